Source: an optimization exercise on an open RTL-to-GDS flow (aim: small area, a short achievable clock period and few clock cycles). Production flows keep margins and buffers that such runs may drop. The RTL was checked by simulation tests, not by an equivalence proof against the original design. Runs are listed by start time; runs that overlapped did not see each other's results, and the first one shown may already differ from the original design. The series may have gaps, and a smaller design here may also do less where the tests do not look. Power and IR drop assume default switching activity.

[design.v]
module can_codec (
    input  wire        clk,
    input  wire        rst,           
    input  wire        cmd_valid,
    input  wire [63:0] cmd_word,
    output wire        cmd_ready,
    input  wire        rx_load,
    input  wire [31:0] rx_id,
    input  wire [7:0]  rx_len,
    input  wire [63:0] rx_data,       
    output wire [7:0]  proto,
    output reg         txv,
    output reg  [31:0] txf_id,
    output reg  [7:0]  txf_len,
    output reg  [63:0] txf_data,
    output reg  [31:0] rxf_id,
    output reg  [7:0]  rxf_len,
    output reg  [63:0] rxf_data,
    output reg  [7:0]  meas_addr,
    output reg  [31:0] meas_v,
    output reg  [31:0] meas_i,
    output reg  [31:0] meas_t,
    output reg  [31:0] meas_s,
    output reg  [31:0] meas_c,
    output reg  [7:0]  meas_p,
    output reg  [7:0]  status
);
    localparam [7:0] OP_SELECT = 8'h01, OP_REQV = 8'h02, OP_REQI = 8'h03,
                     OP_REQT = 8'h04, OP_REQF = 8'h05, OP_REQC = 8'h06,
                     OP_SETV = 8'h07, OP_SETI = 8'h08, OP_MODELOW = 8'h09,
                     OP_MODEHIGH = 8'h0A, OP_MODEAUTO = 8'h0B,
                     OP_ENABLE = 8'h0C, OP_DISABLE = 8'h0D, OP_PARSE = 8'h0E;
    localparam [7:0] ST_IDLE = 8'h00, ST_FRAME = 8'h01, ST_UNSUPPORTED = 8'h02,
                     ST_SELECT_OK = 8'h03, ST_SELECT_REJ = 8'h04, ST_OK = 8'h05,
                     ST_UNKNOWN = 8'h06, ST_INVALID = 8'h07, ST_ILLEGAL = 8'h08;
    localparam PROTO_INIT = 1'b0;     
    localparam [31:0] MASK_A = 32'h9FE0_0000, MASK_B = 32'h9FFC_0000;
    localparam [31:0] EXP_A  = 32'h8240_0000, EXP_B  = 32'h8180_0000;
    localparam [31:0] IDRD_A = 32'h8240_0000, IDRD_B = 32'h8180_0000;
    localparam [31:0] IDCT_A = 32'h8240_2000, IDCT_B = 32'h8180_0400;
    localparam [31:0] AF_A   = 32'h001F_C000, AF_B   = 32'h0003_F800;
    localparam [7:0]  PREAMBLE_A = 8'h12, MARK0_B = 8'hA5, MARK1_B = 8'h5A;
    localparam [7:0]  CA_VOLT = 8'h62, CA_CURR = 8'h30, CA_TEMP = 8'h31,
                      CA_FLAGS = 8'h32, CA_CAP = 8'h33, CA_SETV = 8'h40,
                      CA_SETI = 8'h41, CA_MODE = 8'h42, CA_POWER = 8'h43;
    localparam [15:0] CB_VOLT = 16'h0101, CB_CURR = 16'h0102, CB_TEMP = 16'h0103,
                      CB_FLAGS = 16'h0104, CB_CAP = 16'h0105, CB_SETV = 16'h0201,
                      CB_SETI = 16'h0202, CB_MODE = 16'h0203, CB_POWER = 16'h0204;
    localparam [15:0] MODE_LOW = 16'h0001, MODE_HIGH = 16'h0002, MODE_AUTO = 16'h0000;
    localparam [7:0]  PWRA_ON = 8'h01, PWRA_OFF = 8'h00, PWRB_ON = 8'h55, PWRB_OFF = 8'hAA;
    localparam [2:0] F_NONE = 3'd0, F_VOLT = 3'd1, F_CURR = 3'd2, F_TEMP = 3'd3,
                     F_FLAGS = 3'd4, F_CAP = 3'd5;
    reg        proto_b;               
    reg        busy;                  
    reg [6:0]  div_cnt;               
    reg [67:0] div_num;               
    reg [10:0] div_rem;               
    reg [9:0]  div_d;                 
    reg [2:0]  div_field;             
    reg        div_neg;               
    reg        div_zero;              
    reg [6:0]  div_addr;              
    assign proto     = {7'd0, proto_b};
    assign cmd_ready = ~busy;
    wire       accept = cmd_valid & cmd_ready;
    wire [7:0] op     = cmd_word[7:0];
    wire [6:0] a7     = cmd_word[14:8];
    wire [7:0] tag    = cmd_word[23:16];
    wire [31:0] value = cmd_word[63:32];
    wire is_req  = (op >= OP_REQV) && (op <= OP_REQC);
    wire [31:0] tmpl = proto_b ? (is_req ? IDRD_B : IDCT_B) : (is_req ? IDRD_A : IDCT_A);
    wire [31:0] enc_id = proto_b ? ((tmpl & ~AF_B) | ({25'd0, a7} << 11))
                                 : ((tmpl & ~AF_A) | ({25'd0, a7} << 14));
    reg [15:0] enc_code;
    always @(*) begin
        case (op)
            OP_REQV:  enc_code = proto_b ? CB_VOLT  : {8'd0, CA_VOLT};
            OP_REQI:  enc_code = proto_b ? CB_CURR  : {8'd0, CA_CURR};
            OP_REQT:  enc_code = proto_b ? CB_TEMP  : {8'd0, CA_TEMP};
            OP_REQF:  enc_code = proto_b ? CB_FLAGS : {8'd0, CA_FLAGS};
            OP_REQC:  enc_code = proto_b ? CB_CAP   : {8'd0, CA_CAP};
            OP_SETV:  enc_code = proto_b ? CB_SETV  : {8'd0, CA_SETV};
            OP_SETI:  enc_code = proto_b ? CB_SETI  : {8'd0, CA_SETI};
            OP_MODELOW, OP_MODEHIGH, OP_MODEAUTO:
                      enc_code = proto_b ? CB_MODE  : {8'd0, CA_MODE};
            default:  enc_code = proto_b ? CB_POWER : {8'd0, CA_POWER};
        endcase
    end
    wire [31:0] enc_hdr = proto_b ? {MARK0_B, MARK1_B, enc_code}
                                  : {PREAMBLE_A, enc_code[7:0], 16'h0000};
    wire [9:0]  mul_m  = (op == OP_SETV && !proto_b) ? 10'd1000 : 10'd100;
    wire        v_sign = value[31];
    wire [7:0]  v_exp  = value[30:23];
    wire [23:0] v_mant = {1'b1, value[22:0]};
    wire [33:0] prod   = v_mant * mul_m;
    reg [2:0] prod_shift;             
    always @(*) begin
        if (prod[33])      prod_shift = 3'd0;
        else if (prod[32]) prod_shift = 3'd1;
        else if (prod[31]) prod_shift = 3'd2;
        else if (prod[30]) prod_shift = 3'd3;
        else               prod_shift = 3'd4;
    end
    wire [33:0] prod_n   = prod << prod_shift;
    wire [23:0] pm       = prod_n[33:10];
    wire        pg       = prod_n[9];
    wire        ps       = |prod_n[8:0];
    wire [24:0] pm_r     = {1'b0, pm} + {24'd0, pg & (ps | pm[0])};
    wire signed [10:0] sc_sh = $signed({3'd0, v_exp}) - 11'sd140 - $signed({8'd0, prod_shift});
    reg  [31:0] set_body;
    reg  [55:0] sc_wide;
    always @(*) begin
        sc_wide  = 56'd0;
        set_body = 32'd0;
        if (v_exp == 8'hFF || v_exp == 8'h00 || v_sign) begin
            set_body = 32'd0;               
        end else if (sc_sh >= 0) begin
            if (sc_sh <= 11'sd7) begin
                sc_wide = {31'd0, pm_r} << sc_sh[2:0];
                set_body = (sc_wide[55:31] == 25'd0) ? sc_wide[31:0] : 32'd0;
            end else begin
                set_body = 32'd0;           
            end
        end else begin
            if (sc_sh >= -11'sd24) begin
                sc_wide = {31'd0, pm_r} >> (-sc_sh);
                set_body = sc_wide[31:0];
            end else begin
                set_body = 32'd0;
            end
        end
    end
    reg [31:0] enc_body;
    always @(*) begin
        case (op)
            OP_SETV, OP_SETI: enc_body = set_body;
            OP_MODELOW:       enc_body = {16'd0, MODE_LOW};
            OP_MODEHIGH:      enc_body = {16'd0, MODE_HIGH};
            OP_MODEAUTO:      enc_body = {16'd0, MODE_AUTO};
            OP_ENABLE:        enc_body = {24'd0, proto_b ? PWRB_ON  : PWRA_ON};
            OP_DISABLE:       enc_body = {24'd0, proto_b ? PWRB_OFF : PWRA_OFF};
            default:          enc_body = 32'd0;
        endcase
    end
    wire        dec_match = proto_b ? ((rxf_id & MASK_B) == EXP_B) : ((rxf_id & MASK_A) == EXP_A);
    wire        dec_valid = dec_match && (rxf_len == 8'd8);
    wire [6:0]  dec_addr  = proto_b ? rxf_id[17:11] : rxf_id[20:14];
    wire [15:0] dec_code  = proto_b ? rxf_data[47:32] : {8'd0, rxf_data[55:48]};
    wire [31:0] dec_raw   = rxf_data[31:0];
    reg [2:0] dec_field;
    always @(*) begin
        if (proto_b) begin
            case (dec_code)
                CB_VOLT:  dec_field = F_VOLT;
                CB_CURR:  dec_field = F_CURR;
                CB_TEMP:  dec_field = F_TEMP;
                CB_FLAGS: dec_field = F_FLAGS;
                CB_CAP:   dec_field = F_CAP;
                default:  dec_field = F_NONE;
            endcase
        end else begin
            case (dec_code[7:0])
                CA_VOLT:  dec_field = F_VOLT;
                CA_CURR:  dec_field = F_CURR;
                CA_TEMP:  dec_field = F_TEMP;
                CA_FLAGS: dec_field = F_FLAGS;
                CA_CAP:   dec_field = F_CAP;
                default:  dec_field = F_NONE;
            endcase
        end
    end
    wire [9:0] dec_div = !proto_b ? 10'd1000 :
                         (dec_field == F_TEMP || dec_field == F_CAP) ? 10'd10 : 10'd100;
    wire        raw_neg = (dec_field == F_TEMP) && dec_raw[31];
    wire [31:0] raw_mag = raw_neg ? (~dec_raw + 32'd1) : dec_raw;
    reg [6:0] q_pos;                  
    integer k;
    always @(*) begin
        q_pos = 7'd0;
        for (k = 0; k < 68; k = k + 1)
            if (div_num[k]) q_pos = k[6:0];
    end
    wire [67:0] q_norm  = div_num << (7'd67 - q_pos);
    wire [23:0] q_mant  = q_norm[67:44];
    wire        q_guard = q_norm[43];
    wire        q_stick = (|q_norm[42:0]) | (div_rem != 11'd0);
    wire [24:0] q_mr    = {1'b0, q_mant} + {24'd0, q_guard & (q_stick | q_mant[0])};
    wire [7:0]  q_exp   = q_pos + 8'd91 + {7'd0, q_mr[24]};
    wire [31:0] q_float = div_zero ? 32'd0 : {1'b0, q_exp, q_mr[24] ? 23'd0 : q_mr[22:0]};
    wire [31:0] q_int   = div_num[67:36];
    wire [31:0] q_temp  = div_neg ? (~q_int + 32'd1) : q_int;
    wire [10:0] div_t   = {div_rem[9:0], div_num[67]};
    wire        div_ge  = div_t >= {1'b0, div_d};
    wire [10:0] div_nr  = div_ge ? (div_t - {1'b0, div_d}) : div_t;
    always @(posedge clk) begin
        if (rst) begin
            proto_b   <= PROTO_INIT;
            busy      <= 1'b0;
            div_cnt   <= 7'd0;
            div_num   <= 68'd0;
            div_rem   <= 11'd0;
            div_d     <= 10'd0;
            div_field <= F_NONE;
            div_neg   <= 1'b0;
            div_zero  <= 1'b0;
            div_addr  <= 7'd0;
            txv       <= 1'b0;
            txf_id    <= 32'd0;
            txf_len   <= 8'd0;
            txf_data  <= 64'd0;
            rxf_id    <= 32'd0;
            rxf_len   <= 8'd0;
            rxf_data  <= 64'd0;
            meas_addr <= 8'd0;
            meas_v    <= 32'd0;
            meas_i    <= 32'd0;
            meas_t    <= 32'd0;
            meas_s    <= 32'd0;
            meas_c    <= 32'd0;
            meas_p    <= 8'd0;
            status    <= ST_IDLE;
        end else if (busy) begin
            div_num <= {div_num[66:0], div_ge};
            div_rem <= div_nr;
            div_cnt <= div_cnt - 7'd1;
            if (div_cnt == 7'd0) begin
                busy      <= 1'b0;
                div_num   <= div_num;
                div_rem   <= div_rem;
                meas_addr <= {1'b0, div_addr};
                meas_p    <= 8'h01 | (div_field == F_VOLT ? 8'h02 : 8'h00)
                                   | (div_field == F_CURR ? 8'h04 : 8'h00)
                                   | (div_field == F_TEMP ? 8'h08 : 8'h00)
                                   | (div_field == F_CAP  ? 8'h20 : 8'h00);
                meas_v    <= (div_field == F_VOLT) ? q_float : 32'd0;
                meas_i    <= (div_field == F_CURR) ? q_float : 32'd0;
                meas_c    <= (div_field == F_CAP)  ? q_float : 32'd0;
                meas_t    <= (div_field == F_TEMP) ? q_temp  : 32'd0;
                meas_s    <= 32'd0;
                status    <= ST_OK;
            end
        end else begin
            if (rx_load) begin
                rxf_id   <= rx_id;
                rxf_len  <= rx_len;
                rxf_data <= rx_data;
            end
            if (accept) begin
                case (op)
                    OP_SELECT: begin
                        if (tag == 8'h00 || tag == 8'h01) begin
                            proto_b <= tag[0];
                            status  <= ST_SELECT_OK;
                        end else begin
                            status  <= ST_SELECT_REJ;
                        end
                    end
                    OP_REQV, OP_REQI, OP_REQT, OP_REQF, OP_REQC,
                    OP_SETV, OP_SETI, OP_MODELOW, OP_MODEHIGH,
                    OP_ENABLE, OP_DISABLE: begin
                        txf_id   <= enc_id;
                        txf_len  <= 8'd8;
                        txf_data <= {enc_hdr, enc_body};
                        txv      <= 1'b1;
                        status   <= ST_FRAME;
                    end
                    OP_MODEAUTO: begin
                        if (proto_b) begin        
                            txf_id   <= enc_id;
                            txf_len  <= 8'd8;
                            txf_data <= {enc_hdr, enc_body};
                            txv      <= 1'b1;
                            status   <= ST_FRAME;
                        end else begin
                            txv      <= 1'b0;
                            status   <= ST_UNSUPPORTED;
                        end
                    end
                    OP_PARSE: begin
                        meas_addr <= 8'd0;
                        meas_v    <= 32'd0;
                        meas_i    <= 32'd0;
                        meas_t    <= 32'd0;
                        meas_s    <= 32'd0;
                        meas_c    <= 32'd0;
                        meas_p    <= 8'd0;
                        if (!dec_valid) begin
                            status <= ST_INVALID;
                        end else begin
                            if (!proto_b)                
                                rxf_data[47:32] <= 16'h0000;
                            case (dec_field)
                                F_NONE: status <= ST_UNKNOWN;
                                F_FLAGS: begin
                                    meas_addr <= {1'b0, dec_addr};
                                    meas_s    <= dec_raw;
                                    meas_p    <= 8'h11;
                                    status    <= ST_OK;
                                end
                                default: begin
                                    busy      <= 1'b1;
                                    div_cnt   <= 7'd68;
                                    div_num   <= {raw_mag, 36'd0};
                                    div_rem   <= 11'd0;
                                    div_d     <= dec_div;
                                    div_field <= dec_field;
                                    div_neg   <= raw_neg;
                                    div_zero  <= (dec_raw == 32'd0);
                                    div_addr  <= dec_addr;
                                end
                            endcase
                        end
                    end
                    default: status <= ST_ILLEGAL;
                endcase
            end
        end
    end
endmodule
[run.sh]
#!/bin/bash
# synth_recipe.tcl (not shown) runs the flow's synth.tcl, then flattens the netlist and writes it again
# the make line also repeats each setting of config.mk as NAME=value (left out here)
make -C /OpenROAD-flow-scripts/flow DESIGN_CONFIG=/design/flow/config.mk WORK_HOME=/design/flow/orfs CLKGATE_MAP_FILE= SYNTH_SCRIPT=/design/flow/synth_recipe.tcl finish
[config.mk]
export PLATFORM = sky130hd
export DESIGN_NAME = can_codec
export DESIGN_NICKNAME = can_codec
export VERILOG_FILES = /design/flow/design.v
export SDC_FILE = /design/flow/constraint.sdc
export NUM_CORES = 4
export LEC_CHECK = 0
export CAP_MARGIN = 20
export CORE_MARGIN = 2
export CORE_UTILIZATION = 40
export SLEW_MARGIN = 20
[constraint.sdc]
create_clock -name core_clock -period 14.0 [get_ports {clk}]
set_input_delay 2.8000 -clock core_clock [delete_from_list [all_inputs] [get_ports {clk}]]
set_output_delay 2.8000 -clock core_clock [all_outputs]
set_load 0.01 [all_outputs]
==> results of run 1 <==
==> per-stage QoR <==
stage / cells / area (µm²) / worst slack (ns) / hold WS, ns
3_3_place_gp: 6264 / 42300 / 0.324 / 0.437
5_1_grt: 6356 / 44100 / 0.0693 / 0.471
4_1_cts: 6355 / 44100 / 0.910 / 0.454
2_1_floorplan: 4913 / 36800 / 1.28 / 0.440
3_5_place_dp: 6264 / 42300 / 0.319 / 0.445
6_report: 6356 / 44100 / 0.795 / 0.452
==> power groups by stage <==
stage	sequential (mW)	clock, mW	combinational, mW
after floorplan	1.33	0	2.24
after global placement	1.33	0	3.21
after detailed placement	1.33	0	3.20
after CTS	1.30	1.46	3.22
after global routing	1.30	1.51	3.56
final	1.30	1.44	3.31
==> cell usage after synthesis (60+ instances only) <==
master and instances:
sky130_fd_sc_hd__fa_1 109, sky130_fd_sc_hd__mux2i_1 165, sky130_fd_sc_hd__o21ai_0 173, sky130_fd_sc_hd__inv_1 224
sky130_fd_sc_hd__nor4_1 60, sky130_fd_sc_hd__xor2_1 64, sky130_fd_sc_hd__nand2_1 539, sky130_fd_sc_hd__dfxtp_1 443
sky130_fd_sc_hd__nand3_1 178, sky130_fd_sc_hd__a22oi_1 179, sky130_fd_sc_hd__a21oi_1 373, sky130_fd_sc_hd__nor3_1 114
sky130_fd_sc_hd__buf_4 63, sky130_fd_sc_hd__ha_1 120, sky130_fd_sc_hd__clkbuf_1 314, sky130_fd_sc_hd__xnor2_1 94
sky130_fd_sc_hd__and2_1 66, sky130_fd_sc_hd__nor2_1 558, sky130_fd_sc_hd__a211oi_1 76
==> cell type report <==
class / instances / area, µm²
Tap cell: 1176 / 1470
Timing Repair Buffer: 612 / 5930
Fill cell: 9074 / 46000
Multi-Input combinational cell: 3805 / 25200
Inverter: 229 / 862
Clock inverter: 22 / 377
Sequential cell: 443 / 8870
Clock buffer: 69 / 1370
==> sequential cells by signal (all words and copies together), names as in the netlist, 3 cells and up <==
register	count
div_addr	7
meas_t	32
div_d	5
txf_data	47
div_rem	11
meas_p	6
rxf_id	32
meas_v	31
meas_s	32
meas_c	31
rxf_data	64
meas_addr	7
div_num	68
div_cnt	7
rxf_len	8
meas_i	31
div_field	3
txf_id	11
status	4
==> cell families (layout without fill, tap and decap cells) <==
group	Yosys count	in the layout	share of synthesized area, %
AOI/OAI and AO/OA	1320	1320	24.3
xor gates and xnor gates	159	159	3.86
adders and majority gates	229	229	10.1
buffers and inverters	665	932	7.59
DFF	443	443	24.3
muxes	225	225	6.98
other	2	75	0.0206
and+or+nand+nor	1797	1797	22.9
==> worst paths after layout <==
path / start / end / cells past startpoint
setup / recovery: cmd_word[4] / txf_data[6] / 32
hold / removal: meas_i[21] / meas_i[21] / 2
setup reg to reg: proto_b / txf_data[6] / 31
hold reg to reg: meas_i[21] / meas_i[21] / 2
==> worst max-delay path, delay by kind of cell <==
family / cells / cell delay, ns
AND/OR/NAND/NOR: 11 / 4.29
XOR/XNOR: 1 / 0.19
multiplexers: 2 / 0.76
AO/OA/AOI/OAI: 6 / 2.09
adder cells (fa/ha/maj): 6 / 2.47
buffers and inverters: 6 / 1.03
==> layer usage <==
| layer | wire length [µm] | track usage, % |
|---|---|---|
| met1 | 61600 | 39.5 |
| met2 | 65100 | 46.6 |
| met3 | 10900 | 5.46 |
| met4 | 3330 | 6.76 |
| met5 | 83 | 0 |
==> run notes, run 1 <==
Vias post-DR - 37700
Transition at the pin with the smallest max-transition slack - 1.14 ns
Critical path's largest stage delay - 0.74 ns
Fin Setup TNS - 0 ns
Starting utilization of the core area - 40.5%
Setup CP Type - in -> reg
Via/cell ratio - 5.94
Worst relative slew slack - 23.4%
Violation count after the first detailed-routing iteration - 4160
Die span in y - 306 µm
Sequential area share after synthesis - 24.3%
Clock network fraction of design power - 23.8%
First-pass GRT wire length - 215000 µm
Synth area leaders - sky130_fd_sc_hd__dfxtp_1, sky130_fd_sc_hd__fa_1, sky130_fd_sc_hd__nor2_1, sky130_fd_sc_hd__nand2_1, sky130_fd_sc_hd__a21oi_1
Relative contribution of sequential cells to total power - 21.5%
PortBufs - 512
Largest net degree at the start of global routing - 142
Detailed-routing iteration count for the pre-antenna-repair pass - 6
Synth unique cells - 106
CP most frequent cell - sky130_fd_sc_hd__fa_1
Total die area - 93600 µm²
CTS HTree Levels - 2
Unrepaired setup endpoints after global routing - no
Syn_area_per_cell - 7.54 µm²
Gr ovfl total - 0
Commonest register cell after synthesis - sky130_fd_sc_hd__dfxtp_1
Global Route Usage Sum - 28.8%
Count of warnings emitted by yosys - 1
Diodes inserted - 0
Std-Cell Core Area - 90100 µm²
Clock transition at the register clock pins on the worst setup and hold paths after CTS - 0.06 ns
Number of synthesized register bits - 443
Number of rows in the core area - 110
Highest net fanout along the worst path - 25
Count of pins on the block boundary - 574
Total Power Consumption - 6.05 mW
CTS buffer count - 49
Classification of the worst-slack hold path - reg -> reg
Post-detailed-route wirelength per cell - 22.2 µm
Number of gates resized after CTS - 0
Library cell occupying the most area in the post-synthesis netlist - sky130_fd_sc_hd__dfxtp_1
Cells after Synth - 4840
Static leakage power - 16.7 nW
Post-DP HPWL - 107000 µm
Slack of the worst reg-to-reg path - 3.33 ns
Startpoint type of the worst setup path - input pin
Post-synth EDFFs - 0
Layout cell share with drive strength beyond 1 - 6.41%
Final Critical Period - 13.21 ns
Fmax - 75.7 MHz
Clock Sinks - 443
Antenna violations before repair - 7
Wirelength, routed - 141000 µm
Hold violation count in the final report - 0
Utilization after layout - 49.0%
Pins over their slew limit - 0
Run status - complete, no violations
Top-area cell type share of the netlist area - 24.3%
Share of flip-flops with an asynchronous set or reset after synthesis - 0%
# Post-CTS Setup Buffers - 0
Number of nets in the final layout - 5541
Worst clock skew - 0.0393 ns
Kind of capture point of the worst setup path - flip-flop
Worst EP arrival - 13.67 ns
Most common cell after layout, fill and taps aside - sky130_fd_sc_hd__nor2_1
Area grow syn2layout - 21.0%
Worst path required time - 14.47 ns
Highest-count cells in the layout ignoring fill and taps - sky130_fd_sc_hd__nor2_1, sky130_fd_sc_hd__nand2_1, sky130_fd_sc_hd__clkdlybuf4s50_1
P_sw - 2.75 mW
Power per cell area - 137 nW/µm²
CTS Hold Bufs - 0
Vias in the first global route - 34800
Fraction of power consumed by combinational cells - 54.7%
Syn Std Cell Area - 36500 µm²
Final setup violation count - 0
Number of max-capacitance violations reported - 0
Placer's final routability congestion estimate - 1.00
Insertion delay to the later sink of the worst-skew pair - 0.63 ns
Residual antenna-violating net count after detailed routing - 0
Switching power share of the total - 45.4%
TritonCTS clock tree - built
Final worst path period share - 94.3%
CTS max path bufs - 3
DRC violation count after routing - 0
Worst vdd rail ir drop - 0.000171 V
CP max stage cell - sky130_fd_sc_hd__nor2_1
Cell at the root of the clock tree - sky130_fd_sc_hd__clkbuf_16
P_int - 3.30 mW
Overall die width - 306 µm
Testbench counts, summed over its fixed seeds: cycles 161,961.
==> inputs of run 2 (changes only) <==
==> design.v (replaced) <==
module can_codec (
    input  wire        clk,
    input  wire        rst,           
    input  wire        cmd_valid,
    input  wire [63:0] cmd_word,
    output wire        cmd_ready,
    input  wire        rx_load,
    input  wire [31:0] rx_id,
    input  wire [7:0]  rx_len,
    input  wire [63:0] rx_data,       
    output wire [7:0]  proto,
    output reg         txv,
    output wire [31:0] txf_id,
    output wire [7:0]  txf_len,
    output wire [63:0] txf_data,
    output reg  [31:0] rxf_id,
    output reg  [7:0]  rxf_len,
    output reg  [63:0] rxf_data,
    output wire [7:0]  meas_addr,
    output wire [31:0] meas_v,
    output wire [31:0] meas_i,
    output wire [31:0] meas_t,
    output wire [31:0] meas_s,
    output wire [31:0] meas_c,
    output wire [7:0]  meas_p,
    output wire [7:0]  status
);
    localparam [3:0] ST_IDLE = 4'h0, ST_FRAME = 4'h1, ST_UNSUPPORTED = 4'h2,
                     ST_SELECT_OK = 4'h3, ST_SELECT_REJ = 4'h4, ST_OK = 4'h5,
                     ST_UNKNOWN = 4'h6, ST_INVALID = 4'h7, ST_ILLEGAL = 4'h8;
    localparam integer STEPS = 7;     
    localparam [2:0]   NCYC  = 3'd4;  
    function [7:0] dstep125;    
        input [7:0] t;
        begin
            case (t)
                8'd0: dstep125 = {1'b0, 7'd0};
                8'd1: dstep125 = {1'b0, 7'd1};
                8'd2: dstep125 = {1'b0, 7'd2};
                8'd3: dstep125 = {1'b0, 7'd3};
                8'd4: dstep125 = {1'b0, 7'd4};
                8'd5: dstep125 = {1'b0, 7'd5};
                8'd6: dstep125 = {1'b0, 7'd6};
                8'd7: dstep125 = {1'b0, 7'd7};
                8'd8: dstep125 = {1'b0, 7'd8};
                8'd9: dstep125 = {1'b0, 7'd9};
                8'd10: dstep125 = {1'b0, 7'd10};
                8'd11: dstep125 = {1'b0, 7'd11};
                8'd12: dstep125 = {1'b0, 7'd12};
                8'd13: dstep125 = {1'b0, 7'd13};
                8'd14: dstep125 = {1'b0, 7'd14};
                8'd15: dstep125 = {1'b0, 7'd15};
                8'd16: dstep125 = {1'b0, 7'd16};
                8'd17: dstep125 = {1'b0, 7'd17};
                8'd18: dstep125 = {1'b0, 7'd18};
                8'd19: dstep125 = {1'b0, 7'd19};
                8'd20: dstep125 = {1'b0, 7'd20};
                8'd21: dstep125 = {1'b0, 7'd21};
                8'd22: dstep125 = {1'b0, 7'd22};
                8'd23: dstep125 = {1'b0, 7'd23};
                8'd24: dstep125 = {1'b0, 7'd24};
                8'd25: dstep125 = {1'b0, 7'd25};
                8'd26: dstep125 = {1'b0, 7'd26};
                8'd27: dstep125 = {1'b0, 7'd27};
                8'd28: dstep125 = {1'b0, 7'd28};
                8'd29: dstep125 = {1'b0, 7'd29};
                8'd30: dstep125 = {1'b0, 7'd30};
                8'd31: dstep125 = {1'b0, 7'd31};
                8'd32: dstep125 = {1'b0, 7'd32};
                8'd33: dstep125 = {1'b0, 7'd33};
                8'd34: dstep125 = {1'b0, 7'd34};
                8'd35: dstep125 = {1'b0, 7'd35};
                8'd36: dstep125 = {1'b0, 7'd36};
                8'd37: dstep125 = {1'b0, 7'd37};
                8'd38: dstep125 = {1'b0, 7'd38};
                8'd39: dstep125 = {1'b0, 7'd39};
                8'd40: dstep125 = {1'b0, 7'd40};
                8'd41: dstep125 = {1'b0, 7'd41};
                8'd42: dstep125 = {1'b0, 7'd42};
                8'd43: dstep125 = {1'b0, 7'd43};
                8'd44: dstep125 = {1'b0, 7'd44};
                8'd45: dstep125 = {1'b0, 7'd45};
                8'd46: dstep125 = {1'b0, 7'd46};
                8'd47: dstep125 = {1'b0, 7'd47};
                8'd48: dstep125 = {1'b0, 7'd48};
                8'd49: dstep125 = {1'b0, 7'd49};
                8'd50: dstep125 = {1'b0, 7'd50};
                8'd51: dstep125 = {1'b0, 7'd51};
                8'd52: dstep125 = {1'b0, 7'd52};
                8'd53: dstep125 = {1'b0, 7'd53};
                8'd54: dstep125 = {1'b0, 7'd54};
                8'd55: dstep125 = {1'b0, 7'd55};
                8'd56: dstep125 = {1'b0, 7'd56};
                8'd57: dstep125 = {1'b0, 7'd57};
                8'd58: dstep125 = {1'b0, 7'd58};
                8'd59: dstep125 = {1'b0, 7'd59};
                8'd60: dstep125 = {1'b0, 7'd60};
                8'd61: dstep125 = {1'b0, 7'd61};
                8'd62: dstep125 = {1'b0, 7'd62};
                8'd63: dstep125 = {1'b0, 7'd63};
                8'd64: dstep125 = {1'b0, 7'd64};
                8'd65: dstep125 = {1'b0, 7'd65};
                8'd66: dstep125 = {1'b0, 7'd66};
                8'd67: dstep125 = {1'b0, 7'd67};
                8'd68: dstep125 = {1'b0, 7'd68};
                8'd69: dstep125 = {1'b0, 7'd69};
                8'd70: dstep125 = {1'b0, 7'd70};
                8'd71: dstep125 = {1'b0, 7'd71};
                8'd72: dstep125 = {1'b0, 7'd72};
                8'd73: dstep125 = {1'b0, 7'd73};
                8'd74: dstep125 = {1'b0, 7'd74};
                8'd75: dstep125 = {1'b0, 7'd75};
                8'd76: dstep125 = {1'b0, 7'd76};
                8'd77: dstep125 = {1'b0, 7'd77};
                8'd78: dstep125 = {1'b0, 7'd78};
                8'd79: dstep125 = {1'b0, 7'd79};
                8'd80: dstep125 = {1'b0, 7'd80};
                8'd81: dstep125 = {1'b0, 7'd81};
                8'd82: dstep125 = {1'b0, 7'd82};
                8'd83: dstep125 = {1'b0, 7'd83};
                8'd84: dstep125 = {1'b0, 7'd84};
                8'd85: dstep125 = {1'b0, 7'd85};
                8'd86: dstep125 = {1'b0, 7'd86};
                8'd87: dstep125 = {1'b0, 7'd87};
                8'd88: dstep125 = {1'b0, 7'd88};
                8'd89: dstep125 = {1'b0, 7'd89};
                8'd90: dstep125 = {1'b0, 7'd90};
                8'd91: dstep125 = {1'b0, 7'd91};
                8'd92: dstep125 = {1'b0, 7'd92};
                8'd93: dstep125 = {1'b0, 7'd93};
                8'd94: dstep125 = {1'b0, 7'd94};
                8'd95: dstep125 = {1'b0, 7'd95};
                8'd96: dstep125 = {1'b0, 7'd96};
                8'd97: dstep125 = {1'b0, 7'd97};
                8'd98: dstep125 = {1'b0, 7'd98};
                8'd99: dstep125 = {1'b0, 7'd99};
                8'd100: dstep125 = {1'b0, 7'd100};
                8'd101: dstep125 = {1'b0, 7'd101};
                8'd102: dstep125 = {1'b0, 7'd102};
                8'd103: dstep125 = {1'b0, 7'd103};
                8'd104: dstep125 = {1'b0, 7'd104};
                8'd105: dstep125 = {1'b0, 7'd105};
                8'd106: dstep125 = {1'b0, 7'd106};
                8'd107: dstep125 = {1'b0, 7'd107};
                8'd108: dstep125 = {1'b0, 7'd108};
                8'd109: dstep125 = {1'b0, 7'd109};
                8'd110: dstep125 = {1'b0, 7'd110};
                8'd111: dstep125 = {1'b0, 7'd111};
                8'd112: dstep125 = {1'b0, 7'd112};
                8'd113: dstep125 = {1'b0, 7'd113};
                8'd114: dstep125 = {1'b0, 7'd114};
                8'd115: dstep125 = {1'b0, 7'd115};
                8'd116: dstep125 = {1'b0, 7'd116};
                8'd117: dstep125 = {1'b0, 7'd117};
                8'd118: dstep125 = {1'b0, 7'd118};
                8'd119: dstep125 = {1'b0, 7'd119};
                8'd120: dstep125 = {1'b0, 7'd120};
                8'd121: dstep125 = {1'b0, 7'd121};
                8'd122: dstep125 = {1'b0, 7'd122};
                8'd123: dstep125 = {1'b0, 7'd123};
                8'd124: dstep125 = {1'b0, 7'd124};
                8'd125: dstep125 = {1'b1, 7'd0};
                8'd126: dstep125 = {1'b1, 7'd1};
                8'd127: dstep125 = {1'b1, 7'd2};
                8'd128: dstep125 = {1'b1, 7'd3};
                8'd129: dstep125 = {1'b1, 7'd4};
                8'd130: dstep125 = {1'b1, 7'd5};
                8'd131: dstep125 = {1'b1, 7'd6};
                8'd132: dstep125 = {1'b1, 7'd7};
                8'd133: dstep125 = {1'b1, 7'd8};
                8'd134: dstep125 = {1'b1, 7'd9};
                8'd135: dstep125 = {1'b1, 7'd10};
                8'd136: dstep125 = {1'b1, 7'd11};
                8'd137: dstep125 = {1'b1, 7'd12};
                8'd138: dstep125 = {1'b1, 7'd13};
                8'd139: dstep125 = {1'b1, 7'd14};
                8'd140: dstep125 = {1'b1, 7'd15};
                8'd141: dstep125 = {1'b1, 7'd16};
                8'd142: dstep125 = {1'b1, 7'd17};
                8'd143: dstep125 = {1'b1, 7'd18};
                8'd144: dstep125 = {1'b1, 7'd19};
                8'd145: dstep125 = {1'b1, 7'd20};
                8'd146: dstep125 = {1'b1, 7'd21};
                8'd147: dstep125 = {1'b1, 7'd22};
                8'd148: dstep125 = {1'b1, 7'd23};
                8'd149: dstep125 = {1'b1, 7'd24};
                8'd150: dstep125 = {1'b1, 7'd25};
                8'd151: dstep125 = {1'b1, 7'd26};
                8'd152: dstep125 = {1'b1, 7'd27};
                8'd153: dstep125 = {1'b1, 7'd28};
                8'd154: dstep125 = {1'b1, 7'd29};
                8'd155: dstep125 = {1'b1, 7'd30};
                8'd156: dstep125 = {1'b1, 7'd31};
                8'd157: dstep125 = {1'b1, 7'd32};
                8'd158: dstep125 = {1'b1, 7'd33};
                8'd159: dstep125 = {1'b1, 7'd34};
                8'd160: dstep125 = {1'b1, 7'd35};
                8'd161: dstep125 = {1'b1, 7'd36};
                8'd162: dstep125 = {1'b1, 7'd37};
                8'd163: dstep125 = {1'b1, 7'd38};
                8'd164: dstep125 = {1'b1, 7'd39};
                8'd165: dstep125 = {1'b1, 7'd40};
                8'd166: dstep125 = {1'b1, 7'd41};
                8'd167: dstep125 = {1'b1, 7'd42};
                8'd168: dstep125 = {1'b1, 7'd43};
                8'd169: dstep125 = {1'b1, 7'd44};
                8'd170: dstep125 = {1'b1, 7'd45};
                8'd171: dstep125 = {1'b1, 7'd46};
                8'd172: dstep125 = {1'b1, 7'd47};
                8'd173: dstep125 = {1'b1, 7'd48};
                8'd174: dstep125 = {1'b1, 7'd49};
                8'd175: dstep125 = {1'b1, 7'd50};
                8'd176: dstep125 = {1'b1, 7'd51};
                8'd177: dstep125 = {1'b1, 7'd52};
                8'd178: dstep125 = {1'b1, 7'd53};
                8'd179: dstep125 = {1'b1, 7'd54};
                8'd180: dstep125 = {1'b1, 7'd55};
                8'd181: dstep125 = {1'b1, 7'd56};
                8'd182: dstep125 = {1'b1, 7'd57};
                8'd183: dstep125 = {1'b1, 7'd58};
                8'd184: dstep125 = {1'b1, 7'd59};
                8'd185: dstep125 = {1'b1, 7'd60};
                8'd186: dstep125 = {1'b1, 7'd61};
                8'd187: dstep125 = {1'b1, 7'd62};
                8'd188: dstep125 = {1'b1, 7'd63};
                8'd189: dstep125 = {1'b1, 7'd64};
                8'd190: dstep125 = {1'b1, 7'd65};
                8'd191: dstep125 = {1'b1, 7'd66};
                8'd192: dstep125 = {1'b1, 7'd67};
                8'd193: dstep125 = {1'b1, 7'd68};
                8'd194: dstep125 = {1'b1, 7'd69};
                8'd195: dstep125 = {1'b1, 7'd70};
                8'd196: dstep125 = {1'b1, 7'd71};
                8'd197: dstep125 = {1'b1, 7'd72};
                8'd198: dstep125 = {1'b1, 7'd73};
                8'd199: dstep125 = {1'b1, 7'd74};
                8'd200: dstep125 = {1'b1, 7'd75};
                8'd201: dstep125 = {1'b1, 7'd76};
                8'd202: dstep125 = {1'b1, 7'd77};
                8'd203: dstep125 = {1'b1, 7'd78};
                8'd204: dstep125 = {1'b1, 7'd79};
                8'd205: dstep125 = {1'b1, 7'd80};
                8'd206: dstep125 = {1'b1, 7'd81};
                8'd207: dstep125 = {1'b1, 7'd82};
                8'd208: dstep125 = {1'b1, 7'd83};
                8'd209: dstep125 = {1'b1, 7'd84};
                8'd210: dstep125 = {1'b1, 7'd85};
                8'd211: dstep125 = {1'b1, 7'd86};
                8'd212: dstep125 = {1'b1, 7'd87};
                8'd213: dstep125 = {1'b1, 7'd88};
                8'd214: dstep125 = {1'b1, 7'd89};
                8'd215: dstep125 = {1'b1, 7'd90};
                8'd216: dstep125 = {1'b1, 7'd91};
                8'd217: dstep125 = {1'b1, 7'd92};
                8'd218: dstep125 = {1'b1, 7'd93};
                8'd219: dstep125 = {1'b1, 7'd94};
                8'd220: dstep125 = {1'b1, 7'd95};
                8'd221: dstep125 = {1'b1, 7'd96};
                8'd222: dstep125 = {1'b1, 7'd97};
                8'd223: dstep125 = {1'b1, 7'd98};
                8'd224: dstep125 = {1'b1, 7'd99};
                8'd225: dstep125 = {1'b1, 7'd100};
                8'd226: dstep125 = {1'b1, 7'd101};
                8'd227: dstep125 = {1'b1, 7'd102};
                8'd228: dstep125 = {1'b1, 7'd103};
                8'd229: dstep125 = {1'b1, 7'd104};
                8'd230: dstep125 = {1'b1, 7'd105};
                8'd231: dstep125 = {1'b1, 7'd106};
                8'd232: dstep125 = {1'b1, 7'd107};
                8'd233: dstep125 = {1'b1, 7'd108};
                8'd234: dstep125 = {1'b1, 7'd109};
                8'd235: dstep125 = {1'b1, 7'd110};
                8'd236: dstep125 = {1'b1, 7'd111};
                8'd237: dstep125 = {1'b1, 7'd112};
                8'd238: dstep125 = {1'b1, 7'd113};
                8'd239: dstep125 = {1'b1, 7'd114};
                8'd240: dstep125 = {1'b1, 7'd115};
                8'd241: dstep125 = {1'b1, 7'd116};
                8'd242: dstep125 = {1'b1, 7'd117};
                8'd243: dstep125 = {1'b1, 7'd118};
                8'd244: dstep125 = {1'b1, 7'd119};
                8'd245: dstep125 = {1'b1, 7'd120};
                8'd246: dstep125 = {1'b1, 7'd121};
                8'd247: dstep125 = {1'b1, 7'd122};
                8'd248: dstep125 = {1'b1, 7'd123};
                8'd249: dstep125 = {1'b1, 7'd124};
                8'd250: dstep125 = {1'b1, 7'd125};
                8'd251: dstep125 = {1'b1, 7'd126};
                8'd252: dstep125 = {1'b1, 7'd127};
                8'd253: dstep125 = {1'b1, 7'd0};
                8'd254: dstep125 = {1'b1, 7'd1};
                8'd255: dstep125 = {1'b1, 7'd2};
                default: dstep125 = 8'd0;
            endcase
        end
    endfunction
    function [5:0] dstep25;    
        input [5:0] t;
        begin
            case (t)
                6'd0: dstep25 = {1'b0, 5'd0};
                6'd1: dstep25 = {1'b0, 5'd1};
                6'd2: dstep25 = {1'b0, 5'd2};
                6'd3: dstep25 = {1'b0, 5'd3};
                6'd4: dstep25 = {1'b0, 5'd4};
                6'd5: dstep25 = {1'b0, 5'd5};
                6'd6: dstep25 = {1'b0, 5'd6};
                6'd7: dstep25 = {1'b0, 5'd7};
                6'd8: dstep25 = {1'b0, 5'd8};
                6'd9: dstep25 = {1'b0, 5'd9};
                6'd10: dstep25 = {1'b0, 5'd10};
                6'd11: dstep25 = {1'b0, 5'd11};
                6'd12: dstep25 = {1'b0, 5'd12};
                6'd13: dstep25 = {1'b0, 5'd13};
                6'd14: dstep25 = {1'b0, 5'd14};
                6'd15: dstep25 = {1'b0, 5'd15};
                6'd16: dstep25 = {1'b0, 5'd16};
                6'd17: dstep25 = {1'b0, 5'd17};
                6'd18: dstep25 = {1'b0, 5'd18};
                6'd19: dstep25 = {1'b0, 5'd19};
                6'd20: dstep25 = {1'b0, 5'd20};
                6'd21: dstep25 = {1'b0, 5'd21};
                6'd22: dstep25 = {1'b0, 5'd22};
                6'd23: dstep25 = {1'b0, 5'd23};
                6'd24: dstep25 = {1'b0, 5'd24};
                6'd25: dstep25 = {1'b1, 5'd0};
                6'd26: dstep25 = {1'b1, 5'd1};
                6'd27: dstep25 = {1'b1, 5'd2};
                6'd28: dstep25 = {1'b1, 5'd3};
                6'd29: dstep25 = {1'b1, 5'd4};
                6'd30: dstep25 = {1'b1, 5'd5};
                6'd31: dstep25 = {1'b1, 5'd6};
                6'd32: dstep25 = {1'b1, 5'd7};
                6'd33: dstep25 = {1'b1, 5'd8};
                6'd34: dstep25 = {1'b1, 5'd9};
                6'd35: dstep25 = {1'b1, 5'd10};
                6'd36: dstep25 = {1'b1, 5'd11};
                6'd37: dstep25 = {1'b1, 5'd12};
                6'd38: dstep25 = {1'b1, 5'd13};
                6'd39: dstep25 = {1'b1, 5'd14};
                6'd40: dstep25 = {1'b1, 5'd15};
                6'd41: dstep25 = {1'b1, 5'd16};
                6'd42: dstep25 = {1'b1, 5'd17};
                6'd43: dstep25 = {1'b1, 5'd18};
                6'd44: dstep25 = {1'b1, 5'd19};
                6'd45: dstep25 = {1'b1, 5'd20};
                6'd46: dstep25 = {1'b1, 5'd21};
                6'd47: dstep25 = {1'b1, 5'd22};
                6'd48: dstep25 = {1'b1, 5'd23};
                6'd49: dstep25 = {1'b1, 5'd24};
                6'd50: dstep25 = {1'b1, 5'd25};
                6'd51: dstep25 = {1'b1, 5'd26};
                6'd52: dstep25 = {1'b1, 5'd27};
                6'd53: dstep25 = {1'b1, 5'd28};
                6'd54: dstep25 = {1'b1, 5'd29};
                6'd55: dstep25 = {1'b1, 5'd30};
                6'd56: dstep25 = {1'b1, 5'd31};
                6'd57: dstep25 = {1'b1, 5'd0};
                6'd58: dstep25 = {1'b1, 5'd1};
                6'd59: dstep25 = {1'b1, 5'd2};
                6'd60: dstep25 = {1'b1, 5'd3};
                6'd61: dstep25 = {1'b1, 5'd4};
                6'd62: dstep25 = {1'b1, 5'd5};
                6'd63: dstep25 = {1'b1, 5'd6};
                default: dstep25 = 6'd0;
            endcase
        end
    endfunction
    function [3:0] dstep5;    
        input [3:0] t;
        begin
            case (t)
                4'd0: dstep5 = {1'b0, 3'd0};
                4'd1: dstep5 = {1'b0, 3'd1};
                4'd2: dstep5 = {1'b0, 3'd2};
                4'd3: dstep5 = {1'b0, 3'd3};
                4'd4: dstep5 = {1'b0, 3'd4};
                4'd5: dstep5 = {1'b1, 3'd0};
                4'd6: dstep5 = {1'b1, 3'd1};
                4'd7: dstep5 = {1'b1, 3'd2};
                4'd8: dstep5 = {1'b1, 3'd3};
                4'd9: dstep5 = {1'b1, 3'd4};
                4'd10: dstep5 = {1'b1, 3'd5};
                4'd11: dstep5 = {1'b1, 3'd6};
                4'd12: dstep5 = {1'b1, 3'd7};
                4'd13: dstep5 = {1'b1, 3'd0};
                4'd14: dstep5 = {1'b1, 3'd1};
                4'd15: dstep5 = {1'b1, 3'd2};
                default: dstep5 = 4'd0;
            endcase
        end
    endfunction
    reg        proto_b;               
    reg  [3:0] st;                    
    reg        p_wait;                
    reg  [1:0] s_ph;                  
    reg        tx_on;                 
    reg        tx_p;                  
    reg  [3:0] tx_k;                  
    reg  [6:0] tx_a;                  
    reg [31:0] tx_body;               
    reg  [2:0] m_f;                   
    reg  [6:0] m_a;
    reg [31:0] m_val;
    reg        dv_ok;                 
    reg  [2:0] dv_cnt;                
    reg  [1:0] dv_d;                  
    reg        dv_t;                  
    reg        dv_neg;                
    reg        dv_z;                  
    reg  [4:0] dv_lz;                 
    reg  [6:0] dv_r;                  
    reg [31:0] dv_q;                  
    assign cmd_ready = !(p_wait || s_ph != 2'd0);
    assign proto     = {7'd0, proto_b};
    assign status    = {4'd0, st};
    wire       acc    = cmd_ready;
    wire       cmd    = acc && cmd_valid;
    wire       load   = acc && rx_load;
    wire [7:0] op     = cmd_word[7:0];
    wire [6:0] a7     = cmd_word[14:8];
    wire [7:0] tag    = cmd_word[23:16];
    wire [31:0] value = cmd_word[63:32];
    wire tx_req = (tx_k < 4'd5);
    reg [15:0] code_b;
    reg [7:0]  code_a;
    always @(*) begin
        case (tx_k)
            4'd0: begin code_a = 8'h62; code_b = 16'h0101; end
            4'd1: begin code_a = 8'h30; code_b = 16'h0102; end
            4'd2: begin code_a = 8'h31; code_b = 16'h0103; end
            4'd3: begin code_a = 8'h32; code_b = 16'h0104; end
            4'd4: begin code_a = 8'h33; code_b = 16'h0105; end
            4'd5: begin code_a = 8'h40; code_b = 16'h0201; end
            4'd6: begin code_a = 8'h41; code_b = 16'h0202; end
            4'd7: begin code_a = 8'h42; code_b = 16'h0203; end
            default: begin code_a = 8'h43; code_b = 16'h0204; end
        endcase
    end
    assign txf_len  = {4'd0, tx_on, 3'd0};
    assign txf_id   = !tx_on ? 32'd0 :
                      tx_p ? (tx_req ? 32'h8180_0000 : 32'h8180_0400) | ({25'd0, tx_a} << 11)
                           : (tx_req ? 32'h8240_0000 : 32'h8240_2000) | ({25'd0, tx_a} << 14);
    assign txf_data[31:0]  = tx_body;
    assign txf_data[63:32] = !tx_on ? 32'd0 :
                             tx_p ? {8'hA5, 8'h5A, code_b} : {8'h12, code_a, 16'h0000};
    assign meas_addr = {1'b0, m_a};
    assign meas_v = (m_f == 3'd1) ? m_val : 32'd0;
    assign meas_i = (m_f == 3'd2) ? m_val : 32'd0;
    assign meas_t = (m_f == 3'd3) ? m_val : 32'd0;
    assign meas_s = (m_f == 3'd4) ? m_val : 32'd0;
    assign meas_c = (m_f == 3'd5) ? m_val : 32'd0;
    assign meas_p = {2'b00, m_f == 3'd5, m_f == 3'd4, m_f == 3'd3, m_f == 3'd2,
                     m_f == 3'd1, m_f != 3'd0};
    reg  [3:0] e_k;
    always @(*) begin
        case (op[3:0])
            4'h2: e_k = 4'd0;  4'h3: e_k = 4'd1;  4'h4: e_k = 4'd2;
            4'h5: e_k = 4'd3;  4'h6: e_k = 4'd4;  4'h7: e_k = 4'd5;
            4'h8: e_k = 4'd6;  4'h9, 4'hA, 4'hB: e_k = 4'd7;
            default: e_k = 4'd8;
        endcase
    end
    reg [31:0] e_body;
    always @(*) begin
        case (op[3:0])
            4'h7, 4'h8: e_body = value;           
            4'h9:       e_body = 32'h0000_0001;
            4'hA:       e_body = 32'h0000_0002;
            4'hC:       e_body = proto_b ? 32'h55 : 32'h01;
            4'hD:       e_body = proto_b ? 32'hAA : 32'h00;
            default:    e_body = 32'd0;
        endcase
    end
    wire        v_sign = tx_body[31];
    wire [7:0]  v_exp  = tx_body[30:23];
    wire [33:0] v_m    = {10'd0, 1'b1, tx_body[22:0]};
    wire        m1000  = !tx_p && (tx_k == 4'd5);   
    wire [33:0] sp_a   = m1000 ? (v_m << 10) : (v_m << 9);
    wire [33:0] sp_b   = m1000 ? ~(v_m << 4) : (v_m << 8);
    wire [33:0] sp_c   = m1000 ? ~(v_m << 3) : (v_m << 5);
    wire [33:0] sp     = sp_a + sp_b + sp_c + (m1000 ? 34'd2 : 34'd0);
    wire        sp_hi  = sp[33];
    wire [23:0] sp_m   = sp_hi ? sp[33:10] : sp[32:9];
    wire        sp_g   = sp_hi ? sp[9] : sp[8];
    wire        sp_s   = (sp_hi & sp[8]) | (|sp[7:0]);
    wire [24:0] sp_mr  = {1'b0, sp_m} + {24'd0, sp_g & (sp_s | sp_m[0])};
    wire [8:0]  sp_rs  = {1'b0, m1000 ? 8'd148 : 8'd151} - {8'd0, sp_hi} - {1'b0, v_exp}
                         - {8'd0, sp_mr[24]};
    wire        sp_ok  = !v_sign && v_exp != 8'h00 && v_exp != 8'hFF && !sp_rs[8] &&
                         sp_rs[7:5] == 3'd0;
    wire [31:0] sp_h1  = {sp_ok, 3'd0, sp_rs[4:0], sp_mr[24] ? 23'd0 : sp_mr[22:0]};
    wire [30:0] sp_x   = {1'b1, tx_body[22:0], 7'd0};
    wire [30:0] sp_y   = sp_x >> tx_body[27:23];
    wire [31:0] sp_h2  = tx_body[31] ? {1'b0, sp_y} : 32'd0;
    wire        d_match = proto_b ? ((rxf_id & 32'h9FFC_0000) == 32'h8180_0000)
                                  : ((rxf_id & 32'h9FE0_0000) == 32'h8240_0000);
    wire        d_valid = d_match && (rxf_len == 8'd8);
    wire [6:0]  d_addr  = proto_b ? rxf_id[17:11] : rxf_id[20:14];
    wire [7:0]  ca = rxf_data[55:48];
    wire [15:0] cb = rxf_data[47:32];
    wire f_v = proto_b ? (cb == 16'h0101) : (ca == 8'h62);
    wire f_i = proto_b ? (cb == 16'h0102) : (ca == 8'h30);
    wire f_t = proto_b ? (cb == 16'h0103) : (ca == 8'h31);
    wire f_s = proto_b ? (cb == 16'h0104) : (ca == 8'h32);
    wire f_c = proto_b ? (cb == 16'h0105) : (ca == 8'h33);
    wire [2:0] d_f = f_v ? 3'd1 : f_i ? 3'd2 : f_t ? 3'd3 : f_s ? 3'd4 : f_c ? 3'd5 : 3'd0;
    wire [31:0] raw = rxf_data[31:0];
    reg [31:0] nn;
    reg [4:0]  nz;
    always @(*) begin
        nn = raw;
        nz[4] = (nn[31:16] == 16'd0); if (nz[4]) nn = {nn[15:0], 16'd0};
        nz[3] = (nn[31:24] == 8'd0);  if (nz[3]) nn = {nn[23:0], 8'd0};
        nz[2] = (nn[31:28] == 4'd0);  if (nz[2]) nn = {nn[27:0], 4'd0};
        nz[1] = (nn[31:30] == 2'd0);  if (nz[1]) nn = {nn[29:0], 2'd0};
        nz[0] = (nn[31] == 1'b0);     if (nz[0]) nn = {nn[30:0], 1'b0};
    end
    wire        i_neg = f_t && raw[31];
    wire [1:0]  i_d   = !proto_b ? 2'd0 : (f_c || f_t) ? 2'd2 : 2'd1;
    wire [31:0] i_x   = f_t ? (raw ^ {32{i_neg}}) : nn;
    reg  [35:0] i_rq;
    always @(*) begin
        case ({f_t, i_d})
            3'b000, 3'b100: i_rq = {i_x, 4'd0};        
            3'b001:         i_rq = {2'd0, i_x, 2'd0};  
            3'b110:         i_rq = {1'd0, i_x, 3'd0};  
            default:        i_rq = {4'd0, i_x};        
        endcase
    end
    reg  [6:0]  c125;
    reg  [4:0]  c25;
    reg  [2:0]  c5;
    reg  [STEPS-1:0] q125, q25, q5;
    reg  [7:0]  o125;
    reg  [5:0]  o25;
    reg  [3:0]  o5;
    integer j;
    always @(*) begin
        c125 = dv_r;
        c25  = dv_r[4:0];
        c5   = dv_r[2:0];
        for (j = 0; j < STEPS; j = j + 1) begin
            o125 = dstep125({c125, dv_q[31-j]});
            o25  = dstep25({c25, dv_q[31-j]});
            o5   = dstep5({c5, dv_q[31-j]});
            c125 = o125[6:0];  q125[STEPS-1-j] = o125[7];
            c25  = o25[4:0];   q25[STEPS-1-j]  = o25[5];
            c5   = o5[2:0];    q5[STEPS-1-j]   = o5[3];
        end
    end
    wire [6:0]       s_r = (dv_d == 2'd0) ? c125 : (dv_d == 2'd1) ? {2'd0, c25} : {4'd0, c5};
    wire [STEPS-1:0] s_b = (dv_d == 2'd0) ? q125 : (dv_d == 2'd1) ? q25 : q5;
    wire [31:0]      s_q = {dv_q[31-STEPS:0], s_b};
    wire [27:0] Q     = dv_q[27:0];
    wire        q_hi  = Q[25];
    wire [23:0] q_m   = q_hi ? Q[25:2] : Q[24:1];
    wire        q_g   = q_hi ? Q[1] : Q[0];
    wire        q_st  = (q_hi & Q[0]) | (dv_r != 7'd0) | (dv_q[31:28] != 4'd0);
    wire [24:0] q_mr  = {1'b0, q_m} + {24'd0, q_g & (q_st | q_m[0])};
    wire [7:0]  q_adj = (dv_d == 2'd0) ? 8'd124 : (dv_d == 2'd1) ? 8'd127 : 8'd130;
    wire [7:0]  q_e   = q_adj + 8'd24 + {7'd0, q_hi} + {7'd0, q_mr[24]} - {3'd0, dv_lz};
    wire [31:0] q_fl  = dv_z ? 32'd0 : {1'b0, q_e, q_mr[24] ? 23'd0 : q_mr[22:0]};
    wire [27:0] tq    = (dv_d == 2'd0) ? {3'd0, Q[27:3]} : Q;
    wire        t_e   = (dv_d == 2'd0) ? (Q[2:0] == 3'd7 && dv_r == 7'd124)
                                       : (dv_q[31] && dv_r == 7'd4);
    wire [31:0] q_tm  = dv_neg ? (~{4'd0, tq} + {31'd0, !t_e}) : {4'd0, tq};
    wire [31:0] q_res = dv_t ? q_tm : q_fl;
    wire        dv_fin = dv_ok && (dv_cnt == 3'd0);
    always @(posedge clk) begin
        if (rst) begin
            proto_b <= 1'b0;
            st      <= ST_IDLE;
            p_wait  <= 1'b0;
            s_ph    <= 2'd0;
            txv     <= 1'b0;
            tx_on   <= 1'b0;
            tx_p    <= 1'b0;
            tx_k    <= 4'd0;
            tx_a    <= 7'd0;
            tx_body <= 32'd0;
            m_f     <= 3'd0;
            m_a     <= 7'd0;
            rxf_id  <= 32'd0;
            rxf_len <= 8'd0;
            rxf_data <= 64'd0;
            dv_ok   <= 1'b0;
        end else begin
            if (!dv_ok) begin
                dv_ok  <= 1'b1;
                dv_cnt <= NCYC;
                dv_d   <= i_d;
                dv_t   <= f_t;
                dv_neg <= i_neg;
                dv_z   <= !nn[31];
                dv_lz  <= nz;
                dv_r   <= {3'd0, i_rq[35:32]};
                dv_q   <= i_rq[31:0];
            end else if (dv_cnt != 3'd0) begin
                dv_cnt <= dv_cnt - 3'd1;
                dv_r   <= s_r;
                dv_q   <= s_q;
            end
            if (s_ph == 2'd1) begin
                s_ph    <= 2'd2;
                tx_body <= sp_h1;
            end
            if (s_ph == 2'd2) begin
                s_ph    <= 2'd0;
                tx_body <= sp_h2;
            end
            if (p_wait && dv_fin) begin
                p_wait <= 1'b0;
                st     <= ST_OK;
                m_f    <= d_f;
                m_a    <= d_addr;
                m_val  <= q_res;
            end
            if (load) begin
                rxf_id   <= rx_id;
                rxf_len  <= rx_len;
                rxf_data <= rx_data;
                dv_ok    <= 1'b0;
            end
            if (cmd) begin
                case (op)
                    8'h01: begin
                        if (tag[7:1] == 7'd0) begin
                            proto_b <= tag[0];
                            st      <= ST_SELECT_OK;
                            dv_ok   <= 1'b0;
                        end else begin
                            st      <= ST_SELECT_REJ;
                        end
                    end
                    8'h02, 8'h03, 8'h04, 8'h05, 8'h06, 8'h07, 8'h08,
                    8'h09, 8'h0A, 8'h0C, 8'h0D: begin
                        tx_on   <= 1'b1;
                        tx_p    <= proto_b;
                        tx_k    <= e_k;
                        tx_a    <= a7;
                        tx_body <= e_body;
                        txv     <= 1'b1;
                        st      <= ST_FRAME;
                        s_ph    <= {1'b0, (op[3:1] == 3'b011) || (op[3:0] == 4'h8)};
                    end
                    8'h0B: begin
                        if (proto_b) begin
                            tx_on   <= 1'b1;
                            tx_p    <= 1'b1;
                            tx_k    <= 4'd7;
                            tx_a    <= a7;
                            tx_body <= 32'd0;
                            txv     <= 1'b1;
                            st      <= ST_FRAME;
                        end else begin
                            txv     <= 1'b0;
                            st      <= ST_UNSUPPORTED;
                        end
                    end
                    8'h0E: begin
                        m_f <= 3'd0;
                        m_a <= 7'd0;
                        if (!d_valid) begin
                            st <= ST_INVALID;
                        end else begin
                            if (!proto_b)
                                rxf_data[47:32] <= 16'h0000;
                            if (d_f == 3'd0) begin
                                st <= ST_UNKNOWN;
                            end else if (f_s) begin
                                st    <= ST_OK;
                                m_f   <= 3'd4;
                                m_a   <= d_addr;
                                m_val <= raw;
                            end else if (dv_fin) begin
                                st    <= ST_OK;
                                m_f   <= d_f;
                                m_a   <= d_addr;
                                m_val <= q_res;
                            end else begin
                                p_wait <= 1'b1;
                            end
                        end
                    end
                    default: st <= ST_ILLEGAL;
                endcase
            end
        end
    end
endmodule
--- a/config.mk
+++ b/config.mk
@@ -6,4 +6,5 @@
 export NUM_CORES = 4
 export LEC_CHECK = 0
+export ABC_AREA = 1
 export CAP_MARGIN = 20
 export CORE_MARGIN = 2
==> run 2 against run 1 <==
  * Highest routed layer unchanged
  * Via count is 16% lower
  * Critical path type is now reg -> reg
  * Clock power is 43% lower
  * Largest cell class unchanged
  * Worst setup slack better by 3.5 ns
==> run notes, run 2 <==
Run status - complete, no violations
Syn Std Cell Area - 28200 µm²
Setup CP Type - reg -> reg
Count of pins on the block boundary - 574
RR Endpoint - tx_body[31]
Clock Sinks - 266
Vias post-DR - 31600
GR met2 Demand/Resource - 48.5%
Reg-to-Reg Start - tx_k[3]
CP max stage cell - sky130_fd_sc_hd__fa_1
Utilization after layout - 49.6%
Unrepaired setup endpoints after global routing - no
GRT met1 Usage - 39.0%
Clock transition at the register clock pins on the worst setup and hold paths after CTS - 0.06 ns
DRC violation count after routing - 0
Fmax - 103 MHz
Fin Setup TNS - 0 ns
Top delay family on crit path - simple AND/OR/NAND/NOR gates
Most common cell after layout, fill and taps aside - sky130_fd_sc_hd__nand2_1
Cells after Synth - 4546
Library cell with the highest instance count after synthesis - sky130_fd_sc_hd__nand2_1
Final worst path period share - 69.3%
Power per cell area - 171 nW/µm²
Post-DP HPWL - 87500 µm
Starting utilization of the core area - 40.3%
Worst vdd rail ir drop - 0.000285 V
Critical path's largest stage delay - 0.56 ns
Number of rows in the core area - 97
Worst clock skew - 0.0155 ns
Count of cells along the worst register-to-register path - 44
CTS max path bufs - 3
Placer's final routability congestion estimate - 0.945
Transition at the pin with the smallest max-transition slack - 1.07 ns
Number of synthesized register bits - 266
Count of warnings emitted by yosys - 1
TritonCTS clock tree - built
Final Critical Period - 9.70 ns
CP most frequent cell - sky130_fd_sc_hd__nand2_1
CTS buffer count - 31
Number of nets in the final layout - 5243
PortBufs - 512
Highest net fanout along the worst path - 66
Cell depth of the worst min-delay path - 2
Total die area - 72800 µm²
Worst path bufs/invs - 6
Area grow syn2layout - 22.9%
Classification of the worst-slack hold path - reg -> reg
Detailed-routing iteration count for the pre-antenna-repair pass - 6
Post-detailed-route wirelength per cell - 19.1 µm
End of the worst hold path - rxf_id[7]
Library cell occupying the most area in the post-synthesis netlist - sky130_fd_sc_hd__nand2_1
Final setup violation count - 0
Static leakage power - 15.6 nW
Pins over their slew limit - 0
Largest net degree at the start of global routing - 97
Cell types with the highest counts after synthesis - sky130_fd_sc_hd__nand2_1, sky130_fd_sc_hd__inv_1, sky130_fd_sc_hd__nor2_1
Violation count after the first detailed-routing iteration - 3157
Cell at the root of the clock tree - sky130_fd_sc_hd__clkbuf_16
Post-place setup slack - 4.38 ns
Top reg by flops - rxf_data
CTS HTree Levels - 1
Post-route cell area - 34700 µm²
Startpoint type of the worst setup path - flip-flop
Final cell count without fillers - 5876
Post-synth EDFFs - 84
Synth unique cells - 74
Insertion delay to the later sink of the worst-skew pair - 0.61 ns
Residual antenna-violating net count after detailed routing - 0
Std-Cell Core Area - 70000 µm²
Number of gates resized after CTS - 0
Setup slack of the critical path after layout - 4.30 ns
Vias in the first global route - 29300
Worst relative slew slack - 28.5%
Met3 track utilization from global routing - 5.39%
Die span in y - 270 µm
Antenna violations before repair - 8
Flip-flop count of the largest register, all copies and words added - 64
Hold violation count in the final report - 0
Number of max-capacitance violations reported - 0
Kind of capture point of the worst setup path - flip-flop
Share of flip-flops with an asynchronous set or reset after synthesis - 0%
Slack of the worst reg-to-reg path - 4.30 ns
Number of filler cells placed in the layout - 7347
Worst path required time - 14.52 ns
Wirelength, routed - 112000 µm
# Post-CTS Setup Buffers - 0
Syn_area_per_cell - 6.21 µm²
Most congested layer reported by global routing - met2
Top-area cell type share of the netlist area - 13.9%
Highest-count cells in the layout ignoring fill and taps - sky130_fd_sc_hd__nand2_1, sky130_fd_sc_hd__inv_1, sky130_fd_sc_hd__clkdlybuf4s50_1
First-pass GRT wire length - 172000 µm
Gr ovfl total - 0
Sequential area share after synthesis - 21.8%
Overall die width - 270 µm
Startpoint of the lowest-slack hold path - rxf_id[7]
Layout cell share with drive strength beyond 1 - 5.62%
Placed cell count - 5811
Synth area leaders - sky130_fd_sc_hd__nand2_1, sky130_fd_sc_hd__dfxtp_1, sky130_fd_sc_hd__edfxtp_1, sky130_fd_sc_hd__o21ai_0, sky130_fd_sc_hd__inv_1
Commonest register cell after synthesis - sky130_fd_sc_hd__dfxtp_1
Global Route Usage Sum - 29.4%
CTS Hold Bufs - 0
Via/cell ratio - 5.37
Worst EP arrival - 10.23 ns
Area post-placement - 33700 µm²
## run 2: cell types whose count changed in the layout (fill, tap and decap cells not counted), moves of 63 or more
cell | previous run | this run
sky130_fd_sc_hd__nand2_1 | 537 | 1043
sky130_fd_sc_hd__inv_1 | 224 | 527
sky130_fd_sc_hd__o21ai_0 | 171 | 453
sky130_fd_sc_hd__dfxtp_1 | 441 | 180
sky130_fd_sc_hd__a22oi_1 | 179 | 2
sky130_fd_sc_hd__mux2i_1 | 165 | 55
sky130_fd_sc_hd__edfxtp_1 | 0 | 84
sky130_fd_sc_hd__fa_1 | 109 | 26
sky130_fd_sc_hd__xnor2_1 | 92 | 10
sky130_fd_sc_hd__nor2_1 | 555 | 475
sky130_fd_sc_hd__nand3_1 | 178 | 247
sky130_fd_sc_hd__a211oi_1 | 76 | 10
sky130_fd_sc_hd__and2_1 | 66 | 1
sky130_fd_sc_hd__nor3_1 | 112 | 49
## run 2: final cells by class
type	instances	area, µm²	area share (%)
antenna	7	17.5	0.0504
clock buffer	46	953	2.75
clock inverter	12	85.1	0.245
inverter	574	2160	6.23
multi-input combinational	3484	18800	54.1
sequential	266	6170	17.8
tap	940	1180	3.39
timing repair buffer	547	5390	15.5
## run 2: through the flow
step	power [mW]	hold slack, ns
after global routing	6.58	0.477
final	5.94	0.462
after CTS	5.93	0.462
after global placement	5.04	0.450
after floorplan	4.16	0.445
after detailed placement	5.08	0.453
## run 2: where the power goes
group	switching [mW]	total, mW	internal (mW)	leakage [nW]
registers	0.0885	0.964	0.876	2.28
logic	2.81	4.15	1.34	12.8
clock network	0.355	0.827	0.472	0.521
## run 2: worst max-delay path by stage
stage                     startpoint          end  depth (start not counted)
after floorplan              tx_k[3]  tx_body[31]                         49
after global placement       tx_k[3]  tx_body[31]                         44
after detailed placement     tx_k[3]  tx_body[31]                         44
after CTS                    tx_k[3]  tx_body[31]                         44
after global routing         tx_k[3]  tx_body[31]                         47
final                        tx_k[3]  tx_body[31]                         44
## run 2: worst min-delay path, cell delays in order, from the launching register on
cell,delay [ns]
sky130_fd_sc_hd__dfxtp_1,0.31
sky130_fd_sc_hd__nand2_1,0.06
sky130_fd_sc_hd__a21oi_1,0.05
## run 2: per-layer routing
| metal | up-vias | wire (µm) | share of wire [%] |
|---|---|---|---|
| met5 | - | 27 | 0.024 |
| met4 | 4 | 3640 | 3.2 |
| met3 | 173 | 8710 | 7.8 |
| met2 | 1100 | 51100 | 46 |
| met1 | 14500 | 48800 | 43 |
| li1 | 15800 | - | - |
## run 2: cells by family after synthesis
family	Yosys count	share of synthesized area, %
flops	266	21.8
compound gates	1120	22.9
simple gates	2044	31.3
fa+ha+maj	167	8.09
buf+inv	847	12.5
mux	55	1.95
other cells	1	0.0133
xor+xnor	46	1.43
Testbench counts for the RTL of run 2, summed over its fixed seeds: cycles 23,039.
==> inputs of run 3 (changes only) <==
--- a/design.v
+++ b/design.v
@@ -395,4 +395,5 @@
     reg        p_wait;                
     reg  [1:0] s_ph;                  
+    reg        sp_hi;                 
     reg        tx_on;                 
     reg        tx_p;                  
@@ -465,5 +466,5 @@
     always @(*) begin
         case (op[3:0])
-            4'h7, 4'h8: e_body = value;           
+            4'h7, 4'h8: e_body = a_body;          
             4'h9:       e_body = 32'h0000_0001;
             4'hA:       e_body = 32'h0000_0002;
@@ -473,25 +474,33 @@
         endcase
     end
-    wire        v_sign = tx_body[31];
-    wire [7:0]  v_exp  = tx_body[30:23];
-    wire [33:0] v_m    = {10'd0, 1'b1, tx_body[22:0]};
+    wire        a_m1000 = !proto_b && (op[3:0] == 4'h7);
+    wire [7:0]  a_exp   = value[30:23];
+    wire [23:0] a_mt    = {1'b1, value[22:0]};
+    wire [7:0]  a_rs    = (a_m1000 ? 8'd148 : 8'd151) - a_exp;
+    wire        a_ok    = !value[31] && (a_m1000 ? (a_exp >= 8'd115 && a_exp <= 8'd148)
+                                                 : (a_exp >= 8'd118 && a_exp <= 8'd151));
+    wire        a_hi    = a_m1000 ? (a_mt >= 24'd8589935) : (a_mt >= 24'd10737419);
+    wire [31:0] a_body  = {a_ok, a_rs[5:0], 2'b00, value[22:0]};
+    wire [34:0] v_m    = {11'd0, 1'b1, tx_body[22:0]};
     wire        m1000  = !tx_p && (tx_k == 4'd5);   
-    wire [33:0] sp_a   = m1000 ? (v_m << 10) : (v_m << 9);
-    wire [33:0] sp_b   = m1000 ? ~(v_m << 4) : (v_m << 8);
-    wire [33:0] sp_c   = m1000 ? ~(v_m << 3) : (v_m << 5);
-    wire [33:0] sp     = sp_a + sp_b + sp_c + (m1000 ? 34'd2 : 34'd0);
-    wire        sp_hi  = sp[33];
-    wire [23:0] sp_m   = sp_hi ? sp[33:10] : sp[32:9];
-    wire        sp_g   = sp_hi ? sp[9] : sp[8];
-    wire        sp_s   = (sp_hi & sp[8]) | (|sp[7:0]);
-    wire [24:0] sp_mr  = {1'b0, sp_m} + {24'd0, sp_g & (sp_s | sp_m[0])};
-    wire [8:0]  sp_rs  = {1'b0, m1000 ? 8'd148 : 8'd151} - {8'd0, sp_hi} - {1'b0, v_exp}
-                         - {8'd0, sp_mr[24]};
-    wire        sp_ok  = !v_sign && v_exp != 8'h00 && v_exp != 8'hFF && !sp_rs[8] &&
-                         sp_rs[7:5] == 3'd0;
-    wire [31:0] sp_h1  = {sp_ok, 3'd0, sp_rs[4:0], sp_mr[24] ? 23'd0 : sp_mr[22:0]};
-    wire [30:0] sp_x   = {1'b1, tx_body[22:0], 7'd0};
-    wire [30:0] sp_y   = sp_x >> tx_body[27:23];
-    wire [31:0] sp_h2  = tx_body[31] ? {1'b0, sp_y} : 32'd0;
+    wire [34:0] sp_a   = m1000 ? (v_m << 10) : (v_m << 9);
+    wire [34:0] sp_b   = m1000 ? ~(v_m << 4) : (v_m << 8);
+    wire [34:0] sp_c   = m1000 ? ~(v_m << 3) : (v_m << 5);
+    wire [34:0] sp_k   = (m1000 ? 35'd2 : 35'd0) + (sp_hi ? 35'd512 : 35'd256);
+    wire [34:0] sp_s1  = sp_a ^ sp_b ^ sp_c;
+    wire [34:0] sp_c1  = {(sp_a[33:0] & sp_b[33:0]) | (sp_a[33:0] & sp_c[33:0]) |
+                          (sp_b[33:0] & sp_c[33:0]), 1'b0};
+    wire [34:0] sp_s2  = sp_s1 ^ sp_c1 ^ sp_k;
+    wire [34:0] sp_c2  = {(sp_s1[33:0] & sp_c1[33:0]) | (sp_s1[33:0] & sp_k[33:0]) |
+                          (sp_c1[33:0] & sp_k[33:0]), 1'b0};
+    wire [34:0] sp     = sp_s2 + sp_c2;
+    wire        sp_tie = sp_hi ? (sp[9:0] == 10'd0) : (sp[8:0] == 9'd0);
+    wire [24:0] sp_mr  = sp_hi ? {sp[34:11], sp[10] & !sp_tie} : {sp[33:10], sp[9] & !sp_tie};
+    wire [31:0] sp_h1  = {tx_body[31:25], sp_mr};
+    wire        sp_ov  = tx_body[24];
+    wire [6:0]  sp_rs  = {1'b0, tx_body[30:25]} - {6'd0, sp_hi} - {6'd0, sp_ov};
+    wire [30:0] sp_x   = {1'b1, sp_ov ? 23'd0 : tx_body[22:0], 7'd0};
+    wire [30:0] sp_y   = sp_x >> sp_rs[4:0];
+    wire [31:0] sp_h2  = (tx_body[31] && sp_rs[6:5] == 2'b00) ? {1'b0, sp_y} : 32'd0;
     wire        d_match = proto_b ? ((rxf_id & 32'h9FFC_0000) == 32'h8180_0000)
                                   : ((rxf_id & 32'h9FE0_0000) == 32'h8240_0000);
@@ -560,6 +569,8 @@
     wire [24:0] q_mr  = {1'b0, q_m} + {24'd0, q_g & (q_st | q_m[0])};
     wire [7:0]  q_adj = (dv_d == 2'd0) ? 8'd124 : (dv_d == 2'd1) ? 8'd127 : 8'd130;
-    wire [7:0]  q_e   = q_adj + 8'd24 + {7'd0, q_hi} + {7'd0, q_mr[24]} - {3'd0, dv_lz};
-    wire [31:0] q_fl  = dv_z ? 32'd0 : {1'b0, q_e, q_mr[24] ? 23'd0 : q_mr[22:0]};
+    wire [7:0]  q_e0  = q_adj + 8'd24 + {7'd0, q_hi} - {3'd0, dv_lz};
+    wire [7:0]  q_e1  = q_adj + 8'd25 + {7'd0, q_hi} - {3'd0, dv_lz};
+    wire        q_ov  = (q_m == 24'hFFFFFF) && q_g;    
+    wire [31:0] q_fl  = dv_z ? 32'd0 : {1'b0, q_ov ? q_e1 : q_e0, q_mr[22:0]};
     wire [27:0] tq    = (dv_d == 2'd0) ? {3'd0, Q[27:3]} : Q;
     wire        t_e   = (dv_d == 2'd0) ? (Q[2:0] == 3'd7 && dv_r == 7'd124)
@@ -644,4 +655,5 @@
                         st      <= ST_FRAME;
                         s_ph    <= {1'b0, (op[3:1] == 3'b011) || (op[3:0] == 4'h8)};
+                        sp_hi   <= a_hi;
                     end
                     8'h0B: begin
--- a/config.mk
+++ b/config.mk
@@ -10,3 +10,5 @@
 export CORE_MARGIN = 2
 export CORE_UTILIZATION = 40
+export SETUP_SLACK_MARGIN = 5
 export SLEW_MARGIN = 20
+export TNS_END_PERCENT = 100
==> run 3 against run 2 <==
  * Sequential power grew 0.5%
  * First-iteration DRC count decreased by 2.5%
  * Highest routed layer unchanged
  * Fmax rose by 34%
  * Clock skew rose by 0.017 ns
  * Wire length rose by 6.1%
  * Clock power is 16% higher
  * Sequential cell count rose by 1
  * Via count increased by 2.0%
  * Total power fell by 3.8%
  * Still clean on timing, DRC and antenna
==> run notes, run 3 <==
P_int - 2.65 mW
Violation count after the first detailed-routing iteration - 3077
Footprint of the multi-input gates - 18700 µm²
Via/cell ratio - 5.44
Sequential area share after synthesis - 21.9%
Worst EP arrival - 7.56 ns
Starting utilization of the core area - 40.5%
TritonCTS clock tree - built
Global Route Usage Sum - 31.4%
Most common cell after layout, fill and taps aside - sky130_fd_sc_hd__nand2_1
Worst path required time - 14.31 ns
First-pass GRT wire length - 180000 µm
Synth area leaders - sky130_fd_sc_hd__nand2_1, sky130_fd_sc_hd__dfxtp_1, sky130_fd_sc_hd__edfxtp_1, sky130_fd_sc_hd__o21ai_0, sky130_fd_sc_hd__inv_1
Adder-cell share of the synthesized area - 9.35%
Number of rows in the core area - 97
Antenna violations before repair - 14
CTS max path bufs - 3
Insertion delay to the later sink of the worst-skew pair - 0.58 ns
# Post-CTS Setup Buffers - 0
Number of synthesized register bits - 267
PortBufs - 512
Number of filler cells placed in the layout - 7383
FF/Latch Area - 6200 µm²
Syn_area_per_cell - 6.18 µm²
Setup CP Type - in -> reg
Clock Sinks - 267
DRC violation count after routing - 0
CTS Hold Bufs - 0
Number of nets in the final layout - 5313
Utilization after layout - 50.0%
Xor/xnor cell area share of the yosys netlist - 1.17%
Power per cell area - 163 nW/µm²
Worst relative slew slack - 21.3%
Fraction of the mapped netlist area in compound gates - 23.7%
Clock network fraction of design power - 16.7%
Count of pins on the block boundary - 574
Hold violation count in the final report - 0
Cells after Synth - 4586
Transition at the pin with the smallest max-transition slack - 1.18 ns
Syn Std Cell Area - 28300 µm²
Final Critical Period - 7.25 ns
Top-area cell type share of the netlist area - 13.8%
Unrepaired setup endpoints after global routing - no
Smallest hold slack - 0.462 ns
Overall die width - 270 µm
Fraction of power consumed by combinational cells - 66.3%
Top reg by flops - rxf_data
Critical path's largest stage delay - 0.90 ns
CP max stage cell - sky130_fd_sc_hd__nor4_1
Area post-placement - 33800 µm²
Highest net fanout along the worst path - 32
Top delay family on crit path - simple AND/OR/NAND/NOR gates
Fmax - 138 MHz
CP cell instances - clkdlybuf4s50_1 -> nor4_1 -> inv_1 -> nor3_1 -> nand2_1 -> a2111oi_0 -> buf_4 -> nand2_1 -> buf_4 -> clkinv_1 -> o221ai_1 -> a21oi_1 -> a31o_2 -> inv_1
Cell types with the highest counts after synthesis - sky130_fd_sc_hd__nand2_1, sky130_fd_sc_hd__inv_1, sky130_fd_sc_hd__nor2_1
Post-detailed-route wirelength per cell - 20.1 µm
Fin Setup TNS - 0 ns
Largest net degree at the start of global routing - 91
Die span in y - 270 µm
Multiplexer fraction of the synthesized cell area - 0.919%
Number of max-capacitance violations reported - 0
Number of gates resized after CTS - 0
Post-route cell area - 35000 µm²
Library cell with the highest instance count after synthesis - sky130_fd_sc_hd__nand2_1
Run status - complete, no violations
Worst path bufs/invs - 6
Pins over their slew limit - 0
Post-synth EDFFs - 85
CTS HTree Levels - 2
CTS buffer count - 35
Library cell occupying the most area in the post-synthesis netlist - sky130_fd_sc_hd__nand2_1
Final setup violation count - 0
Kind of capture point of the worst setup path - flip-flop
Vias in the first global route - 29500
Gr ovfl total - 0
Area grow syn2layout - 23.7%
Detailed-routing iteration count for the pre-antenna-repair pass - 6
Total die area - 73000 µm²
Std-Cell Core Area - 70000 µm²
Startpoint type of the worst setup path - input pin
Vias post-DR - 32200
Worst clock skew - 0.0326 ns
Placer's final routability congestion estimate - 0.962
Highest-count cells in the layout ignoring fill and taps - sky130_fd_sc_hd__nand2_1, sky130_fd_sc_hd__inv_1, sky130_fd_sc_hd__clkdlybuf4s50_1
Classification of the worst-slack hold path - reg -> reg
Commonest register cell after synthesis - sky130_fd_sc_hd__dfxtp_1
Share of synthesized cell area in and, or, nand and nor gates - 30.1%
Worst vdd rail ir drop - 0.000235 V
Post-DP HPWL - 93900 µm
Clock transition at the register clock pins on the worst setup and hold paths after CTS - 0.06 ns
Count of warnings emitted by yosys - 1
Slack of the worst reg-to-reg path - 6.79 ns
Switching power share of the total - 53.7%
P_sw - 3.07 mW
Layout cell share with drive strength beyond 1 - 5.83%
Share of flip-flops with an asynchronous set or reset after synthesis - 0%
Flip-flop count of the largest register, all copies and words added - 64
Residual antenna-violating net count after detailed routing - 0
Wirelength, routed - 119000 µm
Static leakage power - 15.8 nW
Relative contribution of sequential cells to total power - 16.9%
Main combinational cell family by area after synthesis - simple AND/OR/NAND/NOR gates
Synth unique cells - 74
Cell at the root of the clock tree - sky130_fd_sc_hd__clkbuf_16
Final worst path period share - 51.8%
[run 3: cell count changes after synthesis, sizes merged, moves of 14 or more]
cell and change:
mux2i -29, xor2 -14, a21oi -21, inv +45, o221ai +21, nor2 +38
nand2 -16, ha +26, o22ai +20, nand3 -52, nand4 -19, o21ai +42
o2111ai -15
[run 3: cell families (layout without fill, tap and decap cells)]
family / count (synthesis) / count (layout)
other: 1 / 57
flip-flops: 267 / 267
AND/OR/NAND/NOR: 2009 / 2009
AO/OA/AOI/OAI: 1159 / 1159
multiplexers: 26 / 26
adder cells (fa/ha/maj): 195 / 195
buffers and inverters: 891 / 1225
XOR/XNOR: 38 / 38
[run 3: final timing paths]
kind | from | end | cells after the start
max | cmd_word[4] | m_val[20] | 14
min | txv | txv | 2
max reg2reg | rxf_data[31] | flip-flop | 30
min reg2reg | txv | txv | 2
[run 3: layer usage]
layer | part of all wire (%) | GRT usage, % | vias to the layer above | wire length [µm]
met5 | 0.073 | 0 | - | 87
met4 | 3.2 | 10.3 | 12 | 3870
met3 | 8.6 | 6.58 | 186 | 10300
met2 | 46 | 51.2 | 1278 | 54200
met1 | 42 | 41.3 | 14800 | 50600
li1 | - | - | 15900 | -
[run 3: final cells by class]
class / count / area share, %
Clock inverter: 11 / 0.439
Clock buffer: 51 / 3.02
Tap cell: 940 / 3.36
Sequential cell: 267 / 17.7
Inverter: 616 / 6.60
Timing Repair Buffer: 547 / 15.4
Antenna cell: 5 / 0.0357
Multi-Input combinational cell: 3479 / 53.5
[run 3: per-stage QoR]
stage	total power, mW	worst slack (ns)	instances
global placement	4.71	6.20	5849
finish	5.72	6.75	5916
global route	6.30	6.06	5915
floorplan	3.84	7.65	4637
CTS	5.71	6.78	5911
detailed placement	4.74	6.22	5849
[run 3: power by group through the flow]
stage          logic (mW)  clock network [mW]  registers, mW
3_5_place_dp         3.76                   0          0.983
4_1_cts              3.78               0.965          0.968
6_report             3.79               0.957          0.969
2_1_floorplan        2.90                   0          0.944
5_1_grt              4.33               0.996          0.977
3_3_place_gp         3.73                   0          0.983
[run 3: worst reg2reg max path, delay by kind of cell, from the launching register on]
kind,cells,cell delay (ns)
simple gates,14,2.70
buf+inv,9,2.47
compound gates,6,1.44
flops,1,0.31
fa+ha+maj,1,0.17
Testbench counts for the RTL of run 3, summed over its fixed seeds: cycles 23,039.
==> inputs of run 4 (changes only) <==
--- a/design.v
+++ b/design.v
@@ -30,5 +30,5 @@
                      ST_UNKNOWN = 4'h6, ST_INVALID = 4'h7, ST_ILLEGAL = 4'h8;
     localparam integer STEPS = 7;     
-    localparam [2:0]   NCYC  = 3'd4;  
+    localparam [2:0]   NCYC  = 3'd3;  
     function [7:0] dstep125;    
         input [7:0] t;
@@ -401,7 +401,8 @@
     reg  [6:0] tx_a;                  
     reg [31:0] tx_body;               
-    reg  [2:0] m_f;                   
+    reg  [5:0] m_p;                   
     reg  [6:0] m_a;
-    reg [31:0] m_val;
+    reg [31:0] m_val;                 
+    reg        m_inc;
     reg        dv_ok;                 
     reg  [2:0] dv_cnt;                
@@ -410,4 +411,5 @@
     reg        dv_neg;                
     reg        dv_z;                  
+    reg  [1:0] dv_qh;                 
     reg  [4:0] dv_lz;                 
     reg  [6:0] dv_r;                  
@@ -447,11 +449,9 @@
                              tx_p ? {8'hA5, 8'h5A, code_b} : {8'h12, code_a, 16'h0000};
     assign meas_addr = {1'b0, m_a};
-    assign meas_v = (m_f == 3'd1) ? m_val : 32'd0;
-    assign meas_i = (m_f == 3'd2) ? m_val : 32'd0;
-    assign meas_t = (m_f == 3'd3) ? m_val : 32'd0;
-    assign meas_s = (m_f == 3'd4) ? m_val : 32'd0;
-    assign meas_c = (m_f == 3'd5) ? m_val : 32'd0;
-    assign meas_p = {2'b00, m_f == 3'd5, m_f == 3'd4, m_f == 3'd3, m_f == 3'd2,
-                     m_f == 3'd1, m_f != 3'd0};
+    can_codec_meas u_meas (
+        .m_val(m_val), .m_inc(m_inc), .m_p(m_p[5:1]),
+        .meas_v(meas_v), .meas_i(meas_i), .meas_t(meas_t), .meas_s(meas_s), .meas_c(meas_c)
+    );
+    assign meas_p = {2'b00, m_p};
     reg  [3:0] e_k;
     always @(*) begin
@@ -500,7 +500,5 @@
     wire        sp_ov  = tx_body[24];
     wire [6:0]  sp_rs  = {1'b0, tx_body[30:25]} - {6'd0, sp_hi} - {6'd0, sp_ov};
-    wire [30:0] sp_x   = {1'b1, sp_ov ? 23'd0 : tx_body[22:0], 7'd0};
-    wire [30:0] sp_y   = sp_x >> sp_rs[4:0];
-    wire [31:0] sp_h2  = (tx_body[31] && sp_rs[6:5] == 2'b00) ? {1'b0, sp_y} : 32'd0;
+    wire [31:0] sp_x   = {1'b0, 1'b1, sp_ov ? 23'd0 : tx_body[22:0], 7'd0};
     wire        d_match = proto_b ? ((rxf_id & 32'h9FFC_0000) == 32'h8180_0000)
                                   : ((rxf_id & 32'h9FE0_0000) == 32'h8240_0000);
@@ -515,30 +513,42 @@
     wire f_c = proto_b ? (cb == 16'h0105) : (ca == 8'h33);
     wire [2:0] d_f = f_v ? 3'd1 : f_i ? 3'd2 : f_t ? 3'd3 : f_s ? 3'd4 : f_c ? 3'd5 : 3'd0;
+    wire [5:0] d_p = {f_c, f_s, f_t, f_i, f_v, 1'b1};
     wire [31:0] raw = rxf_data[31:0];
+    wire        sh_sp = (s_ph == 2'd2);
     reg [31:0] nn;
     reg [4:0]  nz;
+    integer    k;
     always @(*) begin
-        nn = raw;
-        nz[4] = (nn[31:16] == 16'd0); if (nz[4]) nn = {nn[15:0], 16'd0};
-        nz[3] = (nn[31:24] == 8'd0);  if (nz[3]) nn = {nn[23:0], 8'd0};
-        nz[2] = (nn[31:28] == 4'd0);  if (nz[2]) nn = {nn[27:0], 4'd0};
-        nz[1] = (nn[31:30] == 2'd0);  if (nz[1]) nn = {nn[29:0], 2'd0};
-        nz[0] = (nn[31] == 1'b0);     if (nz[0]) nn = {nn[30:0], 1'b0};
+        for (k = 0; k < 32; k = k + 1)
+            nn[k] = sh_sp ? sp_x[31-k] : raw[k];
+        nz[4] = sh_sp ? sp_rs[4] : (nn[31:16] == 16'd0); if (nz[4]) nn = {nn[15:0], 16'd0};
+        nz[3] = sh_sp ? sp_rs[3] : (nn[31:24] == 8'd0);  if (nz[3]) nn = {nn[23:0], 8'd0};
+        nz[2] = sh_sp ? sp_rs[2] : (nn[31:28] == 4'd0);  if (nz[2]) nn = {nn[27:0], 4'd0};
+        nz[1] = sh_sp ? sp_rs[1] : (nn[31:30] == 2'd0);  if (nz[1]) nn = {nn[29:0], 2'd0};
+        nz[0] = sh_sp ? sp_rs[0] : (nn[31] == 1'b0);     if (nz[0]) nn = {nn[30:0], 1'b0};
     end
+    reg [31:0] sp_y;
+    always @(*)
+        for (k = 0; k < 32; k = k + 1)
+            sp_y[k] = nn[31-k];
+    wire [31:0] sp_h2  = (tx_body[31] && sp_rs[6:5] == 2'b00) ? sp_y : 32'd0;
     wire        i_neg = f_t && raw[31];
     wire [1:0]  i_d   = !proto_b ? 2'd0 : (f_c || f_t) ? 2'd2 : 2'd1;
     wire [31:0] i_x   = f_t ? (raw ^ {32{i_neg}}) : nn;
-    reg  [35:0] i_rq;
+    wire [4:0]  i_th  = i_x[31:27];
+    wire [1:0]  i_qh  = (i_th >= 5'd15) ? 2'd3 : (i_th >= 5'd10) ? 2'd2 : (i_th >= 5'd5) ? 2'd1 : 2'd0;
+    wire [2:0]  i_rh  = i_th - {i_qh, 2'b00} - {3'd0, i_qh};
+    reg  [38:0] i_rq;                 
     always @(*) begin
         case ({f_t, i_d})
-            3'b000, 3'b100: i_rq = {i_x, 4'd0};        
-            3'b001:         i_rq = {2'd0, i_x, 2'd0};  
-            3'b110:         i_rq = {1'd0, i_x, 3'd0};  
-            default:        i_rq = {4'd0, i_x};        
+            3'b000, 3'b100: i_rq = {1'd0, i_x, 6'd0};           
+            3'b001:         i_rq = {3'd0, i_x, 4'd0};           
+            3'b110:         i_rq = {4'd0, i_rh, i_x[26:0], 5'd0};  
+            default:        i_rq = {5'd0, i_x, 2'd0};           
         endcase
     end
-    reg  [6:0]  c125;
-    reg  [4:0]  c25;
-    reg  [2:0]  c5;
+    reg  [6:0]  c125, t125;
+    reg  [4:0]  c25, t25;
+    reg  [2:0]  c5, t5;
     reg  [STEPS-1:0] q125, q25, q5;
     reg  [7:0]  o125;
@@ -550,4 +560,5 @@
         c25  = dv_r[4:0];
         c5   = dv_r[2:0];
+        t125 = 7'd0; t25 = 5'd0; t5 = 3'd0;
         for (j = 0; j < STEPS; j = j + 1) begin
             o125 = dstep125({c125, dv_q[31-j]});
@@ -557,4 +568,7 @@
             c25  = o25[4:0];   q25[STEPS-1-j]  = o25[5];
             c5   = o5[2:0];    q5[STEPS-1-j]   = o5[3];
+            if (j == 4) begin
+                t125 = c125; t25 = c25; t5 = c5;
+            end
         end
     end
@@ -562,20 +576,22 @@
     wire [STEPS-1:0] s_b = (dv_d == 2'd0) ? q125 : (dv_d == 2'd1) ? q25 : q5;
     wire [31:0]      s_q = {dv_q[31-STEPS:0], s_b};
-    wire [27:0] Q     = dv_q[27:0];
+    wire [6:0]  R     = (dv_d == 2'd0) ? t125 : (dv_d == 2'd1) ? {2'd0, t25} : {4'd0, t5};
+    wire [31:0] QL    = {dv_q[26:0], s_b[STEPS-1:STEPS-5]};
+    wire [25:0] Q     = QL[25:0];
+    wire [5:0]  L     = QL[31:26];
     wire        q_hi  = Q[25];
-    wire [23:0] q_m   = q_hi ? Q[25:2] : Q[24:1];
+    wire [22:0] q_m   = q_hi ? Q[24:2] : Q[23:1];
     wire        q_g   = q_hi ? Q[1] : Q[0];
-    wire        q_st  = (q_hi & Q[0]) | (dv_r != 7'd0) | (dv_q[31:28] != 4'd0);
-    wire [24:0] q_mr  = {1'b0, q_m} + {24'd0, q_g & (q_st | q_m[0])};
-    wire [7:0]  q_adj = (dv_d == 2'd0) ? 8'd124 : (dv_d == 2'd1) ? 8'd127 : 8'd130;
-    wire [7:0]  q_e0  = q_adj + 8'd24 + {7'd0, q_hi} - {3'd0, dv_lz};
-    wire [7:0]  q_e1  = q_adj + 8'd25 + {7'd0, q_hi} - {3'd0, dv_lz};
-    wire        q_ov  = (q_m == 24'hFFFFFF) && q_g;    
-    wire [31:0] q_fl  = dv_z ? 32'd0 : {1'b0, q_ov ? q_e1 : q_e0, q_mr[22:0]};
-    wire [27:0] tq    = (dv_d == 2'd0) ? {3'd0, Q[27:3]} : Q;
-    wire        t_e   = (dv_d == 2'd0) ? (Q[2:0] == 3'd7 && dv_r == 7'd124)
-                                       : (dv_q[31] && dv_r == 7'd4);
-    wire [31:0] q_tm  = dv_neg ? (~{4'd0, tq} + {31'd0, !t_e}) : {4'd0, tq};
+    wire        q_st  = (q_hi & Q[0]) | (R != 7'd0) | (L != 6'd0);
+    wire        q_up  = q_g & (q_st | q_m[0]);
+    wire [7:0]  q_adj = (dv_d == 2'd0) ? 8'd148 : (dv_d == 2'd1) ? 8'd151 : 8'd154;
+    wire [7:0]  q_e   = q_adj + {7'd0, q_hi} - {3'd0, dv_lz};
+    wire [31:0] q_fl  = dv_z ? 32'd0 : {1'b0, q_e, q_m};
+    wire [27:0] tq    = (dv_d == 2'd0) ? {5'd0, Q[25:3]} : {dv_qh, Q};
+    wire        t_e   = (dv_d == 2'd0) ? (Q[2:0] == 3'd7 && R == 7'd124)
+                                       : (L[5] && R == 7'd4);
+    wire [31:0] q_tm  = {32{dv_neg}} ^ {4'd0, tq};
     wire [31:0] q_res = dv_t ? q_tm : q_fl;
+    wire        q_inc = dv_t ? (dv_neg && !t_e) : (q_up && !dv_z);
     wire        dv_fin = dv_ok && (dv_cnt == 3'd0);
     always @(posedge clk) begin
@@ -591,5 +607,5 @@
             tx_a    <= 7'd0;
             tx_body <= 32'd0;
-            m_f     <= 3'd0;
+            m_p     <= 6'd0;
             m_a     <= 7'd0;
             rxf_id  <= 32'd0;
@@ -598,5 +614,5 @@
             dv_ok   <= 1'b0;
         end else begin
-            if (!dv_ok) begin
+            if (!dv_ok && !sh_sp) begin
                 dv_ok  <= 1'b1;
                 dv_cnt <= NCYC;
@@ -606,5 +622,6 @@
                 dv_z   <= !nn[31];
                 dv_lz  <= nz;
-                dv_r   <= {3'd0, i_rq[35:32]};
+                dv_qh  <= i_qh;
+                dv_r   <= i_rq[38:32];
                 dv_q   <= i_rq[31:0];
             end else if (dv_cnt != 3'd0) begin
@@ -624,7 +641,8 @@
                 p_wait <= 1'b0;
                 st     <= ST_OK;
-                m_f    <= d_f;
+                m_p    <= d_p;
                 m_a    <= d_addr;
                 m_val  <= q_res;
+                m_inc  <= q_inc;
             end
             if (load) begin
@@ -672,5 +690,5 @@
                     end
                     8'h0E: begin
-                        m_f <= 3'd0;
+                        m_p <= 6'd0;
                         m_a <= 7'd0;
                         if (!d_valid) begin
@@ -683,12 +701,14 @@
                             end else if (f_s) begin
                                 st    <= ST_OK;
-                                m_f   <= 3'd4;
+                                m_p   <= 6'h11;
                                 m_a   <= d_addr;
                                 m_val <= raw;
+                                m_inc <= 1'b0;
                             end else if (dv_fin) begin
                                 st    <= ST_OK;
-                                m_f   <= d_f;
+                                m_p   <= d_p;
                                 m_a   <= d_addr;
                                 m_val <= q_res;
+                                m_inc <= q_inc;
                             end else begin
                                 p_wait <= 1'b1;
@@ -702,2 +722,19 @@
     end
 endmodule
+module can_codec_meas (
+    input  wire [31:0] m_val,
+    input  wire        m_inc,
+    input  wire [4:0]  m_p,
+    output wire [31:0] meas_v,
+    output wire [31:0] meas_i,
+    output wire [31:0] meas_t,
+    output wire [31:0] meas_s,
+    output wire [31:0] meas_c
+);
+    wire [31:0] m_out = m_val + {31'd0, m_inc};
+    assign meas_v = m_p[0] ? m_out : 32'd0;
+    assign meas_i = m_p[1] ? m_out : 32'd0;
+    assign meas_t = m_p[2] ? m_out : 32'd0;
+    assign meas_s = m_p[3] ? m_out : 32'd0;
+    assign meas_c = m_p[4] ? m_out : 32'd0;
+endmodule
==> flow/run.sh (new file) <==
#!/bin/bash
# The standard layout (standard.sh), with two changes to how it is made:
# timing repair aims well below the 14 ns clock (the clock period and the
# constraints stay the design's; only the repair target moves), and the
# port buffers are the smallest buffer cell.
set -euo pipefail
bash standard.sh SETUP_SLACK_MARGIN=8.5 TNS_END_PERCENT=100 \
    'BUFFER_PORTS_ARGS=-buffer_cell sky130_fd_sc_hd__buf_1' finish > standard_finish.log 2>&1
==> standard.sh (new file) <==
#!/bin/bash
# synth_recipe.tcl (not shown) runs the flow's synth.tcl, then flattens the netlist and writes it again
# the make line also repeats each setting of config.mk as NAME=value (left out here)
make -C /OpenROAD-flow-scripts/flow DESIGN_CONFIG=/design/flow/config.mk WORK_HOME=/design/flow/orfs CLKGATE_MAP_FILE= SYNTH_SCRIPT=/design/flow/synth_recipe.tcl "${@:-finish}"
--- a/config.mk
+++ b/config.mk
@@ -10,5 +10,4 @@
 export CORE_MARGIN = 2
 export CORE_UTILIZATION = 40
-export SETUP_SLACK_MARGIN = 5
 export SLEW_MARGIN = 20
-export TNS_END_PERCENT = 100
+export SYNTH_HIERARCHICAL = 1
removed: run.sh
==> run 4 against run 3 <==
  * Sequential cell count increased by 12
  * Fmax increased by 4.1%
  * Critical path type is now reg -> reg
  * Count of clock-buffer cells in the layout decreased by 5
  * Still clean on timing, DRC and antenna
  * Non-clock buffer count increased by 195
==> run notes, run 4 <==
Library cell with the highest instance count after synthesis - sky130_fd_sc_hd__nand2_1
Most common cell after layout, fill and taps aside - sky130_fd_sc_hd__nand2_1
Worst path required time - 14.46 ns
First-pass GRT wire length - 180000 µm
CTS max path bufs - 3
Number of nets in the final layout - 5397
Critical path's largest stage delay - 0.53 ns
Number of rows in the core area - 97
CP most frequent cell - sky130_fd_sc_hd__buf_4
Pins over their slew limit - 0
Number of filler cells placed in the layout - 7302
Starting utilization of the core area - 40.3%
Post-route cell area - 34700 µm²
Violation count after the first detailed-routing iteration - 3608
Count of warnings emitted by yosys - 7
Post-synth EDFFs - 88
Residual antenna-violating net count after detailed routing - 0
Largest net degree at the start of global routing - 79
Transition at the pin with the smallest max-transition slack - 1.16 ns
Worst relative slew slack - 22.7%
Overall die width - 269 µm
Fraction of the mapped netlist area in compound gates - 21.9%
Share of flip-flops with an asynchronous set or reset after synthesis - 0%
Vias post-DR - 33500
TritonCTS clock tree - built
Fin Setup TNS - 0 ns
Post-detailed-route wirelength per cell - 20.9 µm
Total Power Consumption - 6.93 mW
P_int - 3.23 mW
Top-area cell type share of the netlist area - 13.6%
Worst vdd rail ir drop - 0.000227 V
Xor/xnor cell area share of the yosys netlist - 1.90%
Post-DP HPWL - 94000 µm
Kind of capture point of the worst setup path - flip-flop
Main combinational cell family by area after synthesis - simple AND/OR/NAND/NOR gates
Worst clock skew - 0.0148 ns
Setup CP Type - reg -> reg
Multiplexer fraction of the synthesized cell area - 0.393%
Number of synthesized register bits - 279
Final setup violation count - 0
Commonest register cell after synthesis - sky130_fd_sc_hd__dfxtp_1
Final Critical Period - 6.97 ns
Insertion delay to the later sink of the worst-skew pair - 0.58 ns
Syn Std Cell Area - 28000 µm²
Highest-count cells in the layout ignoring fill and taps - sky130_fd_sc_hd__nand2_1, sky130_fd_sc_hd__buf_1, sky130_fd_sc_hd__inv_1
Classification of the worst-slack hold path - reg -> reg
Share of synthesized cell area in and, or, nand and nor gates - 31.4%
Die span in y - 269 µm
Critical Path Source - sp_hi
Relative contribution of sequential cells to total power - 14.8%
Gr ovfl total - 0
Cells after Synth - 4463
Reg-to-Reg Start - sp_hi
Wirelength, routed - 125000 µm
Static leakage power - 15.1 nW
Flip-flop count of the largest register, all copies and words added - 64
Startpoint of the lowest-slack hold path - rxf_data[58]
Clock network fraction of design power - 14.1%
Layout cell share with drive strength beyond 1 - 15.0%
Placer's final routability congestion estimate - 1.00
Clock Sinks - 279
Fraction of power consumed by combinational cells - 71.1%
Detailed-routing iteration count for the pre-antenna-repair pass - 6
Count of pins on the block boundary - 574
Area grow syn2layout - 23.6%
Hold violation count in the final report - 0
Sequential area share after synthesis - 23.1%
Startpoint type of the worst setup path - flip-flop
CTS HTree Levels - 2
CTS buffer count - 35
Fmax - 144 MHz
Run status - complete, no violations
Library cell occupying the most area in the post-synthesis netlist - sky130_fd_sc_hd__dfxtp_1
Cell types with the highest counts after synthesis - sky130_fd_sc_hd__nand2_1, sky130_fd_sc_hd__nor2_1, sky130_fd_sc_hd__inv_1
Unrepaired setup endpoints after global routing - yes
Synth unique cells - 66
DRC violation count after routing - 0
Clock transition at the register clock pins on the worst setup and hold paths after CTS - 0.06 ns
Syn_area_per_cell - 6.28 µm²
Top reg by flops - rxf_data
Power per cell area - 200 nW/µm²
Adder-cell share of the synthesized area - 9.17%
Worst path bufs/invs - 12
Synth area leaders - sky130_fd_sc_hd__dfxtp_1, sky130_fd_sc_hd__nand2_1, sky130_fd_sc_hd__edfxtp_1, sky130_fd_sc_hd__o21ai_0, sky130_fd_sc_hd__ha_1
Global Route Usage Sum - 32.5%
Number of max-capacitance violations reported - 0
Via/cell ratio - 5.58
Area post-placement - 30500 µm²
Top delay family on crit path - simple AND/OR/NAND/NOR gates
Std-Cell Core Area - 69700 µm²
Cell at the root of the clock tree - sky130_fd_sc_hd__clkbuf_16
Antenna violations before repair - 10
Worst EP arrival - 7.43 ns
Total die area - 72200 µm²
P_sw - 3.69 mW
Final worst path period share - 49.8%
PortBufs - 512
Switching power share of the total - 53.3%
Highest net fanout along the worst path - 8
CP max stage cell - sky130_fd_sc_hd__fa_1
Vias in the first global route - 29300
==> run 4: cells by family (layout without fill, tap and decap cells) <==
family	count (synthesis)	count (layout)
and+or+nand+nor	2053	2059
AOI/OAI and AO/OA	1054	1056
buffers and inverters	814	1353
DFF	279	279
adders and majority gates	190	190
xor gates and xnor gates	61	61
muxes	11	11
other	1	62
==> run 4: power by group through the flow <==
stage	combinational [mW]	clock, mW	sequential [mW]
6_report	4.92	0.978	1.03
5_1_grt	5.47	1.01	1.04
4_1_cts	4.14	0.981	1.02
3_5_place_dp	3.85	0	1.05
3_3_place_gp	3.82	0	1.05
2_1_floorplan	3.00	0	1.01
==> run 4: layout make-up <==
type / instances / area [µm²] / share of cell area [%]
repair buffers: 742 / 3790 / 10.9
well taps: 940 / 1180 / 3.39
multi-input cells: 3429 / 19900 / 57.3
inverters: 548 / 2120 / 6.13
diodes: 10 / 25.0 / 0.0722
clock buffers: 46 / 988 / 2.85
clock inverters: 17 / 214 / 0.617
flip-flops and latches: 279 / 6470 / 18.7
==> run 4: timing repair <==
item | in CTS | in global routing
resized for setup | 175 | 249
hold buffers | 0 | 0
endpoints found under the setup margin | 142 | 149
setup buffers | 80 | 98
cloned | 9 | 1
pin swaps | 62 | 118
==> run 4: through the flow <==
step / setup WS, ns / utilization, % / hold WS, ns / cells
final: 7.03 / 49.8 / 0.465 / 6011
after global routing: 6.83 / 49.8 / 0.478 / 6008
after CTS: 7.53 / 47.3 / 0.466 / 5902
after detailed placement: 5.69 / 43.8 / 0.456 / 5750
after global placement: 5.74 / 43.8 / 0.448 / 5750
after floorplan: 8.23 / - / 0.448 / 4514
==> run 4: worst register-to-register path: cells and delay by family (launching register included) <==
kind            cells  cell delay (ns)
compound gates      4             0.64
fa+ha+maj           4             1.38
buf+inv            12             1.23
flops               1             0.43
simple gates       26             3.17
==> run 4: modules after synthesis (local to each module, per instance) <==
module / times used / cells inside / flops+latches
can_codec_meas: 1 / 399 / 0
can_codec: 1 / 4064 / 279
==> run 4: layer usage <==
layer / global-route usage (%) / share of wire [%] / vias up
li1: - / - / 15900
met1: 43.3 / 41 / 15700
met2: 49.1 / 44 / 1658
met3: 7.84 / 10 / 289
met4: 15.8 / 5.3 / 2
met5: 0 / 0.0088 / -
==> run 4: final timing paths <==
| kind | slack (ns) | cells past startpoint | end |
|---|---|---|---|
| hold / removal | 0.46 | 2 | rxf_data[58] |
| setup reg to reg | 7.03 | 46 | flip-flop |
| setup / recovery | 7.03 | 46 | flip-flop |
| hold reg to reg | 0.46 | 2 | rxf_data[58] |
Testbench counts for the RTL of run 4, summed over its fixed seeds: cycles 20,831.
==> inputs of run 5 (changes only) <==
--- a/design.v
+++ b/design.v
@@ -30,5 +30,4 @@
                      ST_UNKNOWN = 4'h6, ST_INVALID = 4'h7, ST_ILLEGAL = 4'h8;
     localparam integer STEPS = 7;     
-    localparam [2:0]   NCYC  = 3'd3;  
     function [7:0] dstep125;    
         input [7:0] t;
@@ -391,4 +390,5 @@
         end
     endfunction
+    localparam [2:0]   NCYC  = 3'd3;  
     reg        proto_b;               
     reg  [3:0] st;                    
@@ -412,4 +412,7 @@
     reg        dv_z;                  
     reg  [1:0] dv_qh;                 
+    reg  [4:0] ld_lz;
+    reg        fd_t;                  
+    reg  [1:0] fd_d;                  
     reg  [4:0] dv_lz;                 
     reg  [6:0] dv_r;                  
@@ -477,15 +480,14 @@
     wire [7:0]  a_exp   = value[30:23];
     wire [23:0] a_mt    = {1'b1, value[22:0]};
-    wire [7:0]  a_rs    = (a_m1000 ? 8'd148 : 8'd151) - a_exp;
-    wire        a_ok    = !value[31] && (a_m1000 ? (a_exp >= 8'd115 && a_exp <= 8'd148)
-                                                 : (a_exp >= 8'd118 && a_exp <= 8'd151));
     wire        a_hi    = a_m1000 ? (a_mt >= 24'd8589935) : (a_mt >= 24'd10737419);
+    wire [8:0]  a_rs    = {1'b0, a_m1000 ? 8'd148 : 8'd151} - {1'b0, a_exp} - {8'd0, a_hi};
+    wire        a_ok    = !value[31] && (a_rs <= 9'd33);
     wire [31:0] a_body  = {a_ok, a_rs[5:0], 2'b00, value[22:0]};
-    wire [34:0] v_m    = {11'd0, 1'b1, tx_body[22:0]};
     wire        m1000  = !tx_p && (tx_k == 4'd5);   
-    wire [34:0] sp_a   = m1000 ? (v_m << 10) : (v_m << 9);
-    wire [34:0] sp_b   = m1000 ? ~(v_m << 4) : (v_m << 8);
+    wire [34:0] v_m    = {11'd0, 1'b1, tx_body[22:0]};
+    wire [34:0] sp_a   = v_m << 10;
+    wire [34:0] sp_b   = m1000 ? ~(v_m << 4) : ~(v_m << 8);
     wire [34:0] sp_c   = m1000 ? ~(v_m << 3) : (v_m << 5);
-    wire [34:0] sp_k   = (m1000 ? 35'd2 : 35'd0) + (sp_hi ? 35'd512 : 35'd256);
+    wire [34:0] sp_k   = (m1000 ? 35'd2 : 35'd1) + (sp_hi ? 35'd512 : 35'd256);
     wire [34:0] sp_s1  = sp_a ^ sp_b ^ sp_c;
     wire [34:0] sp_c1  = {(sp_a[33:0] & sp_b[33:0]) | (sp_a[33:0] & sp_c[33:0]) |
@@ -499,6 +501,7 @@
     wire [31:0] sp_h1  = {tx_body[31:25], sp_mr};
     wire        sp_ov  = tx_body[24];
-    wire [6:0]  sp_rs  = {1'b0, tx_body[30:25]} - {6'd0, sp_hi} - {6'd0, sp_ov};
-    wire [31:0] sp_x   = {1'b0, 1'b1, sp_ov ? 23'd0 : tx_body[22:0], 7'd0};
+    wire [5:0]  sp_rs  = tx_body[30:25];
+    wire [31:0] sp_x   = sp_ov ? 32'h8000_0000 : {2'b01, tx_body[22:0], 7'd0};
+    wire        sp_v   = tx_body[31] && !sp_rs[5] && !(sp_ov && sp_rs == 6'd0);
     wire        d_match = proto_b ? ((rxf_id & 32'h9FFC_0000) == 32'h8180_0000)
                                   : ((rxf_id & 32'h9FE0_0000) == 32'h8240_0000);
@@ -516,24 +519,24 @@
     wire [31:0] raw = rxf_data[31:0];
     wire        sh_sp = (s_ph == 2'd2);
-    reg [31:0] nn;
-    reg [4:0]  nz;
-    integer    k;
+    wire [4:0]  nz     = sh_sp ? sp_rs[4:0] : ld_lz;
+    reg  [31:0] nn;
+    integer     k;
     always @(*) begin
         for (k = 0; k < 32; k = k + 1)
             nn[k] = sh_sp ? sp_x[31-k] : raw[k];
-        nz[4] = sh_sp ? sp_rs[4] : (nn[31:16] == 16'd0); if (nz[4]) nn = {nn[15:0], 16'd0};
-        nz[3] = sh_sp ? sp_rs[3] : (nn[31:24] == 8'd0);  if (nz[3]) nn = {nn[23:0], 8'd0};
-        nz[2] = sh_sp ? sp_rs[2] : (nn[31:28] == 4'd0);  if (nz[2]) nn = {nn[27:0], 4'd0};
-        nz[1] = sh_sp ? sp_rs[1] : (nn[31:30] == 2'd0);  if (nz[1]) nn = {nn[29:0], 2'd0};
-        nz[0] = sh_sp ? sp_rs[0] : (nn[31] == 1'b0);     if (nz[0]) nn = {nn[30:0], 1'b0};
+        if (nz[4]) nn = {nn[15:0], 16'd0};
+        if (nz[3]) nn = {nn[23:0], 8'd0};
+        if (nz[2]) nn = {nn[27:0], 4'd0};
+        if (nz[1]) nn = {nn[29:0], 2'd0};
+        if (nz[0]) nn = {nn[30:0], 1'b0};
     end
-    reg [31:0] sp_y;
+    reg  [31:0] sp_y;
     always @(*)
         for (k = 0; k < 32; k = k + 1)
             sp_y[k] = nn[31-k];
-    wire [31:0] sp_h2  = (tx_body[31] && sp_rs[6:5] == 2'b00) ? sp_y : 32'd0;
-    wire        i_neg = f_t && raw[31];
-    wire [1:0]  i_d   = !proto_b ? 2'd0 : (f_c || f_t) ? 2'd2 : 2'd1;
-    wire [31:0] i_x   = f_t ? (raw ^ {32{i_neg}}) : nn;
+    wire [31:0] sp_h2  = sp_v ? sp_y : 32'd0;
+    wire        i_neg = fd_t && raw[31];
+    wire [1:0]  i_d   = fd_d;
+    wire [31:0] i_x   = fd_t ? (raw ^ {32{i_neg}}) : nn;
     wire [4:0]  i_th  = i_x[31:27];
     wire [1:0]  i_qh  = (i_th >= 5'd15) ? 2'd3 : (i_th >= 5'd10) ? 2'd2 : (i_th >= 5'd5) ? 2'd1 : 2'd0;
@@ -541,5 +544,5 @@
     reg  [38:0] i_rq;                 
     always @(*) begin
-        case ({f_t, i_d})
+        case ({fd_t, i_d})
             3'b000, 3'b100: i_rq = {1'd0, i_x, 6'd0};           
             3'b001:         i_rq = {3'd0, i_x, 4'd0};           
@@ -573,7 +576,7 @@
         end
     end
-    wire [6:0]       s_r = (dv_d == 2'd0) ? c125 : (dv_d == 2'd1) ? {2'd0, c25} : {4'd0, c5};
     wire [STEPS-1:0] s_b = (dv_d == 2'd0) ? q125 : (dv_d == 2'd1) ? q25 : q5;
-    wire [31:0]      s_q = {dv_q[31-STEPS:0], s_b};
+    wire [6:0]  s_r   = (dv_d == 2'd0) ? c125 : (dv_d == 2'd1) ? {2'd0, c25} : {4'd0, c5};
+    wire [31:0] s_q   = {dv_q[31-STEPS:0], s_b};
     wire [6:0]  R     = (dv_d == 2'd0) ? t125 : (dv_d == 2'd1) ? {2'd0, t25} : {4'd0, t5};
     wire [31:0] QL    = {dv_q[26:0], s_b[STEPS-1:STEPS-5]};
@@ -595,4 +598,20 @@
     wire        q_inc = dv_t ? (dv_neg && !t_e) : (q_up && !dv_z);
     wire        dv_fin = dv_ok && (dv_cnt == 3'd0);
+    wire [31:0] lx  = rx_data[31:0];
+    wire        lz4 = (lx[31:16] == 16'd0);
+    wire [15:0] ly1 = lz4 ? lx[15:0] : lx[31:16];
+    wire        lz3 = (ly1[15:8] == 8'd0);
+    wire [7:0]  ly2 = lz3 ? ly1[7:0] : ly1[15:8];
+    wire        lz2 = (ly2[7:4] == 4'd0);
+    wire [3:0]  ly3 = lz2 ? ly2[3:0] : ly2[7:4];
+    wire        lz1 = (ly3[3:2] == 2'd0);
+    wire [1:0]  ly4 = lz1 ? ly3[1:0] : ly3[3:2];
+    wire [4:0]  l_lz = {lz4, lz3, lz2, lz1, !ly4[1]};
+    wire        n_p  = cmd ? tag[0] : proto_b;
+    wire [7:0]  n_ca = cmd ? rxf_data[55:48] : rx_data[55:48];
+    wire [15:0] n_cb = cmd ? rxf_data[47:32] : rx_data[47:32];
+    wire        n_t  = n_p ? (n_cb == 16'h0103) : (n_ca == 8'h31);
+    wire        n_c  = n_p ? (n_cb == 16'h0105) : (n_ca == 8'h33);
+    wire [1:0]  n_d  = !n_p ? 2'd0 : (n_t || n_c) ? 2'd2 : 2'd1;
     always @(posedge clk) begin
         if (rst) begin
@@ -613,4 +632,7 @@
             rxf_data <= 64'd0;
             dv_ok   <= 1'b0;
+            ld_lz   <= 5'd0;
+            fd_t    <= 1'b0;
+            fd_d    <= 2'd0;
         end else begin
             if (!dv_ok && !sh_sp) begin
@@ -618,8 +640,8 @@
                 dv_cnt <= NCYC;
                 dv_d   <= i_d;
-                dv_t   <= f_t;
+                dv_t   <= fd_t;
                 dv_neg <= i_neg;
                 dv_z   <= !nn[31];
-                dv_lz  <= nz;
+                dv_lz  <= ld_lz;
                 dv_qh  <= i_qh;
                 dv_r   <= i_rq[38:32];
@@ -651,4 +673,7 @@
                 rxf_data <= rx_data;
                 dv_ok    <= 1'b0;
+                ld_lz    <= l_lz;
+                fd_t     <= n_t;
+                fd_d     <= n_d;
             end
             if (cmd) begin
@@ -659,4 +684,6 @@
                             st      <= ST_SELECT_OK;
                             dv_ok   <= 1'b0;
+                            fd_t    <= n_t;
+                            fd_d    <= n_d;
                         end else begin
                             st      <= ST_SELECT_REJ;
==> run 5 against run 4 <==
  * Non-clock buffer count decreased by 23
  * Final cell count shrank 1.3%
  * Count of clock-buffer cells in the layout decreased by 1
  * Total power is 10% lower
  * Still clean on timing, DRC and antenna
  * Sequential share of layout area up 0.57 points
==> run notes, run 5 <==
Run status - complete, no violations
Die span in y - 268 µm
Commonest register cell after synthesis - sky130_fd_sc_hd__dfxtp_1
Std-Cell Core Area - 68800 µm²
Clock network fraction of design power - 15.6%
Flip-flop count of the largest register, all copies and words added - 64
Power per cell area - 181 nW/µm²
Violation count after the first detailed-routing iteration - 3901
Highest-count cells in the layout ignoring fill and taps - sky130_fd_sc_hd__nand2_1, sky130_fd_sc_hd__buf_1, sky130_fd_sc_hd__nor2_1
CP max stage cell - sky130_fd_sc_hd__edfxtp_1
Unrepaired setup endpoints after global routing - yes
Number of synthesized register bits - 287
Pins over their slew limit - 0
Post-synth EDFFs - 88
Kind of capture point of the worst setup path - flip-flop
Clock transition at the register clock pins on the worst setup and hold paths after CTS - 0.06 ns
First-pass GRT wire length - 176000 µm
Worst relative slew slack - 27.7%
Starting utilization of the core area - 40.6%
Placer's final routability congestion estimate - 0.997
Highest net fanout along the worst path - 4
Final Critical Period - 5.65 ns
Setup CP Type - reg -> reg
Final worst path period share - 40.3%
Switching power share of the total - 51.1%
Number of rows in the core area - 96
Gr ovfl total - 0
Syn_area_per_cell - 6.33 µm²
Worst path required time - 14.45 ns
Top reg by flops - rxf_data
Transition at the pin with the smallest max-transition slack - 1.08 ns
Synth area leaders - sky130_fd_sc_hd__nand2_1, sky130_fd_sc_hd__dfxtp_1, sky130_fd_sc_hd__edfxtp_1, sky130_fd_sc_hd__ha_1, sky130_fd_sc_hd__o21ai_0
Sequential area share after synthesis - 23.7%
Number of max-capacitance violations reported - 0
Worst EP arrival - 6.10 ns
Cell at the root of the clock tree - sky130_fd_sc_hd__clkbuf_16
Global Route Usage Sum - 31.8%
Count of warnings emitted by yosys - 7
Library cell occupying the most area in the post-synthesis netlist - sky130_fd_sc_hd__nand2_1
Fmax - 177 MHz
Static leakage power - 14.6 nW
Layout cell share with drive strength beyond 1 - 14.9%
Worst vdd rail ir drop - 0.000246 V
Syn Std Cell Area - 27900 µm²
Vias in the first global route - 28700
Total die area - 72000 µm²
Share of flip-flops with an asynchronous set or reset after synthesis - 0%
Overall die width - 268 µm
Cells after Synth - 4411
Slack of the worst reg-to-reg path - 8.35 ns
CTS HTree Levels - 2
Post-DP HPWL - 92600 µm
Cell types with the highest counts after synthesis - sky130_fd_sc_hd__nand2_1, sky130_fd_sc_hd__nor2_1, sky130_fd_sc_hd__inv_1
Detailed-routing iteration count for the pre-antenna-repair pass - 7
CTS Hold Bufs - 0
Number of filler cells placed in the layout - 7160
CTS buffer count - 35
P_sw - 3.19 mW
CP most frequent cell - sky130_fd_sc_hd__nand2_2
TritonCTS clock tree - built
Final setup violation count - 0
Wirelength, routed - 123000 µm
FF/Latch Area - 6640 µm²
Largest net degree at the start of global routing - 85
Fin Setup TNS - 0 ns
Synth unique cells - 71
Vias post-DR - 33100
DRC violation count after routing - 0
Top-area cell type share of the netlist area - 14.5%
Post-detailed-route wirelength per cell - 20.7 µm
Utilization after layout - 50.1%
CTS max path bufs - 3
Most common cell after layout, fill and taps aside - sky130_fd_sc_hd__nand2_1
Count of pins on the block boundary - 574
Insertion delay to the later sink of the worst-skew pair - 0.58 ns
Critical path's largest stage delay - 0.44 ns
PortBufs - 512
Classification of the worst-slack hold path - reg -> reg
Footprint of the multi-input gates - 19700 µm²
Residual antenna-violating net count after detailed routing - 0
P_int - 3.05 mW
Number of nets in the final layout - 5333
Relative contribution of sequential cells to total power - 16.6%
Hold violation count in the final report - 0
Via/cell ratio - 5.58
Total Power Consumption - 6.23 mW
Area grow syn2layout - 23.4%
Library cell with the highest instance count after synthesis - sky130_fd_sc_hd__nand2_1
Clock Sinks - 287
Antenna violations before repair - 14
Startpoint type of the worst setup path - flip-flop
Fraction of power consumed by combinational cells - 67.9%
Worst clock skew - 0.0324 ns
run 5: power groups by stage:
stage          Combinational (mW)  Sequential, mW  Clock, mW
4_1_cts                      3.57            1.03      0.977
3_3_place_gp                 3.12            1.05          0
6_report                     4.23            1.03      0.971
2_1_floorplan                2.46            1.01          0
3_5_place_dp                 3.14            1.05          0
5_1_grt                      4.66            1.04       1.00
run 5: routing by layer:
layer | wire length, µm | up-vias | GRT usage, % | part of all wire, %
met3 | 13000 | 257 | 6.40 | 11
met5 | 58 | - | 0 | 0.047
met2 | 52600 | 1717 | 47.1 | 43
met1 | 52100 | 15400 | 44.9 | 42
met4 | 5170 | 8 | 12.9 | 4.2
li1 | - | 15700 | - | -
run 5: through the flow:
step / std cells / hold WS (ns) / instance area (µm²) / setup slack [ns]
6_report: 5933 / 0.469 / 34500 / 8.35
3_3_place_gp: 5687 / 0.453 / 30300 / 6.60
4_1_cts: 5840 / 0.467 / 33000 / 8.40
5_1_grt: 5930 / 0.484 / 34500 / 7.98
2_1_floorplan: 4462 / 0.406 / 28100 / 8.41
3_5_place_dp: 5687 / 0.458 / 30300 / 6.55
run 5: per-module statistics from Yosys (local to each module, per instance):
module          flip-flops and latches  cell area, µm²  cells inside
can_codec                          287           26300          4012
can_codec_meas                       0            1650           399
run 5: timing repair:
action	4_1_cts	5_1_grt
gates cloned	7	3
setup buffers	83	76
gates resized for setup	198	241
pin swaps	91	150
setup endpoints to repair	113	77
run 5: cells by family (layout without fill, tap and decap cells):
family          count (synthesis)  count (layout)  synth area share [%]
compound gates               1053            1053                  21.8
xor+xnor                       69              69                  2.16
fa+ha+maj                     198             198                  9.60
buf+inv                       779            1305                  11.5
flops                         287             287                  23.7
mux                            15              15                 0.538
other cells                     1              65                0.0134
simple gates                 2009            2010                  30.6
run 5: worst max-delay path, delay by kind of cell, from the launching register on:
kind	cells	cell delay, ns
and+or+nand+nor	41	3.41
adders and majority gates	4	0.80
AOI/OAI and AO/OA	1	0.13
buffers and inverters	9	0.72
DFF	1	0.44
run 5: area by class of cell:
class	instances	share of cell area [%]
clock inverter	18	0.577
sequential	287	19.2
antenna	13	0.0944
multi-input combinational	3397	57.1
timing repair buffer	719	10.8
clock buffer	45	2.88
tap	931	3.38
timing repair inverter	3	0.0436
inverter	520	5.92
run 5: path summary, 6_finish.rpt:
check | from | endpoint | depth (start not counted)
max reg2reg | dv_q[31] | flip-flop | 55
max | dv_q[31] | flip-flop | 55
min | rxf_data[57] | rxf_data[57] | 2
min reg2reg | rxf_data[57] | rxf_data[57] | 2
Testbench counts for the RTL of run 5, summed over its fixed seeds: cycles 20,831.
==> inputs of run 6 (changes only) <==
--- a/design.v
+++ b/design.v
@@ -519,36 +519,22 @@
     wire [31:0] raw = rxf_data[31:0];
     wire        sh_sp = (s_ph == 2'd2);
-    wire [4:0]  nz     = sh_sp ? sp_rs[4:0] : ld_lz;
-    reg  [31:0] nn;
-    integer     k;
-    always @(*) begin
-        for (k = 0; k < 32; k = k + 1)
-            nn[k] = sh_sp ? sp_x[31-k] : raw[k];
-        if (nz[4]) nn = {nn[15:0], 16'd0};
-        if (nz[3]) nn = {nn[23:0], 8'd0};
-        if (nz[2]) nn = {nn[27:0], 4'd0};
-        if (nz[1]) nn = {nn[29:0], 2'd0};
-        if (nz[0]) nn = {nn[30:0], 1'b0};
-    end
+    wire [4:0]  l_lz, i_lz;
+    wire        n_t, i_t, i_neg;
+    wire [1:0]  n_d, i_d, i_qh;
+    wire [31:0] nn;
+    wire [38:0] i_rq;                 
+    can_codec_init u_init (
+        .rx_data(rx_data), .rxf_data(rxf_data), .proto_b(proto_b), .tag0(tag[0]),
+        .load(load), .from_rx(dv_ok), .ld_lz(ld_lz), .fd_t(fd_t), .fd_d(fd_d),
+        .sh_sp(sh_sp), .sp_x(sp_x), .sp_rs(sp_rs[4:0]),
+        .l_lz(l_lz), .n_t(n_t), .n_d(n_d), .i_lz(i_lz), .i_t(i_t), .i_d(i_d),
+        .i_neg(i_neg), .nn(nn), .i_qh(i_qh), .i_rq(i_rq)
+    );
     reg  [31:0] sp_y;
+    integer     k;
     always @(*)
         for (k = 0; k < 32; k = k + 1)
             sp_y[k] = nn[31-k];
     wire [31:0] sp_h2  = sp_v ? sp_y : 32'd0;
-    wire        i_neg = fd_t && raw[31];
-    wire [1:0]  i_d   = fd_d;
-    wire [31:0] i_x   = fd_t ? (raw ^ {32{i_neg}}) : nn;
-    wire [4:0]  i_th  = i_x[31:27];
-    wire [1:0]  i_qh  = (i_th >= 5'd15) ? 2'd3 : (i_th >= 5'd10) ? 2'd2 : (i_th >= 5'd5) ? 2'd1 : 2'd0;
-    wire [2:0]  i_rh  = i_th - {i_qh, 2'b00} - {3'd0, i_qh};
-    reg  [38:0] i_rq;                 
-    always @(*) begin
-        case ({fd_t, i_d})
-            3'b000, 3'b100: i_rq = {1'd0, i_x, 6'd0};           
-            3'b001:         i_rq = {3'd0, i_x, 4'd0};           
-            3'b110:         i_rq = {4'd0, i_rh, i_x[26:0], 5'd0};  
-            default:        i_rq = {5'd0, i_x, 2'd0};           
-        endcase
-    end
     reg  [6:0]  c125, t125;
     reg  [4:0]  c25, t25;
@@ -598,20 +584,4 @@
     wire        q_inc = dv_t ? (dv_neg && !t_e) : (q_up && !dv_z);
     wire        dv_fin = dv_ok && (dv_cnt == 3'd0);
-    wire [31:0] lx  = rx_data[31:0];
-    wire        lz4 = (lx[31:16] == 16'd0);
-    wire [15:0] ly1 = lz4 ? lx[15:0] : lx[31:16];
-    wire        lz3 = (ly1[15:8] == 8'd0);
-    wire [7:0]  ly2 = lz3 ? ly1[7:0] : ly1[15:8];
-    wire        lz2 = (ly2[7:4] == 4'd0);
-    wire [3:0]  ly3 = lz2 ? ly2[3:0] : ly2[7:4];
-    wire        lz1 = (ly3[3:2] == 2'd0);
-    wire [1:0]  ly4 = lz1 ? ly3[1:0] : ly3[3:2];
-    wire [4:0]  l_lz = {lz4, lz3, lz2, lz1, !ly4[1]};
-    wire        n_p  = cmd ? tag[0] : proto_b;
-    wire [7:0]  n_ca = cmd ? rxf_data[55:48] : rx_data[55:48];
-    wire [15:0] n_cb = cmd ? rxf_data[47:32] : rx_data[47:32];
-    wire        n_t  = n_p ? (n_cb == 16'h0103) : (n_ca == 8'h31);
-    wire        n_c  = n_p ? (n_cb == 16'h0105) : (n_ca == 8'h33);
-    wire [1:0]  n_d  = !n_p ? 2'd0 : (n_t || n_c) ? 2'd2 : 2'd1;
     always @(posedge clk) begin
         if (rst) begin
@@ -636,12 +606,12 @@
             fd_d    <= 2'd0;
         end else begin
-            if (!dv_ok && !sh_sp) begin
-                dv_ok  <= 1'b1;
+            if (load || (!dv_ok && !sh_sp)) begin
+                dv_ok  <= dv_ok || !load;
                 dv_cnt <= NCYC;
                 dv_d   <= i_d;
-                dv_t   <= fd_t;
+                dv_t   <= i_t;
                 dv_neg <= i_neg;
                 dv_z   <= !nn[31];
-                dv_lz  <= ld_lz;
+                dv_lz  <= i_lz;
                 dv_qh  <= i_qh;
                 dv_r   <= i_rq[38:32];
@@ -672,5 +642,4 @@
                 rxf_len  <= rx_len;
                 rxf_data <= rx_data;
-                dv_ok    <= 1'b0;
                 ld_lz    <= l_lz;
                 fd_t     <= n_t;
@@ -766,2 +735,83 @@
     assign meas_c = m_p[4] ? m_out : 32'd0;
 endmodule
+module can_codec_init (
+    input  wire [63:0] rx_data,
+    input  wire [63:0] rxf_data,
+    input  wire        proto_b,
+    input  wire        tag0,
+    input  wire        load,
+    input  wire        from_rx,         
+    input  wire [4:0]  ld_lz,
+    input  wire        fd_t,
+    input  wire [1:0]  fd_d,
+    input  wire        sh_sp,
+    input  wire [31:0] sp_x,
+    input  wire [4:0]  sp_rs,
+    output wire [4:0]  l_lz,
+    output wire        n_t,
+    output wire [1:0]  n_d,
+    output wire [4:0]  i_lz,
+    output wire        i_t,
+    output wire [1:0]  i_d,
+    output wire        i_neg,
+    output reg  [31:0] nn,
+    output wire [1:0]  i_qh,
+    output reg  [38:0] i_rq
+);
+    wire [31:0] lx  = rx_data[31:0];
+    wire        lz4 = (lx[31:16] == 16'd0);
+    wire [15:0] ly1 = lz4 ? lx[15:0] : lx[31:16];
+    wire        lz3 = (ly1[15:8] == 8'd0);
+    wire [7:0]  ly2 = lz3 ? ly1[7:0] : ly1[15:8];
+    wire        lz2 = (ly2[7:4] == 4'd0);
+    wire [3:0]  ly3 = lz2 ? ly2[3:0] : ly2[7:4];
+    wire        lz1 = (ly3[3:2] == 2'd0);
+    wire [1:0]  ly4 = lz1 ? ly3[1:0] : ly3[3:2];
+    assign l_lz = {lz4, lz3, lz2, lz1, !ly4[1]};
+    wire        n_p  = load ? proto_b : tag0;
+    wire [7:0]  n_ca = load ? rx_data[55:48] : rxf_data[55:48];
+    wire [15:0] n_cb = load ? rx_data[47:32] : rxf_data[47:32];
+    assign n_t = n_p ? (n_cb == 16'h0103) : (n_ca == 8'h31);
+    wire        n_c  = n_p ? (n_cb == 16'h0105) : (n_ca == 8'h33);
+    assign n_d = !n_p ? 2'd0 : (n_t || n_c) ? 2'd2 : 2'd1;
+    wire        r_t  = proto_b ? (rx_data[47:32] == 16'h0103) : (rx_data[55:48] == 8'h31);
+    wire        r_c  = proto_b ? (rx_data[47:32] == 16'h0105) : (rx_data[55:48] == 8'h33);
+    wire [1:0]  r_d  = !proto_b ? 2'd0 : (r_t || r_c) ? 2'd2 : 2'd1;
+    wire [31:0] i_raw  = from_rx ? rx_data[31:0] : rxf_data[31:0];
+    assign i_lz = from_rx ? l_lz : ld_lz;
+    assign i_t = from_rx ? r_t : fd_t;
+    assign i_d = from_rx ? r_d : fd_d;
+    assign i_neg = i_t && i_raw[31];
+    wire [4:0]  nz     = sh_sp ? sp_rs[4:0] : i_t ? 5'd0 : i_lz;
+    integer     k;
+    always @(*) begin
+        for (k = 0; k < 32; k = k + 1)
+            nn[k] = sh_sp ? sp_x[31-k] : (i_raw[k] ^ i_neg);
+        if (nz[4]) nn = {nn[15:0], 16'd0};
+        if (nz[3]) nn = {nn[23:0], 8'd0};
+        if (nz[2]) nn = {nn[27:0], 4'd0};
+        if (nz[1]) nn = {nn[29:0], 2'd0};
+        if (nz[0]) nn = {nn[30:0], 1'b0};
+    end
+    wire [31:0] i_x   = nn;
+    wire [4:0]  i_th  = i_raw[31:27] ^ {5{i_neg}};
+    reg  [1:0]  qh;
+    reg  [2:0]  i_rh;
+    always @(*) begin
+        case (i_th)
+            5'd0, 5'd1, 5'd2, 5'd3, 5'd4:      begin qh = 2'd0; i_rh = i_th[2:0]; end
+            5'd5, 5'd6, 5'd7, 5'd8, 5'd9:      begin qh = 2'd1; i_rh = i_th[2:0] - 3'd5; end
+            5'd10, 5'd11, 5'd12, 5'd13, 5'd14: begin qh = 2'd2; i_rh = i_th[2:0] - 3'd2; end
+            default:                           begin qh = 2'd3; i_rh = i_th[2:0] - 3'd7; end
+        endcase
+    end
+    assign i_qh = qh;
+    always @(*) begin
+        case ({i_t, i_d})
+            3'b000, 3'b100: i_rq = {1'd0, i_x, 6'd0};           
+            3'b001:         i_rq = {3'd0, i_x, 4'd0};           
+            3'b110:         i_rq = {4'd0, i_rh, i_x[26:0], 5'd0};  
+            default:        i_rq = {5'd0, i_x, 2'd0};           
+        endcase
+    end
+endmodule
==> run 6 against run 5 <==
  * Still clean
  * Clock skew grew 0.0042 ns
  * Via count grew 7.8%
  * First-iteration DRC count grew 0.51%
  * Clock power grew 5%
  * Largest cell class unchanged
  * Largest power group unchanged
  * Highest routed layer unchanged
==> run notes, run 6 <==
CP max stage cell - sky130_fd_sc_hd__o21ai_4
Setup CP Type - in -> reg
Global Route Usage Sum - 29.4%
Cell depth of the worst min-delay path - 2
Transition at the pin with the smallest max-transition slack - 1.11 ns
TritonCTS clock tree - built
Top reg by flops - rxf_data
Smallest hold slack - 0.464 ns
Count of warnings emitted by yosys - 8
Clock Sinks - 295
Via/cell ratio - 5.49
Count of pins on the block boundary - 574
Vias post-DR - 35700
Total die area - 78600 µm²
Fmax - 166 MHz
Count of cells along the worst register-to-register path - 32
Post-DP HPWL - 91800 µm
Starting utilization of the core area - 40.3%
Static leakage power - 16.5 nW
PortBufs - 512
Syn_area_per_cell - 6.12 µm²
Final worst path period share - 43.1%
Reg-to-Reg Start - dv_q[30]
Post-synth EDFFs - 88
CTS max path bufs - 3
Run status - complete, no violations
Number of rows in the core area - 101
Antenna violations before repair - 7
Worst clock skew - 0.0366 ns
Post-detailed-route wirelength per cell - 19.0 µm
Critical path's largest stage delay - 0.29 ns
Gr ovfl total - 0
Post-place setup slack - 6.28 ns
Commonest register cell after synthesis - sky130_fd_sc_hd__dfxtp_1
Placed cell count - 6278
Highest net fanout along the worst path - 7
Library cell with the highest instance count after synthesis - sky130_fd_sc_hd__nand2_1
End of the worst hold path - ld_lz[3]
Insertion delay to the later sink of the worst-skew pair - 0.59 ns
Library cell occupying the most area in the post-synthesis netlist - sky130_fd_sc_hd__nand2_1
CTS Hold Bufs - 0
Cells after Synth - 4986
CTS HTree Levels - 2
Synth area leaders - sky130_fd_sc_hd__nand2_1, sky130_fd_sc_hd__dfxtp_1, sky130_fd_sc_hd__edfxtp_1, sky130_fd_sc_hd__nand3_1, sky130_fd_sc_hd__ha_1
Std-Cell Core Area - 75800 µm²
Utilization after layout - 49.3%
Highest-count cells in the layout ignoring fill and taps - sky130_fd_sc_hd__nand2_1, sky130_fd_sc_hd__nor2_1, sky130_fd_sc_hd__buf_1
Vias in the first global route - 31600
Share of flip-flops with an asynchronous set or reset after synthesis - 0%
Worst vdd rail ir drop - 0.000138 V
Die span in y - 280 µm
Area post-placement - 33000 µm²
Startpoint type of the worst setup path - input pin
Placer's final routability congestion estimate - 0.959
Synth unique cells - 78
Setup slack of the critical path after layout - 7.96 ns
Residual antenna-violating net count after detailed routing - 0
Total Power Consumption - 5.74 mW
Overall die width - 280 µm
Clock transition at the register clock pins on the worst setup and hold paths after CTS - 0.06 ns
Number of nets in the final layout - 5852
Sequential area share after synthesis - 22.2%
Final cell count without fillers - 6496
Unrepaired setup endpoints after global routing - yes
Top-area cell type share of the netlist area - 16.2%
Wirelength, routed - 123000 µm
Fin Setup TNS - 0 ns
Hold violation count in the final report - 0
Post-route cell area - 37300 µm²
Startpoint of the lowest-slack hold path - ld_lz[3]
Flip-flop count of the largest register, all copies and words added - 64
Cell at the root of the clock tree - sky130_fd_sc_hd__clkbuf_16
CTS buffer count - 36
Area grow syn2layout - 22.3%
Syn Std Cell Area - 30500 µm²
Largest net degree at the start of global routing - 90
Slack of the worst reg-to-reg path - 8.36 ns
Final Critical Period - 6.04 ns
Worst path required time - 14.45 ns
Violation count after the first detailed-routing iteration - 3921
Layout cell share with drive strength beyond 1 - 16.3%
Number of max-capacitance violations reported - 0
Detailed-routing iteration count for the pre-antenna-repair pass - 8
Worst EP arrival - 6.49 ns
DRC violation count after routing - 0
First-pass GRT wire length - 183000 µm
Number of synthesized register bits - 295
Kind of capture point of the worst setup path - flip-flop
Most common cell after layout, fill and taps aside - sky130_fd_sc_hd__nand2_1
Power per cell area - 154 nW/µm²
Worst relative slew slack - 25.5%
Classification of the worst-slack hold path - reg -> reg
Final setup violation count - 0
Pins over their slew limit - 0
Cell types with the highest counts after synthesis - sky130_fd_sc_hd__nand2_1, sky130_fd_sc_hd__nor2_1, sky130_fd_sc_hd__inv_1
==> run 6: changes by cell type in the layout (fill, tap and decap cells not counted), sizes merged, moves of 20 or more <==
| cell | before | now |
|---|---|---|
| and2 | 2 | 33 |
| nand4 | 30 | 66 |
| or2 | 31 | 54 |
| o21ai | 464 | 405 |
| a221oi | 33 | 13 |
| nand2 | 1137 | 1403 |
| buf | 710 | 670 |
| a21oi | 278 | 307 |
| o22ai | 64 | 18 |
| nor2 | 520 | 588 |
| nand3 | 224 | 500 |
| inv | 505 | 537 |
==> run 6: per-module statistics from Yosys (local to each module, per instance) <==
module | cells inside | copies in the design | flip-flops and latches
can_codec | 3444 | 1 | 295
can_codec_meas | 399 | 1 | 0
can_codec_init | 1143 | 1 | 0
==> run 6: report_power, final <==
group          leakage (nW)  total [mW]  internal, mW  switching [mW]
combinational          13.3        3.68          1.23            2.44
sequential             2.56        1.05         0.967          0.0850
clock                 0.601        1.02         0.589           0.427
==> run 6: logic make-up after synthesis <==
kind of cell | Yosys count | synth area share [%]
AND/OR/NAND/NOR | 2720 | 39.6
AO/OA/AOI/OAI | 884 | 16.3
buffers and inverters | 836 | 11.7
flip-flops | 295 | 22.2
adder cells (fa/ha/maj) | 193 | 8.55
XOR/XNOR | 53 | 1.52
multiplexers | 3 | 0.0983
other | 2 | 0.0246
==> run 6: per-layer routing <==
layer  up-vias  routed length [µm]  track usage [%]
met5         -                  53                0
met3       260               10600             5.11
met4         8                3880             8.30
met2      1511               56500             47.9
li1      17300                   -                -
met1     16600               52300             39.9
==> run 6: final cells by class <==
| cell class | instances | area, µm² |
|---|---|---|
| Multi-Input combinational cell | 3927 | 22400 |
| Inverter | 547 | 2110 |
| Sequential cell | 295 | 6790 |
| Timing Repair Buffer | 676 | 3570 |
| Fill cell | 7943 | 38500 |
| Tap cell | 978 | 1220 |
| Antenna cell | 3 | 7.51 |
| Timing Repair inverter | 4 | 22.5 |
| Clock buffer | 46 | 970 |
| Clock inverter | 20 | 262 |
==> run 6: how the worst max path moves through the flow <==
stage | start | cells after the start | to
final | rx_data[22] | 31 | flip-flop
after global routing | rx_data[22] | 31 | flip-flop
after global placement | cmd_word[4] | 11 | m_val[26]
after CTS | rx_data[21] | 31 | flip-flop
after detailed placement | cmd_word[4] | 11 | m_val[26]
after floorplan | rx_data[28] | 31 | flip-flop
==> run 6: what timing repair did <==
action | 4_1_cts | 5_1_grt
gates cloned | 19 | 3
pin swaps | 111 | 129
setup buffers | 75 | 51
hold endpoints to repair | 0 | 0
gates resized for setup | 241 | 275
setup endpoints to repair | 165 | 128
==> run 6: worst max-delay path, delay by kind of cell <==
kind / cells / cell delay (ns)
buf+inv: 3 / 0.37
compound gates: 1 / 0.29
fa+ha+maj: 1 / 0.17
simple gates: 26 / 2.82
Testbench counts for the RTL of run 6, summed over its fixed seeds: cycles 18,623.
==> inputs of run 7 (changes only) <==
--- a/design.v
+++ b/design.v
@@ -481,6 +481,10 @@
     wire [23:0] a_mt    = {1'b1, value[22:0]};
     wire        a_hi    = a_m1000 ? (a_mt >= 24'd8589935) : (a_mt >= 24'd10737419);
-    wire [8:0]  a_rs    = {1'b0, a_m1000 ? 8'd148 : 8'd151} - {1'b0, a_exp} - {8'd0, a_hi};
-    wire        a_ok    = !value[31] && (a_rs <= 9'd33);
+    wire [7:0]  a_rs0   = (a_m1000 ? 8'd148 : 8'd151) - a_exp;
+    wire [7:0]  a_rs1   = (a_m1000 ? 8'd147 : 8'd150) - a_exp;
+    wire        a_ok0   = a_m1000 ? (a_exp >= 8'd115 && a_exp <= 8'd148) : (a_exp >= 8'd118 && a_exp <= 8'd151);
+    wire        a_ok1   = a_m1000 ? (a_exp >= 8'd114 && a_exp <= 8'd147) : (a_exp >= 8'd117 && a_exp <= 8'd150);
+    wire [5:0]  a_rs    = a_hi ? a_rs1[5:0] : a_rs0[5:0];
+    wire        a_ok    = !value[31] && (a_hi ? a_ok1 : a_ok0);
     wire [31:0] a_body  = {a_ok, a_rs[5:0], 2'b00, value[22:0]};
     wire        m1000  = !tx_p && (tx_k == 4'd5);   
@@ -519,22 +523,36 @@
     wire [31:0] raw = rxf_data[31:0];
     wire        sh_sp = (s_ph == 2'd2);
-    wire [4:0]  l_lz, i_lz;
-    wire        n_t, i_t, i_neg;
-    wire [1:0]  n_d, i_d, i_qh;
-    wire [31:0] nn;
-    wire [38:0] i_rq;                 
-    can_codec_init u_init (
-        .rx_data(rx_data), .rxf_data(rxf_data), .proto_b(proto_b), .tag0(tag[0]),
-        .load(load), .from_rx(dv_ok), .ld_lz(ld_lz), .fd_t(fd_t), .fd_d(fd_d),
-        .sh_sp(sh_sp), .sp_x(sp_x), .sp_rs(sp_rs[4:0]),
-        .l_lz(l_lz), .n_t(n_t), .n_d(n_d), .i_lz(i_lz), .i_t(i_t), .i_d(i_d),
-        .i_neg(i_neg), .nn(nn), .i_qh(i_qh), .i_rq(i_rq)
-    );
-    reg  [31:0] sp_y;
+    wire [4:0]  nz     = sh_sp ? sp_rs[4:0] : ld_lz;
+    reg  [31:0] nn;
     integer     k;
+    always @(*) begin
+        for (k = 0; k < 32; k = k + 1)
+            nn[k] = sh_sp ? sp_x[31-k] : raw[k];
+        if (nz[4]) nn = {nn[15:0], 16'd0};
+        if (nz[3]) nn = {nn[23:0], 8'd0};
+        if (nz[2]) nn = {nn[27:0], 4'd0};
+        if (nz[1]) nn = {nn[29:0], 2'd0};
+        if (nz[0]) nn = {nn[30:0], 1'b0};
+    end
+    reg  [31:0] sp_y;
     always @(*)
         for (k = 0; k < 32; k = k + 1)
             sp_y[k] = nn[31-k];
     wire [31:0] sp_h2  = sp_v ? sp_y : 32'd0;
+    wire        i_neg = fd_t && raw[31];
+    wire [1:0]  i_d   = fd_d;
+    wire [31:0] i_x   = fd_t ? (raw ^ {32{i_neg}}) : nn;
+    wire [4:0]  i_th  = i_x[31:27];
+    wire [1:0]  i_qh  = (i_th >= 5'd15) ? 2'd3 : (i_th >= 5'd10) ? 2'd2 : (i_th >= 5'd5) ? 2'd1 : 2'd0;
+    wire [2:0]  i_rh  = i_th - {i_qh, 2'b00} - {3'd0, i_qh};
+    reg  [38:0] i_rq;                 
+    always @(*) begin
+        case ({fd_t, i_d})
+            3'b000, 3'b100: i_rq = {1'd0, i_x, 6'd0};           
+            3'b001:         i_rq = {3'd0, i_x, 4'd0};           
+            3'b110:         i_rq = {4'd0, i_rh, i_x[26:0], 5'd0};  
+            default:        i_rq = {5'd0, i_x, 2'd0};           
+        endcase
+    end
     reg  [6:0]  c125, t125;
     reg  [4:0]  c25, t25;
@@ -584,4 +602,20 @@
     wire        q_inc = dv_t ? (dv_neg && !t_e) : (q_up && !dv_z);
     wire        dv_fin = dv_ok && (dv_cnt == 3'd0);
+    wire [31:0] lx  = rx_data[31:0];
+    wire        lz4 = (lx[31:16] == 16'd0);
+    wire [15:0] ly1 = lz4 ? lx[15:0] : lx[31:16];
+    wire        lz3 = (ly1[15:8] == 8'd0);
+    wire [7:0]  ly2 = lz3 ? ly1[7:0] : ly1[15:8];
+    wire        lz2 = (ly2[7:4] == 4'd0);
+    wire [3:0]  ly3 = lz2 ? ly2[3:0] : ly2[7:4];
+    wire        lz1 = (ly3[3:2] == 2'd0);
+    wire [1:0]  ly4 = lz1 ? ly3[1:0] : ly3[3:2];
+    wire [4:0]  l_lz = {lz4, lz3, lz2, lz1, !ly4[1]};
+    wire        n_p  = cmd ? tag[0] : proto_b;
+    wire [7:0]  n_ca = cmd ? rxf_data[55:48] : rx_data[55:48];
+    wire [15:0] n_cb = cmd ? rxf_data[47:32] : rx_data[47:32];
+    wire        n_t  = n_p ? (n_cb == 16'h0103) : (n_ca == 8'h31);
+    wire        n_c  = n_p ? (n_cb == 16'h0105) : (n_ca == 8'h33);
+    wire [1:0]  n_d  = !n_p ? 2'd0 : (n_t || n_c) ? 2'd2 : 2'd1;
     always @(posedge clk) begin
         if (rst) begin
@@ -602,24 +636,7 @@
             rxf_data <= 64'd0;
             dv_ok   <= 1'b0;
-            ld_lz   <= 5'd0;
-            fd_t    <= 1'b0;
-            fd_d    <= 2'd0;
         end else begin
-            if (load || (!dv_ok && !sh_sp)) begin
-                dv_ok  <= dv_ok || !load;
-                dv_cnt <= NCYC;
-                dv_d   <= i_d;
-                dv_t   <= i_t;
-                dv_neg <= i_neg;
-                dv_z   <= !nn[31];
-                dv_lz  <= i_lz;
-                dv_qh  <= i_qh;
-                dv_r   <= i_rq[38:32];
-                dv_q   <= i_rq[31:0];
-            end else if (dv_cnt != 3'd0) begin
-                dv_cnt <= dv_cnt - 3'd1;
-                dv_r   <= s_r;
-                dv_q   <= s_q;
-            end
+            if (!dv_ok && !sh_sp)
+                dv_ok  <= 1'b1;
             if (s_ph == 2'd1) begin
                 s_ph    <= 2'd2;
@@ -635,6 +652,4 @@
                 m_p    <= d_p;
                 m_a    <= d_addr;
-                m_val  <= q_res;
-                m_inc  <= q_inc;
             end
             if (load) begin
@@ -642,7 +657,5 @@
                 rxf_len  <= rx_len;
                 rxf_data <= rx_data;
-                ld_lz    <= l_lz;
-                fd_t     <= n_t;
-                fd_d     <= n_d;
+                dv_ok    <= 1'b0;
             end
             if (cmd) begin
@@ -653,6 +666,4 @@
                             st      <= ST_SELECT_OK;
                             dv_ok   <= 1'b0;
-                            fd_t    <= n_t;
-                            fd_d    <= n_d;
                         end else begin
                             st      <= ST_SELECT_REJ;
@@ -669,5 +680,4 @@
                         st      <= ST_FRAME;
                         s_ph    <= {1'b0, (op[3:1] == 3'b011) || (op[3:0] == 4'h8)};
-                        sp_hi   <= a_hi;
                     end
                     8'h0B: begin
@@ -699,12 +709,8 @@
                                 m_p   <= 6'h11;
                                 m_a   <= d_addr;
-                                m_val <= raw;
-                                m_inc <= 1'b0;
                             end else if (dv_fin) begin
                                 st    <= ST_OK;
                                 m_p   <= d_p;
                                 m_a   <= d_addr;
-                                m_val <= q_res;
-                                m_inc <= q_inc;
                             end else begin
                                 p_wait <= 1'b1;
@@ -717,4 +723,41 @@
         end
     end
+    wire        c_sel   = cmd && (op == 8'h01) && (tag[7:1] == 7'd0);
+    wire        c_par   = cmd && (op == 8'h0E) && d_valid;
+    always @(posedge clk) begin
+        if (!dv_ok && !sh_sp) begin
+            dv_cnt <= NCYC;
+            dv_d   <= i_d;
+            dv_t   <= fd_t;
+            dv_neg <= i_neg;
+            dv_z   <= !nn[31];
+            dv_lz  <= ld_lz;
+            dv_qh  <= i_qh;
+            dv_r   <= i_rq[38:32];
+            dv_q   <= i_rq[31:0];
+        end else if (dv_cnt != 3'd0) begin
+            dv_cnt <= dv_cnt - 3'd1;
+            dv_r   <= s_r;
+            dv_q   <= s_q;
+        end
+        if (load) begin
+            ld_lz <= l_lz;
+            fd_t  <= n_t;
+            fd_d  <= n_d;
+        end
+        if (c_sel) begin
+            fd_t  <= n_t;
+            fd_d  <= n_d;
+        end
+        if (cmd)
+            sp_hi <= a_hi;
+        if (c_par && f_s) begin
+            m_val <= raw;
+            m_inc <= 1'b0;
+        end else if ((c_par && dv_fin) || (p_wait && dv_fin)) begin
+            m_val <= q_res;
+            m_inc <= q_inc;
+        end
+    end
 endmodule
 module can_codec_meas (
@@ -735,83 +778,2 @@
     assign meas_c = m_p[4] ? m_out : 32'd0;
 endmodule
-module can_codec_init (
-    input  wire [63:0] rx_data,
-    input  wire [63:0] rxf_data,
-    input  wire        proto_b,
-    input  wire        tag0,
-    input  wire        load,
-    input  wire        from_rx,         
-    input  wire [4:0]  ld_lz,
-    input  wire        fd_t,
-    input  wire [1:0]  fd_d,
-    input  wire        sh_sp,
-    input  wire [31:0] sp_x,
-    input  wire [4:0]  sp_rs,
-    output wire [4:0]  l_lz,
-    output wire        n_t,
-    output wire [1:0]  n_d,
-    output wire [4:0]  i_lz,
-    output wire        i_t,
-    output wire [1:0]  i_d,
-    output wire        i_neg,
-    output reg  [31:0] nn,
-    output wire [1:0]  i_qh,
-    output reg  [38:0] i_rq
-);
-    wire [31:0] lx  = rx_data[31:0];
-    wire        lz4 = (lx[31:16] == 16'd0);
-    wire [15:0] ly1 = lz4 ? lx[15:0] : lx[31:16];
-    wire        lz3 = (ly1[15:8] == 8'd0);
-    wire [7:0]  ly2 = lz3 ? ly1[7:0] : ly1[15:8];
-    wire        lz2 = (ly2[7:4] == 4'd0);
-    wire [3:0]  ly3 = lz2 ? ly2[3:0] : ly2[7:4];
-    wire        lz1 = (ly3[3:2] == 2'd0);
-    wire [1:0]  ly4 = lz1 ? ly3[1:0] : ly3[3:2];
-    assign l_lz = {lz4, lz3, lz2, lz1, !ly4[1]};
-    wire        n_p  = load ? proto_b : tag0;
-    wire [7:0]  n_ca = load ? rx_data[55:48] : rxf_data[55:48];
-    wire [15:0] n_cb = load ? rx_data[47:32] : rxf_data[47:32];
-    assign n_t = n_p ? (n_cb == 16'h0103) : (n_ca == 8'h31);
-    wire        n_c  = n_p ? (n_cb == 16'h0105) : (n_ca == 8'h33);
-    assign n_d = !n_p ? 2'd0 : (n_t || n_c) ? 2'd2 : 2'd1;
-    wire        r_t  = proto_b ? (rx_data[47:32] == 16'h0103) : (rx_data[55:48] == 8'h31);
-    wire        r_c  = proto_b ? (rx_data[47:32] == 16'h0105) : (rx_data[55:48] == 8'h33);
-    wire [1:0]  r_d  = !proto_b ? 2'd0 : (r_t || r_c) ? 2'd2 : 2'd1;
-    wire [31:0] i_raw  = from_rx ? rx_data[31:0] : rxf_data[31:0];
-    assign i_lz = from_rx ? l_lz : ld_lz;
-    assign i_t = from_rx ? r_t : fd_t;
-    assign i_d = from_rx ? r_d : fd_d;
-    assign i_neg = i_t && i_raw[31];
-    wire [4:0]  nz     = sh_sp ? sp_rs[4:0] : i_t ? 5'd0 : i_lz;
-    integer     k;
-    always @(*) begin
-        for (k = 0; k < 32; k = k + 1)
-            nn[k] = sh_sp ? sp_x[31-k] : (i_raw[k] ^ i_neg);
-        if (nz[4]) nn = {nn[15:0], 16'd0};
-        if (nz[3]) nn = {nn[23:0], 8'd0};
-        if (nz[2]) nn = {nn[27:0], 4'd0};
-        if (nz[1]) nn = {nn[29:0], 2'd0};
-        if (nz[0]) nn = {nn[30:0], 1'b0};
-    end
-    wire [31:0] i_x   = nn;
-    wire [4:0]  i_th  = i_raw[31:27] ^ {5{i_neg}};
-    reg  [1:0]  qh;
-    reg  [2:0]  i_rh;
-    always @(*) begin
-        case (i_th)
-            5'd0, 5'd1, 5'd2, 5'd3, 5'd4:      begin qh = 2'd0; i_rh = i_th[2:0]; end
-            5'd5, 5'd6, 5'd7, 5'd8, 5'd9:      begin qh = 2'd1; i_rh = i_th[2:0] - 3'd5; end
-            5'd10, 5'd11, 5'd12, 5'd13, 5'd14: begin qh = 2'd2; i_rh = i_th[2:0] - 3'd2; end
-            default:                           begin qh = 2'd3; i_rh = i_th[2:0] - 3'd7; end
-        endcase
-    end
-    assign i_qh = qh;
-    always @(*) begin
-        case ({i_t, i_d})
-            3'b000, 3'b100: i_rq = {1'd0, i_x, 6'd0};           
-            3'b001:         i_rq = {3'd0, i_x, 4'd0};           
-            3'b110:         i_rq = {4'd0, i_rh, i_x[26:0], 5'd0};  
-            default:        i_rq = {5'd0, i_x, 2'd0};           
-        endcase
-    end
-endmodule
==> run 7 against run 6 <==
  * Sequential power about the same
  * Register-to-register slack worse by 0.38 ns
  * Final cell count down 11%
  * Combinational power up 5%
  * Sequential share of layout area up 1.8 points
  * Clock power down 8%
  * Fmax up 0.32%
==> run notes, run 7 <==
Final cell count without fillers - 5749
Overall die width - 265 µm
Utilization after layout - 49.6%
Layout cell share with drive strength beyond 1 - 13.2%
Number of rows in the core area - 95
Vias post-DR - 31700
Highest net fanout along the worst path - 5
Commonest register cell after synthesis - sky130_fd_sc_hd__dfxtp_1
Setup CP Type - reg -> reg
Library cell with the highest instance count after synthesis - sky130_fd_sc_hd__nand2_1
Count of pins on the block boundary - 574
Highest-count cells in the layout ignoring fill and taps - sky130_fd_sc_hd__nand2_1, sky130_fd_sc_hd__buf_1, sky130_fd_sc_hd__inv_1
Top reg by flops - rxf_data
Starting utilization of the core area - 40.5%
FF/Latch Area - 6670 µm²
DRC violation count after routing - 0
Hold violation count in the final report - 0
Top-area cell type share of the netlist area - 14.3%
Final worst path period share - 43.0%
Global Route Usage Sum - 30.8%
Antenna violations before repair - 18
Via/cell ratio - 5.52
Share of synthesized cell area in and, or, nand and nor gates - 28.9%
Std-Cell Core Area - 67400 µm²
Classification of the worst-slack hold path - reg -> reg
Clock transition at the register clock pins on the worst setup and hold paths after CTS - 0.06 ns
Static leakage power - 14.5 nW
Critical path's largest stage delay - 0.45 ns
CTS max path bufs - 3
Detailed-routing iteration count for the pre-antenna-repair pass - 8
Worst clock skew - 0.0271 ns
Number of max-capacitance violations reported - 0
Run status - complete, no violations
CTS HTree Levels - 2
Startpoint of the lowest-slack hold path - ld_lz[2]
Final Critical Period - 6.02 ns
Number of nets in the final layout - 5203
Post-detailed-route wirelength per cell - 20.1 µm
Unrepaired setup endpoints after global routing - yes
Worst vdd rail ir drop - 0.000197 V
Worst EP arrival - 6.46 ns
Cell types with the highest counts after synthesis - sky130_fd_sc_hd__nand2_1, sky130_fd_sc_hd__inv_1, sky130_fd_sc_hd__o21ai_0
Insertion delay to the later sink of the worst-skew pair - 0.57 ns
Final setup violation count - 0
Most common cell after layout, fill and taps aside - sky130_fd_sc_hd__nand2_1
Library cell occupying the most area in the post-synthesis netlist - sky130_fd_sc_hd__dfxtp_1
Post-synth EDFFs - 92
Area grow syn2layout - 22.6%
Pins over their slew limit - 0
Total Power Consumption - 5.83 mW
Syn Std Cell Area - 27300 µm²
Multiplexer fraction of the synthesized cell area - 0.513%
Setup slack of the critical path after layout - 7.98 ns
PortBufs - 512
Slack of the worst reg-to-reg path - 7.98 ns
Number of filler cells placed in the layout - 7046
Cells after Synth - 4278
Worst path bufs/invs - 14
Synth unique cells - 71
Power per cell area - 174 nW/µm²
Top delay family on crit path - simple AND/OR/NAND/NOR gates
Gr ovfl total - 0
Post-place setup slack - 7.07 ns
Reg-to-Reg Start - dv_r[1]
Kind of capture point of the worst setup path - flip-flop
Residual antenna-violating net count after detailed routing - 0
Share of flip-flops with an asynchronous set or reset after synthesis - 0%
Fmax - 166 MHz
CP most frequent cell - sky130_fd_sc_hd__nand2_2
Count of warnings emitted by yosys - 7
Clock Sinks - 287
Placer's final routability congestion estimate - 0.993
Xor/xnor cell area share of the yosys netlist - 2.15%
End of the worst hold path - dv_lz[2]
Largest net degree at the start of global routing - 102
CP max stage cell - sky130_fd_sc_hd__edfxtp_1
Number of synthesized register bits - 287
Worst relative slew slack - 14.9%
Syn_area_per_cell - 6.38 µm²
CTS buffer count - 36
TritonCTS clock tree - built
Fraction of the mapped netlist area in compound gates - 22.6%
Count of cells along the worst register-to-register path - 55
Transition at the pin with the smallest max-transition slack - 1.26 ns
Synth area leaders - sky130_fd_sc_hd__dfxtp_1, sky130_fd_sc_hd__nand2_1, sky130_fd_sc_hd__edfxtp_1, sky130_fd_sc_hd__o21ai_0, sky130_fd_sc_hd__ha_1
Adder-cell share of the synthesized area - 9.61%
Post-DP HPWL - 86700 µm
Footprint of the multi-input gates - 18700 µm²
Flip-flop count of the largest register, all copies and words added - 64
Placed cell count - 5507
Die span in y - 265 µm
Worst path required time - 14.44 ns
Sequential area share after synthesis - 24.4%
Main combinational cell family by area after synthesis - simple AND/OR/NAND/NOR gates
Vias in the first global route - 28200
Cell at the root of the clock tree - sky130_fd_sc_hd__clkbuf_16
Wirelength, routed - 115000 µm
First-pass GRT wire length - 169000 µm
Startpoint type of the worst setup path - flip-flop
Violation count after the first detailed-routing iteration - 2856
Fin Setup TNS - 0 ns
Total die area - 70300 µm²
Cell depth of the worst min-delay path - 0
run 7: cell count changes in the layout (fill, tap and decap cells not counted), moves of 20 or more:
cell | before | now
sky130_fd_sc_hd__nand3_2 | 65 | 34
sky130_fd_sc_hd__nand2_2 | 171 | 70
sky130_fd_sc_hd__nor2_1 | 513 | 429
sky130_fd_sc_hd__nand2_4 | 60 | 28
sky130_fd_sc_hd__o22ai_1 | 18 | 55
sky130_fd_sc_hd__o221ai_1 | 2 | 25
sky130_fd_sc_hd__buf_1 | 488 | 508
sky130_fd_sc_hd__buf_4 | 135 | 168
sky130_fd_sc_hd__a21oi_2 | 28 | 8
sky130_fd_sc_hd__nand2_1 | 1163 | 952
sky130_fd_sc_hd__nand4_1 | 66 | 26
sky130_fd_sc_hd__or2_2 | 43 | 22
sky130_fd_sc_hd__nand3_1 | 419 | 153
sky130_fd_sc_hd__o21ai_0 | 333 | 452
run 7: worst register-to-register path: cells and delay by family (launching register included):
family,cells,cell delay [ns]
AND/OR/NAND/NOR,30,2.63
buffers and inverters,14,1.22
adder cells (fa/ha/maj),5,0.97
AO/OA/AOI/OAI,6,0.65
flip-flops,1,0.45
run 7: per-stage QoR:
stage | area (µm²) | hold WS (ns)
6_report | 33500 | 0.450
3_3_place_gp | 29700 | 0.429
5_1_grt | 33500 | 0.467
3_5_place_dp | 29700 | 0.433
4_1_cts | 32100 | 0.450
2_1_floorplan | 27500 | 0.418
run 7: where the power goes:
group          switching (mW)  total, mW  internal [mW]
Clock                   0.401      0.938          0.537
Combinational            2.47       3.86           1.38
Sequential             0.0871       1.04          0.950
Total                    2.96       5.83           2.87
run 7: cells by family after synthesis:
logic type,Yosys count
and+or+nand+nor,1849
AOI/OAI and AO/OA,1082
buffers and inverters,784
DFF,287
adders and majority gates,194
xor gates and xnor gates,67
muxes,14
other,1
run 7: worst max path at each step:
stage / endpoint / slack (ns) / from / cells past startpoint
3_3_place_gp: m_val[3] / 7.09 / cmd_word[5] / 11
6_report: flip-flop / 7.98 / dv_r[1] / 55
3_5_place_dp: m_val[3] / 7.07 / cmd_word[5] / 11
4_1_cts: flip-flop / 8.25 / dv_r[2] / 56
2_1_floorplan: tx_body[29] / 8.51 / cmd_word[38] / 14
5_1_grt: flip-flop / 7.65 / dv_r[1] / 54
run 7: per-module statistics from Yosys, one instance, submodules excluded:
module / flip-flops and latches / cells
can_codec: 287 / 3879
can_codec_meas: 0 / 399
run 7: layout make-up:
class | count | area share [%]
inverter | 538 | 6.28
timing repair inverter | 3 | 0.0524
sequential | 287 | 19.9
timing repair buffer | 711 | 10.9
clock buffer | 51 | 3.07
clock inverter | 15 | 0.426
multi-input combinational | 3260 | 56.0
tap | 873 | 3.26
antenna | 11 | 0.0823
run 7: layer usage:
metal	part of all wire, %	wire length, µm	global-route usage, %	vias up
met2	45	51700	48.8	1453
li1	-	-	-	15200
met1	41	47700	40.7	14700
met5	0.068	78	0	-
met4	4.4	5130	12.9	12
met3	9.3	10700	6.40	266
run 7: what timing repair did:
item	4_1_cts	5_1_grt
setup endpoints to repair	105	94
pin swaps	57	117
hold buffers	0	0
setup buffers	81	73
cloned	7	3
gates resized for setup	164	179
Testbench counts for the RTL of run 7, summed over its fixed seeds: cycles 20,831.
==> inputs of run 8 (changes only) <==
--- a/flow/run.sh
+++ b/flow/run.sh
@@ -5,4 +5,4 @@
 # port buffers are the smallest buffer cell.
 set -euo pipefail
-bash standard.sh SETUP_SLACK_MARGIN=8.5 TNS_END_PERCENT=100 \
+bash standard.sh SETUP_SLACK_MARGIN=8.0 TNS_END_PERCENT=100 \
     'BUFFER_PORTS_ARGS=-buffer_cell sky130_fd_sc_hd__buf_1' finish > standard_finish.log 2>&1
==> run 8 against run 7 <==
  * Sequential share of layout area grew 0.76 points
  * First-iteration DRC count grew 10%
  * Combinational power shrank 8.0%
  * Register-to-register slack gained 0.15 ns
  * Fmax grew 2.5%
  * Design area shrank 3.7%
  * Wire length shrank 3.7%
  * Clock skew shrank 0.0046 ns
  * Total power shrank 4.4%
  * Core utilization shrank 1.8 points
  * Highest routed layer unchanged
==> run notes, run 8 <==
Run status - complete, no violations
Syn Std Cell Area - 27300 µm²
Vias in the first global route - 27300
Share of flip-flops with an asynchronous set or reset after synthesis - 0%
Share of synthesized cell area in and, or, nand and nor gates - 28.9%
Kind of capture point of the worst setup path - flip-flop
Total die area - 70300 µm²
Sequential area share after synthesis - 24.4%
Via/cell ratio - 5.47
Startpoint of the lowest-slack hold path - ld_lz[0]
Cell at the root of the clock tree - sky130_fd_sc_hd__clkbuf_16
Static leakage power - 14.0 nW
First-pass GRT wire length - 163000 µm
Critical path's largest stage delay - 0.39 ns
Vias post-DR - 31000
CTS max path bufs - 3
Library cell occupying the most area in the post-synthesis netlist - sky130_fd_sc_hd__dfxtp_1
DRC violation count after routing - 0
Largest net degree at the start of global routing - 97
Cell depth of the worst min-delay path - 0
Die span in y - 265 µm
Starting utilization of the core area - 40.5%
Area grow syn2layout - 18.1%
Transition at the pin with the smallest max-transition slack - 1.10 ns
Footprint of the multi-input gates - 18300 µm²
Setup slack of the critical path after layout - 8.13 ns
TritonCTS clock tree - built
Reg-to-Reg Start - dv_r[0]
Top reg by flops - rxf_data
Number of filler cells placed in the layout - 7123
Post-DP HPWL - 86200 µm
Count of cells along the worst register-to-register path - 51
Global Route Usage Sum - 29.7%
CP max stage cell - sky130_fd_sc_hd__edfxtp_1
Highest-count cells in the layout ignoring fill and taps - sky130_fd_sc_hd__nand2_1, sky130_fd_sc_hd__buf_1, sky130_fd_sc_hd__inv_1
Post-detailed-route wirelength per cell - 19.6 µm
Classification of the worst-slack hold path - reg -> reg
Adder-cell share of the synthesized area - 9.61%
Violation count after the first detailed-routing iteration - 3141
Antenna violations before repair - 6
Cell types with the highest counts after synthesis - sky130_fd_sc_hd__nand2_1, sky130_fd_sc_hd__inv_1, sky130_fd_sc_hd__o21ai_0
Main combinational cell family by area after synthesis - simple AND/OR/NAND/NOR gates
Synth unique cells - 71
PortBufs - 512
Overall die width - 265 µm
Library cell with the highest instance count after synthesis - sky130_fd_sc_hd__nand2_1
Highest net fanout along the worst path - 5
Worst EP arrival - 6.32 ns
Syn_area_per_cell - 6.38 µm²
Hold violation count in the final report - 0
Number of synthesized register bits - 287
Synth area leaders - sky130_fd_sc_hd__dfxtp_1, sky130_fd_sc_hd__nand2_1, sky130_fd_sc_hd__edfxtp_1, sky130_fd_sc_hd__o21ai_0, sky130_fd_sc_hd__ha_1
Insertion delay to the later sink of the worst-skew pair - 0.57 ns
Post-synth EDFFs - 92
Worst relative slew slack - 26.5%
Top-area cell type share of the netlist area - 14.3%
Residual antenna-violating net count after detailed routing - 0
Startpoint type of the worst setup path - flip-flop
Final Critical Period - 5.87 ns
Setup CP Type - reg -> reg
Final worst path period share - 41.9%
Power per cell area - 173 nW/µm²
CTS HTree Levels - 2
Cells after Synth - 4278
Commonest register cell after synthesis - sky130_fd_sc_hd__dfxtp_1
Fraction of the mapped netlist area in compound gates - 22.6%
Fin Setup TNS - 0 ns
Number of nets in the final layout - 5118
Worst path required time - 14.45 ns
Multiplexer fraction of the synthesized cell area - 0.513%
Final setup violation count - 0
Count of pins on the block boundary - 574
Number of max-capacitance violations reported - 0
CTS Hold Bufs - 0
Detailed-routing iteration count for the pre-antenna-repair pass - 6
Layout cell share with drive strength beyond 1 - 9.92%
Gr ovfl total - 0
Worst clock skew - 0.0224 ns
Post-place setup slack - 6.78 ns
Pins over their slew limit - 0
Flip-flop count of the largest register, all copies and words added - 64
Xor/xnor cell area share of the yosys netlist - 2.15%
Wirelength, routed - 111000 µm
Std-Cell Core Area - 67400 µm²
Fmax - 170 MHz
Unrepaired setup endpoints after global routing - yes
End of the worst hold path - dv_lz[0]
Placer's final routability congestion estimate - 1.01
Most common cell after layout, fill and taps aside - sky130_fd_sc_hd__nand2_1
Count of warnings emitted by yosys - 7
Slack of the worst reg-to-reg path - 8.13 ns
Number of rows in the core area - 95
FF/Latch Area - 6670 µm²
CTS buffer count - 36
Clock Sinks - 287
Clock transition at the register clock pins on the worst setup and hold paths after CTS - 0.06 ns
Worst vdd rail ir drop - 0.000144 V
CP most frequent cell - sky130_fd_sc_hd__nand2_1
-- run 8: cell counts after synthesis --
No cell type changed its count.
-- run 8: power by group --
group | leakage, nW | switching (mW) | internal (mW) | total, mW
Sequential | 2.56 | 0.0865 | 0.950 | 1.04
Clock | 0.599 | 0.396 | 0.593 | 0.989
Combinational | 10.8 | 2.33 | 1.22 | 3.55
-- run 8: how the worst max path moves through the flow --
stage,startpoint,cells past startpoint,slack (ns),end
4_1_cts,dv_q[30],50,7.90,flip-flop
3_5_place_dp,dv_r[0],50,6.78,flip-flop
3_3_place_gp,dv_r[0],50,6.85,flip-flop
5_1_grt,dv_r[2],53,7.65,flip-flop
2_1_floorplan,dv_r[0],52,8.32,flip-flop
6_report,dv_r[0],51,8.13,flip-flop
-- run 8: routing by layer --
layer  vias up  GRT usage [%]  part of all wire, %
li1      15000              -                    -
met1     14300           41.1                   43
met2      1399           46.9                   44
met3       209           4.97                  8.8
met4         2           9.79                  3.5
met5         -              0                0.012
-- run 8: timing repair --
action,in CTS,in global routing
resized for setup,54,149
pin swaps,11,63
setup buffers,23,50
gates cloned,2,5
endpoints found under the setup margin,62,39
-- run 8: metrics by stage --
stage	instances	utilization [%]	hold slack, ns	total power, mW	instance area, µm²
finish	5659	47.8	0.457	5.58	32200
global route	5657	47.8	0.477	6.03	32200
CTS	5597	46.3	0.457	5.15	31200
detailed placement	5507	44.0	0.440	4.06	29600
global placement	5507	44.0	0.432	4.03	29600
floorplan	4329	-	0.418	3.34	27500
-- run 8: cells by family after synthesis --
family                     count (synthesis)
AOI/OAI and AO/OA                       1082
xor gates and xnor gates                  67
adders and majority gates                194
buffers and inverters                    784
DFF                                      287
muxes                                     14
other                                      1
and+or+nand+nor                         1849
-- run 8: Yosys stat by module (local to each module, per instance) --
module / area (µm²) / copies in the design / flops+latches / cells inside
can_codec_meas: 1650 / 1 / 0 / 399
can_codec: 25600 / 1 / 287 / 3879
-- run 8: cell type report --
cell class	instances	share of cell area, %
Clock buffer	51	3.20
Inverter	538	6.39
Antenna cell	7	0.0544
Timing Repair inverter	2	0.0388
Tap cell	873	3.39
Multi-Input combinational cell	3260	56.7
Clock inverter	14	0.645
Timing Repair Buffer	627	8.92
Sequential cell	287	20.7
-- run 8: critical path: cells and delay by family (launching register included) --
family | cells | cell delay [ns]
simple gates | 33 | 3.22
fa+ha+maj | 5 | 0.98
buf+inv | 9 | 0.76
flops | 1 | 0.39
compound gates | 4 | 0.36
==> inputs of run 9 (changes only) <==
--- a/config.mk
+++ b/config.mk
@@ -9,5 +9,5 @@
 export CAP_MARGIN = 20
 export CORE_MARGIN = 2
-export CORE_UTILIZATION = 40
+export CORE_UTILIZATION = 55
 export SLEW_MARGIN = 20
 export SYNTH_HIERARCHICAL = 1
==> run 9 against run 8 <==
  * Clock power down 3.7%
  * Core utilization up 18 points
  * Clock skew up 0.028 ns
  * Combinational power down 2%
  * Sequential share of layout area up 0.14 points
  * Total power down 2.0%
  * Global-route usage up 9.2 points
  * Critical path type unchanged
  * Highest routed layer unchanged
==> run notes, run 9 <==
Run status - complete, no violations
Number of max-capacitance violations reported - 0
Worst clock skew - 0.0507 ns
Post-detailed-route wirelength per cell - 19.4 µm
P_int - 2.70 mW
Clock transition at the register clock pins on the worst setup and hold paths after CTS - 0.06 ns
Slack of the worst reg-to-reg path - 8.18 ns
Worst EP arrival - 6.26 ns
Setup slack of the critical path after layout - 8.18 ns
Library cell occupying the most area in the post-synthesis netlist - sky130_fd_sc_hd__dfxtp_1
Fraction of power consumed by combinational cells - 63.7%
Fmax - 172 MHz
Commonest register cell after synthesis - sky130_fd_sc_hd__dfxtp_1
Die span in y - 227 µm
Gr ovfl total - 0
PortBufs - 512
Violation count after the first detailed-routing iteration - 3451
Area grow syn2layout - 17.2%
Unrepaired setup endpoints after global routing - yes
DRC violation count after routing - 0
Worst relative slew slack - 26.5%
Vias post-DR - 31100
Residual antenna-violating net count after detailed routing - 0
Relative contribution of sequential cells to total power - 18.9%
CTS HTree Levels - 2
Flip-flop count of the largest register, all copies and words added - 64
Std-Cell Core Area - 49000 µm²
Post-DP HPWL - 81600 µm
Vias in the first global route - 27500
Reg-to-Reg Start - dv_r[0]
Pins over their slew limit - 0
Kind of capture point of the worst setup path - flip-flop
CTS buffer count - 34
Transition at the pin with the smallest max-transition slack - 1.09 ns
Cell types with the highest counts after synthesis - sky130_fd_sc_hd__nand2_1, sky130_fd_sc_hd__inv_1, sky130_fd_sc_hd__o21ai_0
Cells after Synth - 4278
Worst vdd rail ir drop - 0.000168 V
Number of nets in the final layout - 5122
Placer's final routability congestion estimate - 1.00
Count of warnings emitted by yosys - 7
Hold violation count in the final report - 0
Final worst path period share - 41.6%
Classification of the worst-slack hold path - reg -> reg
Highest net fanout along the worst path - 12
CTS max path bufs - 3
Post-synth EDFFs - 92
Setup CP Type - reg -> reg
Layout cell share with drive strength beyond 1 - 10.0%
Area post-placement - 29300 µm²
Antenna violations before repair - 15
P_sw - 2.77 mW
End of the worst hold path - rxf_id[29]
Cell at the root of the clock tree - sky130_fd_sc_hd__clkbuf_16
Most common cell after layout, fill and taps aside - sky130_fd_sc_hd__nand2_1
Top-area cell type share of the netlist area - 14.3%
Detailed-routing iteration count for the pre-antenna-repair pass - 8
Clock Sinks - 287
Switching power share of the total - 50.6%
Synth area leaders - sky130_fd_sc_hd__dfxtp_1, sky130_fd_sc_hd__nand2_1, sky130_fd_sc_hd__edfxtp_1, sky130_fd_sc_hd__o21ai_0, sky130_fd_sc_hd__ha_1
Synth unique cells - 71
Clock network fraction of design power - 17.4%
Critical path's largest stage delay - 0.45 ns
Static leakage power - 14.0 nW
Largest net degree at the start of global routing - 91
Insertion delay to the later sink of the worst-skew pair - 0.59 ns
First-pass GRT wire length - 155000 µm
Syn Std Cell Area - 27300 µm²
Starting utilization of the core area - 55.8%
Startpoint type of the worst setup path - flip-flop
Count of pins on the block boundary - 574
Via/cell ratio - 5.70
Power per cell area - 171 nW/µm²
Global Route Usage Sum - 38.9%
Final Critical Period - 5.82 ns
Number of rows in the core area - 81
Syn_area_per_cell - 6.38 µm²
Fin Setup TNS - 0 ns
Post-place setup slack - 6.71 ns
Startpoint of the lowest-slack hold path - rxf_id[29]
Post-route cell area - 32000 µm²
Overall die width - 227 µm
Total die area - 51400 µm²
Final setup violation count - 0
CP max stage cell - sky130_fd_sc_hd__edfxtp_1
Wirelength, routed - 106000 µm
Library cell with the highest instance count after synthesis - sky130_fd_sc_hd__nand2_1
Worst path required time - 14.44 ns
TritonCTS clock tree - built
Highest-count cells in the layout ignoring fill and taps - sky130_fd_sc_hd__nand2_1, sky130_fd_sc_hd__buf_1, sky130_fd_sc_hd__inv_1
Count of cells along the worst register-to-register path - 51
Number of synthesized register bits - 287
Number of filler cells placed in the layout - 4767
Cell depth of the worst min-delay path - 2
Sequential area share after synthesis - 24.4%
Top reg by flops - rxf_data
CP most frequent cell - sky130_fd_sc_hd__nand2_2
Share of flip-flops with an asynchronous set or reset after synthesis - 0%
run 9: cell count changes in the layout (fill, tap and decap cells not counted), moves of 5 or more:
| cell | previous run | this run |
|---|---|---|
| sky130_fd_sc_hd__nand2_1 | 975 | 965 |
| sky130_fd_sc_hd__buf_4 | 104 | 110 |
| sky130_fd_sc_hd__clkbuf_16 | 40 | 35 |
| sky130_fd_sc_hd__inv_4 | 10 | 16 |
| sky130_fd_sc_hd__inv_1 | 477 | 472 |
| sky130_fd_sc_hd__o22ai_1 | 50 | 57 |
| sky130_fd_sc_hd__clkinv_1 | 10 | 15 |
| sky130_fd_sc_hd__nand2_2 | 55 | 60 |
| sky130_fd_sc_hd__o22ai_2 | 9 | 2 |
run 9: worst max-delay path, delay by kind of cell (launching register included):
family                   cells  cell delay (ns)
AND/OR/NAND/NOR             33             3.11
flip-flops                   1             0.45
AO/OA/AOI/OAI                2             0.29
adder cells (fa/ha/maj)      4             0.81
buffers and inverters       12             1.03
run 9: how the worst max path moves through the flow:
stage	startpoint	end	slack [ns]	cells after the start
after floorplan	dv_r[0]	flip-flop	8.32	52
after global placement	dv_r[0]	flip-flop	6.73	50
after detailed placement	dv_r[0]	flip-flop	6.71	51
after CTS	dv_r[0]	flip-flop	7.97	52
after global routing	dv_r[0]	flip-flop	7.69	55
final	dv_r[0]	flip-flop	8.18	51
run 9: routing by layer:
layer / wire, µm / global-route usage, % / up-vias
met5: 82 / 0 / -
met3: 10300 / 8.58 / 298
met4: 5950 / 21.1 / 12
li1: - / - / 15100
met2: 48100 / 62.2 / 1548
met1: 41300 / 48.8 / 14200
run 9: timing repair:
item,4_1_cts,5_1_grt
gates cloned,2,5
hold buffers,0,0
pin swaps,17,69
setup buffers,30,54
setup endpoints to repair,28,37
resized for setup,59,165
run 9: layout make-up:
type                       count  area, µm²  area share, %
timing repair buffer         631       2900           9.06
clock buffer                  45        922           2.88
inverter                     538       2080           6.49
tap                          664        831           2.60
antenna                       10       25.0         0.0782
sequential                   287       6670           20.8
multi-input combinational   3258      18300           57.1
clock inverter                17        254          0.794
timing repair inverter         6       35.0          0.109
run 9: power groups by stage:
stage               clock (mW)  sequential, mW  combinational [mW]
floorplan                    0            1.02                2.32
global placement             0            1.05                2.91
detailed placement           0            1.05                2.94
CTS                      0.954            1.03                3.08
global route             0.986            1.04                3.91
finish                   0.952            1.03                3.48
run 9: cell families after synthesis:
family                   Yosys count  synth area share [%]
other                              1                0.0137
multiplexers                      14                 0.513
flip-flops                       287                  24.4
AO/OA/AOI/OAI                   1082                  22.6
AND/OR/NAND/NOR                 1849                  28.9
XOR/XNOR                          67                  2.15
buffers and inverters            784                  11.8
adder cells (fa/ha/maj)          194                  9.61
run 9: metrics by stage:
stage | cells | hold slack [ns] | power (mW) | utilization (%)
3_5_place_dp | 5293 | 0.454 | 3.99 | 59.9
3_3_place_gp | 5293 | 0.451 | 3.96 | 59.9
2_1_floorplan | 4329 | 0.418 | 3.34 | -
4_1_cts | 5387 | 0.463 | 5.07 | 63.2
6_report | 5456 | 0.464 | 5.47 | 65.4
5_1_grt | 5454 | 0.475 | 5.93 | 65.4
run 9: Yosys stat by module, one instance, submodules excluded:
module	flip-flops and latches	copies in the design
can_codec_meas	0	1
can_codec	287	1
==> inputs of run 10 (changes only) <==
--- a/design.v
+++ b/design.v
@@ -390,4 +390,1044 @@
         end
     endfunction
+    function [1:0] dq125x2;    
+        input [8:0] t;
+        begin
+            case (t)
+                9'd0: dq125x2 = 2'd0;
+                9'd1: dq125x2 = 2'd0;
+                9'd2: dq125x2 = 2'd0;
+                9'd3: dq125x2 = 2'd0;
+                9'd4: dq125x2 = 2'd0;
+                9'd5: dq125x2 = 2'd0;
+                9'd6: dq125x2 = 2'd0;
+                9'd7: dq125x2 = 2'd0;
+                9'd8: dq125x2 = 2'd0;
+                9'd9: dq125x2 = 2'd0;
+                9'd10: dq125x2 = 2'd0;
+                9'd11: dq125x2 = 2'd0;
+                9'd12: dq125x2 = 2'd0;
+                9'd13: dq125x2 = 2'd0;
+                9'd14: dq125x2 = 2'd0;
+                9'd15: dq125x2 = 2'd0;
+                9'd16: dq125x2 = 2'd0;
+                9'd17: dq125x2 = 2'd0;
+                9'd18: dq125x2 = 2'd0;
+                9'd19: dq125x2 = 2'd0;
+                9'd20: dq125x2 = 2'd0;
+                9'd21: dq125x2 = 2'd0;
+                9'd22: dq125x2 = 2'd0;
+                9'd23: dq125x2 = 2'd0;
+                9'd24: dq125x2 = 2'd0;
+                9'd25: dq125x2 = 2'd0;
+                9'd26: dq125x2 = 2'd0;
+                9'd27: dq125x2 = 2'd0;
+                9'd28: dq125x2 = 2'd0;
+                9'd29: dq125x2 = 2'd0;
+                9'd30: dq125x2 = 2'd0;
+                9'd31: dq125x2 = 2'd0;
+                9'd32: dq125x2 = 2'd0;
+                9'd33: dq125x2 = 2'd0;
+                9'd34: dq125x2 = 2'd0;
+                9'd35: dq125x2 = 2'd0;
+                9'd36: dq125x2 = 2'd0;
+                9'd37: dq125x2 = 2'd0;
+                9'd38: dq125x2 = 2'd0;
+                9'd39: dq125x2 = 2'd0;
+                9'd40: dq125x2 = 2'd0;
+                9'd41: dq125x2 = 2'd0;
+                9'd42: dq125x2 = 2'd0;
+                9'd43: dq125x2 = 2'd0;
+                9'd44: dq125x2 = 2'd0;
+                9'd45: dq125x2 = 2'd0;
+                9'd46: dq125x2 = 2'd0;
+                9'd47: dq125x2 = 2'd0;
+                9'd48: dq125x2 = 2'd0;
+                9'd49: dq125x2 = 2'd0;
+                9'd50: dq125x2 = 2'd0;
+                9'd51: dq125x2 = 2'd0;
+                9'd52: dq125x2 = 2'd0;
+                9'd53: dq125x2 = 2'd0;
+                9'd54: dq125x2 = 2'd0;
+                9'd55: dq125x2 = 2'd0;
+                9'd56: dq125x2 = 2'd0;
+                9'd57: dq125x2 = 2'd0;
+                9'd58: dq125x2 = 2'd0;
+                9'd59: dq125x2 = 2'd0;
+                9'd60: dq125x2 = 2'd0;
+                9'd61: dq125x2 = 2'd0;
+                9'd62: dq125x2 = 2'd0;
+                9'd63: dq125x2 = 2'd0;
+                9'd64: dq125x2 = 2'd0;
+                9'd65: dq125x2 = 2'd0;
+                9'd66: dq125x2 = 2'd0;
+                9'd67: dq125x2 = 2'd0;
+                9'd68: dq125x2 = 2'd0;
+                9'd69: dq125x2 = 2'd0;
+                9'd70: dq125x2 = 2'd0;
+                9'd71: dq125x2 = 2'd0;
+                9'd72: dq125x2 = 2'd0;
+                9'd73: dq125x2 = 2'd0;
+                9'd74: dq125x2 = 2'd0;
+                9'd75: dq125x2 = 2'd0;
+                9'd76: dq125x2 = 2'd0;
+                9'd77: dq125x2 = 2'd0;
+                9'd78: dq125x2 = 2'd0;
+                9'd79: dq125x2 = 2'd0;
+                9'd80: dq125x2 = 2'd0;
+                9'd81: dq125x2 = 2'd0;
+                9'd82: dq125x2 = 2'd0;
+                9'd83: dq125x2 = 2'd0;
+                9'd84: dq125x2 = 2'd0;
+                9'd85: dq125x2 = 2'd0;
+                9'd86: dq125x2 = 2'd0;
+                9'd87: dq125x2 = 2'd0;
+                9'd88: dq125x2 = 2'd0;
+                9'd89: dq125x2 = 2'd0;
+                9'd90: dq125x2 = 2'd0;
+                9'd91: dq125x2 = 2'd0;
+                9'd92: dq125x2 = 2'd0;
+                9'd93: dq125x2 = 2'd0;
+                9'd94: dq125x2 = 2'd0;
+                9'd95: dq125x2 = 2'd0;
+                9'd96: dq125x2 = 2'd0;
+                9'd97: dq125x2 = 2'd0;
+                9'd98: dq125x2 = 2'd0;
+                9'd99: dq125x2 = 2'd0;
+                9'd100: dq125x2 = 2'd0;
+                9'd101: dq125x2 = 2'd0;
+                9'd102: dq125x2 = 2'd0;
+                9'd103: dq125x2 = 2'd0;
+                9'd104: dq125x2 = 2'd0;
+                9'd105: dq125x2 = 2'd0;
+                9'd106: dq125x2 = 2'd0;
+                9'd107: dq125x2 = 2'd0;
+                9'd108: dq125x2 = 2'd0;
+                9'd109: dq125x2 = 2'd0;
+                9'd110: dq125x2 = 2'd0;
+                9'd111: dq125x2 = 2'd0;
+                9'd112: dq125x2 = 2'd0;
+                9'd113: dq125x2 = 2'd0;
+                9'd114: dq125x2 = 2'd0;
+                9'd115: dq125x2 = 2'd0;
+                9'd116: dq125x2 = 2'd0;
+                9'd117: dq125x2 = 2'd0;
+                9'd118: dq125x2 = 2'd0;
+                9'd119: dq125x2 = 2'd0;
+                9'd120: dq125x2 = 2'd0;
+                9'd121: dq125x2 = 2'd0;
+                9'd122: dq125x2 = 2'd0;
+                9'd123: dq125x2 = 2'd0;
+                9'd124: dq125x2 = 2'd0;
+                9'd125: dq125x2 = 2'd1;
+                9'd126: dq125x2 = 2'd1;
+                9'd127: dq125x2 = 2'd1;
+                9'd128: dq125x2 = 2'd1;
+                9'd129: dq125x2 = 2'd1;
+                9'd130: dq125x2 = 2'd1;
+                9'd131: dq125x2 = 2'd1;
+                9'd132: dq125x2 = 2'd1;
+                9'd133: dq125x2 = 2'd1;
+                9'd134: dq125x2 = 2'd1;
+                9'd135: dq125x2 = 2'd1;
+                9'd136: dq125x2 = 2'd1;
+                9'd137: dq125x2 = 2'd1;
+                9'd138: dq125x2 = 2'd1;
+                9'd139: dq125x2 = 2'd1;
+                9'd140: dq125x2 = 2'd1;
+                9'd141: dq125x2 = 2'd1;
+                9'd142: dq125x2 = 2'd1;
+                9'd143: dq125x2 = 2'd1;
+                9'd144: dq125x2 = 2'd1;
+                9'd145: dq125x2 = 2'd1;
+                9'd146: dq125x2 = 2'd1;
+                9'd147: dq125x2 = 2'd1;
+                9'd148: dq125x2 = 2'd1;
+                9'd149: dq125x2 = 2'd1;
+                9'd150: dq125x2 = 2'd1;
+                9'd151: dq125x2 = 2'd1;
+                9'd152: dq125x2 = 2'd1;
+                9'd153: dq125x2 = 2'd1;
+                9'd154: dq125x2 = 2'd1;
+                9'd155: dq125x2 = 2'd1;
+                9'd156: dq125x2 = 2'd1;
+                9'd157: dq125x2 = 2'd1;
+                9'd158: dq125x2 = 2'd1;
+                9'd159: dq125x2 = 2'd1;
+                9'd160: dq125x2 = 2'd1;
+                9'd161: dq125x2 = 2'd1;
+                9'd162: dq125x2 = 2'd1;
+                9'd163: dq125x2 = 2'd1;
+                9'd164: dq125x2 = 2'd1;
+                9'd165: dq125x2 = 2'd1;
+                9'd166: dq125x2 = 2'd1;
+                9'd167: dq125x2 = 2'd1;
+                9'd168: dq125x2 = 2'd1;
+                9'd169: dq125x2 = 2'd1;
+                9'd170: dq125x2 = 2'd1;
+                9'd171: dq125x2 = 2'd1;
+                9'd172: dq125x2 = 2'd1;
+                9'd173: dq125x2 = 2'd1;
+                9'd174: dq125x2 = 2'd1;
+                9'd175: dq125x2 = 2'd1;
+                9'd176: dq125x2 = 2'd1;
+                9'd177: dq125x2 = 2'd1;
+                9'd178: dq125x2 = 2'd1;
+                9'd179: dq125x2 = 2'd1;
+                9'd180: dq125x2 = 2'd1;
+                9'd181: dq125x2 = 2'd1;
+                9'd182: dq125x2 = 2'd1;
+                9'd183: dq125x2 = 2'd1;
+                9'd184: dq125x2 = 2'd1;
+                9'd185: dq125x2 = 2'd1;
+                9'd186: dq125x2 = 2'd1;
+                9'd187: dq125x2 = 2'd1;
+                9'd188: dq125x2 = 2'd1;
+                9'd189: dq125x2 = 2'd1;
+                9'd190: dq125x2 = 2'd1;
+                9'd191: dq125x2 = 2'd1;
+                9'd192: dq125x2 = 2'd1;
+                9'd193: dq125x2 = 2'd1;
+                9'd194: dq125x2 = 2'd1;
+                9'd195: dq125x2 = 2'd1;
+                9'd196: dq125x2 = 2'd1;
+                9'd197: dq125x2 = 2'd1;
+                9'd198: dq125x2 = 2'd1;
+                9'd199: dq125x2 = 2'd1;
+                9'd200: dq125x2 = 2'd1;
+                9'd201: dq125x2 = 2'd1;
+                9'd202: dq125x2 = 2'd1;
+                9'd203: dq125x2 = 2'd1;
+                9'd204: dq125x2 = 2'd1;
+                9'd205: dq125x2 = 2'd1;
+                9'd206: dq125x2 = 2'd1;
+                9'd207: dq125x2 = 2'd1;
+                9'd208: dq125x2 = 2'd1;
+                9'd209: dq125x2 = 2'd1;
+                9'd210: dq125x2 = 2'd1;
+                9'd211: dq125x2 = 2'd1;
+                9'd212: dq125x2 = 2'd1;
+                9'd213: dq125x2 = 2'd1;
+                9'd214: dq125x2 = 2'd1;
+                9'd215: dq125x2 = 2'd1;
+                9'd216: dq125x2 = 2'd1;
+                9'd217: dq125x2 = 2'd1;
+                9'd218: dq125x2 = 2'd1;
+                9'd219: dq125x2 = 2'd1;
+                9'd220: dq125x2 = 2'd1;
+                9'd221: dq125x2 = 2'd1;
+                9'd222: dq125x2 = 2'd1;
+                9'd223: dq125x2 = 2'd1;
+                9'd224: dq125x2 = 2'd1;
+                9'd225: dq125x2 = 2'd1;
+                9'd226: dq125x2 = 2'd1;
+                9'd227: dq125x2 = 2'd1;
+                9'd228: dq125x2 = 2'd1;
+                9'd229: dq125x2 = 2'd1;
+                9'd230: dq125x2 = 2'd1;
+                9'd231: dq125x2 = 2'd1;
+                9'd232: dq125x2 = 2'd1;
+                9'd233: dq125x2 = 2'd1;
+                9'd234: dq125x2 = 2'd1;
+                9'd235: dq125x2 = 2'd1;
+                9'd236: dq125x2 = 2'd1;
+                9'd237: dq125x2 = 2'd1;
+                9'd238: dq125x2 = 2'd1;
+                9'd239: dq125x2 = 2'd1;
+                9'd240: dq125x2 = 2'd1;
+                9'd241: dq125x2 = 2'd1;
+                9'd242: dq125x2 = 2'd1;
+                9'd243: dq125x2 = 2'd1;
+                9'd244: dq125x2 = 2'd1;
+                9'd245: dq125x2 = 2'd1;
+                9'd246: dq125x2 = 2'd1;
+                9'd247: dq125x2 = 2'd1;
+                9'd248: dq125x2 = 2'd1;
+                9'd249: dq125x2 = 2'd1;
+                9'd250: dq125x2 = 2'd2;
+                9'd251: dq125x2 = 2'd2;
+                9'd252: dq125x2 = 2'd2;
+                9'd253: dq125x2 = 2'd2;
+                9'd254: dq125x2 = 2'd2;
+                9'd255: dq125x2 = 2'd2;
+                9'd256: dq125x2 = 2'd2;
+                9'd257: dq125x2 = 2'd2;
+                9'd258: dq125x2 = 2'd2;
+                9'd259: dq125x2 = 2'd2;
+                9'd260: dq125x2 = 2'd2;
+                9'd261: dq125x2 = 2'd2;
+                9'd262: dq125x2 = 2'd2;
+                9'd263: dq125x2 = 2'd2;
+                9'd264: dq125x2 = 2'd2;
+                9'd265: dq125x2 = 2'd2;
+                9'd266: dq125x2 = 2'd2;
+                9'd267: dq125x2 = 2'd2;
+                9'd268: dq125x2 = 2'd2;
+                9'd269: dq125x2 = 2'd2;
+                9'd270: dq125x2 = 2'd2;
+                9'd271: dq125x2 = 2'd2;
+                9'd272: dq125x2 = 2'd2;
+                9'd273: dq125x2 = 2'd2;
+                9'd274: dq125x2 = 2'd2;
+                9'd275: dq125x2 = 2'd2;
+                9'd276: dq125x2 = 2'd2;
+                9'd277: dq125x2 = 2'd2;
+                9'd278: dq125x2 = 2'd2;
+                9'd279: dq125x2 = 2'd2;
+                9'd280: dq125x2 = 2'd2;
+                9'd281: dq125x2 = 2'd2;
+                9'd282: dq125x2 = 2'd2;
+                9'd283: dq125x2 = 2'd2;
+                9'd284: dq125x2 = 2'd2;
+                9'd285: dq125x2 = 2'd2;
+                9'd286: dq125x2 = 2'd2;
+                9'd287: dq125x2 = 2'd2;
+                9'd288: dq125x2 = 2'd2;
+                9'd289: dq125x2 = 2'd2;
+                9'd290: dq125x2 = 2'd2;
+                9'd291: dq125x2 = 2'd2;
+                9'd292: dq125x2 = 2'd2;
+                9'd293: dq125x2 = 2'd2;
+                9'd294: dq125x2 = 2'd2;
+                9'd295: dq125x2 = 2'd2;
+                9'd296: dq125x2 = 2'd2;
+                9'd297: dq125x2 = 2'd2;
+                9'd298: dq125x2 = 2'd2;
+                9'd299: dq125x2 = 2'd2;
+                9'd300: dq125x2 = 2'd2;
+                9'd301: dq125x2 = 2'd2;
+                9'd302: dq125x2 = 2'd2;
+                9'd303: dq125x2 = 2'd2;
+                9'd304: dq125x2 = 2'd2;
+                9'd305: dq125x2 = 2'd2;
+                9'd306: dq125x2 = 2'd2;
+                9'd307: dq125x2 = 2'd2;
+                9'd308: dq125x2 = 2'd2;
+                9'd309: dq125x2 = 2'd2;
+                9'd310: dq125x2 = 2'd2;
+                9'd311: dq125x2 = 2'd2;
+                9'd312: dq125x2 = 2'd2;
+                9'd313: dq125x2 = 2'd2;
+                9'd314: dq125x2 = 2'd2;
+                9'd315: dq125x2 = 2'd2;
+                9'd316: dq125x2 = 2'd2;
+                9'd317: dq125x2 = 2'd2;
+                9'd318: dq125x2 = 2'd2;
+                9'd319: dq125x2 = 2'd2;
+                9'd320: dq125x2 = 2'd2;
+                9'd321: dq125x2 = 2'd2;
+                9'd322: dq125x2 = 2'd2;
+                9'd323: dq125x2 = 2'd2;
+                9'd324: dq125x2 = 2'd2;
+                9'd325: dq125x2 = 2'd2;
+                9'd326: dq125x2 = 2'd2;
+                9'd327: dq125x2 = 2'd2;
+                9'd328: dq125x2 = 2'd2;
+                9'd329: dq125x2 = 2'd2;
+                9'd330: dq125x2 = 2'd2;
+                9'd331: dq125x2 = 2'd2;
+                9'd332: dq125x2 = 2'd2;
+                9'd333: dq125x2 = 2'd2;
+                9'd334: dq125x2 = 2'd2;
+                9'd335: dq125x2 = 2'd2;
+                9'd336: dq125x2 = 2'd2;
+                9'd337: dq125x2 = 2'd2;
+                9'd338: dq125x2 = 2'd2;
+                9'd339: dq125x2 = 2'd2;
+                9'd340: dq125x2 = 2'd2;
+                9'd341: dq125x2 = 2'd2;
+                9'd342: dq125x2 = 2'd2;
+                9'd343: dq125x2 = 2'd2;
+                9'd344: dq125x2 = 2'd2;
+                9'd345: dq125x2 = 2'd2;
+                9'd346: dq125x2 = 2'd2;
+                9'd347: dq125x2 = 2'd2;
+                9'd348: dq125x2 = 2'd2;
+                9'd349: dq125x2 = 2'd2;
+                9'd350: dq125x2 = 2'd2;
+                9'd351: dq125x2 = 2'd2;
+                9'd352: dq125x2 = 2'd2;
+                9'd353: dq125x2 = 2'd2;
+                9'd354: dq125x2 = 2'd2;
+                9'd355: dq125x2 = 2'd2;
+                9'd356: dq125x2 = 2'd2;
+                9'd357: dq125x2 = 2'd2;
+                9'd358: dq125x2 = 2'd2;
+                9'd359: dq125x2 = 2'd2;
+                9'd360: dq125x2 = 2'd2;
+                9'd361: dq125x2 = 2'd2;
+                9'd362: dq125x2 = 2'd2;
+                9'd363: dq125x2 = 2'd2;
+                9'd364: dq125x2 = 2'd2;
+                9'd365: dq125x2 = 2'd2;
+                9'd366: dq125x2 = 2'd2;
+                9'd367: dq125x2 = 2'd2;
+                9'd368: dq125x2 = 2'd2;
+                9'd369: dq125x2 = 2'd2;
+                9'd370: dq125x2 = 2'd2;
+                9'd371: dq125x2 = 2'd2;
+                9'd372: dq125x2 = 2'd2;
+                9'd373: dq125x2 = 2'd2;
+                9'd374: dq125x2 = 2'd2;
+                9'd375: dq125x2 = 2'd3;
+                9'd376: dq125x2 = 2'd3;
+                9'd377: dq125x2 = 2'd3;
+                9'd378: dq125x2 = 2'd3;
+                9'd379: dq125x2 = 2'd3;
+                9'd380: dq125x2 = 2'd3;
+                9'd381: dq125x2 = 2'd3;
+                9'd382: dq125x2 = 2'd3;
+                9'd383: dq125x2 = 2'd3;
+                9'd384: dq125x2 = 2'd3;
+                9'd385: dq125x2 = 2'd3;
+                9'd386: dq125x2 = 2'd3;
+                9'd387: dq125x2 = 2'd3;
+                9'd388: dq125x2 = 2'd3;
+                9'd389: dq125x2 = 2'd3;
+                9'd390: dq125x2 = 2'd3;
+                9'd391: dq125x2 = 2'd3;
+                9'd392: dq125x2 = 2'd3;
+                9'd393: dq125x2 = 2'd3;
+                9'd394: dq125x2 = 2'd3;
+                9'd395: dq125x2 = 2'd3;
+                9'd396: dq125x2 = 2'd3;
+                9'd397: dq125x2 = 2'd3;
+                9'd398: dq125x2 = 2'd3;
+                9'd399: dq125x2 = 2'd3;
+                9'd400: dq125x2 = 2'd3;
+                9'd401: dq125x2 = 2'd3;
+                9'd402: dq125x2 = 2'd3;
+                9'd403: dq125x2 = 2'd3;
+                9'd404: dq125x2 = 2'd3;
+                9'd405: dq125x2 = 2'd3;
+                9'd406: dq125x2 = 2'd3;
+                9'd407: dq125x2 = 2'd3;
+                9'd408: dq125x2 = 2'd3;
+                9'd409: dq125x2 = 2'd3;
+                9'd410: dq125x2 = 2'd3;
+                9'd411: dq125x2 = 2'd3;
+                9'd412: dq125x2 = 2'd3;
+                9'd413: dq125x2 = 2'd3;
+                9'd414: dq125x2 = 2'd3;
+                9'd415: dq125x2 = 2'd3;
+                9'd416: dq125x2 = 2'd3;
+                9'd417: dq125x2 = 2'd3;
+                9'd418: dq125x2 = 2'd3;
+                9'd419: dq125x2 = 2'd3;
+                9'd420: dq125x2 = 2'd3;
+                9'd421: dq125x2 = 2'd3;
+                9'd422: dq125x2 = 2'd3;
+                9'd423: dq125x2 = 2'd3;
+                9'd424: dq125x2 = 2'd3;
+                9'd425: dq125x2 = 2'd3;
+                9'd426: dq125x2 = 2'd3;
+                9'd427: dq125x2 = 2'd3;
+                9'd428: dq125x2 = 2'd3;
+                9'd429: dq125x2 = 2'd3;
+                9'd430: dq125x2 = 2'd3;
+                9'd431: dq125x2 = 2'd3;
+                9'd432: dq125x2 = 2'd3;
+                9'd433: dq125x2 = 2'd3;
+                9'd434: dq125x2 = 2'd3;
+                9'd435: dq125x2 = 2'd3;
+                9'd436: dq125x2 = 2'd3;
+                9'd437: dq125x2 = 2'd3;
+                9'd438: dq125x2 = 2'd3;
+                9'd439: dq125x2 = 2'd3;
+                9'd440: dq125x2 = 2'd3;
+                9'd441: dq125x2 = 2'd3;
+                9'd442: dq125x2 = 2'd3;
+                9'd443: dq125x2 = 2'd3;
+                9'd444: dq125x2 = 2'd3;
+                9'd445: dq125x2 = 2'd3;
+                9'd446: dq125x2 = 2'd3;
+                9'd447: dq125x2 = 2'd3;
+                9'd448: dq125x2 = 2'd3;
+                9'd449: dq125x2 = 2'd3;
+                9'd450: dq125x2 = 2'd3;
+                9'd451: dq125x2 = 2'd3;
+                9'd452: dq125x2 = 2'd3;
+                9'd453: dq125x2 = 2'd3;
+                9'd454: dq125x2 = 2'd3;
+                9'd455: dq125x2 = 2'd3;
+                9'd456: dq125x2 = 2'd3;
+                9'd457: dq125x2 = 2'd3;
+                9'd458: dq125x2 = 2'd3;
+                9'd459: dq125x2 = 2'd3;
+                9'd460: dq125x2 = 2'd3;
+                9'd461: dq125x2 = 2'd3;
+                9'd462: dq125x2 = 2'd3;
+                9'd463: dq125x2 = 2'd3;
+                9'd464: dq125x2 = 2'd3;
+                9'd465: dq125x2 = 2'd3;
+                9'd466: dq125x2 = 2'd3;
+                9'd467: dq125x2 = 2'd3;
+                9'd468: dq125x2 = 2'd3;
+                9'd469: dq125x2 = 2'd3;
+                9'd470: dq125x2 = 2'd3;
+                9'd471: dq125x2 = 2'd3;
+                9'd472: dq125x2 = 2'd3;
+                9'd473: dq125x2 = 2'd3;
+                9'd474: dq125x2 = 2'd3;
+                9'd475: dq125x2 = 2'd3;
+                9'd476: dq125x2 = 2'd3;
+                9'd477: dq125x2 = 2'd3;
+                9'd478: dq125x2 = 2'd3;
+                9'd479: dq125x2 = 2'd3;
+                9'd480: dq125x2 = 2'd3;
+                9'd481: dq125x2 = 2'd3;
+                9'd482: dq125x2 = 2'd3;
+                9'd483: dq125x2 = 2'd3;
+                9'd484: dq125x2 = 2'd3;
+                9'd485: dq125x2 = 2'd3;
+                9'd486: dq125x2 = 2'd3;
+                9'd487: dq125x2 = 2'd3;
+                9'd488: dq125x2 = 2'd3;
+                9'd489: dq125x2 = 2'd3;
+                9'd490: dq125x2 = 2'd3;
+                9'd491: dq125x2 = 2'd3;
+                9'd492: dq125x2 = 2'd3;
+                9'd493: dq125x2 = 2'd3;
+                9'd494: dq125x2 = 2'd3;
+                9'd495: dq125x2 = 2'd3;
+                9'd496: dq125x2 = 2'd3;
+                9'd497: dq125x2 = 2'd3;
+                9'd498: dq125x2 = 2'd3;
+                9'd499: dq125x2 = 2'd3;
+                9'd500: dq125x2 = 2'd0;
+                9'd501: dq125x2 = 2'd0;
+                9'd502: dq125x2 = 2'd0;
+                9'd503: dq125x2 = 2'd0;
+                9'd504: dq125x2 = 2'd0;
+                9'd505: dq125x2 = 2'd0;
+                9'd506: dq125x2 = 2'd0;
+                9'd507: dq125x2 = 2'd0;
+                9'd508: dq125x2 = 2'd0;
+                9'd509: dq125x2 = 2'd0;
+                9'd510: dq125x2 = 2'd0;
+                9'd511: dq125x2 = 2'd0;
+                default: dq125x2 = 2'd0;
+            endcase
+        end
+    endfunction
+    function [6:0] dr125x2;    
+        input [8:0] t;
+        begin
+            case (t)
+                9'd0: dr125x2 = 7'd0;
+                9'd1: dr125x2 = 7'd1;
+                9'd2: dr125x2 = 7'd2;
+                9'd3: dr125x2 = 7'd3;
+                9'd4: dr125x2 = 7'd4;
+                9'd5: dr125x2 = 7'd5;
+                9'd6: dr125x2 = 7'd6;
+                9'd7: dr125x2 = 7'd7;
+                9'd8: dr125x2 = 7'd8;
+                9'd9: dr125x2 = 7'd9;
+                9'd10: dr125x2 = 7'd10;
+                9'd11: dr125x2 = 7'd11;
+                9'd12: dr125x2 = 7'd12;
+                9'd13: dr125x2 = 7'd13;
+                9'd14: dr125x2 = 7'd14;
+                9'd15: dr125x2 = 7'd15;
+                9'd16: dr125x2 = 7'd16;
+                9'd17: dr125x2 = 7'd17;
+                9'd18: dr125x2 = 7'd18;
+                9'd19: dr125x2 = 7'd19;
+                9'd20: dr125x2 = 7'd20;
+                9'd21: dr125x2 = 7'd21;
+                9'd22: dr125x2 = 7'd22;
+                9'd23: dr125x2 = 7'd23;
+                9'd24: dr125x2 = 7'd24;
+                9'd25: dr125x2 = 7'd25;
+                9'd26: dr125x2 = 7'd26;
+                9'd27: dr125x2 = 7'd27;
+                9'd28: dr125x2 = 7'd28;
+                9'd29: dr125x2 = 7'd29;
+                9'd30: dr125x2 = 7'd30;
+                9'd31: dr125x2 = 7'd31;
+                9'd32: dr125x2 = 7'd32;
+                9'd33: dr125x2 = 7'd33;
+                9'd34: dr125x2 = 7'd34;
+                9'd35: dr125x2 = 7'd35;
+                9'd36: dr125x2 = 7'd36;
+                9'd37: dr125x2 = 7'd37;
+                9'd38: dr125x2 = 7'd38;
+                9'd39: dr125x2 = 7'd39;
+                9'd40: dr125x2 = 7'd40;
+                9'd41: dr125x2 = 7'd41;
+                9'd42: dr125x2 = 7'd42;
+                9'd43: dr125x2 = 7'd43;
+                9'd44: dr125x2 = 7'd44;
+                9'd45: dr125x2 = 7'd45;
+                9'd46: dr125x2 = 7'd46;
+                9'd47: dr125x2 = 7'd47;
+                9'd48: dr125x2 = 7'd48;
+                9'd49: dr125x2 = 7'd49;
+                9'd50: dr125x2 = 7'd50;
+                9'd51: dr125x2 = 7'd51;
+                9'd52: dr125x2 = 7'd52;
+                9'd53: dr125x2 = 7'd53;
+                9'd54: dr125x2 = 7'd54;
+                9'd55: dr125x2 = 7'd55;
+                9'd56: dr125x2 = 7'd56;
+                9'd57: dr125x2 = 7'd57;
+                9'd58: dr125x2 = 7'd58;
+                9'd59: dr125x2 = 7'd59;
+                9'd60: dr125x2 = 7'd60;
+                9'd61: dr125x2 = 7'd61;
+                9'd62: dr125x2 = 7'd62;
+                9'd63: dr125x2 = 7'd63;
+                9'd64: dr125x2 = 7'd64;
+                9'd65: dr125x2 = 7'd65;
+                9'd66: dr125x2 = 7'd66;
+                9'd67: dr125x2 = 7'd67;
+                9'd68: dr125x2 = 7'd68;
+                9'd69: dr125x2 = 7'd69;
+                9'd70: dr125x2 = 7'd70;
+                9'd71: dr125x2 = 7'd71;
+                9'd72: dr125x2 = 7'd72;
+                9'd73: dr125x2 = 7'd73;
+                9'd74: dr125x2 = 7'd74;
+                9'd75: dr125x2 = 7'd75;
+                9'd76: dr125x2 = 7'd76;
+                9'd77: dr125x2 = 7'd77;
+                9'd78: dr125x2 = 7'd78;
+                9'd79: dr125x2 = 7'd79;
+                9'd80: dr125x2 = 7'd80;
+                9'd81: dr125x2 = 7'd81;
+                9'd82: dr125x2 = 7'd82;
+                9'd83: dr125x2 = 7'd83;
+                9'd84: dr125x2 = 7'd84;
+                9'd85: dr125x2 = 7'd85;
+                9'd86: dr125x2 = 7'd86;
+                9'd87: dr125x2 = 7'd87;
+                9'd88: dr125x2 = 7'd88;
+                9'd89: dr125x2 = 7'd89;
+                9'd90: dr125x2 = 7'd90;
+                9'd91: dr125x2 = 7'd91;
+                9'd92: dr125x2 = 7'd92;
+                9'd93: dr125x2 = 7'd93;
+                9'd94: dr125x2 = 7'd94;
+                9'd95: dr125x2 = 7'd95;
+                9'd96: dr125x2 = 7'd96;
+                9'd97: dr125x2 = 7'd97;
+                9'd98: dr125x2 = 7'd98;
+                9'd99: dr125x2 = 7'd99;
+                9'd100: dr125x2 = 7'd100;
+                9'd101: dr125x2 = 7'd101;
+                9'd102: dr125x2 = 7'd102;
+                9'd103: dr125x2 = 7'd103;
+                9'd104: dr125x2 = 7'd104;
+                9'd105: dr125x2 = 7'd105;
+                9'd106: dr125x2 = 7'd106;
+                9'd107: dr125x2 = 7'd107;
+                9'd108: dr125x2 = 7'd108;
+                9'd109: dr125x2 = 7'd109;
+                9'd110: dr125x2 = 7'd110;
+                9'd111: dr125x2 = 7'd111;
+                9'd112: dr125x2 = 7'd112;
+                9'd113: dr125x2 = 7'd113;
+                9'd114: dr125x2 = 7'd114;
+                9'd115: dr125x2 = 7'd115;
+                9'd116: dr125x2 = 7'd116;
+                9'd117: dr125x2 = 7'd117;
+                9'd118: dr125x2 = 7'd118;
+                9'd119: dr125x2 = 7'd119;
+                9'd120: dr125x2 = 7'd120;
+                9'd121: dr125x2 = 7'd121;
+                9'd122: dr125x2 = 7'd122;
+                9'd123: dr125x2 = 7'd123;
+                9'd124: dr125x2 = 7'd124;
+                9'd125: dr125x2 = 7'd0;
+                9'd126: dr125x2 = 7'd1;
+                9'd127: dr125x2 = 7'd2;
+                9'd128: dr125x2 = 7'd3;
+                9'd129: dr125x2 = 7'd4;
+                9'd130: dr125x2 = 7'd5;
+                9'd131: dr125x2 = 7'd6;
+                9'd132: dr125x2 = 7'd7;
+                9'd133: dr125x2 = 7'd8;
+                9'd134: dr125x2 = 7'd9;
+                9'd135: dr125x2 = 7'd10;
+                9'd136: dr125x2 = 7'd11;
+                9'd137: dr125x2 = 7'd12;
+                9'd138: dr125x2 = 7'd13;
+                9'd139: dr125x2 = 7'd14;
+                9'd140: dr125x2 = 7'd15;
+                9'd141: dr125x2 = 7'd16;
+                9'd142: dr125x2 = 7'd17;
+                9'd143: dr125x2 = 7'd18;
+                9'd144: dr125x2 = 7'd19;
+                9'd145: dr125x2 = 7'd20;
+                9'd146: dr125x2 = 7'd21;
+                9'd147: dr125x2 = 7'd22;
+                9'd148: dr125x2 = 7'd23;
+                9'd149: dr125x2 = 7'd24;
+                9'd150: dr125x2 = 7'd25;
+                9'd151: dr125x2 = 7'd26;
+                9'd152: dr125x2 = 7'd27;
+                9'd153: dr125x2 = 7'd28;
+                9'd154: dr125x2 = 7'd29;
+                9'd155: dr125x2 = 7'd30;
+                9'd156: dr125x2 = 7'd31;
+                9'd157: dr125x2 = 7'd32;
+                9'd158: dr125x2 = 7'd33;
+                9'd159: dr125x2 = 7'd34;
+                9'd160: dr125x2 = 7'd35;
+                9'd161: dr125x2 = 7'd36;
+                9'd162: dr125x2 = 7'd37;
+                9'd163: dr125x2 = 7'd38;
+                9'd164: dr125x2 = 7'd39;
+                9'd165: dr125x2 = 7'd40;
+                9'd166: dr125x2 = 7'd41;
+                9'd167: dr125x2 = 7'd42;
+                9'd168: dr125x2 = 7'd43;
+                9'd169: dr125x2 = 7'd44;
+                9'd170: dr125x2 = 7'd45;
+                9'd171: dr125x2 = 7'd46;
+                9'd172: dr125x2 = 7'd47;
+                9'd173: dr125x2 = 7'd48;
+                9'd174: dr125x2 = 7'd49;
+                9'd175: dr125x2 = 7'd50;
+                9'd176: dr125x2 = 7'd51;
+                9'd177: dr125x2 = 7'd52;
+                9'd178: dr125x2 = 7'd53;
+                9'd179: dr125x2 = 7'd54;
+                9'd180: dr125x2 = 7'd55;
+                9'd181: dr125x2 = 7'd56;
+                9'd182: dr125x2 = 7'd57;
+                9'd183: dr125x2 = 7'd58;
+                9'd184: dr125x2 = 7'd59;
+                9'd185: dr125x2 = 7'd60;
+                9'd186: dr125x2 = 7'd61;
+                9'd187: dr125x2 = 7'd62;
+                9'd188: dr125x2 = 7'd63;
+                9'd189: dr125x2 = 7'd64;
+                9'd190: dr125x2 = 7'd65;
+                9'd191: dr125x2 = 7'd66;
+                9'd192: dr125x2 = 7'd67;
+                9'd193: dr125x2 = 7'd68;
+                9'd194: dr125x2 = 7'd69;
+                9'd195: dr125x2 = 7'd70;
+                9'd196: dr125x2 = 7'd71;
+                9'd197: dr125x2 = 7'd72;
+                9'd198: dr125x2 = 7'd73;
+                9'd199: dr125x2 = 7'd74;
+                9'd200: dr125x2 = 7'd75;
+                9'd201: dr125x2 = 7'd76;
+                9'd202: dr125x2 = 7'd77;
+                9'd203: dr125x2 = 7'd78;
+                9'd204: dr125x2 = 7'd79;
+                9'd205: dr125x2 = 7'd80;
+                9'd206: dr125x2 = 7'd81;
+                9'd207: dr125x2 = 7'd82;
+                9'd208: dr125x2 = 7'd83;
+                9'd209: dr125x2 = 7'd84;
+                9'd210: dr125x2 = 7'd85;
+                9'd211: dr125x2 = 7'd86;
+                9'd212: dr125x2 = 7'd87;
+                9'd213: dr125x2 = 7'd88;
+                9'd214: dr125x2 = 7'd89;
+                9'd215: dr125x2 = 7'd90;
+                9'd216: dr125x2 = 7'd91;
+                9'd217: dr125x2 = 7'd92;
+                9'd218: dr125x2 = 7'd93;
+                9'd219: dr125x2 = 7'd94;
+                9'd220: dr125x2 = 7'd95;
+                9'd221: dr125x2 = 7'd96;
+                9'd222: dr125x2 = 7'd97;
+                9'd223: dr125x2 = 7'd98;
+                9'd224: dr125x2 = 7'd99;
+                9'd225: dr125x2 = 7'd100;
+                9'd226: dr125x2 = 7'd101;
+                9'd227: dr125x2 = 7'd102;
+                9'd228: dr125x2 = 7'd103;
+                9'd229: dr125x2 = 7'd104;
+                9'd230: dr125x2 = 7'd105;
+                9'd231: dr125x2 = 7'd106;
+                9'd232: dr125x2 = 7'd107;
+                9'd233: dr125x2 = 7'd108;
+                9'd234: dr125x2 = 7'd109;
+                9'd235: dr125x2 = 7'd110;
+                9'd236: dr125x2 = 7'd111;
+                9'd237: dr125x2 = 7'd112;
+                9'd238: dr125x2 = 7'd113;
+                9'd239: dr125x2 = 7'd114;
+                9'd240: dr125x2 = 7'd115;
+                9'd241: dr125x2 = 7'd116;
+                9'd242: dr125x2 = 7'd117;
+                9'd243: dr125x2 = 7'd118;
+                9'd244: dr125x2 = 7'd119;
+                9'd245: dr125x2 = 7'd120;
+                9'd246: dr125x2 = 7'd121;
+                9'd247: dr125x2 = 7'd122;
+                9'd248: dr125x2 = 7'd123;
+                9'd249: dr125x2 = 7'd124;
+                9'd250: dr125x2 = 7'd0;
+                9'd251: dr125x2 = 7'd1;
+                9'd252: dr125x2 = 7'd2;
+                9'd253: dr125x2 = 7'd3;
+                9'd254: dr125x2 = 7'd4;
+                9'd255: dr125x2 = 7'd5;
+                9'd256: dr125x2 = 7'd6;
+                9'd257: dr125x2 = 7'd7;
+                9'd258: dr125x2 = 7'd8;
+                9'd259: dr125x2 = 7'd9;
+                9'd260: dr125x2 = 7'd10;
+                9'd261: dr125x2 = 7'd11;
+                9'd262: dr125x2 = 7'd12;
+                9'd263: dr125x2 = 7'd13;
+                9'd264: dr125x2 = 7'd14;
+                9'd265: dr125x2 = 7'd15;
+                9'd266: dr125x2 = 7'd16;
+                9'd267: dr125x2 = 7'd17;
+                9'd268: dr125x2 = 7'd18;
+                9'd269: dr125x2 = 7'd19;
+                9'd270: dr125x2 = 7'd20;
+                9'd271: dr125x2 = 7'd21;
+                9'd272: dr125x2 = 7'd22;
+                9'd273: dr125x2 = 7'd23;
+                9'd274: dr125x2 = 7'd24;
+                9'd275: dr125x2 = 7'd25;
+                9'd276: dr125x2 = 7'd26;
+                9'd277: dr125x2 = 7'd27;
+                9'd278: dr125x2 = 7'd28;
+                9'd279: dr125x2 = 7'd29;
+                9'd280: dr125x2 = 7'd30;
+                9'd281: dr125x2 = 7'd31;
+                9'd282: dr125x2 = 7'd32;
+                9'd283: dr125x2 = 7'd33;
+                9'd284: dr125x2 = 7'd34;
+                9'd285: dr125x2 = 7'd35;
+                9'd286: dr125x2 = 7'd36;
+                9'd287: dr125x2 = 7'd37;
+                9'd288: dr125x2 = 7'd38;
+                9'd289: dr125x2 = 7'd39;
+                9'd290: dr125x2 = 7'd40;
+                9'd291: dr125x2 = 7'd41;
+                9'd292: dr125x2 = 7'd42;
+                9'd293: dr125x2 = 7'd43;
+                9'd294: dr125x2 = 7'd44;
+                9'd295: dr125x2 = 7'd45;
+                9'd296: dr125x2 = 7'd46;
+                9'd297: dr125x2 = 7'd47;
+                9'd298: dr125x2 = 7'd48;
+                9'd299: dr125x2 = 7'd49;
+                9'd300: dr125x2 = 7'd50;
+                9'd301: dr125x2 = 7'd51;
+                9'd302: dr125x2 = 7'd52;
+                9'd303: dr125x2 = 7'd53;
+                9'd304: dr125x2 = 7'd54;
+                9'd305: dr125x2 = 7'd55;
+                9'd306: dr125x2 = 7'd56;
+                9'd307: dr125x2 = 7'd57;
+                9'd308: dr125x2 = 7'd58;
+                9'd309: dr125x2 = 7'd59;
+                9'd310: dr125x2 = 7'd60;
+                9'd311: dr125x2 = 7'd61;
+                9'd312: dr125x2 = 7'd62;
+                9'd313: dr125x2 = 7'd63;
+                9'd314: dr125x2 = 7'd64;
+                9'd315: dr125x2 = 7'd65;
+                9'd316: dr125x2 = 7'd66;
+                9'd317: dr125x2 = 7'd67;
+                9'd318: dr125x2 = 7'd68;
+                9'd319: dr125x2 = 7'd69;
+                9'd320: dr125x2 = 7'd70;
+                9'd321: dr125x2 = 7'd71;
+                9'd322: dr125x2 = 7'd72;
+                9'd323: dr125x2 = 7'd73;
+                9'd324: dr125x2 = 7'd74;
+                9'd325: dr125x2 = 7'd75;
+                9'd326: dr125x2 = 7'd76;
+                9'd327: dr125x2 = 7'd77;
+                9'd328: dr125x2 = 7'd78;
+                9'd329: dr125x2 = 7'd79;
+                9'd330: dr125x2 = 7'd80;
+                9'd331: dr125x2 = 7'd81;
+                9'd332: dr125x2 = 7'd82;
+                9'd333: dr125x2 = 7'd83;
+                9'd334: dr125x2 = 7'd84;
+                9'd335: dr125x2 = 7'd85;
+                9'd336: dr125x2 = 7'd86;
+                9'd337: dr125x2 = 7'd87;
+                9'd338: dr125x2 = 7'd88;
+                9'd339: dr125x2 = 7'd89;
+                9'd340: dr125x2 = 7'd90;
+                9'd341: dr125x2 = 7'd91;
+                9'd342: dr125x2 = 7'd92;
+                9'd343: dr125x2 = 7'd93;
+                9'd344: dr125x2 = 7'd94;
+                9'd345: dr125x2 = 7'd95;
+                9'd346: dr125x2 = 7'd96;
+                9'd347: dr125x2 = 7'd97;
+                9'd348: dr125x2 = 7'd98;
+                9'd349: dr125x2 = 7'd99;
+                9'd350: dr125x2 = 7'd100;
+                9'd351: dr125x2 = 7'd101;
+                9'd352: dr125x2 = 7'd102;
+                9'd353: dr125x2 = 7'd103;
+                9'd354: dr125x2 = 7'd104;
+                9'd355: dr125x2 = 7'd105;
+                9'd356: dr125x2 = 7'd106;
+                9'd357: dr125x2 = 7'd107;
+                9'd358: dr125x2 = 7'd108;
+                9'd359: dr125x2 = 7'd109;
+                9'd360: dr125x2 = 7'd110;
+                9'd361: dr125x2 = 7'd111;
+                9'd362: dr125x2 = 7'd112;
+                9'd363: dr125x2 = 7'd113;
+                9'd364: dr125x2 = 7'd114;
+                9'd365: dr125x2 = 7'd115;
+                9'd366: dr125x2 = 7'd116;
+                9'd367: dr125x2 = 7'd117;
+                9'd368: dr125x2 = 7'd118;
+                9'd369: dr125x2 = 7'd119;
+                9'd370: dr125x2 = 7'd120;
+                9'd371: dr125x2 = 7'd121;
+                9'd372: dr125x2 = 7'd122;
+                9'd373: dr125x2 = 7'd123;
+                9'd374: dr125x2 = 7'd124;
+                9'd375: dr125x2 = 7'd0;
+                9'd376: dr125x2 = 7'd1;
+                9'd377: dr125x2 = 7'd2;
+                9'd378: dr125x2 = 7'd3;
+                9'd379: dr125x2 = 7'd4;
+                9'd380: dr125x2 = 7'd5;
+                9'd381: dr125x2 = 7'd6;
+                9'd382: dr125x2 = 7'd7;
+                9'd383: dr125x2 = 7'd8;
+                9'd384: dr125x2 = 7'd9;
+                9'd385: dr125x2 = 7'd10;
+                9'd386: dr125x2 = 7'd11;
+                9'd387: dr125x2 = 7'd12;
+                9'd388: dr125x2 = 7'd13;
+                9'd389: dr125x2 = 7'd14;
+                9'd390: dr125x2 = 7'd15;
+                9'd391: dr125x2 = 7'd16;
+                9'd392: dr125x2 = 7'd17;
+                9'd393: dr125x2 = 7'd18;
+                9'd394: dr125x2 = 7'd19;
+                9'd395: dr125x2 = 7'd20;
+                9'd396: dr125x2 = 7'd21;
+                9'd397: dr125x2 = 7'd22;
+                9'd398: dr125x2 = 7'd23;
+                9'd399: dr125x2 = 7'd24;
+                9'd400: dr125x2 = 7'd25;
+                9'd401: dr125x2 = 7'd26;
+                9'd402: dr125x2 = 7'd27;
+                9'd403: dr125x2 = 7'd28;
+                9'd404: dr125x2 = 7'd29;
+                9'd405: dr125x2 = 7'd30;
+                9'd406: dr125x2 = 7'd31;
+                9'd407: dr125x2 = 7'd32;
+                9'd408: dr125x2 = 7'd33;
+                9'd409: dr125x2 = 7'd34;
+                9'd410: dr125x2 = 7'd35;
+                9'd411: dr125x2 = 7'd36;
+                9'd412: dr125x2 = 7'd37;
+                9'd413: dr125x2 = 7'd38;
+                9'd414: dr125x2 = 7'd39;
+                9'd415: dr125x2 = 7'd40;
+                9'd416: dr125x2 = 7'd41;
+                9'd417: dr125x2 = 7'd42;
+                9'd418: dr125x2 = 7'd43;
+                9'd419: dr125x2 = 7'd44;
+                9'd420: dr125x2 = 7'd45;
+                9'd421: dr125x2 = 7'd46;
+                9'd422: dr125x2 = 7'd47;
+                9'd423: dr125x2 = 7'd48;
+                9'd424: dr125x2 = 7'd49;
+                9'd425: dr125x2 = 7'd50;
+                9'd426: dr125x2 = 7'd51;
+                9'd427: dr125x2 = 7'd52;
+                9'd428: dr125x2 = 7'd53;
+                9'd429: dr125x2 = 7'd54;
+                9'd430: dr125x2 = 7'd55;
+                9'd431: dr125x2 = 7'd56;
+                9'd432: dr125x2 = 7'd57;
+                9'd433: dr125x2 = 7'd58;
+                9'd434: dr125x2 = 7'd59;
+                9'd435: dr125x2 = 7'd60;
+                9'd436: dr125x2 = 7'd61;
+                9'd437: dr125x2 = 7'd62;
+                9'd438: dr125x2 = 7'd63;
+                9'd439: dr125x2 = 7'd64;
+                9'd440: dr125x2 = 7'd65;
+                9'd441: dr125x2 = 7'd66;
+                9'd442: dr125x2 = 7'd67;
+                9'd443: dr125x2 = 7'd68;
+                9'd444: dr125x2 = 7'd69;
+                9'd445: dr125x2 = 7'd70;
+                9'd446: dr125x2 = 7'd71;
+                9'd447: dr125x2 = 7'd72;
+                9'd448: dr125x2 = 7'd73;
+                9'd449: dr125x2 = 7'd74;
+                9'd450: dr125x2 = 7'd75;
+                9'd451: dr125x2 = 7'd76;
+                9'd452: dr125x2 = 7'd77;
+                9'd453: dr125x2 = 7'd78;
+                9'd454: dr125x2 = 7'd79;
+                9'd455: dr125x2 = 7'd80;
+                9'd456: dr125x2 = 7'd81;
+                9'd457: dr125x2 = 7'd82;
+                9'd458: dr125x2 = 7'd83;
+                9'd459: dr125x2 = 7'd84;
+                9'd460: dr125x2 = 7'd85;
+                9'd461: dr125x2 = 7'd86;
+                9'd462: dr125x2 = 7'd87;
+                9'd463: dr125x2 = 7'd88;
+                9'd464: dr125x2 = 7'd89;
+                9'd465: dr125x2 = 7'd90;
+                9'd466: dr125x2 = 7'd91;
+                9'd467: dr125x2 = 7'd92;
+                9'd468: dr125x2 = 7'd93;
+                9'd469: dr125x2 = 7'd94;
+                9'd470: dr125x2 = 7'd95;
+                9'd471: dr125x2 = 7'd96;
+                9'd472: dr125x2 = 7'd97;
+                9'd473: dr125x2 = 7'd98;
+                9'd474: dr125x2 = 7'd99;
+                9'd475: dr125x2 = 7'd100;
+                9'd476: dr125x2 = 7'd101;
+                9'd477: dr125x2 = 7'd102;
+                9'd478: dr125x2 = 7'd103;
+                9'd479: dr125x2 = 7'd104;
+                9'd480: dr125x2 = 7'd105;
+                9'd481: dr125x2 = 7'd106;
+                9'd482: dr125x2 = 7'd107;
+                9'd483: dr125x2 = 7'd108;
+                9'd484: dr125x2 = 7'd109;
+                9'd485: dr125x2 = 7'd110;
+                9'd486: dr125x2 = 7'd111;
+                9'd487: dr125x2 = 7'd112;
+                9'd488: dr125x2 = 7'd113;
+                9'd489: dr125x2 = 7'd114;
+                9'd490: dr125x2 = 7'd115;
+                9'd491: dr125x2 = 7'd116;
+                9'd492: dr125x2 = 7'd117;
+                9'd493: dr125x2 = 7'd118;
+                9'd494: dr125x2 = 7'd119;
+                9'd495: dr125x2 = 7'd120;
+                9'd496: dr125x2 = 7'd121;
+                9'd497: dr125x2 = 7'd122;
+                9'd498: dr125x2 = 7'd123;
+                9'd499: dr125x2 = 7'd124;
+                9'd500: dr125x2 = 7'd0;
+                9'd501: dr125x2 = 7'd0;
+                9'd502: dr125x2 = 7'd0;
+                9'd503: dr125x2 = 7'd0;
+                9'd504: dr125x2 = 7'd0;
+                9'd505: dr125x2 = 7'd0;
+                9'd506: dr125x2 = 7'd0;
+                9'd507: dr125x2 = 7'd0;
+                9'd508: dr125x2 = 7'd0;
+                9'd509: dr125x2 = 7'd0;
+                9'd510: dr125x2 = 7'd0;
+                9'd511: dr125x2 = 7'd0;
+                default: dr125x2 = 7'd0;
+            endcase
+        end
+    endfunction
     localparam [2:0]   NCYC  = 3'd3;  
     reg        proto_b;               
@@ -565,16 +1605,24 @@
     always @(*) begin
         c125 = dv_r;
+        q125[6:5] = dq125x2({c125, dv_q[31:30]});
+        c125      = dr125x2({c125, dv_q[31:30]});
+        q125[4:3] = dq125x2({c125, dv_q[29:28]});
+        c125      = dr125x2({c125, dv_q[29:28]});
+        o125      = dstep125({c125, dv_q[27]});
+        q125[2]   = o125[7];
+        c125      = o125[6:0];
+        t125      = c125;
+        q125[1:0] = dq125x2({c125, dv_q[26:25]});
+        c125      = dr125x2({c125, dv_q[26:25]});
         c25  = dv_r[4:0];
         c5   = dv_r[2:0];
-        t125 = 7'd0; t25 = 5'd0; t5 = 3'd0;
+        t25 = 5'd0; t5 = 3'd0;
         for (j = 0; j < STEPS; j = j + 1) begin
-            o125 = dstep125({c125, dv_q[31-j]});
             o25  = dstep25({c25, dv_q[31-j]});
             o5   = dstep5({c5, dv_q[31-j]});
-            c125 = o125[6:0];  q125[STEPS-1-j] = o125[7];
             c25  = o25[4:0];   q25[STEPS-1-j]  = o25[5];
             c5   = o5[2:0];    q5[STEPS-1-j]   = o5[3];
             if (j == 4) begin
-                t125 = c125; t25 = c25; t5 = c5;
+                t25 = c25; t5 = c5;
             end
         end
--- a/config.mk
+++ b/config.mk
@@ -9,5 +9,5 @@
 export CAP_MARGIN = 20
 export CORE_MARGIN = 2
-export CORE_UTILIZATION = 55
+export CORE_UTILIZATION = 40
 export SLEW_MARGIN = 20
 export SYNTH_HIERARCHICAL = 1
==> run 10 against run 9 <==
  * Critical path depth is 30 lower
  * Wire length up 13%
  * Synthesized cell count grew 7.2%
  * Sequential cell count did not move
  * Core utilization fell by 20 points
  * Register-to-register slack improved by 0.26 ns
  * Area after synthesis increased by 4.9%
  * Via count rose by 5.8%
  * Critical path type is now in -> reg
  * Largest cell class unchanged
==> run notes, run 10 <==
Transition at the pin with the smallest max-transition slack - 1.15 ns
Clock transition at the register clock pins on the worst setup and hold paths after CTS - 0.06 ns
Count of cells along the worst register-to-register path - 25
Synth area leaders - sky130_fd_sc_hd__nand2_1, sky130_fd_sc_hd__dfxtp_1, sky130_fd_sc_hd__edfxtp_1, sky130_fd_sc_hd__o21ai_0, sky130_fd_sc_hd__ha_1
Detailed-routing iteration count for the pre-antenna-repair pass - 6
Most common cell after layout, fill and taps aside - sky130_fd_sc_hd__nand2_1
Number of max-capacitance violations reported - 0
Top delay family on crit path - buffers and inverters
Global Route Usage Sum - 30.7%
Setup slack of the critical path after layout - 8.31 ns
CTS buffer count - 31
Top-area cell type share of the netlist area - 15.3%
Number of rows in the core area - 98
Cell types with the highest counts after synthesis - sky130_fd_sc_hd__nand2_1, sky130_fd_sc_hd__inv_1, sky130_fd_sc_hd__o21ai_0
Utilization after layout - 45.6%
Hold violation count in the final report - 0
Post-synth EDFFs - 92
Insertion delay to the later sink of the worst-skew pair - 0.61 ns
Critical path's largest stage delay - 0.45 ns
Run status - complete, no violations
Startpoint type of the worst setup path - input pin
Syn Std Cell Area - 28600 µm²
Commonest register cell after synthesis - sky130_fd_sc_hd__dfxtp_1
Starting utilization of the core area - 40.2%
Worst vdd rail ir drop - 0.000230 V
Gr ovfl total - 0
Area grow syn2layout - 13.4%
Highest-count cells in the layout ignoring fill and taps - sky130_fd_sc_hd__nand2_1, sky130_fd_sc_hd__inv_1, sky130_fd_sc_hd__buf_1
Worst clock skew - 0.0140 ns
Flip-flop count of the largest register, all copies and words added - 64
Crit path to - tx_body[30]
Number of filler cells placed in the layout - 7800
CP most frequent cell - sky130_fd_sc_hd__inv_1
Sequential area share after synthesis - 23.3%
CTS max path bufs - 3
Setup CP Type - in -> reg
Cell at the root of the clock tree - sky130_fd_sc_hd__clkbuf_16
Library cell with the highest instance count after synthesis - sky130_fd_sc_hd__nand2_1
Post-DP HPWL - 94800 µm
Placer's final routability congestion estimate - 0.998
Post-detailed-route wirelength per cell - 20.0 µm
Total die area - 73700 µm²
Unrepaired setup endpoints after global routing - no
Number of cells on the critical path - 21
Layout cell share with drive strength beyond 1 - 6.86%
CTS Hold Bufs - 0
Classification of the worst-slack hold path - reg -> reg
Critical Path Source - cmd_word[2]
Pins over their slew limit - 0
Via/cell ratio - 5.50
DRC violation count after routing - 0
Std-Cell Core Area - 71200 µm²
Count of warnings emitted by yosys - 7
Final Critical Period - 5.69 ns
CP max stage cell - sky130_fd_sc_hd__o41ai_1
Die span in y - 272 µm
FF/Latch Area - 6670 µm²
Worst path required time - 14.48 ns
Number of synthesized register bits - 287
Power per cell area - 191 nW/µm²
Vias post-DR - 32900
Fin Setup TNS - 0 ns
Worst path bufs/invs - 8
Slack of the worst reg-to-reg path - 8.44 ns
Overall die width - 272 µm
Violation count after the first detailed-routing iteration - 3358
Kind of capture point of the worst setup path - flip-flop
PortBufs - 512
Library cell occupying the most area in the post-synthesis netlist - sky130_fd_sc_hd__nand2_1
Cells after Synth - 4586
Largest net degree at the start of global routing - 92
Clock Sinks - 287
First-pass GRT wire length - 177000 µm
Synth unique cells - 75
Worst relative slew slack - 23.5%
Count of pins on the block boundary - 574
Residual antenna-violating net count after detailed routing - 0
Post-place setup slack - 7.20 ns
Footprint of the multi-input gates - 18900 µm²
Final worst path period share - 40.6%
Final setup violation count - 0
Syn_area_per_cell - 6.24 µm²
Fmax - 176 MHz
Antenna violations before repair - 17
CTS HTree Levels - 1
Highest net fanout along the worst path - 6
Share of flip-flops with an asynchronous set or reset after synthesis - 0%
Wirelength, routed - 120000 µm
CP cell instances - buf_1 -> inv_1 -> nor2_1 -> inv_1 -> nor2_1 -> inv_1 -> nor2_1 -> inv_1 -> o41ai_1 -> buf_4 -> inv_1 -> ha_1 -> inv_1 -> ha_1 -> nand2_1 -> nor2_1 -> a211oi_1 -> or2_2 -> nand2_1 -> xor2_1 -> o21ai_0
Reg-to-Reg Start - tx_k[3]
Top reg by flops - rxf_data
Number of nets in the final layout - 5362
TritonCTS clock tree - built
RR Endpoint - tx_body[24]
Vias in the first global route - 29500
Worst EP arrival - 6.17 ns
Static leakage power - 14.4 nW
==> run 10: cell type report <==
type | count | share of cell area (%)
flip-flops and latches | 287 | 20.5
well taps | 950 | 3.66
clock buffers | 44 | 2.67
multi-input cells | 3518 | 58.1
clock inverters | 14 | 0.520
inverters | 573 | 6.73
repair inverters | 4 | 0.0693
repair buffers | 586 | 7.69
diodes | 9 | 0.0693
==> run 10: cell families after synthesis <==
logic type	count (synthesis)	share of synthesized area (%)
buffers and inverters	832	12.1
flip-flops	287	23.3
multiplexers	8	0.280
XOR/XNOR	61	1.87
AO/OA/AOI/OAI	1070	21.3
adder cells (fa/ha/maj)	189	8.94
other	1	0.0131
AND/OR/NAND/NOR	2138	32.2
==> run 10: worst min path at each step <==
stage / startpoint / to / slack (ns) / cells after the start
after floorplan: ld_lz[0] / dv_lz[0] / 0.42 / 0
after global placement: ld_lz[0] / dv_lz[0] / 0.45 / 0
after detailed placement: ld_lz[1] / dv_lz[1] / 0.45 / 0
after CTS: p_wait / p_wait / 0.47 / 2
after global routing: ld_lz[1] / dv_lz[1] / 0.47 / 0
final: ld_lz[0] / dv_lz[0] / 0.46 / 0
==> run 10: modules after synthesis (local to each module, per instance) <==
module	times used	cells
can_codec	1	4187
can_codec_meas	1	399
==> run 10: repair_timing <==
item	CTS	global route
setup endpoints to repair	50	64
setup buffers	1	37
pin swaps	0	8
resized for setup	5	51
endpoints found under the hold margin	0	0
cloned	0	4
==> run 10: metrics by stage <==
stage          total power, mW  instance area (µm²)  hold WS, ns  instances
3_5_place_dp              5.14                30900        0.451       5876
5_1_grt                   6.82                32500        0.470       5984
4_1_cts                   6.02                32000        0.466       5935
6_report                  6.22                32500        0.462       5985
3_3_place_gp              5.13                30900        0.446       5876
2_1_floorplan             4.21                28800        0.418       4637
==> run 10: per-layer routing <==
metal,global-route usage (%),wire (µm),up-vias
li1,-,-,16000
met1,40.7,50200,15300
met2,48.6,53700,1431
met3,5.71,10500,211
met4,13.2,5150,18
met5,0,115,-
==> run 10: where the power goes <==
group	leakage, nW	total (mW)	switching (mW)	internal [mW]
clock network	0.516	0.869	0.381	0.489
registers	2.56	1.07	0.114	0.955
logic	11.4	4.28	2.97	1.31
Testbench counts for the RTL of run 10, summed over its fixed seeds: cycles 20,831.
==> inputs of run 11 (changes only) <==
--- a/design.v
+++ b/design.v
@@ -1430,4 +1430,356 @@
         end
     endfunction
+    function [1:0] dq25x2;    
+        input [6:0] t;
+        begin
+            case (t)
+                7'd0: dq25x2 = 2'd0;
+                7'd1: dq25x2 = 2'd0;
+                7'd2: dq25x2 = 2'd0;
+                7'd3: dq25x2 = 2'd0;
+                7'd4: dq25x2 = 2'd0;
+                7'd5: dq25x2 = 2'd0;
+                7'd6: dq25x2 = 2'd0;
+                7'd7: dq25x2 = 2'd0;
+                7'd8: dq25x2 = 2'd0;
+                7'd9: dq25x2 = 2'd0;
+                7'd10: dq25x2 = 2'd0;
+                7'd11: dq25x2 = 2'd0;
+                7'd12: dq25x2 = 2'd0;
+                7'd13: dq25x2 = 2'd0;
+                7'd14: dq25x2 = 2'd0;
+                7'd15: dq25x2 = 2'd0;
+                7'd16: dq25x2 = 2'd0;
+                7'd17: dq25x2 = 2'd0;
+                7'd18: dq25x2 = 2'd0;
+                7'd19: dq25x2 = 2'd0;
+                7'd20: dq25x2 = 2'd0;
+                7'd21: dq25x2 = 2'd0;
+                7'd22: dq25x2 = 2'd0;
+                7'd23: dq25x2 = 2'd0;
+                7'd24: dq25x2 = 2'd0;
+                7'd25: dq25x2 = 2'd1;
+                7'd26: dq25x2 = 2'd1;
+                7'd27: dq25x2 = 2'd1;
+                7'd28: dq25x2 = 2'd1;
+                7'd29: dq25x2 = 2'd1;
+                7'd30: dq25x2 = 2'd1;
+                7'd31: dq25x2 = 2'd1;
+                7'd32: dq25x2 = 2'd1;
+                7'd33: dq25x2 = 2'd1;
+                7'd34: dq25x2 = 2'd1;
+                7'd35: dq25x2 = 2'd1;
+                7'd36: dq25x2 = 2'd1;
+                7'd37: dq25x2 = 2'd1;
+                7'd38: dq25x2 = 2'd1;
+                7'd39: dq25x2 = 2'd1;
+                7'd40: dq25x2 = 2'd1;
+                7'd41: dq25x2 = 2'd1;
+                7'd42: dq25x2 = 2'd1;
+                7'd43: dq25x2 = 2'd1;
+                7'd44: dq25x2 = 2'd1;
+                7'd45: dq25x2 = 2'd1;
+                7'd46: dq25x2 = 2'd1;
+                7'd47: dq25x2 = 2'd1;
+                7'd48: dq25x2 = 2'd1;
+                7'd49: dq25x2 = 2'd1;
+                7'd50: dq25x2 = 2'd2;
+                7'd51: dq25x2 = 2'd2;
+                7'd52: dq25x2 = 2'd2;
+                7'd53: dq25x2 = 2'd2;
+                7'd54: dq25x2 = 2'd2;
+                7'd55: dq25x2 = 2'd2;
+                7'd56: dq25x2 = 2'd2;
+                7'd57: dq25x2 = 2'd2;
+                7'd58: dq25x2 = 2'd2;
+                7'd59: dq25x2 = 2'd2;
+                7'd60: dq25x2 = 2'd2;
+                7'd61: dq25x2 = 2'd2;
+                7'd62: dq25x2 = 2'd2;
+                7'd63: dq25x2 = 2'd2;
+                7'd64: dq25x2 = 2'd2;
+                7'd65: dq25x2 = 2'd2;
+                7'd66: dq25x2 = 2'd2;
+                7'd67: dq25x2 = 2'd2;
+                7'd68: dq25x2 = 2'd2;
+                7'd69: dq25x2 = 2'd2;
+                7'd70: dq25x2 = 2'd2;
+                7'd71: dq25x2 = 2'd2;
+                7'd72: dq25x2 = 2'd2;
+                7'd73: dq25x2 = 2'd2;
+                7'd74: dq25x2 = 2'd2;
+                7'd75: dq25x2 = 2'd3;
+                7'd76: dq25x2 = 2'd3;
+                7'd77: dq25x2 = 2'd3;
+                7'd78: dq25x2 = 2'd3;
+                7'd79: dq25x2 = 2'd3;
+                7'd80: dq25x2 = 2'd3;
+                7'd81: dq25x2 = 2'd3;
+                7'd82: dq25x2 = 2'd3;
+                7'd83: dq25x2 = 2'd3;
+                7'd84: dq25x2 = 2'd3;
+                7'd85: dq25x2 = 2'd3;
+                7'd86: dq25x2 = 2'd3;
+                7'd87: dq25x2 = 2'd3;
+                7'd88: dq25x2 = 2'd3;
+                7'd89: dq25x2 = 2'd3;
+                7'd90: dq25x2 = 2'd3;
+                7'd91: dq25x2 = 2'd3;
+                7'd92: dq25x2 = 2'd3;
+                7'd93: dq25x2 = 2'd3;
+                7'd94: dq25x2 = 2'd3;
+                7'd95: dq25x2 = 2'd3;
+                7'd96: dq25x2 = 2'd3;
+                7'd97: dq25x2 = 2'd3;
+                7'd98: dq25x2 = 2'd3;
+                7'd99: dq25x2 = 2'd3;
+                7'd100: dq25x2 = 2'd0;
+                7'd101: dq25x2 = 2'd0;
+                7'd102: dq25x2 = 2'd0;
+                7'd103: dq25x2 = 2'd0;
+                7'd104: dq25x2 = 2'd0;
+                7'd105: dq25x2 = 2'd0;
+                7'd106: dq25x2 = 2'd0;
+                7'd107: dq25x2 = 2'd0;
+                7'd108: dq25x2 = 2'd0;
+                7'd109: dq25x2 = 2'd0;
+                7'd110: dq25x2 = 2'd0;
+                7'd111: dq25x2 = 2'd0;
+                7'd112: dq25x2 = 2'd0;
+                7'd113: dq25x2 = 2'd0;
+                7'd114: dq25x2 = 2'd0;
+                7'd115: dq25x2 = 2'd0;
+                7'd116: dq25x2 = 2'd0;
+                7'd117: dq25x2 = 2'd0;
+                7'd118: dq25x2 = 2'd0;
+                7'd119: dq25x2 = 2'd0;
+                7'd120: dq25x2 = 2'd0;
+                7'd121: dq25x2 = 2'd0;
+                7'd122: dq25x2 = 2'd0;
+                7'd123: dq25x2 = 2'd0;
+                7'd124: dq25x2 = 2'd0;
+                7'd125: dq25x2 = 2'd0;
+                7'd126: dq25x2 = 2'd0;
+                7'd127: dq25x2 = 2'd0;
+                default: dq25x2 = 2'd0;
+            endcase
+        end
+    endfunction
+    function [4:0] dr25x2;    
+        input [6:0] t;
+        begin
+            case (t)
+                7'd0: dr25x2 = 5'd0;
+                7'd1: dr25x2 = 5'd1;
+                7'd2: dr25x2 = 5'd2;
+                7'd3: dr25x2 = 5'd3;
+                7'd4: dr25x2 = 5'd4;
+                7'd5: dr25x2 = 5'd5;
+                7'd6: dr25x2 = 5'd6;
+                7'd7: dr25x2 = 5'd7;
+                7'd8: dr25x2 = 5'd8;
+                7'd9: dr25x2 = 5'd9;
+                7'd10: dr25x2 = 5'd10;
+                7'd11: dr25x2 = 5'd11;
+                7'd12: dr25x2 = 5'd12;
+                7'd13: dr25x2 = 5'd13;
+                7'd14: dr25x2 = 5'd14;
+                7'd15: dr25x2 = 5'd15;
+                7'd16: dr25x2 = 5'd16;
+                7'd17: dr25x2 = 5'd17;
+                7'd18: dr25x2 = 5'd18;
+                7'd19: dr25x2 = 5'd19;
+                7'd20: dr25x2 = 5'd20;
+                7'd21: dr25x2 = 5'd21;
+                7'd22: dr25x2 = 5'd22;
+                7'd23: dr25x2 = 5'd23;
+                7'd24: dr25x2 = 5'd24;
+                7'd25: dr25x2 = 5'd0;
+                7'd26: dr25x2 = 5'd1;
+                7'd27: dr25x2 = 5'd2;
+                7'd28: dr25x2 = 5'd3;
+                7'd29: dr25x2 = 5'd4;
+                7'd30: dr25x2 = 5'd5;
+                7'd31: dr25x2 = 5'd6;
+                7'd32: dr25x2 = 5'd7;
+                7'd33: dr25x2 = 5'd8;
+                7'd34: dr25x2 = 5'd9;
+                7'd35: dr25x2 = 5'd10;
+                7'd36: dr25x2 = 5'd11;
+                7'd37: dr25x2 = 5'd12;
+                7'd38: dr25x2 = 5'd13;
+                7'd39: dr25x2 = 5'd14;
+                7'd40: dr25x2 = 5'd15;
+                7'd41: dr25x2 = 5'd16;
+                7'd42: dr25x2 = 5'd17;
+                7'd43: dr25x2 = 5'd18;
+                7'd44: dr25x2 = 5'd19;
+                7'd45: dr25x2 = 5'd20;
+                7'd46: dr25x2 = 5'd21;
+                7'd47: dr25x2 = 5'd22;
+                7'd48: dr25x2 = 5'd23;
+                7'd49: dr25x2 = 5'd24;
+                7'd50: dr25x2 = 5'd0;
+                7'd51: dr25x2 = 5'd1;
+                7'd52: dr25x2 = 5'd2;
+                7'd53: dr25x2 = 5'd3;
+                7'd54: dr25x2 = 5'd4;
+                7'd55: dr25x2 = 5'd5;
+                7'd56: dr25x2 = 5'd6;
+                7'd57: dr25x2 = 5'd7;
+                7'd58: dr25x2 = 5'd8;
+                7'd59: dr25x2 = 5'd9;
+                7'd60: dr25x2 = 5'd10;
+                7'd61: dr25x2 = 5'd11;
+                7'd62: dr25x2 = 5'd12;
+                7'd63: dr25x2 = 5'd13;
+                7'd64: dr25x2 = 5'd14;
+                7'd65: dr25x2 = 5'd15;
+                7'd66: dr25x2 = 5'd16;
+                7'd67: dr25x2 = 5'd17;
+                7'd68: dr25x2 = 5'd18;
+                7'd69: dr25x2 = 5'd19;
+                7'd70: dr25x2 = 5'd20;
+                7'd71: dr25x2 = 5'd21;
+                7'd72: dr25x2 = 5'd22;
+                7'd73: dr25x2 = 5'd23;
+                7'd74: dr25x2 = 5'd24;
+                7'd75: dr25x2 = 5'd0;
+                7'd76: dr25x2 = 5'd1;
+                7'd77: dr25x2 = 5'd2;
+                7'd78: dr25x2 = 5'd3;
+                7'd79: dr25x2 = 5'd4;
+                7'd80: dr25x2 = 5'd5;
+                7'd81: dr25x2 = 5'd6;
+                7'd82: dr25x2 = 5'd7;
+                7'd83: dr25x2 = 5'd8;
+                7'd84: dr25x2 = 5'd9;
+                7'd85: dr25x2 = 5'd10;
+                7'd86: dr25x2 = 5'd11;
+                7'd87: dr25x2 = 5'd12;
+                7'd88: dr25x2 = 5'd13;
+                7'd89: dr25x2 = 5'd14;
+                7'd90: dr25x2 = 5'd15;
+                7'd91: dr25x2 = 5'd16;
+                7'd92: dr25x2 = 5'd17;
+                7'd93: dr25x2 = 5'd18;
+                7'd94: dr25x2 = 5'd19;
+                7'd95: dr25x2 = 5'd20;
+                7'd96: dr25x2 = 5'd21;
+                7'd97: dr25x2 = 5'd22;
+                7'd98: dr25x2 = 5'd23;
+                7'd99: dr25x2 = 5'd24;
+                7'd100: dr25x2 = 5'd0;
+                7'd101: dr25x2 = 5'd0;
+                7'd102: dr25x2 = 5'd0;
+                7'd103: dr25x2 = 5'd0;
+                7'd104: dr25x2 = 5'd0;
+                7'd105: dr25x2 = 5'd0;
+                7'd106: dr25x2 = 5'd0;
+                7'd107: dr25x2 = 5'd0;
+                7'd108: dr25x2 = 5'd0;
+                7'd109: dr25x2 = 5'd0;
+                7'd110: dr25x2 = 5'd0;
+                7'd111: dr25x2 = 5'd0;
+                7'd112: dr25x2 = 5'd0;
+                7'd113: dr25x2 = 5'd0;
+                7'd114: dr25x2 = 5'd0;
+                7'd115: dr25x2 = 5'd0;
+                7'd116: dr25x2 = 5'd0;
+                7'd117: dr25x2 = 5'd0;
+                7'd118: dr25x2 = 5'd0;
+                7'd119: dr25x2 = 5'd0;
+                7'd120: dr25x2 = 5'd0;
+                7'd121: dr25x2 = 5'd0;
+                7'd122: dr25x2 = 5'd0;
+                7'd123: dr25x2 = 5'd0;
+                7'd124: dr25x2 = 5'd0;
+                7'd125: dr25x2 = 5'd0;
+                7'd126: dr25x2 = 5'd0;
+                7'd127: dr25x2 = 5'd0;
+                default: dr25x2 = 5'd0;
+            endcase
+        end
+    endfunction
+    function [1:0] dq5x2;    
+        input [4:0] t;
+        begin
+            case (t)
+                5'd0: dq5x2 = 2'd0;
+                5'd1: dq5x2 = 2'd0;
+                5'd2: dq5x2 = 2'd0;
+                5'd3: dq5x2 = 2'd0;
+                5'd4: dq5x2 = 2'd0;
+                5'd5: dq5x2 = 2'd1;
+                5'd6: dq5x2 = 2'd1;
+                5'd7: dq5x2 = 2'd1;
+                5'd8: dq5x2 = 2'd1;
+                5'd9: dq5x2 = 2'd1;
+                5'd10: dq5x2 = 2'd2;
+                5'd11: dq5x2 = 2'd2;
+                5'd12: dq5x2 = 2'd2;
+                5'd13: dq5x2 = 2'd2;
+                5'd14: dq5x2 = 2'd2;
+                5'd15: dq5x2 = 2'd3;
+                5'd16: dq5x2 = 2'd3;
+                5'd17: dq5x2 = 2'd3;
+                5'd18: dq5x2 = 2'd3;
+                5'd19: dq5x2 = 2'd3;
+                5'd20: dq5x2 = 2'd0;
+                5'd21: dq5x2 = 2'd0;
+                5'd22: dq5x2 = 2'd0;
+                5'd23: dq5x2 = 2'd0;
+                5'd24: dq5x2 = 2'd0;
+                5'd25: dq5x2 = 2'd0;
+                5'd26: dq5x2 = 2'd0;
+                5'd27: dq5x2 = 2'd0;
+                5'd28: dq5x2 = 2'd0;
+                5'd29: dq5x2 = 2'd0;
+                5'd30: dq5x2 = 2'd0;
+                5'd31: dq5x2 = 2'd0;
+                default: dq5x2 = 2'd0;
+            endcase
+        end
+    endfunction
+    function [2:0] dr5x2;    
+        input [4:0] t;
+        begin
+            case (t)
+                5'd0: dr5x2 = 3'd0;
+                5'd1: dr5x2 = 3'd1;
+                5'd2: dr5x2 = 3'd2;
+                5'd3: dr5x2 = 3'd3;
+                5'd4: dr5x2 = 3'd4;
+                5'd5: dr5x2 = 3'd0;
+                5'd6: dr5x2 = 3'd1;
+                5'd7: dr5x2 = 3'd2;
+                5'd8: dr5x2 = 3'd3;
+                5'd9: dr5x2 = 3'd4;
+                5'd10: dr5x2 = 3'd0;
+                5'd11: dr5x2 = 3'd1;
+                5'd12: dr5x2 = 3'd2;
+                5'd13: dr5x2 = 3'd3;
+                5'd14: dr5x2 = 3'd4;
+                5'd15: dr5x2 = 3'd0;
+                5'd16: dr5x2 = 3'd1;
+                5'd17: dr5x2 = 3'd2;
+                5'd18: dr5x2 = 3'd3;
+                5'd19: dr5x2 = 3'd4;
+                5'd20: dr5x2 = 3'd0;
+                5'd21: dr5x2 = 3'd0;
+                5'd22: dr5x2 = 3'd0;
+                5'd23: dr5x2 = 3'd0;
+                5'd24: dr5x2 = 3'd0;
+                5'd25: dr5x2 = 3'd0;
+                5'd26: dr5x2 = 3'd0;
+                5'd27: dr5x2 = 3'd0;
+                5'd28: dr5x2 = 3'd0;
+                5'd29: dr5x2 = 3'd0;
+                5'd30: dr5x2 = 3'd0;
+                5'd31: dr5x2 = 3'd0;
+                default: dr5x2 = 3'd0;
+            endcase
+        end
+    endfunction
     localparam [2:0]   NCYC  = 3'd3;  
     reg        proto_b;               
@@ -1602,5 +1954,4 @@
     reg  [5:0]  o25;
     reg  [3:0]  o5;
-    integer j;
     always @(*) begin
         c125 = dv_r;
@@ -1615,16 +1966,26 @@
         q125[1:0] = dq125x2({c125, dv_q[26:25]});
         c125      = dr125x2({c125, dv_q[26:25]});
-        c25  = dv_r[4:0];
-        c5   = dv_r[2:0];
-        t25 = 5'd0; t5 = 3'd0;
-        for (j = 0; j < STEPS; j = j + 1) begin
-            o25  = dstep25({c25, dv_q[31-j]});
-            o5   = dstep5({c5, dv_q[31-j]});
-            c25  = o25[4:0];   q25[STEPS-1-j]  = o25[5];
-            c5   = o5[2:0];    q5[STEPS-1-j]   = o5[3];
-            if (j == 4) begin
-                t25 = c25; t5 = c5;
-            end
-        end
+        c25 = dv_r[4:0];
+        q25[6:5] = dq25x2({c25, dv_q[31:30]});
+        c25      = dr25x2({c25, dv_q[31:30]});
+        q25[4:3] = dq25x2({c25, dv_q[29:28]});
+        c25      = dr25x2({c25, dv_q[29:28]});
+        o25      = dstep25({c25, dv_q[27]});
+        q25[2]   = o25[5];
+        c25      = o25[4:0];
+        t25      = c25;
+        q25[1:0] = dq25x2({c25, dv_q[26:25]});
+        c25      = dr25x2({c25, dv_q[26:25]});
+        c5 = dv_r[2:0];
+        q5[6:5] = dq5x2({c5, dv_q[31:30]});
+        c5      = dr5x2({c5, dv_q[31:30]});
+        q5[4:3] = dq5x2({c5, dv_q[29:28]});
+        c5      = dr5x2({c5, dv_q[29:28]});
+        o5      = dstep5({c5, dv_q[27]});
+        q5[2]   = o5[3];
+        c5      = o5[2:0];
+        t5      = c5;
+        q5[1:0] = dq5x2({c5, dv_q[26:25]});
+        c5      = dr5x2({c5, dv_q[26:25]});
     end
     wire [STEPS-1:0] s_b = (dv_d == 2'd0) ? q125 : (dv_d == 2'd1) ? q25 : q5;
==> run 11 against run 10 <==
  * Sequential share of layout area is 0.056 points higher
  * Combinational power is 16% lower
  * Critical endpoint is now m_val[25]
  * Critical path type unchanged
  * Wire length grew 0.26%
  * Core utilization increased by 0.78 points
  * Critical path depth shrank 10
  * Fmax fell by 0.78%
  * Via count increased by 1.5%
  * Register-to-register slack worse by 0.14 ns
  * First-iteration DRC count increased by 12%
  * Worst setup slack got worse by 0.044 ns
  * Area after synthesis shrank 0.42%
==> run notes, run 11 <==
Transition at the pin with the smallest max-transition slack - 1.12 ns
Kind of capture point of the worst setup path - flip-flop
Number of max-capacitance violations reported - 0
Top reg by flops - rxf_data
Static leakage power - 14.0 nW
Utilization after layout - 46.4%
Syn_area_per_cell - 6.16 µm²
Power per cell area - 172 nW/µm²
Pins over their slew limit - 0
Highest-count cells in the layout ignoring fill and taps - sky130_fd_sc_hd__nand2_1, sky130_fd_sc_hd__o21ai_0, sky130_fd_sc_hd__buf_1
DRC violation count after routing - 0
Std-Cell Core Area - 70300 µm²
RR Endpoint - tx_body[24]
PortBufs - 512
Cell depth of the worst min-delay path - 0
Post-detailed-route wirelength per cell - 20.0 µm
Total die area - 73400 µm²
Detailed-routing iteration count for the pre-antenna-repair pass - 6
FF/Latch Area - 6710 µm²
Post-route cell area - 32600 µm²
Sequential area share after synthesis - 23.5%
Cells after Synth - 4633
Unrepaired setup endpoints after global routing - yes
Number of filler cells placed in the layout - 7535
Placer's final routability congestion estimate - 0.997
Fin Setup TNS - 0 ns
Commonest register cell after synthesis - sky130_fd_sc_hd__dfxtp_1
Overall die width - 271 µm
Worst clock skew - 0.0209 ns
Antenna violations before repair - 7
Insertion delay to the later sink of the worst-skew pair - 0.57 ns
Library cell with the highest instance count after synthesis - sky130_fd_sc_hd__nand2_1
Clock Sinks - 289
Layout cell share with drive strength beyond 1 - 6.10%
Vias in the first global route - 30100
End of the worst hold path - dv_lz[0]
Flip-flop count of the largest register, all copies and words added - 64
Footprint of the multi-input gates - 19000 µm²
Worst relative slew slack - 25.4%
Highest net fanout along the worst path - 53
Most common cell after layout, fill and taps aside - sky130_fd_sc_hd__nand2_1
Number of synthesized register bits - 289
First-pass GRT wire length - 179000 µm
Residual antenna-violating net count after detailed routing - 0
Cell at the root of the clock tree - sky130_fd_sc_hd__clkbuf_16
Run status - complete, no violations
CTS max path bufs - 3
Library cell occupying the most area in the post-synthesis netlist - sky130_fd_sc_hd__nand2_1
Slack of the worst reg-to-reg path - 8.30 ns
CTS buffer count - 36
Number of rows in the core area - 97
Setup CP Type - in -> reg
Post-synth EDFFs - 92
Synth unique cells - 69
Worst path required time - 14.29 ns
Hold violation count in the final report - 0
Cell types with the highest counts after synthesis - sky130_fd_sc_hd__nand2_1, sky130_fd_sc_hd__o21ai_0, sky130_fd_sc_hd__nor2_1
Worst vdd rail ir drop - 0.000146 V
Post-DP HPWL - 93700 µm
Startpoint of the lowest-slack hold path - ld_lz[0]
CTS HTree Levels - 2
Global Route Usage Sum - 30.8%
Count of pins on the block boundary - 574
Violation count after the first detailed-routing iteration - 3748
Classification of the worst-slack hold path - reg -> reg
Fmax - 175 MHz
Wirelength, routed - 120000 µm
Starting utilization of the core area - 40.6%
Clock transition at the register clock pins on the worst setup and hold paths after CTS - 0.06 ns
Final Critical Period - 5.73 ns
Count of warnings emitted by yosys - 7
Final setup violation count - 0
Setup slack of the critical path after layout - 8.27 ns
Startpoint type of the worst setup path - input pin
Post-place setup slack - 7.07 ns
Via/cell ratio - 5.56
Syn Std Cell Area - 28500 µm²
Largest net degree at the start of global routing - 101
Area grow syn2layout - 14.3%
Vias post-DR - 33400
Worst EP arrival - 6.02 ns
Synth area leaders - sky130_fd_sc_hd__nand2_1, sky130_fd_sc_hd__dfxtp_1, sky130_fd_sc_hd__edfxtp_1, sky130_fd_sc_hd__o21ai_0, sky130_fd_sc_hd__nor2_1
Final worst path period share - 40.9%
Top-area cell type share of the netlist area - 15.2%
Reg-to-Reg Start - tx_k[3]
Area post-placement - 30700 µm²
Share of flip-flops with an asynchronous set or reset after synthesis - 0%
TritonCTS clock tree - built
Die span in y - 271 µm
Number of nets in the final layout - 5373
Gr ovfl total - 0
Count of cells along the worst register-to-register path - 30
run 11: changes by cell type in the layout (fill, tap and decap cells not counted), moves of 12 or more:
cell / change
sky130_fd_sc_hd__a21oi_1: +46
sky130_fd_sc_hd__ha_1: -28
sky130_fd_sc_hd__inv_1: -45
sky130_fd_sc_hd__inv_2: -12
sky130_fd_sc_hd__nand2_2: -14
sky130_fd_sc_hd__nand4_1: -13
sky130_fd_sc_hd__nor2_1: +40
sky130_fd_sc_hd__o211ai_1: -16
sky130_fd_sc_hd__o21ai_0: +59
run 11: cell type report:
cell class                      count  area share (%)
Clock inverter                     15           0.349
Multi-Input combinational cell   3603            58.2
Antenna cell                        4          0.0307
Sequential cell                   289            20.6
Timing Repair inverter              2          0.0384
Timing Repair Buffer              587            7.88
Clock buffer                       48            3.19
Inverter                          520            6.13
Tap cell                          940            3.61
run 11: metal layers:
| metal | share of wire [%] | up-vias | global-route usage (%) |
|---|---|---|---|
| li1 | - | 16200 | - |
| met1 | 43 | 15500 | 41.9 |
| met2 | 45 | 1481 | 49.5 |
| met3 | 8.2 | 187 | 4.67 |
| met4 | 3.6 | 6 | 10.8 |
| met5 | 0.039 | - | 0 |
run 11: logic make-up (layout without fill, tap and decap cells):
| logic type | Yosys count | in the layout | share of synthesized area [%] |
|---|---|---|---|
| AOI/OAI and AO/OA | 1167 | 1167 | 23.0 |
| xor gates and xnor gates | 63 | 63 | 1.93 |
| adders and majority gates | 162 | 162 | 7.79 |
| buffers and inverters | 793 | 1172 | 11.6 |
| DFF | 289 | 289 | 23.5 |
| muxes | 8 | 8 | 0.281 |
| other | 1 | 56 | 0.0131 |
| and+or+nand+nor | 2150 | 2151 | 31.8 |
run 11: metrics by stage:
stage,hold slack [ns],total power [mW],cells
after floorplan,0.418,3.66,4684
after global placement,0.430,4.49,5895
after detailed placement,0.427,4.47,5895
after CTS,0.446,5.42,5968
after global routing,0.465,6.06,6008
final,0.442,5.60,6008
run 11: report_power, final:
| part | internal [mW] | switching (mW) |
|---|---|---|
| Sequential | 0.957 | 0.127 |
| Combinational | 1.08 | 2.51 |
| Clock | 0.528 | 0.399 |
| Total | 2.56 | 3.03 |
run 11: worst max-delay path: stages:
cell	delay (ns)
sky130_fd_sc_hd__buf_1	0.08
sky130_fd_sc_hd__nor4_2	0.46
sky130_fd_sc_hd__inv_1	0.15
sky130_fd_sc_hd__nor3_1	0.38
sky130_fd_sc_hd__inv_1	0.20
sky130_fd_sc_hd__nor2_2	0.32
sky130_fd_sc_hd__nand3_2	0.77
sky130_fd_sc_hd__clkinv_1	0.54
sky130_fd_sc_hd__nand2_1	0.10
sky130_fd_sc_hd__o41ai_1	0.11
sky130_fd_sc_hd__inv_1	0.07
run 11: worst max-delay path by stage:
stage	startpoint	endpoint	slack, ns	cells after the start
after floorplan	cmd_word[5]	m_val[0]	8.55	9
after global placement	cmd_word[5]	m_val[3]	7.16	11
after detailed placement	cmd_word[5]	m_val[2]	7.07	11
after CTS	dv_q[31]	flip-flop	7.99	41
after global routing	dv_q[30]	flip-flop	7.94	40
final	cmd_word[5]	m_val[25]	8.27	11
run 11: Yosys stat by module (local to each module, per instance):
| module | times used | area (µm²) | cells | flops+latches |
|---|---|---|---|---|
| can_codec | 1 | 26900 | 4234 | 289 |
| can_codec_meas | 1 | 1650 | 399 | 0 |
run 11: repair_timing:
action / 4_1_cts / 5_1_grt
hold buffers: 0 / 0
endpoints found under the setup margin: 52 / 52
gates cloned: 1 / 3
setup buffers: 9 / 31
resized for setup: 19 / 66
pin swaps: 0 / 7
Testbench counts for the RTL of run 11, summed over its fixed seeds: cycles 20,831.
==> inputs of run 12 (changes only) <==
--- a/design.v
+++ b/design.v
@@ -1874,10 +1874,7 @@
     wire        a_hi    = a_m1000 ? (a_mt >= 24'd8589935) : (a_mt >= 24'd10737419);
     wire [7:0]  a_rs0   = (a_m1000 ? 8'd148 : 8'd151) - a_exp;
-    wire [7:0]  a_rs1   = (a_m1000 ? 8'd147 : 8'd150) - a_exp;
-    wire        a_ok0   = a_m1000 ? (a_exp >= 8'd115 && a_exp <= 8'd148) : (a_exp >= 8'd118 && a_exp <= 8'd151);
-    wire        a_ok1   = a_m1000 ? (a_exp >= 8'd114 && a_exp <= 8'd147) : (a_exp >= 8'd117 && a_exp <= 8'd150);
-    wire [5:0]  a_rs    = a_hi ? a_rs1[5:0] : a_rs0[5:0];
-    wire        a_ok    = !value[31] && (a_hi ? a_ok1 : a_ok0);
-    wire [31:0] a_body  = {a_ok, a_rs[5:0], 2'b00, value[22:0]};
+    wire        a_v     = !value[31] && (a_m1000 ? (a_exp >= 8'd114 && a_exp <= 8'd148)
+                                                 : (a_exp >= 8'd117 && a_exp <= 8'd151));
+    wire [31:0] a_body  = {a_v, a_rs0[5:0], 2'b00, value[22:0]};
     wire        m1000  = !tx_p && (tx_k == 4'd5);   
     wire [34:0] v_m    = {11'd0, 1'b1, tx_body[22:0]};
@@ -1895,5 +1892,7 @@
     wire        sp_tie = sp_hi ? (sp[9:0] == 10'd0) : (sp[8:0] == 9'd0);
     wire [24:0] sp_mr  = sp_hi ? {sp[34:11], sp[10] & !sp_tie} : {sp[33:10], sp[9] & !sp_tie};
-    wire [31:0] sp_h1  = {tx_body[31:25], sp_mr};
+    wire [5:0]  sp_r1  = tx_body[30:25] - {5'd0, sp_hi};
+    wire        sp_k1  = tx_body[31] && (sp_hi ? (tx_body[30:25] != 6'd0) : (tx_body[30:25] <= 6'd33));
+    wire [31:0] sp_h1  = {sp_k1, sp_r1, sp_mr};
     wire        sp_ov  = tx_body[24];
     wire [5:0]  sp_rs  = tx_body[30:25];
==> run 12 against run 11 <==
  * Clock power grew 3.2%
  * Worst hold slack gained 0.024 ns
  * Worst setup slack gained 0.061 ns
  * Combinational power grew 1%
  * Sequential share of layout area shrank 0.20 points
  * Critical path type is now reg -> reg
  * Largest cell class unchanged
  * Largest power group unchanged
==> run notes, run 12 <==
Clock transition at the register clock pins on the worst setup and hold paths after CTS - 0.07 ns
CP most frequent cell - sky130_fd_sc_hd__nand2_1
Cell at the root of the clock tree - sky130_fd_sc_hd__clkbuf_16
Vias in the first global route - 30100
Number of filler cells placed in the layout - 7738
Highest net fanout along the worst path - 57
PortBufs - 512
Worst path bufs/invs - 6
Hold violation count in the final report - 0
Slack of the worst reg-to-reg path - 8.33 ns
Clock Sinks - 289
Top-area cell type share of the netlist area - 15.0%
Footprint of the multi-input gates - 18900 µm²
Via/cell ratio - 5.62
Area grow syn2layout - 14.6%
Worst path required time - 14.48 ns
Cell types with the highest counts after synthesis - sky130_fd_sc_hd__nand2_1, sky130_fd_sc_hd__inv_1, sky130_fd_sc_hd__nor2_1
Pins over their slew limit - 0
Insertion delay to the later sink of the worst-skew pair - 0.58 ns
Final setup violation count - 0
Flip-flop count of the largest register, all copies and words added - 64
FF/Latch Area - 6710 µm²
Starting utilization of the core area - 40.3%
Transition at the pin with the smallest max-transition slack - 1.09 ns
Global Route Usage Sum - 32.1%
Top reg by flops - rxf_data
Detailed-routing iteration count for the pre-antenna-repair pass - 9
Sequential area share after synthesis - 23.4%
Commonest register cell after synthesis - sky130_fd_sc_hd__dfxtp_1
Syn Std Cell Area - 28700 µm²
Post-DP HPWL - 98300 µm
Startpoint type of the worst setup path - flip-flop
Power per cell area - 173 nW/µm²
Adder-cell share of the synthesized area - 7.69%
First-pass GRT wire length - 185000 µm
Most common cell after layout, fill and taps aside - sky130_fd_sc_hd__nand2_1
Critical Path Source - s_ph[0]
Count of pins on the block boundary - 574
Classification of the worst-slack hold path - reg -> reg
CTS buffer count - 36
Wirelength, routed - 126000 µm
Count of cells along the worst register-to-register path - 31
Gr ovfl total - 0
Post-synth EDFFs - 92
Cells after Synth - 4682
Number of max-capacitance violations reported - 0
CTS max path bufs - 3
Largest net degree at the start of global routing - 93
Residual antenna-violating net count after detailed routing - 0
Highest-count cells in the layout ignoring fill and taps - sky130_fd_sc_hd__nand2_1, sky130_fd_sc_hd__inv_1, sky130_fd_sc_hd__nor2_1
Switching power share of the total - 53.7%
Synth unique cells - 66
Critical path's largest stage delay - 0.49 ns
Number of synthesized register bits - 289
P_sw - 3.05 mW
Post-detailed-route wirelength per cell - 20.7 µm
Multiplexer fraction of the synthesized cell area - 0.418%
Kind of capture point of the worst setup path - flip-flop
Run status - complete, no violations
CTS Hold Bufs - 0
RR Endpoint - q25[5]
Fin Setup TNS - 0 ns
Final worst path period share - 40.5%
Total die area - 74000 µm²
Xor/xnor cell area share of the yosys netlist - 1.89%
Library cell with the highest instance count after synthesis - sky130_fd_sc_hd__nand2_1
Share of flip-flops with an asynchronous set or reset after synthesis - 0%
Setup CP Type - reg -> reg
TritonCTS clock tree - built
Fraction of the mapped netlist area in compound gates - 23.0%
Overall die width - 272 µm
Worst relative slew slack - 26.7%
CTS HTree Levels - 2
Worst vdd rail ir drop - 0.000224 V
Worst clock skew - 0.0344 ns
Number of cells on the critical path - 31
Share of synthesized cell area in and, or, nand and nor gates - 31.3%
Library cell occupying the most area in the post-synthesis netlist - sky130_fd_sc_hd__nand2_1
Violation count after the first detailed-routing iteration - 3693
Antenna violations before repair - 14
Crit path to - q25[5]
Placer's final routability congestion estimate - 1.01
Die span in y - 272 µm
Number of nets in the final layout - 5434
Unrepaired setup endpoints after global routing - yes
Synth area leaders - sky130_fd_sc_hd__nand2_1, sky130_fd_sc_hd__dfxtp_1, sky130_fd_sc_hd__edfxtp_1, sky130_fd_sc_hd__o21ai_0, sky130_fd_sc_hd__inv_1
DRC violation count after routing - 0
Top delay family on crit path - simple AND/OR/NAND/NOR gates
Worst EP arrival - 6.15 ns
Count of warnings emitted by yosys - 7
Layout cell share with drive strength beyond 1 - 6.20%
Reg-to-Reg Start - s_ph[0]
Fraction of power consumed by combinational cells - 63.9%
Clock network fraction of design power - 16.8%
Fmax - 176 MHz
P_int - 2.63 mW
Smallest hold slack - 0.466 ns
Static leakage power - 14.5 nW
Relative contribution of sequential cells to total power - 19.3%
Vias post-DR - 34200
CP max stage cell - sky130_fd_sc_hd__fa_1
Std-Cell Core Area - 71200 µm²
Number of rows in the core area - 98
Final Critical Period - 5.67 ns
Main combinational cell family by area after synthesis - simple AND/OR/NAND/NOR gates
Syn_area_per_cell - 6.13 µm²
-- run 12: cell count changes in the layout (fill, tap and decap cells not counted), sizes merged, moves of 5 or more --
cell    before   now
a211oi      34    43
o31ai       18    13
or2         20    29
a21oi      328   300
o21ai      558   535
a221oi      12    26
nand3b       8     3
inv        505   567
nor4        33    25
buf        585   601
o211ai      46    64
nand2     1194  1182
nor2       527   547
-- run 12: area by class of cell --
type | count | area share [%]
multi-input combinational | 3591 | 57.5
sequential | 289 | 20.4
timing repair buffer | 602 | 8.08
inverter | 577 | 6.75
tap | 950 | 3.61
clock buffer | 48 | 3.06
clock inverter | 16 | 0.540
timing repair inverter | 4 | 0.0684
antenna | 7 | 0.0532
-- run 12: per-stage QoR --
| stage | area, µm² | total power [mW] | util [%] | cells | setup slack, ns |
|---|---|---|---|---|---|
| floorplan | 28900 | 3.59 | - | 4733 | 8.56 |
| global placement | 31000 | 4.45 | 43.5 | 5961 | 6.82 |
| detailed placement | 31000 | 4.44 | 43.5 | 5961 | 6.76 |
| CTS | 32300 | 5.42 | 45.4 | 6037 | 7.97 |
| global route | 32900 | 6.12 | 46.2 | 6083 | 7.94 |
| finish | 32900 | 5.68 | 46.2 | 6084 | 8.33 |
-- run 12: cells by family (layout without fill, tap and decap cells) --
group	Yosys count	count (layout)
buf+inv	855	1247
xor+xnor	62	62
compound gates	1150	1150
flops	289	289
mux	12	12
fa+ha+maj	161	161
other cells	1	59
simple gates	2152	2154
-- run 12: how the worst min path moves through the flow --
stage	start	to	slack, ns	depth (start not counted)
6_report	rxf_data[58]	rxf_data[58]	0.47	2
5_1_grt	rxf_data[58]	rxf_data[58]	0.49	2
4_1_cts	rxf_data[62]	rxf_data[62]	0.46	2
3_5_place_dp	rxf_id[4]	rxf_id[4]	0.45	2
3_3_place_gp	rxf_data[57]	rxf_data[57]	0.45	2
2_1_floorplan	ld_lz[0]	dv_lz[0]	0.42	0
-- run 12: routing by layer --
layer  global-route usage (%)  part of all wire (%)  wire length, µm
met4                     12.0                   4.0             5090
met3                     7.38                    10            12800
met1                     43.1                    42            52400
met2                     50.1                    44            55400
met5                        0                 0.077               97
-- run 12: power by group through the flow --
stage / clock (mW) / combinational [mW] / sequential, mW
after global routing: 0.991 / 4.02 / 1.10
after floorplan: 0 / 2.55 / 1.04
after CTS: 0.964 / 3.37 / 1.09
after global placement: 0 / 3.32 / 1.13
final: 0.956 / 3.63 / 1.09
after detailed placement: 0 / 3.31 / 1.13
-- run 12: modules after synthesis, one instance, submodules excluded --
module | area (µm²) | flops+latches
can_codec | 27100 | 289
can_codec_meas | 1650 | 0
-- run 12: timing repair --
item | CTS | global route
setup endpoints to repair | 26 | 66
pin swaps | 0 | 10
setup buffers | 9 | 37
gates cloned | 3 | 3
resized for setup | 22 | 62
-- run 12: worst min-delay path: cells and delay by family (launching register included) --
family | cells | cell delay [ns]
flip-flops | 1 | 0.30
AO/OA/AOI/OAI | 1 | 0.06
AND/OR/NAND/NOR | 1 | 0.06
Testbench counts for the RTL of run 12, summed over its fixed seeds: cycles 20,831.

## port drivers added, routing unchanged
No port has a modelled driver above. Below, the same layouts with a new extraction and two added sets of constraints.
Step 1, drivers: a clkbuf_16 drives clk and a buf_2 each remaining input, both assumed.
Step 2 moves the port delays by t, midway between the first and last clock arrival at a register: inputs arrive t later, outputs are due t later. That takes back most of the time a late clock gives input paths.
a / b / c = ideal / step 1 / step 2; a / b = the first two.
| run | t (ns) | setup slack, ns | latest minus earliest clock arrival (ns) | worst register clock-pin slew, ns | pins driven straight from the clock port |
|---|---|---|---|---|---|
| run 1 | 0.680 | 0.795 / 0.840 / 0.159 | 0.039 / 0.039 | 0.08 / 0.08 | 1 |
| run 2 | 0.658 | 4.298 / 4.298 / 4.298 | 0.016 / 0.016 | 0.07 / 0.07 | 1 |
| run 3 | 0.625 | 6.747 / 6.787 / 6.167 | 0.033 / 0.033 | 0.07 / 0.07 | 1 |
| run 4 | 0.622 | 7.034 / 7.034 / 7.034 | 0.015 / 0.014 | 0.07 / 0.07 | 1 |
| run 5 | 0.618 | 8.354 / 8.354 / 7.873 | 0.033 / 0.032 | 0.07 / 0.07 | 1 |
| run 6 | 0.625 | 7.963 / 7.973 / 7.349 | 0.040 / 0.039 | 0.07 / 0.07 | 1 |
| run 7 | 0.619 | 7.982 / 7.982 / 7.939 | 0.029 / 0.029 | 0.07 / 0.07 | 1 |
| run 8 | 0.623 | 8.129 / 8.129 / 7.741 | 0.023 / 0.023 | 0.06 / 0.06 | 1 |
| run 9 | 0.625 | 8.179 / 8.179 / 7.773 | 0.051 / 0.051 | 0.07 / 0.07 | 1 |
| run 10 | 0.674 | 8.315 / 8.287 / 7.613 | 0.014 / 0.014 | 0.07 / 0.07 | 1 |
| run 11 | 0.602 | 8.270 / 8.294 / 7.692 | 0.021 / 0.020 | 0.07 / 0.07 | 1 |
| run 12 | 0.625 | 8.331 / 8.331 / 7.766 | 0.034 / 0.035 | 0.07 / 0.07 | 1 |
After both steps every run listed still meets setup and hold. The setup slack of run 10, which loses most, moves by -0.028 ns with the drivers and by -0.702 ns with both steps.
